Background: an optimization exercise with open tools, aiming at a short achievable clock period and few clock cycles. Do not read the settings as production practice.
The RTL was checked by simulation tests, not by an equivalence proof against the original design.
Order is by start time. A run may have started before the one above it ended, and the first run may already hold edits.
Not every run is shown, and edits may drop behaviour that the tests do not exercise.

<file path="config.mk">
export PLATFORM = sky130hd
export DESIGN_NAME = lima_vm
export DESIGN_NICKNAME = lima_vm
export VERILOG_FILES = /design/flow/design.v
export SDC_FILE = /design/flow/constraint.sdc
export NUM_CORES = 4
export LEC_CHECK = 0
export CAP_MARGIN = 20
export CORE_MARGIN = 2
export CORE_UTILIZATION = 30
export PLACE_DENSITY = 0.55
export SLEW_MARGIN = 20
</file>
<file path="constraint.sdc">
create_clock -name core_clock -period 22.0 [get_ports {clk}]
set_input_delay 4.4000 -clock core_clock [delete_from_list [all_inputs] [get_ports {clk}]]
set_output_delay 4.4000 -clock core_clock [all_outputs]
set_load 0.01 [all_outputs]
</file>
<file path="design.v">
module lima_vm_idiv (
    input  wire        clk,
    input  wire        rst,
    input  wire        start,
    input  wire [31:0] a,
    input  wire [31:0] b,
    output reg         done,
    output wire [31:0] q
);
    reg        busy;
    reg [5:0]  count;
    reg [31:0] quo;
    reg [32:0] rem;
    reg [31:0] div;
    reg        neg;
    wire [31:0] a_mag = a[31] ? (~a + 32'd1) : a;
    wire [31:0] b_mag = b[31] ? (~b + 32'd1) : b;
    wire [32:0] rem_sh  = {rem[31:0], quo[31]};
    wire [32:0] rem_sub = rem_sh - {1'b0, div};
    wire        fits    = ~rem_sub[32];
    assign q = neg ? (~quo + 32'd1) : quo;
    always @(posedge clk) begin
        if (rst) begin
            busy  <= 1'b0;
            done  <= 1'b0;
            count <= 6'd0;
        end else begin
            done <= 1'b0;
            if (start) begin
                busy  <= 1'b1;
                count <= 6'd32;
                quo   <= a_mag;
                rem   <= 33'd0;
                div   <= b_mag;
                neg   <= a[31] ^ b[31];
            end else if (busy) begin
                rem   <= fits ? rem_sub : rem_sh;
                quo   <= {quo[30:0], fits};
                count <= count - 6'd1;
                if (count == 6'd1) begin
                    busy <= 1'b0;
                    done <= 1'b1;
                end
            end
        end
    end
endmodule
module lima_vm_fpu (
    input  wire        clk,
    input  wire        rst,
    input  wire        start,
    input  wire [1:0]  op,
    input  wire [31:0] a,
    input  wire [31:0] b,
    output reg         done,
    output reg  [31:0] res
);
    localparam [31:0] QNAN = 32'h7FC00000;
    wire        sa = a[31];
    wire        sb = b[31] ^ (op == 2'd1);       
    wire [7:0]  xa = a[30:23];
    wire [7:0]  xb = b[30:23];
    wire [22:0] fa = a[22:0];
    wire [22:0] fb = b[22:0];
    wire a_nan  = (xa == 8'hFF) && (fa != 0);
    wire b_nan  = (xb == 8'hFF) && (fb != 0);
    wire a_inf  = (xa == 8'hFF) && (fa == 0);
    wire b_inf  = (xb == 8'hFF) && (fb == 0);
    wire a_zero = (xa == 8'h00) && (fa == 0);
    wire b_zero = (xb == 8'h00) && (fb == 0);
    wire [23:0] ma = {xa != 8'h00, fa};
    wire [23:0] mb = {xb != 8'h00, fb};
    wire [9:0]  ea = (xa == 8'h00) ? 10'd1 : {2'b00, xa};
    wire [9:0]  eb = (xb == 8'h00) ? 10'd1 : {2'b00, xb};
    wire        a_big  = a[30:0] >= b[30:0];
    wire [23:0] m_big  = a_big ? ma : mb;
    wire [23:0] m_sml  = a_big ? mb : ma;
    wire [9:0]  e_big  = a_big ? ea : eb;
    wire [9:0]  e_sml  = a_big ? eb : ea;
    wire        s_big  = a_big ? sa : sb;
    wire        s_sml  = a_big ? sb : sa;
    wire [9:0]  e_diff = e_big - e_sml;
    wire [26:0] sml_ext = {m_sml, 3'b000};
    reg  [26:0] sml_al;
    integer     k;
    always @* begin
        if (e_diff >= 10'd27) begin
            sml_al = {26'd0, |m_sml};
        end else begin
            sml_al = sml_ext >> e_diff;
            for (k = 0; k < 27; k = k + 1)
                if (k < e_diff && sml_ext[k])
                    sml_al[0] = 1'b1;
        end
    end
    wire        eff_sub = s_big ^ s_sml;
    wire [27:0] add_sum = eff_sub ? ({1'b0, m_big, 3'b000} - {1'b0, sml_al})
                                  : ({1'b0, m_big, 3'b000} + {1'b0, sml_al});
    reg [4:0] add_lz;
    integer   j;
    always @* begin
        add_lz = 5'd28;
        for (j = 0; j < 28; j = j + 1)
            if (add_sum[j])
                add_lz = 5'd27 - j[4:0];
    end
    reg [26:0] add_sig;
    reg [10:0] add_exp;
    always @* begin
        if (add_sum[27]) begin
            add_sig = {add_sum[27:2], add_sum[1] | add_sum[0]};
            add_exp = {1'b0, e_big} + 11'd1;
        end else begin
            add_sig = add_sum[26:0] << (add_lz - 5'd1);
            add_exp = {1'b0, e_big} - {6'd0, add_lz} + 11'd1;
        end
    end
    wire add_is_zero = (add_sum == 28'd0);
    wire [47:0] prod = ma * mb;
    reg [5:0] mul_lz;
    integer   i;
    always @* begin
        mul_lz = 6'd48;
        for (i = 0; i < 48; i = i + 1)
            if (prod[i])
                mul_lz = 6'd47 - i[5:0];
    end
    wire [47:0] prod_n  = prod << mul_lz;
    wire [26:0] mul_sig = {prod_n[47:22], |prod_n[21:0]};
    wire [10:0] mul_exp = {1'b0, ea} + {1'b0, eb} - 11'd126 - {5'd0, mul_lz};
    reg [4:0] lza, lzb;
    integer   n;
    always @* begin
        lza = 5'd0;
        lzb = 5'd0;
        for (n = 0; n < 24; n = n + 1) begin
            if (ma[n]) lza = 5'd23 - n[4:0];
            if (mb[n]) lzb = 5'd23 - n[4:0];
        end
    end
    reg        div_busy;
    reg        div_fin;
    reg [4:0]  div_count;
    reg [24:0] div_rem;
    reg [23:0] div_dvs;
    reg [27:0] div_quo;
    reg [10:0] div_exp;
    reg        div_sign;
    wire [25:0] div_diff = {1'b0, div_rem} - {2'b00, div_dvs};
    wire        div_fits = ~div_diff[25];
    wire [24:0] div_left = div_fits ? div_diff[24:0] : div_rem;
    wire [26:0] div_sig = div_quo[27] ? {div_quo[27:2], div_quo[1] | div_quo[0] | (div_rem != 0)}
                                      : {div_quo[26:1], div_quo[0] | (div_rem != 0)};
    wire [10:0] div_e   = div_quo[27] ? div_exp : div_exp - 11'd1;
    reg  [26:0] rnd_sig;
    reg  [10:0] rnd_exp;
    reg         rnd_sign;
    reg  [26:0] den_sig;
    reg  [7:0]  den_field;
    reg  [10:0] den_shift;
    integer     m;
    always @* begin
        if ($signed(rnd_exp) >= 11'sd1) begin
            den_sig   = rnd_sig;
            den_field = rnd_exp[7:0];
            den_shift = 11'd0;
        end else begin
            den_shift = 11'd1 - rnd_exp;
            den_field = 8'd0;
            if (den_shift >= 11'd27) begin
                den_sig = {26'd0, |rnd_sig};
            end else begin
                den_sig = rnd_sig >> den_shift;
                for (m = 0; m < 27; m = m + 1)
                    if (m < den_shift && rnd_sig[m])
                        den_sig[0] = 1'b1;
            end
        end
    end
    wire        rnd_g   = den_sig[2];
    wire        rnd_rs  = den_sig[1] | den_sig[0];
    wire        rnd_inc = rnd_g & (rnd_rs | den_sig[3]);
    wire [30:0] rnd_mag = {den_field, den_sig[25:3]} + {30'd0, rnd_inc};
    wire        rnd_ovf = ($signed(rnd_exp) >= 11'sd255);
    wire [31:0] rnd_out = rnd_ovf ? {rnd_sign, 8'hFF, 23'd0} : {rnd_sign, rnd_mag};
    always @* begin
        case (op)
            2'd0, 2'd1: begin rnd_sig = add_sig; rnd_exp = add_exp; rnd_sign = s_big;    end
            2'd2:       begin rnd_sig = mul_sig; rnd_exp = mul_exp; rnd_sign = sa ^ sb;  end
            default:    begin rnd_sig = div_sig; rnd_exp = div_e;   rnd_sign = div_sign; end
        endcase
    end
    reg [31:0] add_res, mul_res;
    always @* begin
        if (a_nan || b_nan || (a_inf && b_inf && (sa != sb)))
            add_res = QNAN;
        else if (a_inf)
            add_res = {sa, 8'hFF, 23'd0};
        else if (b_inf)
            add_res = {sb, 8'hFF, 23'd0};
        else if (add_is_zero)
            add_res = {sa & sb, 31'd0};
        else
            add_res = rnd_out;
        if (a_nan || b_nan || (a_inf && b_zero) || (a_zero && b_inf))
            mul_res = QNAN;
        else if (a_inf || b_inf)
            mul_res = {sa ^ sb, 8'hFF, 23'd0};
        else if (a_zero || b_zero)
            mul_res = {sa ^ sb, 31'd0};
        else
            mul_res = rnd_out;
    end
    always @(posedge clk) begin
        if (rst) begin
            done     <= 1'b0;
            div_busy <= 1'b0;
            div_fin  <= 1'b0;
        end else begin
            done <= 1'b0;
            if (start) begin
                case (op)
                    2'd0, 2'd1: begin res <= add_res; done <= 1'b1; end
                    2'd2:       begin res <= mul_res; done <= 1'b1; end
                    default: begin
                        if (a_nan || b_nan || (a_inf && b_inf)) begin
                            res  <= QNAN;
                            done <= 1'b1;
                        end else if (a_inf) begin
                            res  <= {sa ^ sb, 8'hFF, 23'd0};
                            done <= 1'b1;
                        end else if (b_inf || a_zero) begin
                            res  <= {sa ^ sb, 31'd0};
                            done <= 1'b1;
                        end else begin
                            div_busy  <= 1'b1;
                            div_count <= 5'd27;
                            div_rem   <= {1'b0, ma << lza};
                            div_dvs   <= mb << lzb;
                            div_quo   <= 28'd0;
                            div_exp   <= {1'b0, ea} - {1'b0, eb} - {6'd0, lza} + {6'd0, lzb} + 11'd127;
                            div_sign  <= sa ^ sb;
                        end
                    end
                endcase
            end else if (div_busy) begin
                div_quo   <= {div_quo[26:0], div_fits};
                div_rem   <= {div_left[23:0], 1'b0};
                div_count <= div_count - 5'd1;
                if (div_count == 5'd0) begin
                    div_busy <= 1'b0;
                    div_fin  <= 1'b1;
                end
            end else if (div_fin) begin
                div_fin <= 1'b0;
                done    <= 1'b1;
                res     <= rnd_out;
            end
        end
    end
endmodule
module lima_vm (
    input  wire        clk,
    input  wire        rst,           
    input  wire [15:0] entry,         
    output reg         mem_valid,
    output reg         mem_we,
    output reg  [15:0] mem_addr,
    output reg  [31:0] mem_wdata,
    input  wire        mem_ready,
    input  wire [31:0] mem_rdata,
    output wire        in_req,
    output wire        in_float,
    input  wire        in_valid,
    input  wire        in_fail,
    input  wire [31:0] in_data,
    output wire        out_valid,
    output wire        out_float,
    output wire [31:0] out_data,
    input  wire        out_ready,
    output wire        halted,
    output wire [2:0]  err_code,
    output wire [15:0] ip,
    output wire [3:0]  flags,         
    output wire [31:0] r0,
    output wire [31:0] r1
);
    localparam [2:0] E_OOB = 3'd1, E_OPC = 3'd3, E_REG = 3'd4, E_DIV = 3'd5, E_IO = 3'd6;
    localparam [7:0] OP_IADD = 8'h01, OP_ISUB = 8'h02, OP_IMUL = 8'h03, OP_IDIV = 8'h04,
                     OP_IIN  = 8'h11, OP_IOUT = 8'h12,
                     OP_ADDR = 8'h14, OP_SUBR = 8'h15, OP_MOVR = 8'h16,
                     OP_RADD = 8'h21, OP_RSUB = 8'h22, OP_RMUL = 8'h23, OP_RDIV = 8'h24,
                     OP_RIN  = 8'h31, OP_ROUT = 8'h32,
                     OP_JZ   = 8'h41, OP_JG   = 8'h42, OP_JL   = 8'h43,
                     OP_LOAD = 8'h44, OP_STORE = 8'h45;
    localparam [3:0] S_FETCH = 4'd0, S_DECODE = 4'd1, S_READ1 = 4'd2, S_READ2 = 4'd3,
                     S_EXEC  = 4'd4, S_WAIT   = 4'd5, S_WRITE = 4'd6, S_IN    = 4'd7,
                     S_OUT   = 4'd8, S_HALT   = 4'd9;
    reg [3:0]  state;
    reg [15:0] ip_q;
    reg [31:0] x0, x1;
    reg        fs, fv, fz, fc;
    reg        err;
    reg [2:0]  err_q;
    reg [31:0] ir;                
    reg [15:0] ea1, ea2;          
    reg [31:0] w1, w2;            
    reg [31:0] result;            
    reg        ns, nv, nz, nc;    
    reg        set_flags;
    reg        mul_check;         
    reg [31:0] out_q;
    assign halted   = err;
    assign err_code = err_q;
    assign ip       = ip_q;
    assign flags    = {fs, fv, fz, fc};
    assign r0       = x0;
    assign r1       = x1;
    wire [7:0]  opc = ir[31:24];
    wire [1:0]  bb  = ir[23:22];
    wire [11:0] a1  = ir[21:10];
    wire [9:0]  a2  = ir[9:0];
    wire [2:0]  ri  = a1[2:0];    
    wire [2:0]  si  = a2[2:0];    
    wire is_m2   = (opc == OP_IADD) || (opc == OP_ISUB) || (opc == OP_IMUL) || (opc == OP_IDIV) ||
                   (opc == OP_RADD) || (opc == OP_RSUB) || (opc == OP_RMUL) || (opc == OP_RDIV);
    wire is_in   = (opc == OP_IIN)  || (opc == OP_RIN);
    wire is_out  = (opc == OP_IOUT) || (opc == OP_ROUT);
    wire is_jmp  = (opc == OP_JZ)   || (opc == OP_JG)   || (opc == OP_JL);
    wire is_rr   = (opc == OP_ADDR) || (opc == OP_SUBR) || (opc == OP_MOVR);
    wire is_load = (opc == OP_LOAD);
    wire is_stor = (opc == OP_STORE);
    wire legal   = is_m2 || is_in || is_out || is_jmp || is_rr || is_load || is_stor;
    wire [31:0] xr = ri[0] ? x1 : x0;
    wire [31:0] xs = si[0] ? x1 : x0;
    wire        r_bad = ri[2:1] != 2'b00;
    wire        s_bad = si[2:1] != 2'b00;
    reg  [15:0] ea_1, ea_2;
    always @* begin
        case (bb)
            2'b00: begin ea_1 = {4'd0, a1};          ea_2 = {6'd0, a2};          end
            2'b01: begin ea_1 = {4'd0, a1} + x0[15:0]; ea_2 = {6'd0, a2} + x0[15:0]; end
            2'b10: begin ea_1 = xr[15:0];            ea_2 = xr[15:0];            end
            default: begin ea_1 = {4'd0, a1} + xr[15:0]; ea_2 = {6'd0, a2} + xr[15:0]; end
        endcase
    end
    wire ea_reg_bad = bb[1] && r_bad;
    wire oob1 = ea_1 > 16'hFFFC;
    wire oob2 = ea_2 > 16'hFFFC;
    wire fw_zero = !(fs || fv || fz || fc);
    wire taken   = (opc == OP_JZ) ? fw_zero :
                   (opc == OP_JG) ? (!fs && (fv || fz || fc)) :
                                    fs;
    wire        is_sub_op = (opc == OP_ISUB) || (opc == OP_SUBR);
    wire [31:0] ia = is_rr ? xr : w1;
    wire [31:0] ib = is_rr ? xs : w2;
    wire [31:0] isum  = ia + ib;
    wire [31:0] idiff = ia - ib;
    wire [31:0] ires  = is_sub_op ? idiff : isum;
    wire        add_v = (!ia[31] && ia != 0 && !ib[31] && ib != 0 && isum[31]) ||
                        (ia[31] && ib[31] && !isum[31] && isum != 0);
    wire        sub_v = (!ia[31] && ia != 0 && ib[31] && idiff[31]) ||
                        (ia[31] && !ib[31] && ib != 0 && !idiff[31] && idiff != 0);
    wire        sub_c = ia < ib;
    wire        iv    = is_sub_op ? sub_v : add_v;
    wire        ic    = is_sub_op ? sub_c : isum[31];
    wire [31:0] iprod = w1 * w2;
    reg         div_start;
    reg  [31:0] div_a, div_b;
    wire        div_done;
    wire [31:0] div_q;
    lima_vm_idiv u_idiv (
        .clk   (clk),
        .rst   (rst),
        .start (div_start),
        .a     (div_a),
        .b     (div_b),
        .done  (div_done),
        .q     (div_q)
    );
    reg         fpu_start;
    wire        fpu_done;
    wire [31:0] fpu_res;
    lima_vm_fpu u_fpu (
        .clk   (clk),
        .rst   (rst),
        .start (fpu_start),
        .op    (opc[1:0] - 2'd1),
        .a     (w1),
        .b     (w2),
        .done  (fpu_done),
        .res   (fpu_res)
    );
    wire fpu_nan = (fpu_res[30:23] == 8'hFF) && (fpu_res[22:0] != 0);
    wire w2_fzero = (w2[30:0] == 31'd0);
    assign in_req    = (state == S_IN);
    assign in_float  = opc[5];
    assign out_valid = (state == S_OUT);
    assign out_float = opc[5];
    assign out_data  = out_q;
    always @(posedge clk) begin
        if (rst) begin
            state     <= S_FETCH;
            ip_q      <= entry;
            x0        <= 32'd0;
            x1        <= 32'd0;
            fs        <= 1'b0;
            fv        <= 1'b0;
            fz        <= 1'b0;
            fc        <= 1'b0;
            err       <= 1'b0;
            err_q     <= 3'd0;
            mem_valid <= 1'b0;
            mem_we    <= 1'b0;
            div_start <= 1'b0;
            fpu_start <= 1'b0;
        end else begin
            div_start <= 1'b0;
            fpu_start <= 1'b0;
            case (state)
                S_FETCH: begin
                    if (ip_q > 16'hFFFC) begin
                        err   <= 1'b1;
                        err_q <= E_OOB;
                        state <= S_HALT;
                    end else if (!mem_valid) begin
                        mem_valid <= 1'b1;
                        mem_we    <= 1'b0;
                        mem_addr  <= ip_q;
                    end else if (mem_ready) begin
                        mem_valid <= 1'b0;
                        ir        <= mem_rdata;
                        state     <= S_DECODE;
                    end
                end
                S_DECODE: begin
                    ea1 <= ea_1;
                    ea2 <= ea_2;
                    if (!legal) begin
                        err   <= 1'b1;
                        err_q <= E_OPC;
                        state <= S_HALT;
                    end else if (is_m2 || is_out) begin
                        if (ea_reg_bad) begin
                            err <= 1'b1; err_q <= E_REG; state <= S_HALT;
                        end else if (oob1 || (is_m2 && oob2)) begin
                            err <= 1'b1; err_q <= E_OOB; state <= S_HALT;
                        end else begin
                            state <= S_READ1;
                        end
                    end else if (is_in) begin
                        if (ea_reg_bad) begin
                            err <= 1'b1; err_q <= E_REG; state <= S_HALT;
                        end else begin
                            state <= S_IN;
                        end
                    end else if (is_jmp) begin
                        if (!taken) begin
                            ip_q  <= ip_q + 16'd1;
                            state <= S_FETCH;
                        end else if (ea_reg_bad) begin
                            err <= 1'b1; err_q <= E_REG; state <= S_HALT;
                        end else begin
                            ip_q  <= ea_1 + 16'd1;
                            state <= S_FETCH;
                        end
                    end else if (is_load) begin
                        if (r_bad) begin
                            err <= 1'b1; err_q <= E_REG; state <= S_HALT;
                        end else begin
                            ea1   <= {6'd0, a2};
                            state <= S_READ1;
                        end
                    end else if (is_stor) begin
                        if (s_bad) begin
                            err <= 1'b1; err_q <= E_REG; state <= S_HALT;
                        end else begin
                            ea1       <= {4'd0, a1};
                            result    <= xs;
                            set_flags <= 1'b0;
                            state     <= S_WRITE;
                        end
                    end else begin
                        if (r_bad || s_bad) begin
                            err <= 1'b1; err_q <= E_REG; state <= S_HALT;
                        end else begin
                            if (opc == OP_MOVR) begin
                                if (ri[0]) x1 <= xs; else x0 <= xs;
                            end else begin
                                if (ri[0]) x1 <= ires; else x0 <= ires;
                                fs <= ires[31];
                                fz <= (ires == 32'd0);
                                fc <= ic;
                                fv <= iv;
                            end
                            ip_q  <= ip_q + 16'd1;
                            state <= S_FETCH;
                        end
                    end
                end
                S_READ1: begin
                    if (!mem_valid) begin
                        mem_valid <= 1'b1;
                        mem_we    <= 1'b0;
                        mem_addr  <= ea1;
                    end else if (mem_ready) begin
                        mem_valid <= 1'b0;
                        w1        <= mem_rdata;
                        if (is_m2) begin
                            state <= S_READ2;
                        end else if (is_out) begin
                            out_q <= mem_rdata;
                            state <= S_OUT;
                        end else begin
                            if (ri[0]) x1 <= mem_rdata; else x0 <= mem_rdata;
                            ip_q  <= ip_q + 16'd1;
                            state <= S_FETCH;
                        end
                    end
                end
                S_READ2: begin
                    if (!mem_valid) begin
                        mem_valid <= 1'b1;
                        mem_we    <= 1'b0;
                        mem_addr  <= ea2;
                    end else if (mem_ready) begin
                        mem_valid <= 1'b0;
                        w2        <= mem_rdata;
                        state     <= S_EXEC;
                    end
                end
                S_EXEC: begin
                    set_flags <= 1'b1;
                    mul_check <= 1'b0;
                    case (opc)
                        OP_IADD, OP_ISUB: begin
                            result <= ires;
                            ns <= ires[31];
                            nz <= (ires == 32'd0);
                            nc <= ic;
                            nv <= iv;
                            state <= S_WRITE;
                        end
                        OP_IMUL: begin
                            result <= iprod;
                            ns <= iprod[31];
                            nz <= (iprod == 32'd0);
                            nc <= 1'b0;
                            nv <= 1'b0;
                            if (w2 == 32'd0) begin
                                state <= S_WRITE;
                            end else begin
                                div_start <= 1'b1;
                                div_a     <= iprod;
                                div_b     <= w2;
                                mul_check <= 1'b1;
                                state     <= S_WAIT;
                            end
                        end
                        OP_IDIV: begin
                            if (w2 == 32'd0) begin
                                err <= 1'b1; err_q <= E_DIV; state <= S_HALT;
                            end else begin
                                div_start <= 1'b1;
                                div_a     <= w1;
                                div_b     <= w2;
                                state     <= S_WAIT;
                            end
                        end
                        default: begin
                            if (opc == OP_RDIV && w2_fzero) begin
                                err <= 1'b1; err_q <= E_DIV; state <= S_HALT;
                            end else begin
                                fpu_start <= 1'b1;
                                state     <= S_WAIT;
                            end
                        end
                    endcase
                end
                S_WAIT: begin
                    if (div_done) begin
                        if (mul_check) begin
                            nv <= (div_q != w1);
                        end else begin
                            result <= div_q;
                            ns <= div_q[31];
                            nz <= (div_q == 32'd0);
                            nc <= 1'b0;
                            nv <= 1'b0;
                        end
                        state <= S_WRITE;
                    end else if (fpu_done) begin
                        result <= fpu_res;
                        ns <= fpu_res[31] && !fpu_nan && (fpu_res[30:0] != 31'd0);
                        nz <= (fpu_res[30:0] == 31'd0);
                        nc <= 1'b0;
                        nv <= 1'b0;
                        state <= S_WRITE;
                    end
                end
                S_WRITE: begin
                    if (!mem_valid) begin
                        mem_valid <= 1'b1;
                        mem_we    <= 1'b1;
                        mem_addr  <= ea1;
                        mem_wdata <= result;
                    end else if (mem_ready) begin
                        mem_valid <= 1'b0;
                        mem_we    <= 1'b0;
                        if (set_flags) begin
                            fs <= ns;
                            fv <= nv;
                            fz <= nz;
                            fc <= nc;
                        end
                        ip_q  <= ip_q + 16'd1;
                        state <= S_FETCH;
                    end
                end
                S_IN: begin
                    if (in_valid) begin
                        if (in_fail) begin
                            err <= 1'b1; err_q <= E_IO; state <= S_HALT;
                        end else if (ea1 > 16'hFFFC) begin
                            err <= 1'b1; err_q <= E_OOB; state <= S_HALT;
                        end else begin
                            result    <= in_data;
                            set_flags <= 1'b0;
                            state     <= S_WRITE;
                        end
                    end
                end
                S_OUT: begin
                    if (out_ready) begin
                        ip_q  <= ip_q + 16'd1;
                        state <= S_FETCH;
                    end
                end
                default: begin
                    state <= S_HALT;
                end
            endcase
        end
    end
endmodule
</file>
<file path="run.sh">
#!/bin/bash
# synth_recipe.tcl (not shown) runs the flow's synth.tcl, then flattens the netlist and writes it again
# the make line also repeats each setting of config.mk as NAME=value (left out here)
make -C /OpenROAD-flow-scripts/flow DESIGN_CONFIG=/design/flow/config.mk WORK_HOME=/design/flow/orfs CLKGATE_MAP_FILE= SYNTH_SCRIPT=/design/flow/synth_recipe.tcl finish
</file>
==> results of run 1 <==
-- cell families after synthesis --
kind of cell             Yosys count
AO/OA/AOI/OAI                   2560
XOR/XNOR                         468
adder cells (fa/ha/maj)         1527
buffers and inverters           2232
flip-flops                       640
multiplexers                     409
AND/OR/NAND/NOR                 3536
-- routing by layer --
layer  share of wire, %  vias to the layer above  GRT usage [%]
li1                   -                    38600              -
met1                 41                    42800           33.8
met2                 43                     4543           38.2
met3                9.9                     1011           5.44
met4                5.3                       10           10.9
met5              0.048                        -          0.298
-- layout by cell type (no fill, tap or decap), types with 75 or more instances in the layout --
master	count
sky130_fd_sc_hd__a211oi_1	182
sky130_fd_sc_hd__a21o_1	109
sky130_fd_sc_hd__a21oi_1	735
sky130_fd_sc_hd__and2_1	347
sky130_fd_sc_hd__buf_4	259
sky130_fd_sc_hd__clkdlybuf4s50_1	258
sky130_fd_sc_hd__dfxtp_1	89
sky130_fd_sc_hd__edfxtp_1	549
sky130_fd_sc_hd__fa_1	916
sky130_fd_sc_hd__ha_1	608
sky130_fd_sc_hd__inv_1	1562
sky130_fd_sc_hd__mux2i_1	334
sky130_fd_sc_hd__nand2_1	1181
sky130_fd_sc_hd__nand3_1	177
sky130_fd_sc_hd__nand4_1	79
sky130_fd_sc_hd__nor2_1	964
sky130_fd_sc_hd__nor2b_1	85
sky130_fd_sc_hd__nor3_1	203
sky130_fd_sc_hd__nor4_1	75
sky130_fd_sc_hd__o21ai_0	564
sky130_fd_sc_hd__o21bai_1	75
sky130_fd_sc_hd__or3_1	83
sky130_fd_sc_hd__xnor2_1	296
sky130_fd_sc_hd__xor2_1	164
-- path summary, 6_finish.rpt --
| path | slack, ns | startpoint | endpoint | cells after the start |
|---|---|---|---|---|
| worst max-delay path | 2.98 | w1[23] | u_fpu.res[30] | 54 |
| worst min-delay path | 0.42 | result[30] | mem_wdata[30] | 0 |
| worst max register to register | 2.98 | w1[23] | u_fpu.res[30] | 54 |
| worst min register to register | 0.42 | result[30] | mem_wdata[30] | 0 |
-- layout make-up --
type                            count  share of cell area (%)
Tap cell                         4160                    4.97
Inverter                         1582                    5.68
Antenna cell                       26                  0.0622
Clock inverter                     43                   0.582
Multi-Input combinational cell   8500                    65.1
Clock buffer                       88                    1.79
Sequential cell                   640                    17.5
Timing Repair Buffer              520                    4.36
-- metrics by stage --
stage	setup slack, ns	hold slack (ns)	instances	utilization (%)	instance area [um^2]
2_1_floorplan	5.07	0.400	11400	-	94600
3_3_place_gp	3.51	0.402	15400	32.5	102000
3_5_place_dp	3.43	0.405	15400	32.5	102000
4_1_cts	3.34	0.421	15500	33.3	105000
5_1_grt	1.82	0.425	15500	33.3	105000
6_report	2.98	0.420	15600	33.3	105000
-- critical path, delay by kind of cell, from the launching register on --
| family | cells | cell delay [ns] |
|---|---|---|
| AO/OA/AOI/OAI | 20 | 6.00 |
| adder cells (fa/ha/maj) | 12 | 5.57 |
| AND/OR/NAND/NOR | 14 | 4.75 |
| buffers and inverters | 7 | 1.48 |
| flip-flops | 1 | 0.78 |
| XOR/XNOR | 1 | 0.09 |
-- flip-flops by register name, indices dropped and copies added, names as in the netlist, 24 cells and up --
signal and cells:
u_fpu.div_dvs 24, ir 32, out_q 32, w2 32, w1 32, x0 32
u_fpu.res 32, u_idiv.rem 32, mem_wdata 32, result 32, u_idiv.div 32, div_b 32
div_a 32, u_idiv.quo 32, u_fpu.div_rem 25, u_fpu.div_quo 28, x1 32
==> summary.txt, run 1 <==
Number of core rows - 206
Share of the synthesized area in compound gates (AO/OA/AOI/OAI) - 17.7%
Total wirelength of the detailed-routed design - 409000 um
Area taken by multi-input logic gates - 68100 um^2
Die ar. - 320000 um^2
Worst path slowest cell - sky130_fd_sc_hd__edfxtp_1
CTS buffer count - 71
Sequential area share after synthesis - 19.4%
Post-detailed-route DRC marker count - 0
Fraction of synthesized cell area in xor and xnor cells - 4.40%
Count of endpoints failing hold in the final timing report - 0
CTS tree - built
Startpoint type of the worst setup path - register
Number of H-tree levels - 3
Main combinational cell family by area after synthesis - adder cells
DIE WIDTH - 566 um
Via count normalized by instance count - 5.59
DIE HEIGHT - 566 um
Mux share of post-synthesis cell area - 4.50%
Share of layout cells above drive strength 1 - 5.65%
Warnings, synthesis - 3
Initial Util - 30.1%
Final-layout setup total negative slack - 0 ns
First-pass GRT wire length - 591000 um
Routed wirelength normalized by instance count - 26.3 um
Number of nets with antenna violations after routing - 0
Area grow syn2layout - 10.6%
Result of the run - no timing/DRC/antenna violations
Synth top area cells - sky130_fd_sc_hd__fa_1, sky130_fd_sc_hd__edfxtp_1, sky130_fd_sc_hd__ha_1, sky130_fd_sc_hd__inv_1, sky130_fd_sc_hd__nand2_1
Instance count of the mapped netlist - 11400
Critical path endpoint category - register
Cts hold-fix bufs - 0
Routability congestion estimate - 1.02
Top Ports - 260
Count of filler cells inserted in the layout - 33200
Vias in the first global route - 83700
Number of unique standard cell types used by synthesis - 142
Number of enable flip-flop cells after synthesis - 549
Arr. time, crit path - 19.43 ns
Hold crit path type - reg2reg
Setup repair after global routing missed its margin - no
Clock input transition at the sequential cells of the worst setup and hold paths - 0.07 ns
Input/output buffers - 259
Pre-antenna DRT Iters - 7
Number of flip-flops and latches in the synthesized netlist - 640
Routed via count - 87000
Cell type contributing the most total cell area after synthesis - sky130_fd_sc_hd__fa_1
CP dominant cell by count - sky130_fd_sc_hd__fa_1
Synthesized area per cell - 8.32 um^2
Initial antenna violation count - 36
Shortest period the worst path allows - 19.02 ns
Worst path max stage delay - 0.78 ns
Global router's overall resource usage - 25.0%
Data required time of the critical path - 22.42 ns
Maximum root-to-sink buffer count - 3
Fraction of synthesized cell area taken by the top area cell type - 19.4%
Worst slew pin tran - 1.24 ns
Number of endpoints failing setup at the final stage - 0
Post-cts gate resize count - 0
DRC marker count from the first detailed-route iteration - 10500
Worst skew pair latency - 0.73 ns
Critical path class - reg2reg
Count of max-cap constraint violations - 0
Part of the cycle the worst path needs - 86.4%
Highest fanout seen on the critical path - 44
Maximum clock frequency - 52.6 MHz
Pins over their slew limit - 0
Library cell used as clock root buffer - sky130_fd_sc_hd__clkbuf_16
Core region area - 314000 um^2
CTS sink count - 640
Most common cell in the netlist - sky130_fd_sc_hd__inv_1
Share of flip-flops with an asynchronous set or reset after synthesis - 0%
Post-CTS setup buffer count - 0
Synth top cells by count - sky130_fd_sc_hd__inv_1, sky130_fd_sc_hd__nand2_1, sky130_fd_sc_hd__nor2_1
Flip-flop cell with the highest count after synthesis - sky130_fd_sc_hd__edfxtp_1
Gr ovfl total - 0
Adder-cell area share of the yosys netlist - 27.5%
Synthesized area - 94600 um^2
Simple-gate share of the synthesized area - 17.5%
Area of all sequential standard cells - 18300 um^2
Number of nets produced by synthesis - 13000
Post-Route Skew - 0.0667 ns
Largest net degree at the start of global routing - 96
Detailed placer's ending HPWL - 318000 um
Layout Nets - 12900
Worst slew margin relative to its limit - 17.5%
Testbench counts, summed over its fixed seeds: cycles 672,059.
Power of run 1 is not shown: the default activity estimate is doubtful for this run.
--- run 2: outline of the changes from run 1 ---
design.v: 645 -> 6808 lines; modules unchanged: 0
  lima_vm_imul: new, 27 lines
  lima_vm_idiv: edited, 47 -> 77 lines
  lima_vm_fpu: edited, 214 -> 230 lines
  lima_vm_csa32s: new, 3855 lines, shown in part
  lima_vm_csa24u: new, 2127 lines, not shown
  lima_vm: edited, 384 -> 492 lines
==> module lima_vm_imul as of run 2 <==
module lima_vm_imul (
    input  wire        clk,
    input  wire        rst,
    input  wire        start,
    input  wire [31:0] a,
    input  wire [31:0] b,
    output reg         done,
    output wire [31:0] res,
    output wire        ovf
);
    wire [63:0] s, c;
    lima_vm_csa32s u_csa (.a(a), .b(b), .s(s), .c(c));
    reg [63:0] s_q, c_q;
    reg        spec_q;
    always @(posedge clk) begin
        if (rst) done <= 1'b0;
        else     done <= start;
        if (start) begin
            s_q    <= s;
            c_q    <= c;
            spec_q <= (a == 32'h80000000) && (b == 32'hFFFFFFFF);
        end
    end
    wire [63:0] p = s_q + c_q;
    assign res = p[31:0];
    assign ovf = !((&p[63:31]) || !(|p[63:31])) && !spec_q;
endmodule
==> module lima_vm_idiv as of run 2 <==
module lima_vm_idiv (
    input  wire        clk,
    input  wire        rst,
    input  wire        start,
    input  wire [31:0] a,
    input  wire [31:0] b,
    output wire        done,
    output wire [31:0] q
);
    function [5:0] clz32(input [31:0] v);
        integer i;
        begin
            clz32 = 6'd32;
            for (i = 0; i < 32; i = i + 1)
                if (v[i]) clz32 = 6'd31 - i[5:0];
        end
    endfunction
    reg        a_v;
    reg [31:0] am, bm;
    reg        neg;
    reg        busy;
    reg [5:0]  cnt;
    reg [31:0] rem, dvs, quo;
    reg        fin;
    wire [5:0]  za = clz32(am);
    wire [5:0]  zb = clz32(bm);
    wire [5:0]  sh = zb - za;
    wire        a_lt_b = am < bm;
    wire [32:0] d1 = {1'b0, rem} - {1'b0, dvs};
    wire        f1 = !d1[32];
    wire [31:0] r1 = f1 ? d1[31:0] : rem;
    wire [31:0] dv1 = {1'b0, dvs[31:1]};
    wire [32:0] d2 = {1'b0, r1} - {1'b0, dv1};
    wire        f2 = !d2[32];
    wire [31:0] r2 = f2 ? d2[31:0] : r1;
    assign done = fin;
    assign q = neg ? (~quo + 32'd1) : quo;
    always @(posedge clk) begin
        if (rst) begin
            a_v  <= 1'b0;
            busy <= 1'b0;
            fin  <= 1'b0;
        end else begin
            a_v <= start;
            fin <= 1'b0;
            if (start) begin
                am  <= a[31] ? (~a + 32'd1) : a;
                bm  <= b[31] ? (~b + 32'd1) : b;
                neg <= a[31] ^ b[31];
            end
            if (a_v) begin
                quo <= 32'd0;
                rem <= am;
                dvs <= bm << sh;
                cnt <= sh + 6'd1;
                if (a_lt_b) fin <= 1'b1;
                else busy <= 1'b1;
            end else if (busy) begin
                if (cnt == 6'd1) begin
                    rem  <= r1;
                    quo  <= {quo[30:0], f1};
                    busy <= 1'b0;
                    fin  <= 1'b1;
                end else begin
                    rem <= r2;
                    quo <= {quo[29:0], f1, f2};
                    dvs <= {2'b00, dvs[31:2]};
                    cnt <= cnt - 6'd2;
                    if (cnt == 6'd2) begin
                        busy <= 1'b0;
                        fin  <= 1'b1;
                    end
                end
            end
        end
    end
endmodule
==> module lima_vm_fpu as of run 2 <==
module lima_vm_fpu (
    input  wire        clk,
    input  wire        rst,
    input  wire        start,
    input  wire [1:0]  op,
    input  wire [31:0] a,
    input  wire [31:0] b,
    output wire        done,
    output wire [31:0] res
);
    localparam [31:0] QNAN = 32'h7FC00000;
    wire        sa = a[31];
    wire        sb = b[31] ^ (op == 2'd1);
    wire [7:0]  xa = a[30:23];
    wire [7:0]  xb = b[30:23];
    wire [22:0] fa = a[22:0];
    wire [22:0] fb = b[22:0];
    wire a_nan  = (xa == 8'hFF) && (fa != 0);
    wire b_nan  = (xb == 8'hFF) && (fb != 0);
    wire a_inf  = (xa == 8'hFF) && (fa == 0);
    wire b_inf  = (xb == 8'hFF) && (fb == 0);
    wire a_zero = (xa == 8'h00) && (fa == 0);
    wire b_zero = (xb == 8'h00) && (fb == 0);
    wire [23:0] ma = {xa != 8'h00, fa};
    wire [23:0] mb = {xb != 8'h00, fb};
    wire [9:0]  ea = (xa == 8'h00) ? 10'd1 : {2'b00, xa};
    wire [9:0]  eb = (xb == 8'h00) ? 10'd1 : {2'b00, xb};
    wire        a_big  = a[30:0] >= b[30:0];
    wire [23:0] m_big  = a_big ? ma : mb;
    wire [23:0] m_sml  = a_big ? mb : ma;
    wire [9:0]  e_big  = a_big ? ea : eb;
    wire [9:0]  e_sml  = a_big ? eb : ea;
    wire        s_big  = a_big ? sa : sb;
    wire        s_sml  = a_big ? sb : sa;
    wire [47:0] ps, pc;
    lima_vm_csa24u u_csa (.a(ma), .b(mb), .s(ps), .c(pc));
    reg [4:0] lza, lzb;
    integer   n;
    always @* begin
        lza = 5'd0;
        lzb = 5'd0;
        for (n = 0; n < 24; n = n + 1) begin
            if (ma[n]) lza = 5'd23 - n[4:0];
            if (mb[n]) lzb = 5'd23 - n[4:0];
        end
    end
    reg        sp_v;
    reg [31:0] sp_r;
    always @* begin
        sp_v = 1'b1;
        sp_r = QNAN;
        case (op)
            2'd0, 2'd1: begin
                if (a_nan || b_nan || (a_inf && b_inf && (sa != sb))) sp_r = QNAN;
                else if (a_inf) sp_r = {sa, 8'hFF, 23'd0};
                else if (b_inf) sp_r = {sb, 8'hFF, 23'd0};
                else sp_v = 1'b0;
            end
            2'd2: begin
                if (a_nan || b_nan || (a_inf && b_zero) || (a_zero && b_inf)) sp_r = QNAN;
                else if (a_inf || b_inf) sp_r = {sa ^ sb, 8'hFF, 23'd0};
                else if (a_zero || b_zero) sp_r = {sa ^ sb, 31'd0};
                else sp_v = 1'b0;
            end
            default: begin
                if (a_nan || b_nan || (a_inf && b_inf)) sp_r = QNAN;
                else if (a_inf) sp_r = {sa ^ sb, 8'hFF, 23'd0};
                else if (b_inf || a_zero) sp_r = {sa ^ sb, 31'd0};
                else sp_v = 1'b0;
            end
        endcase
    end
    reg         s1_v, s1_mul, s1_spv, s1_zs;
    reg  [31:0] s1_sp;
    reg  [23:0] s1_mbig, s1_msml;
    reg  [9:0]  s1_ebig, s1_ediff;
    reg         s1_sub, s1_sign;
    reg  [47:0] s1_ps, s1_pc;
    reg  [10:0] s1_mexp;
    wire [26:0] sml_ext = {s1_msml, 3'b000};
    reg  [26:0] sml_al;
    integer     k;
    always @* begin
        if (s1_ediff >= 10'd27) begin
            sml_al = {26'd0, |s1_msml};
        end else begin
            sml_al = sml_ext >> s1_ediff;
            for (k = 0; k < 27; k = k + 1)
                if (k < s1_ediff && sml_ext[k])
                    sml_al[0] = 1'b1;
        end
    end
    wire [27:0] add_sum = s1_sub ? ({1'b0, s1_mbig, 3'b000} - {1'b0, sml_al})
                                 : ({1'b0, s1_mbig, 3'b000} + {1'b0, sml_al});
    wire [47:0] prod = s1_ps + s1_pc;
    reg         s2_v, s2_spv, s2_sign;
    reg  [31:0] s2_sp;
    reg  [47:0] s2_val;
    reg  [10:0] s2_exp;
    reg [5:0] lz;
    integer   i;
    always @* begin
        lz = 6'd48;
        for (i = 0; i < 48; i = i + 1)
            if (s2_val[i]) lz = 6'd47 - i[5:0];
    end
    wire [47:0] nrm = s2_val << lz;
    reg         s3_v, s3_spv, s3_sign;
    reg  [31:0] s3_sp;
    reg  [26:0] s3_sig;
    reg  [10:0] s3_exp;
    reg        div_busy, div_fin;
    reg [3:0]  div_cnt;
    reg [24:0] div_rem;
    reg [23:0] div_dvs;
    reg [27:0] div_quo;
    reg [10:0] div_exp;
    reg        div_sign;
    wire [25:0] dd1 = {1'b0, div_rem} - {2'b00, div_dvs};
    wire        df1 = ~dd1[25];
    wire [24:0] dl1 = df1 ? dd1[24:0] : div_rem;
    wire [24:0] dr1 = {dl1[23:0], 1'b0};
    wire [25:0] dd2 = {1'b0, dr1} - {2'b00, div_dvs};
    wire        df2 = ~dd2[25];
    wire [24:0] dl2 = df2 ? dd2[24:0] : dr1;
    wire [24:0] dr2 = {dl2[23:0], 1'b0};
    wire [26:0] div_sig = div_quo[27] ? {div_quo[27:2], div_quo[1] | div_quo[0] | (div_rem != 0)}
                                      : {div_quo[26:1], div_quo[0] | (div_rem != 0)};
    wire [10:0] div_e   = div_quo[27] ? div_exp : div_exp - 11'd1;
    reg  [26:0] den_sig;
    reg  [7:0]  den_field;
    reg  [10:0] den_shift;
    integer     m;
    always @* begin
        if ($signed(s3_exp) >= 11'sd1) begin
            den_sig   = s3_sig;
            den_field = s3_exp[7:0];
            den_shift = 11'd0;
        end else begin
            den_shift = 11'd1 - s3_exp;
            den_field = 8'd0;
            if (den_shift >= 11'd27) begin
                den_sig = {26'd0, |s3_sig};
            end else begin
                den_sig = s3_sig >> den_shift;
                for (m = 0; m < 27; m = m + 1)
                    if (m < den_shift && s3_sig[m])
                        den_sig[0] = 1'b1;
            end
        end
    end
    wire        rnd_g   = den_sig[2];
    wire        rnd_rs  = den_sig[1] | den_sig[0];
    wire        rnd_inc = rnd_g & (rnd_rs | den_sig[3]);
    wire [30:0] rnd_mag = {den_field, den_sig[25:3]} + {30'd0, rnd_inc};
    wire        rnd_ovf = ($signed(s3_exp) >= 11'sd255);
    wire [31:0] rnd_out = rnd_ovf ? {s3_sign, 8'hFF, 23'd0} : {s3_sign, rnd_mag};
    assign done = s3_v;
    assign res  = s3_spv ? s3_sp : rnd_out;
    always @(posedge clk) begin
        if (rst) begin
            s1_v <= 1'b0; s2_v <= 1'b0; s3_v <= 1'b0;
            div_busy <= 1'b0; div_fin <= 1'b0;
        end else begin
            s1_v <= start && (op != 2'd3 || sp_v);
            if (start) begin
                s1_mul   <= op[1];
                s1_spv   <= sp_v;
                s1_sp    <= sp_r;
                s1_zs    <= sa & sb;
                s1_mbig  <= m_big;
                s1_msml  <= m_sml;
                s1_ebig  <= e_big;
                s1_ediff <= e_big - e_sml;
                s1_sub   <= s_big ^ s_sml;
                s1_sign  <= op[1] ? (sa ^ sb) : s_big;
                s1_ps    <= ps;
                s1_pc    <= pc;
                s1_mexp  <= {1'b0, ea} + {1'b0, eb} - 11'd126;
            end
            s2_v <= s1_v;
            if (s1_v) begin
                s2_sign <= s1_sign;
                if (s1_spv) begin
                    s2_spv <= 1'b1;
                    s2_sp  <= s1_sp;
                end else if (!s1_mul && add_sum == 28'd0) begin
                    s2_spv <= 1'b1;
                    s2_sp  <= {s1_zs, 31'd0};
                end else begin
                    s2_spv <= 1'b0;
                    s2_sp  <= s1_sp;
                end
                s2_val <= s1_mul ? prod : {add_sum, 20'd0};
                s2_exp <= s1_mul ? s1_mexp : {1'b0, s1_ebig} + 11'd1;
            end
            s3_v <= s2_v | div_fin;
            if (div_fin) begin
                s3_spv  <= 1'b0;
                s3_sign <= div_sign;
                s3_sig  <= div_sig;
                s3_exp  <= div_e;
            end else if (s2_v) begin
                s3_spv  <= s2_spv;
                s3_sp   <= s2_sp;
                s3_sign <= s2_sign;
                s3_sig  <= {nrm[47:22], |nrm[21:0]};
                s3_exp  <= s2_exp - {5'd0, lz};
            end
            div_fin <= 1'b0;
            if (start && op == 2'd3 && !sp_v) begin
                div_busy <= 1'b1;
                div_cnt  <= 4'd13;
                div_rem  <= {1'b0, ma << lza};
                div_dvs  <= mb << lzb;
                div_quo  <= 28'd0;
                div_exp  <= {1'b0, ea} - {1'b0, eb} - {6'd0, lza} + {6'd0, lzb} + 11'd127;
                div_sign <= sa ^ sb;
            end else if (div_busy) begin
                div_quo <= {div_quo[25:0], df1, df2};
                div_rem <= dr2;
                div_cnt <= div_cnt - 4'd1;
                if (div_cnt == 4'd0) begin
                    div_busy <= 1'b0;
                    div_fin  <= 1'b1;
                end
            end
        end
    end
endmodule
==> module lima_vm_csa32s as of run 2, first 124 of 3855 lines <==
module lima_vm_csa32s (
    input  wire [31:0] a,
    input  wire [31:0] b,
    output wire [63:0] s,
    output wire [63:0] c
);
    wire t1;
    wire t2;
    wire t3;
    wire t4;
    wire t5;
    wire t6;
    wire t7;
    wire t8;
    wire t9;
    wire t10;
    wire t11;
    wire t12;
    wire t13;
    wire t14;
    wire t15;
    wire t16;
    wire t17;
    wire t18;
    wire t19;
    wire t20;
    wire t21;
    wire t22;
    wire t23;
    wire t24;
    wire t25;
    wire t26;
    wire t27;
    wire t28;
    wire t29;
    wire t30;
    wire t31;
    wire t32;
    wire t33;
    wire t34;
    wire t35;
    wire t36;
    wire t37;
    wire t38;
    wire t39;
    wire t40;
    wire t41;
    wire t42;
    wire t43;
    wire t44;
    wire t45;
    wire t46;
    wire t47;
    wire t48;
    wire t49;
    wire t50;
    wire t51;
    wire t52;
    wire t53;
    wire t54;
    wire t55;
    wire t56;
    wire t57;
    wire t58;
    wire t59;
    wire t60;
    wire t61;
    wire t62;
    wire t63;
    wire t64;
    wire t65;
    wire t66;
    wire t67;
    wire t68;
    wire t69;
    wire t70;
    wire t71;
    wire t72;
    wire t73;
    wire t74;
    wire t75;
    wire t76;
    wire t77;
    wire t78;
    wire t79;
    wire t80;
    wire t81;
    wire t82;
    wire t83;
    wire t84;
    wire t85;
    wire t86;
    wire t87;
    wire t88;
    wire t89;
    wire t90;
    wire t91;
    wire t92;
    wire t93;
    wire t94;
    wire t95;
    wire t96;
    wire t97;
    wire t98;
    wire t99;
    wire t100;
    wire t101;
    wire t102;
    wire t103;
    wire t104;
    wire t105;
    wire t106;
    wire t107;
    wire t108;
    wire t109;
    wire t110;
    wire t111;
    wire t112;
    wire t113;
    wire t114;
    wire t115;
    wire t116;
    wire t117;
    wire t118;
==> module lima_vm as of run 2 <==
module lima_vm (
    input  wire        clk,
    input  wire        rst,           
    input  wire [15:0] entry,         
    output reg         mem_valid,
    output reg         mem_we,
    output reg  [15:0] mem_addr,
    output reg  [31:0] mem_wdata,
    input  wire        mem_ready,
    input  wire [31:0] mem_rdata,
    output wire        in_req,
    output wire        in_float,
    input  wire        in_valid,
    input  wire        in_fail,
    input  wire [31:0] in_data,
    output wire        out_valid,
    output wire        out_float,
    output wire [31:0] out_data,
    input  wire        out_ready,
    output wire        halted,
    output wire [2:0]  err_code,
    output wire [15:0] ip,
    output wire [3:0]  flags,         
    output wire [31:0] r0,
    output wire [31:0] r1
);
    localparam [2:0] E_OOB = 3'd1, E_OPC = 3'd3, E_REG = 3'd4, E_DIV = 3'd5, E_IO = 3'd6;
    localparam [7:0] OP_IADD = 8'h01, OP_ISUB = 8'h02, OP_IMUL = 8'h03, OP_IDIV = 8'h04,
                     OP_IIN  = 8'h11, OP_IOUT = 8'h12,
                     OP_ADDR = 8'h14, OP_SUBR = 8'h15, OP_MOVR = 8'h16,
                     OP_RADD = 8'h21, OP_RSUB = 8'h22, OP_RMUL = 8'h23, OP_RDIV = 8'h24,
                     OP_RIN  = 8'h31, OP_ROUT = 8'h32,
                     OP_JZ   = 8'h41, OP_JG   = 8'h42, OP_JL   = 8'h43,
                     OP_LOAD = 8'h44, OP_STORE = 8'h45;
    localparam [2:0] K_ERR = 3'd0, K_M2 = 3'd1, K_LOAD = 3'd2, K_STORE = 3'd3,
                     K_RR = 3'd4, K_IN = 3'd5, K_OUT = 3'd6;
    localparam [3:0] X_IDLE = 4'd0, X_RD1 = 4'd1, X_RD2 = 4'd2, X_EX = 4'd3, X_WAIT = 4'd4,
                     X_PW = 4'd5, X_LD = 4'd6, X_ORD = 4'd7, X_OUT = 4'd8, X_IN = 4'd9,
                     X_ST = 4'd10, X_RR = 4'd11, X_ERR = 4'd12, X_HALT = 4'd13;
    localparam [1:0] P_FETCH = 2'd1, P_XRD = 2'd2, P_WR = 2'd3;
    reg [31:0] x0, x1;
    reg        fs, fv, fz, fc;
    reg        err;
    reg [2:0]  err_q;
    reg [15:0] ip_q;
    assign halted   = err;
    assign err_code = err_q;
    assign ip       = ip_q;
    assign flags    = {fs, fv, fz, fc};
    assign r0       = x0;
    assign r1       = x1;
    reg  [1:0]  p_tag;
    wire        p_done   = mem_valid & mem_ready;
    wire        fetch_done = p_done & (p_tag == P_FETCH);
    wire        xrd_done = p_done & (p_tag == P_XRD);
    wire        wr_done  = p_done & (p_tag == P_WR);
    wire        port_free_n = !mem_valid | mem_ready;
    reg         pw_valid;
    reg  [15:0] pw_addr;
    reg  [31:0] pw_data;
    reg  [7:0]  fb [0:7];
    reg  [3:0]  fcnt;
    reg  [15:0] dip;           
    reg  [16:0] fnext;         
    reg         f_stale;       
    reg         f_realign;     
    wire [31:0] ir  = {fb[3], fb[2], fb[1], fb[0]};
    wire [7:0]  opc = ir[31:24];
    wire [1:0]  bb  = ir[23:22];
    wire [11:0] a1  = ir[21:10];
    wire [9:0]  a2  = ir[9:0];
    wire [2:0]  ri  = a1[2:0];
    wire [2:0]  si  = a2[2:0];
    wire d_m2   = (opc == OP_IADD) || (opc == OP_ISUB) || (opc == OP_IMUL) || (opc == OP_IDIV) ||
                  (opc == OP_RADD) || (opc == OP_RSUB) || (opc == OP_RMUL) || (opc == OP_RDIV);
    wire d_in   = (opc == OP_IIN)  || (opc == OP_RIN);
    wire d_out  = (opc == OP_IOUT) || (opc == OP_ROUT);
    wire d_jmp  = (opc == OP_JZ)   || (opc == OP_JG)   || (opc == OP_JL);
    wire d_rr   = (opc == OP_ADDR) || (opc == OP_SUBR) || (opc == OP_MOVR);
    wire d_load = (opc == OP_LOAD);
    wire d_stor = (opc == OP_STORE);
    wire d_legal = d_m2 || d_in || d_out || d_jmp || d_rr || d_load || d_stor;
    wire [31:0] d_xr = ri[0] ? x1 : x0;
    wire        r_bad = ri[2:1] != 2'b00;
    wire        s_bad = si[2:1] != 2'b00;
    reg  [15:0] d_ea1, d_ea2;
    always @* begin
        case (bb)
            2'b00: begin d_ea1 = {4'd0, a1};            d_ea2 = {6'd0, a2};            end
            2'b01: begin d_ea1 = {4'd0, a1} + x0[15:0]; d_ea2 = {6'd0, a2} + x0[15:0]; end
            2'b10: begin d_ea1 = d_xr[15:0];            d_ea2 = d_xr[15:0];            end
            default: begin d_ea1 = {4'd0, a1} + d_xr[15:0]; d_ea2 = {6'd0, a2} + d_xr[15:0]; end
        endcase
    end
    wire d_ea_bad = bb[1] && r_bad;
    wire d_oob1 = d_ea1 > 16'hFFFC;
    wire d_oob2 = d_ea2 > 16'hFFFC;
    wire fw_zero = !(fs || fv || fz || fc);
    wire d_taken = (opc == OP_JZ) ? fw_zero :
                   (opc == OP_JG) ? (!fs && (fv || fz || fc)) :
                                    fs;
    reg         pk_valid;
    reg  [2:0]  pk_kind;
    reg  [2:0]  pk_code;
    reg  [15:0] pk_ip;
    reg  [7:0]  pk_op;
    reg  [15:0] pk_ea1, pk_ea2;
    reg         pk_d, pk_s;
    reg         dec_stop;
    reg  [3:0]  xs;
    reg  [2:0]  x_kind;
    reg  [7:0]  x_op;
    reg  [15:0] x_ip;
    reg  [15:0] ea1, ea2;
    reg         x_d, x_s;
    reg  [2:0]  x_code;
    reg  [31:0] w1, w2;
    reg  [31:0] res;
    reg         rs_, rv_, rz_, rc_, r_setf;
    reg  [31:0] out_q;
    wire x_busy    = (xs != X_IDLE);
    wire x_xwriter = x_busy && (x_kind == K_LOAD || x_kind == K_RR);
    wire x_fwriter = x_busy && (x_kind == K_M2 || x_kind == K_RR);
    wire d_uses_x  = (bb != 2'b00) && (d_m2 || d_in || d_out || d_jmp);
    wire d_fetch_oob = dip > 16'hFFFC;
    wire d_have    = (fcnt >= 4'd4) || d_fetch_oob;
    wire halting   = (xs == X_ERR) || (xs == X_HALT);
    wire dec_fire  = !dec_stop && !pk_valid && !halting && d_have &&
                     !(d_uses_x && x_xwriter) && !(d_jmp && !d_fetch_oob && x_fwriter);
    reg        d_err;
    reg [2:0]  d_code;
    reg [2:0]  d_kind;
    reg        d_redirect;      
    reg        d_nopk;          
    reg        d_writes;        
    reg [15:0] d_wa;
    always @* begin
        d_err = 1'b0; d_code = E_OPC; d_kind = K_ERR; d_redirect = 1'b0; d_nopk = 1'b0;
        d_writes = 1'b0; d_wa = {4'd0, a1};
        if (d_fetch_oob) begin
            d_err = 1'b1; d_code = E_OOB;
        end else if (!d_legal) begin
            d_err = 1'b1; d_code = E_OPC;
        end else if (d_m2) begin
            d_kind = K_M2; d_writes = 1'b1; d_wa = d_ea1;
            if (d_ea_bad)              begin d_err = 1'b1; d_code = E_REG; end
            else if (d_oob1 || d_oob2) begin d_err = 1'b1; d_code = E_OOB; end
        end else if (d_out) begin
            d_kind = K_OUT;
            if (d_ea_bad)    begin d_err = 1'b1; d_code = E_REG; end
            else if (d_oob1) begin d_err = 1'b1; d_code = E_OOB; end
        end else if (d_in) begin
            d_kind = K_IN; d_writes = !d_oob1; d_wa = d_ea1;
            if (d_ea_bad) begin d_err = 1'b1; d_code = E_REG; end
        end else if (d_jmp) begin
            d_nopk = 1'b1;
            if (d_taken) begin
                if (d_ea_bad) begin d_err = 1'b1; d_code = E_REG; d_nopk = 1'b0; end
                else d_redirect = 1'b1;
            end
        end else if (d_load) begin
            d_kind = K_LOAD;
            if (r_bad) begin d_err = 1'b1; d_code = E_REG; end
        end else if (d_stor) begin
            d_kind = K_STORE; d_writes = 1'b1; d_wa = {4'd0, a1};
            if (s_bad) begin d_err = 1'b1; d_code = E_REG; end
        end else begin
            d_kind = K_RR;
            if (r_bad || s_bad) begin d_err = 1'b1; d_code = E_REG; end
        end
        if (d_err) begin d_kind = K_ERR; d_writes = 1'b0; end
    end
    wire [16:0] d_o     = {1'b0, d_wa} - {1'b0, dip} - 17'd1;
    wire        d_o_neg = d_o[16];
    wire        d_trunc_hit = d_writes && (d_o_neg ? (d_o >= 17'h1FFFD) : (d_o < 17'd12));
    wire [3:0]  d_trunc_pos = d_o_neg ? 4'd0 : (d_o[3:0] > 4'd8 ? 4'd8 : d_o[3:0]);
    wire        is_sub_op = (x_op == OP_ISUB) || (x_op == OP_SUBR);
    wire [31:0] xr_x = x_d ? x1 : x0;
    wire [31:0] xs_x = x_s ? x1 : x0;
    wire [31:0] ia = (x_kind == K_RR) ? xr_x : w1;
    wire [31:0] ib = (x_kind == K_RR) ? xs_x : w2;
    wire [31:0] isum  = ia + ib;
    wire [31:0] idiff = ia - ib;
    wire [31:0] ires  = is_sub_op ? idiff : isum;
    wire        add_v = (!ia[31] && ia != 0 && !ib[31] && ib != 0 && isum[31]) ||
                        (ia[31] && ib[31] && !isum[31] && isum != 0);
    wire        sub_v = (!ia[31] && ia != 0 && ib[31] && idiff[31]) ||
                        (ia[31] && !ib[31] && ib != 0 && !idiff[31] && idiff != 0);
    wire        sub_c = ia < ib;
    wire        iv    = is_sub_op ? sub_v : add_v;
    wire        ic    = is_sub_op ? sub_c : isum[31];
    wire        ex_start = (xs == X_EX);
    wire        w2_zero  = (w2 == 32'd0);
    wire        w2_fzero = (w2[30:0] == 31'd0);
    wire        mul_done, mul_ovf;
    wire [31:0] mul_res;
    lima_vm_imul u_imul (
        .clk(clk), .rst(rst), .start(ex_start && x_op == OP_IMUL),
        .a(w1), .b(w2), .done(mul_done), .res(mul_res), .ovf(mul_ovf)
    );
    wire        div_done;
    wire [31:0] div_q;
    lima_vm_idiv u_idiv (
        .clk(clk), .rst(rst), .start(ex_start && x_op == OP_IDIV && !w2_zero),
        .a(w1), .b(w2), .done(div_done), .q(div_q)
    );
    wire        fpu_done;
    wire [31:0] fpu_res;
    lima_vm_fpu u_fpu (
        .clk(clk), .rst(rst),
        .start(ex_start && x_op[5] && !(x_op == OP_RDIV && w2_fzero)),
        .op(x_op[1:0] - 2'd1), .a(w1), .b(w2), .done(fpu_done), .res(fpu_res)
    );
    wire        u_done = mul_done | div_done | fpu_done;
    wire [31:0] u_res  = mul_done ? mul_res : div_done ? div_q : fpu_res;
    wire        u_nan  = fpu_done && (u_res[30:23] == 8'hFF) && (u_res[22:0] != 0);
    wire        u_s    = fpu_done ? (u_res[31] && !u_nan && (u_res[30:0] != 31'd0)) : u_res[31];
    wire        u_z    = fpu_done ? (u_res[30:0] == 31'd0) : (u_res == 32'd0);
    wire        u_v    = mul_done & mul_ovf;
    wire        pw_slot = !pw_valid;    
    reg  [3:0]  xs_n;
    reg         x_take;         
    reg         pw_make;        
    reg  [31:0] pw_mdata;
    reg  [15:0] pw_maddr;
    reg         f_set;          
    reg         nfs, nfv, nfz, nfc;
    reg         to_pw;          
    reg  [31:0] to_res;
    reg         x_fail;
    reg  [2:0]  x_fcode;
    reg         x_fin;
    always @* begin
        xs_n = xs; x_take = 1'b0; pw_make = 1'b0; pw_mdata = res; pw_maddr = ea1;
        f_set = 1'b0; nfs = rs_; nfv = rv_; nfz = rz_; nfc = rc_;
        to_pw = 1'b0; to_res = res; x_fail = 1'b0; x_fcode = E_DIV; x_fin = 1'b0;
        case (xs)
            X_IDLE: x_fin = 1'b1;
            X_RD1: if (xrd_done) xs_n = X_RD2;
            X_RD2: if (xrd_done) xs_n = X_EX;
            X_EX: begin
                if (x_op == OP_IADD || x_op == OP_ISUB) begin
                    nfs = ires[31]; nfz = (ires == 32'd0); nfc = ic; nfv = iv;
                    if (pw_slot) begin
                        pw_make = 1'b1; pw_mdata = ires; f_set = 1'b1; x_fin = 1'b1;
                    end else begin
                        to_pw = 1'b1; to_res = ires; xs_n = X_PW;
                    end
                end else if (x_op == OP_IDIV && w2_zero) begin
                    x_fail = 1'b1; x_fcode = E_DIV;
                end else if (x_op == OP_RDIV && w2_fzero) begin
                    x_fail = 1'b1; x_fcode = E_DIV;
                end else begin
                    xs_n = X_WAIT;
                end
            end
            X_WAIT: begin
                if (u_done) begin
                    nfs = u_s; nfz = u_z; nfc = 1'b0; nfv = u_v;
                    if (pw_slot) begin
                        pw_make = 1'b1; pw_mdata = u_res; f_set = 1'b1; x_fin = 1'b1;
                    end else begin
                        to_pw = 1'b1; to_res = u_res; xs_n = X_PW;
                    end
                end
            end
            X_PW: begin
                if (pw_slot) begin
                    pw_make = 1'b1; pw_mdata = res; f_set = r_setf; x_fin = 1'b1;
                end
            end
            X_ST: begin
                if (pw_slot) begin
                    pw_make = 1'b1; pw_mdata = xs_x; x_fin = 1'b1;
                end
            end
            X_LD:  if (xrd_done) x_fin = 1'b1;
            X_ORD: if (xrd_done) xs_n = X_OUT;
            X_OUT: if (out_ready) x_fin = 1'b1;
            X_IN: begin
                if (in_valid) begin
                    if (in_fail) begin
                        x_fail = 1'b1; x_fcode = E_IO;
                    end else if (ea1 > 16'hFFFC) begin
                        x_fail = 1'b1; x_fcode = E_OOB;
                    end else if (pw_slot) begin
                        pw_make = 1'b1; pw_mdata = in_data; x_fin = 1'b1;
                    end else begin
                        to_pw = 1'b1; to_res = in_data; xs_n = X_PW;
                    end
                end
            end
            X_RR: x_fin = 1'b1;
            X_ERR: if (!pw_valid && !mem_valid) xs_n = X_HALT;
            default: xs_n = X_HALT;
        endcase
        if (x_fail) xs_n = X_ERR;
        if (x_fin) begin
            xs_n = X_IDLE;
            if (pk_valid) begin
                x_take = 1'b1;
                case (pk_kind)
                    K_ERR:   xs_n = X_ERR;
                    K_M2:    xs_n = X_RD1;
                    K_LOAD:  xs_n = X_LD;
                    K_STORE: xs_n = X_ST;
                    K_RR:    xs_n = X_RR;
                    K_IN:    xs_n = X_IN;
                    default: xs_n = X_ORD;
                endcase
            end
        end
    end
    wire [15:0] ea1_n = x_take ? pk_ea1 : ea1;
    wire [15:0] ea2_n = x_take ? pk_ea2 : ea2;
    wire        pw_valid_n = pw_make | pw_valid;
    wire [15:0] pw_addr_n  = pw_make ? pw_maddr : pw_addr;
    wire [31:0] pw_data_n  = pw_make ? pw_mdata : pw_data;
    wire        x_rd_n   = (xs_n == X_RD1) || (xs_n == X_RD2) || (xs_n == X_LD) || (xs_n == X_ORD);
    wire [15:0] x_addr_n = (xs_n == X_RD2) ? ea2_n : ea1_n;
    wire [15:0] ovd      = x_addr_n - pw_addr_n;
    wire        x_ovl    = (ovd <= 16'd3) || (ovd >= 16'hFFFD);
    wire        f_realign_n = (fnext > 17'hFFFC);
    wire        x_wr_pend = x_busy && !halting && (x_kind == K_M2 || x_kind == K_STORE || x_kind == K_IN);
    wire [15:0] fa        = f_realign_n ? dip : fnext[15:0];
    wire [15:0] fo1 = fa - pw_addr;
    wire [15:0] fo2 = fa - ea1;
    wire [15:0] fo3 = fa - pk_ea1;
    wire        f_blk = (pw_valid && ((fo1 <= 16'd3) || (fo1 >= 16'hFFFD))) ||
                        (x_wr_pend && ((fo2 <= 16'd3) || (fo2 >= 16'hFFFD))) ||
                        (pk_valid && (pk_kind == K_M2 || pk_kind == K_STORE || pk_kind == K_IN) &&
                                     ((fo3 <= 16'd3) || (fo3 >= 16'hFFFD)));
    wire        f_inflight = mem_valid && (p_tag == P_FETCH);
    wire        dec_flush  = dec_fire && (d_redirect || d_trunc_hit);
    wire        fetch_ok = !halting && !dec_stop && !f_inflight && !dec_flush && !f_blk &&
                           (fcnt <= 4'd4) &&
                           (f_realign_n ? (fcnt < 4'd4 && !d_fetch_oob) : 1'b1);
    wire        w_need   = (xs_n == X_PW) || (xs_n == X_ST) || (xs_n == X_IN) ||
                           (xs_n == X_ERR) || ((xs_n == X_EX) && !fetch_ok);
    reg [1:0]  np_tag;
    reg [15:0] np_addr;
    always @* begin
        np_tag = 2'd0; np_addr = pw_addr_n;
        if (xs_n == X_ERR || xs_n == X_HALT) begin
            if (pw_valid_n) np_tag = P_WR;
        end else if (x_rd_n) begin
            if (pw_valid_n && x_ovl) np_tag = P_WR;
            else begin np_tag = P_XRD; np_addr = x_addr_n; end
        end else if (pw_valid_n && w_need) begin
            np_tag = P_WR;
        end else if (fetch_ok) begin
            np_tag = P_FETCH; np_addr = fa;
        end else if (pw_valid_n) begin
            np_tag = P_WR;
        end
    end
    assign in_req    = (xs == X_IN);
    assign in_float  = x_op[5];
    assign out_valid = (xs == X_OUT);
    assign out_float = x_op[5];
    assign out_data  = out_q;
    integer k;
    reg [3:0] fc1;
    always @(posedge clk) begin
        if (rst) begin
            x0 <= 32'd0; x1 <= 32'd0;
            fs <= 1'b0; fv <= 1'b0; fz <= 1'b0; fc <= 1'b0;
            err <= 1'b0; err_q <= 3'd0; ip_q <= entry;
            mem_valid <= 1'b0; mem_we <= 1'b0; p_tag <= 2'd0;
            pw_valid <= 1'b0;
            fcnt <= 4'd0; dip <= entry; fnext <= {1'b0, entry};
            f_stale <= 1'b0; f_realign <= 1'b0;
            pk_valid <= 1'b0; dec_stop <= 1'b0;
            xs <= X_IDLE; x_kind <= K_ERR;
        end else begin
            if (port_free_n) begin
                mem_valid <= (np_tag != 2'd0);
                mem_we    <= (np_tag == P_WR);
                mem_addr  <= np_addr;
                p_tag     <= np_tag;
                if (np_tag == P_WR) mem_wdata <= pw_data_n;
                if (np_tag == P_FETCH) f_realign <= f_realign_n;
            end
            pw_valid <= pw_valid_n && !(port_free_n && np_tag == P_WR);
            if (pw_make) begin
                pw_addr <= pw_maddr;
                pw_data <= pw_mdata;
            end
            fc1 = fcnt;
            if (dec_fire && !d_err && !d_redirect) begin
                for (k = 0; k < 7; k = k + 1) fb[k] <= fb[k + 1];
                fc1 = (fcnt == 4'd0) ? 4'd0 : fcnt - 4'd1;
            end
            if (fetch_done && !f_stale && !dec_flush) begin
                if (f_realign) begin
                    fb[0] <= mem_rdata[7:0];   fb[1] <= mem_rdata[15:8];
                    fb[2] <= mem_rdata[23:16]; fb[3] <= mem_rdata[31:24];
                    fcnt  <= 4'd4;
                    fnext <= {1'b0, dip} + 17'd4;
                end else begin
                    for (k = 0; k < 8; k = k + 1) begin
                        if (k == fc1)     fb[k] <= mem_rdata[7:0];
                        if (k == fc1 + 1) fb[k] <= mem_rdata[15:8];
                        if (k == fc1 + 2) fb[k] <= mem_rdata[23:16];
                        if (k == fc1 + 3) fb[k] <= mem_rdata[31:24];
                    end
                    fcnt  <= fc1 + 4'd4;
                    fnext <= fnext + 17'd4;
                end
            end else begin
                fcnt <= fc1;
            end
            if (port_free_n && np_tag == P_FETCH) f_stale <= 1'b0;
            else if (fetch_done) f_stale <= 1'b0;
            if (dec_fire) begin
                if (d_err) begin
                    dec_stop <= 1'b1;
                end else if (d_redirect) begin
                    dip   <= d_ea1 + 16'd1;
                    fcnt  <= 4'd0;
                    fnext <= {1'b0, d_ea1} + 17'd1;
                    if (f_inflight && !fetch_done) f_stale <= 1'b1;
                end else begin
                    dip <= dip + 16'd1;
                    if (d_trunc_hit) begin
                        if (d_trunc_pos < fc1) begin
                            fcnt  <= d_trunc_pos;
                            fnext <= {1'b0, dip} + 17'd1 + {13'd0, d_trunc_pos};
                        end else begin
                            fcnt  <= fc1;
                            fnext <= {1'b0, dip} + 17'd1 + {13'd0, fc1};
                        end
                        if (f_inflight && !fetch_done) f_stale <= 1'b1;
                    end
                end
            end
            if (dec_fire && !d_nopk) begin
                pk_valid <= 1'b1;
                pk_kind  <= d_kind;
                pk_code  <= d_code;
                pk_ip    <= dip;
                pk_op    <= opc;
                pk_ea1   <= (d_kind == K_LOAD) ? {6'd0, a2} : (d_kind == K_STORE) ? {4'd0, a1} : d_ea1;
                pk_ea2   <= d_ea2;
                pk_d     <= ri[0];
                pk_s     <= si[0];
            end else if (x_take) begin
                pk_valid <= 1'b0;
            end
            xs <= xs_n;
            if (x_take) begin
                x_kind <= pk_kind;
                x_op   <= pk_op;
                x_ip   <= pk_ip;
                ea1    <= pk_ea1;
                ea2    <= pk_ea2;
                x_d    <= pk_d;
                x_s    <= pk_s;
                x_code <= pk_code;
            end
            if (xs == X_RD1 && xrd_done) w1 <= mem_rdata;
            if (xs == X_RD2 && xrd_done) w2 <= mem_rdata;
            if (xs == X_ORD && xrd_done) out_q <= mem_rdata;
            if (xs == X_LD && xrd_done) begin
                if (x_d) x1 <= mem_rdata; else x0 <= mem_rdata;
            end
            if (xs == X_RR) begin
                if (x_op == OP_MOVR) begin
                    if (x_d) x1 <= xs_x; else x0 <= xs_x;
                end else begin
                    if (x_d) x1 <= ires; else x0 <= ires;
                    fs <= ires[31]; fz <= (ires == 32'd0); fc <= ic; fv <= iv;
                end
            end
            if (f_set) begin
                fs <= nfs; fv <= nfv; fz <= nfz; fc <= nfc;
            end
            if (to_pw) begin
                res <= to_res;
                rs_ <= nfs; rv_ <= nfv; rz_ <= nfz; rc_ <= nfc;
                r_setf <= (x_kind == K_M2);
            end
            if (x_take && pk_kind == K_ERR) x_code <= pk_code;
            if (x_fail) x_code <= x_fcode;
            if (xs == X_ERR && xs_n == X_HALT) begin
                err   <= 1'b1;
                err_q <= x_code;
                ip_q  <= x_ip;
            end
        end
    end
endmodule
--- a/config.mk
+++ b/config.mk
@@ -5,6 +5,7 @@
 export SDC_FILE = /design/flow/constraint.sdc
 export NUM_CORES = 4
 export LEC_CHECK = 0
+export ABC_CLOCK_PERIOD_IN_PS = 5000
 export CAP_MARGIN = 20
 export CORE_MARGIN = 2
 export CORE_UTILIZATION = 30
==> run 2 against run 1 <==
Effect of this change: via count increased by 39%; fmax rose by 52%; first-iteration DRC count increased by 48%; sequential share of layout area up 6.3 points; register-to-register slack better by 8.8 ns; clock-buffer cell count is 105 higher; die area is 44% higher; largest cell class unchanged; highest routed layer unchanged; clock skew is 0.016 ns higher; flip-flop and latch count grew 599; final cell count rose by 38%; global-route usage is 0.11 points lower; worst setup slack improved by 6.5 ns.
==> summary.txt, run 2 <==
Setup repair after global routing missed its margin - no
Fraction of synthesized cell area taken by the top area cell type - 24.7%
Synth top area cells - sky130_fd_sc_hd__edfxtp_1, sky130_fd_sc_hd__fa_1, sky130_fd_sc_hd__ha_1, sky130_fd_sc_hd__inv_1, sky130_fd_sc_hd__mux2i_1
Most frequent standard cell in the layout excluding fill and tap cells - sky130_fd_sc_hd__inv_1
Simple-gate share of the synthesized area - 16.1%
Number of unique standard cell types used by synthesis - 108
Worst path slowest cell - sky130_fd_sc_hd__nor2_4
Adder-cell area share of the yosys netlist - 23.3%
Via count normalized by instance count - 5.64
Number of H-tree levels - 4
Post-cts gate resize count - 0
Met2 wire len - 256000 um
Non-Filler Instances - 21400
Result of the run - no timing/DRC/antenna violations
Input/output buffers - 259
Highest routed layer - met5
Library cell used as clock root buffer - sky130_fd_sc_hd__clkbuf_16
Part of the cycle the worst path needs - 56.7%
Total wirelength of the detailed-routed design - 590000 um
Instance count of the mapped netlist - 15300
Fraction of synthesized cell area in xor and xnor cells - 3.43%
Routed length on met1 - 235000 um
Routed wirelength normalized by instance count - 27.6 um
Clock input transition at the sequential cells of the worst setup and hold paths - 0.07 ns
Number of endpoints failing setup at the final stage - 0
CTS tree - built
Number of core rows - 247
CTS sink count - 1239
Routability congestion estimate - 0.985
Die ar. - 459000 um^2
Count of max-cap constraint violations - 0
Warnings, synthesis - 5
Shortest period the worst path allows - 12.48 ns
DIE HEIGHT - 678 um
DIE WIDTH - 678 um
Area taken by multi-input logic gates - 89400 um^2
WP buf/inv - 2
Highest-count cells in the layout ignoring fill and taps - sky130_fd_sc_hd__inv_1, sky130_fd_sc_hd__nor2_1, sky130_fd_sc_hd__nand2_1
Regs by FF count - fb: 64 flops, u_imul.s_q: 63 flops, u_imul.c_q: 62 flops
Final-layout setup total negative slack - 0 ns
Pre-antenna DRT Iters - 6
First-pass GRT wire length - 843000 um
CP dominant cell by count - sky130_fd_sc_hd__o21ai_0
Synthesized area - 136000 um^2
Gr ovfl total - 0
Maximum clock frequency - 80.1 MHz
Detailed placer's ending HPWL - 436000 um
Initial Util - 30.1%
Core region area - 452000 um^2
Largest register by flop count - fb
Startpoint type of the worst setup path - input port
Cts hold-fix bufs - 0
CTS buffer count - 160
Flip-flop cell with the highest count after synthesis - sky130_fd_sc_hd__edfxtp_1
Initial antenna violation count - 60
Cells after DPL - 21100
Number of enable flip-flop cells after synthesis - 1121
Cell type contributing the most total cell area after synthesis - sky130_fd_sc_hd__edfxtp_1
Synth top cells by count - sky130_fd_sc_hd__inv_1, sky130_fd_sc_hd__nor2_1, sky130_fd_sc_hd__nand2_1
Share of layout cells above drive strength 1 - 7.38%
Synthesized area per cell - 8.88 um^2
Largest net degree at the start of global routing - 134
Worst slew margin relative to its limit - 11.4%
Worst path max stage delay - 0.74 ns
Number of nets with antenna violations after routing - 0
Most common cell in the netlist - sky130_fd_sc_hd__inv_1
Worst skew pair latency - 0.93 ns
Highest fanout seen on the critical path - 60
Hold crit path type - reg2reg
DRC marker count from the first detailed-route iteration - 15500
Pins over their slew limit - 0
Global router's overall resource usage - 24.9%
Arr. time, crit path - 13.00 ns
Routed wl met3 - 61200 um
Area grow syn2layout - 11.5%
Count of endpoints failing hold in the final timing report - 0
Post-CTS setup buffer count - 0
Critical path class - in2reg
Top Ports - 260
Number of nets produced by synthesis - 17200
Main combinational cell family by area after synthesis - adder cells
Sequential area share after synthesis - 26.5%
Share of the synthesized area in compound gates (AO/OA/AOI/OAI) - 15.8%
Data required time of the critical path - 22.52 ns
Worst slew pin tran - 1.32 ns
Maximum root-to-sink buffer count - 4
Layout Nets - 17200
Critical path endpoint category - register
Vias in the first global route - 115000
Mux share of post-synthesis cell area - 6.70%
Number of flip-flops and latches in the synthesized netlist - 1239
Post-detailed-route DRC marker count - 0
Routed via count - 121000
Count of filler cells inserted in the layout - 46700
CP delay by family, top - compound AO/OA/AOI/OAI gates
Share of flip-flops with an asynchronous set or reset after synthesis - 0%
Flip-flop count of the largest register, all copies and words added - 64
Area of all sequential standard cells - 36000 um^2
Post-Route Skew - 0.0827 ns
-- run 2: cell count changes after synthesis, sizes merged, moves of 220 or more --
cell	previous run	this run
clkbuf	506	726
edfxtp	549	1121
fa	916	1177
inv	1568	2049
mux2i	335	592
nor2	980	1399
-- run 2: path summary, 6_finish.rpt --
| kind | endpoint | from | cells after the start | slack [ns] |
|---|---|---|---|---|
| worst max-delay path | mem_wdata[16] | in_fail | 28 | 9.52 |
| worst min register to register | u_fpu.s3_sp[31] | u_fpu.s2_sp[31] | 0 | 0.42 |
| worst max register to register | fnext[14] | fb[2][6] | 37 | 11.78 |
| worst min-delay path | u_fpu.s3_sp[31] | u_fpu.s2_sp[31] | 0 | 0.42 |
-- run 2: through the flow --
| stage | setup WS [ns] | util, % | hold WS [ns] | area (um^2) |
|---|---|---|---|---|
| floorplan | 7.38 | - | 0.400 | 136000 |
| global placement | 8.57 | 32.3 | 0.402 | 146000 |
| detailed placement | 8.77 | 32.4 | 0.405 | 146000 |
| CTS | 9.65 | 33.5 | 0.419 | 152000 |
| global route | 8.86 | 33.5 | 0.427 | 152000 |
| finish | 9.52 | 33.6 | 0.417 | 152000 |
-- run 2: cell families after synthesis --
group           Yosys count
simple gates           4658
compound gates         3302
fa+ha+maj              1827
mux                     823
xor+xnor                532
flops                  1239
buf+inv                2944
-- run 2: per-layer routing --
layer | GRT usage (%) | up-vias
li1 | - | 52600
met1 | 32.9 | 59800
met3 | 5.40 | 1510
met4 | 13.3 | 14
met5 | 0.0521 | -
met2 | 38.0 | 6888
-- run 2: layout make-up --
cell class | count | area share [%]
sequential | 1239 | 23.7
clock inverter | 99 | 0.681
tap | 5976 | 4.93
multi-input combinational | 11100 | 58.9
antenna | 35 | 0.0577
timing repair buffer | 663 | 3.74
inverter | 2075 | 5.14
clock buffer | 193 | 2.78
Testbench counts for the RTL of run 2, summed over its fixed seeds: cycles 193,534.
Power of run 2 is not shown: the default activity estimate is doubtful for this run.
==> inputs of run 3 (changes only) <==
--- a/design.v
+++ b/design.v
@@ -46,20 +46,22 @@
     reg [31:0] am, bm;
     reg        neg;
     reg        busy;
-    reg [5:0]  cnt;
-    reg [31:0] rem, dvs, quo;
+    reg [4:0]  cnt;
+    reg [31:0] rem, quo, d1;
+    reg [33:0] d3;
     reg        fin;
     wire [5:0]  za = clz32(am);
     wire [5:0]  zb = clz32(bm);
-    wire [5:0]  sh = zb - za;
-    wire        a_lt_b = am < bm;
-    wire [32:0] d1 = {1'b0, rem} - {1'b0, dvs};
-    wire        f1 = !d1[32];
-    wire [31:0] r1 = f1 ? d1[31:0] : rem;
-    wire [31:0] dv1 = {1'b0, dvs[31:1]};
-    wire [32:0] d2 = {1'b0, r1} - {1'b0, dv1};
-    wire        f2 = !d2[32];
-    wire [31:0] r2 = f2 ? d2[31:0] : r1;
+    wire [5:0]  nq = zb - za + 6'd1;            
+    wire [5:0]  ns = nq + {5'd0, nq[0]};        
+    wire        lt = am < bm;
+    wire [63:0] sh = {32'd0, am} << (6'd32 - ns);
+    wire [33:0] rs  = {rem, quo[31:30]};
+    wire [34:0] t1 = {1'b0, rs} - {3'b000, d1};
+    wire [34:0] t2 = {1'b0, rs} - {2'b00, d1, 1'b0};
+    wire [34:0] t3 = {1'b0, rs} - {1'b0, d3};
+    wire [1:0]  dg = !t3[34] ? 2'd3 : !t2[34] ? 2'd2 : !t1[34] ? 2'd1 : 2'd0;
+    wire [31:0] rn = !t3[34] ? t3[31:0] : !t2[34] ? t2[31:0] : !t1[34] ? t1[31:0] : rs[31:0];
     assign done = fin;
     assign q = neg ? (~quo + 32'd1) : quo;
     always @(posedge clk) begin
@@ -76,27 +78,20 @@
                 neg <= a[31] ^ b[31];
             end
             if (a_v) begin
-                quo <= 32'd0;
-                rem <= am;
-                dvs <= bm << sh;
-                cnt <= sh + 6'd1;
-                if (a_lt_b) fin <= 1'b1;
+                d1  <= bm;
+                d3  <= {2'b00, bm} + {1'b0, bm, 1'b0};
+                rem <= sh[63:32];
+                quo <= lt ? 32'd0 : sh[31:0];
+                cnt <= ns[5:1];
+                if (lt) fin <= 1'b1;
                 else busy <= 1'b1;
             end else if (busy) begin
-                if (cnt == 6'd1) begin
-                    rem  <= r1;
-                    quo  <= {quo[30:0], f1};
+                rem <= rn;
+                quo <= {quo[29:0], dg};
+                cnt <= cnt - 5'd1;
+                if (cnt == 5'd1) begin
                     busy <= 1'b0;
                     fin  <= 1'b1;
-                end else begin
-                    rem <= r2;
-                    quo <= {quo[29:0], f1, f2};
-                    dvs <= {2'b00, dvs[31:2]};
-                    cnt <= cnt - 6'd2;
-                    if (cnt == 6'd2) begin
-                        busy <= 1'b0;
-                        fin  <= 1'b1;
-                    end
                 end
             end
         end
@@ -109,8 +104,10 @@
     input  wire [1:0]  op,
     input  wire [31:0] a,
     input  wire [31:0] b,
-    output wire        done,
-    output wire [31:0] res
+    output reg         done,
+    output reg  [31:0] res,
+    output reg         fl_s,
+    output reg         fl_z
 );
     localparam [31:0] QNAN = 32'h7FC00000;
     wire        sa = a[31];
@@ -197,10 +194,11 @@
     wire [27:0] add_sum = s1_sub ? ({1'b0, s1_mbig, 3'b000} - {1'b0, sml_al})
                                  : ({1'b0, s1_mbig, 3'b000} + {1'b0, sml_al});
     wire [47:0] prod = s1_ps + s1_pc;
+    wire [10:0] s2_exp_in = s1_mul ? s1_mexp : {1'b0, s1_ebig} + 11'd1;
     reg         s2_v, s2_spv, s2_sign;
     reg  [31:0] s2_sp;
     reg  [47:0] s2_val;
-    reg  [10:0] s2_exp;
+    reg  [10:0] s2_exp, s2_ome;      
     reg [5:0] lz;
     integer   i;
     always @* begin
@@ -209,62 +207,55 @@
             if (s2_val[i]) lz = 6'd47 - i[5:0];
     end
     wire [47:0] nrm = s2_val << lz;
-    reg         s3_v, s3_spv, s3_sign;
+    wire [10:0] n_exp = s2_exp - {5'd0, lz};
+    wire [10:0] n_dsh = s2_ome + {5'd0, lz};
+    reg         s3_v, s3_spv, s3_sign, s3_den, s3_ovf;
     reg  [31:0] s3_sp;
     reg  [26:0] s3_sig;
-    reg  [10:0] s3_exp;
-    reg        div_busy, div_fin;
+    reg  [7:0]  s3_field;
+    reg  [4:0]  s3_dsh;
+    reg        div_busy, div_setup, div_fin;
     reg [3:0]  div_cnt;
     reg [24:0] div_rem;
     reg [23:0] div_dvs;
+    reg [25:0] div_dvs3;
     reg [27:0] div_quo;
-    reg [10:0] div_exp;
+    reg [10:0] div_exp, div_ome;
     reg        div_sign;
-    wire [25:0] dd1 = {1'b0, div_rem} - {2'b00, div_dvs};
-    wire        df1 = ~dd1[25];
-    wire [24:0] dl1 = df1 ? dd1[24:0] : div_rem;
-    wire [24:0] dr1 = {dl1[23:0], 1'b0};
-    wire [25:0] dd2 = {1'b0, dr1} - {2'b00, div_dvs};
-    wire        df2 = ~dd2[25];
-    wire [24:0] dl2 = df2 ? dd2[24:0] : dr1;
-    wire [24:0] dr2 = {dl2[23:0], 1'b0};
+    wire [25:0] du  = {div_rem, 1'b0};
+    wire [26:0] dt1 = {1'b0, du} - {3'b000, div_dvs};
+    wire [26:0] dt2 = {1'b0, du} - {2'b00, div_dvs, 1'b0};
+    wire [26:0] dt3 = {1'b0, du} - {1'b0, div_dvs3};
+    wire [1:0]  dq  = !dt3[26] ? 2'd3 : !dt2[26] ? 2'd2 : !dt1[26] ? 2'd1 : 2'd0;
+    wire [25:0] dr  = !dt3[26] ? dt3[25:0] : !dt2[26] ? dt2[25:0] : !dt1[26] ? dt1[25:0] : du;
     wire [26:0] div_sig = div_quo[27] ? {div_quo[27:2], div_quo[1] | div_quo[0] | (div_rem != 0)}
                                       : {div_quo[26:1], div_quo[0] | (div_rem != 0)};
     wire [10:0] div_e   = div_quo[27] ? div_exp : div_exp - 11'd1;
+    wire [10:0] div_dsh = div_quo[27] ? div_ome : div_ome + 11'd1;
     reg  [26:0] den_sig;
-    reg  [7:0]  den_field;
-    reg  [10:0] den_shift;
     integer     m;
     always @* begin
-        if ($signed(s3_exp) >= 11'sd1) begin
-            den_sig   = s3_sig;
-            den_field = s3_exp[7:0];
-            den_shift = 11'd0;
+        if (s3_den) begin
+            den_sig = s3_sig >> s3_dsh;
+            for (m = 0; m < 27; m = m + 1)
+                if (m < s3_dsh && s3_sig[m])
+                    den_sig[0] = 1'b1;
         end else begin
-            den_shift = 11'd1 - s3_exp;
-            den_field = 8'd0;
-            if (den_shift >= 11'd27) begin
-                den_sig = {26'd0, |s3_sig};
-            end else begin
-                den_sig = s3_sig >> den_shift;
-                for (m = 0; m < 27; m = m + 1)
-                    if (m < den_shift && s3_sig[m])
-                        den_sig[0] = 1'b1;
-            end
+            den_sig = s3_sig;
         end
     end
     wire        rnd_g   = den_sig[2];
     wire        rnd_rs  = den_sig[1] | den_sig[0];
     wire        rnd_inc = rnd_g & (rnd_rs | den_sig[3]);
-    wire [30:0] rnd_mag = {den_field, den_sig[25:3]} + {30'd0, rnd_inc};
-    wire        rnd_ovf = ($signed(s3_exp) >= 11'sd255);
-    wire [31:0] rnd_out = rnd_ovf ? {s3_sign, 8'hFF, 23'd0} : {s3_sign, rnd_mag};
-    assign done = s3_v;
-    assign res  = s3_spv ? s3_sp : rnd_out;
+    wire [30:0] rnd_mag = {s3_field, den_sig[25:3]} + {30'd0, rnd_inc};
+    wire [31:0] rnd_out = s3_ovf ? {s3_sign, 8'hFF, 23'd0} : {s3_sign, rnd_mag};
+    wire [31:0] s4_res  = s3_spv ? s3_sp : rnd_out;
+    wire        s4_nan  = (s4_res[30:23] == 8'hFF) && (s4_res[22:0] != 0);
+    wire        s4_z    = (s4_res[30:0] == 31'd0);
     always @(posedge clk) begin
         if (rst) begin
-            s1_v <= 1'b0; s2_v <= 1'b0; s3_v <= 1'b0;
-            div_busy <= 1'b0; div_fin <= 1'b0;
+            s1_v <= 1'b0; s2_v <= 1'b0; s3_v <= 1'b0; done <= 1'b0;
+            div_busy <= 1'b0; div_setup <= 1'b0; div_fin <= 1'b0;
         end else begin
             s1_v <= start && (op != 2'd3 || sp_v);
             if (start) begin
@@ -296,33 +287,51 @@
                     s2_sp  <= s1_sp;
                 end
                 s2_val <= s1_mul ? prod : {add_sum, 20'd0};
-                s2_exp <= s1_mul ? s1_mexp : {1'b0, s1_ebig} + 11'd1;
+                s2_exp <= s2_exp_in;
+                s2_ome <= 11'd1 - s2_exp_in;
             end
             s3_v <= s2_v | div_fin;
             if (div_fin) begin
-                s3_spv  <= 1'b0;
-                s3_sign <= div_sign;
-                s3_sig  <= div_sig;
-                s3_exp  <= div_e;
+                s3_spv   <= 1'b0;
+                s3_sign  <= div_sign;
+                s3_sig   <= div_sig;
+                s3_field <= (!div_dsh[10] && div_dsh != 11'd0) ? 8'd0 : div_e[7:0];
+                s3_den   <= !div_dsh[10] && (div_dsh != 11'd0);
+                s3_dsh   <= (!div_dsh[10] && div_dsh >= 11'd27) ? 5'd27 : div_dsh[4:0];
+                s3_ovf   <= !div_e[10] && (div_e >= 11'd255);
             end else if (s2_v) begin
-                s3_spv  <= s2_spv;
-                s3_sp   <= s2_sp;
-                s3_sign <= s2_sign;
-                s3_sig  <= {nrm[47:22], |nrm[21:0]};
-                s3_exp  <= s2_exp - {5'd0, lz};
+                s3_spv   <= s2_spv;
+                s3_sp    <= s2_sp;
+                s3_sign  <= s2_sign;
+                s3_sig   <= {nrm[47:22], |nrm[21:0]};
+                s3_field <= (!n_dsh[10] && n_dsh != 11'd0) ? 8'd0 : n_exp[7:0];
+                s3_den   <= !n_dsh[10] && (n_dsh != 11'd0);
+                s3_dsh   <= (!n_dsh[10] && n_dsh >= 11'd27) ? 5'd27 : n_dsh[4:0];
+                s3_ovf   <= !n_exp[10] && (n_exp >= 11'd255);
+            end
+            done <= s3_v;
+            if (s3_v) begin
+                res  <= s4_res;
+                fl_s <= s4_res[31] && !s4_nan && !s4_z;
+                fl_z <= s4_z;
             end
-            div_fin <= 1'b0;
+            div_fin   <= 1'b0;
+            div_setup <= 1'b0;
             if (start && op == 2'd3 && !sp_v) begin
+                div_setup <= 1'b1;
+                div_rem   <= {1'b0, ma << lza};
+                div_dvs   <= mb << lzb;
+                div_quo   <= 28'd0;
+                div_exp   <= {1'b0, ea} - {1'b0, eb} - {6'd0, lza} + {6'd0, lzb} + 11'd127;
+                div_sign  <= sa ^ sb;
+            end else if (div_setup) begin
+                div_dvs3 <= {2'b00, div_dvs} + {1'b0, div_dvs, 1'b0};
+                div_ome  <= 11'd1 - div_exp;
                 div_busy <= 1'b1;
                 div_cnt  <= 4'd13;
-                div_rem  <= {1'b0, ma << lza};
-                div_dvs  <= mb << lzb;
-                div_quo  <= 28'd0;
-                div_exp  <= {1'b0, ea} - {1'b0, eb} - {6'd0, lza} + {6'd0, lzb} + 11'd127;
-                div_sign <= sa ^ sb;
             end else if (div_busy) begin
-                div_quo <= {div_quo[25:0], df1, df2};
-                div_rem <= dr2;
+                div_quo <= {div_quo[25:0], dq};
+                div_rem <= {dr[23:0], 1'b0};
                 div_cnt <= div_cnt - 4'd1;
                 if (div_cnt == 4'd0) begin
                     div_busy <= 1'b0;
@@ -6350,10 +6359,18 @@
                      OP_LOAD = 8'h44, OP_STORE = 8'h45;
     localparam [2:0] K_ERR = 3'd0, K_M2 = 3'd1, K_LOAD = 3'd2, K_STORE = 3'd3,
                      K_RR = 3'd4, K_IN = 3'd5, K_OUT = 3'd6;
-    localparam [3:0] X_IDLE = 4'd0, X_RD1 = 4'd1, X_RD2 = 4'd2, X_EX = 4'd3, X_WAIT = 4'd4,
-                     X_PW = 4'd5, X_LD = 4'd6, X_ORD = 4'd7, X_OUT = 4'd8, X_IN = 4'd9,
+    localparam [3:0] X_IDLE = 4'd0, X_RD1 = 4'd1, X_RD2 = 4'd2, X_EX = 4'd3, X_IN2 = 4'd4,
+                     X_PW = 4'd5, X_LD = 4'd6, X_ORD = 4'd7, X_IN = 4'd9,
                      X_ST = 4'd10, X_RR = 4'd11, X_ERR = 4'd12, X_HALT = 4'd13;
     localparam [1:0] P_FETCH = 2'd1, P_XRD = 2'd2, P_WR = 2'd3;
+    function ovl;
+        input [15:0] a, b;
+        reg   [15:0] d;
+        begin
+            d   = a - b;
+            ovl = (d <= 16'd3) || (d >= 16'hFFFD);
+        end
+    endfunction
     reg [31:0] x0, x1;
     reg        fs, fv, fz, fc;
     reg        err;
@@ -6366,11 +6383,9 @@
     assign r0       = x0;
     assign r1       = x1;
     reg  [1:0]  p_tag;
-    wire        p_done   = mem_valid & mem_ready;
-    wire        fetch_done = p_done & (p_tag == P_FETCH);
-    wire        xrd_done = p_done & (p_tag == P_XRD);
-    wire        wr_done  = p_done & (p_tag == P_WR);
-    wire        port_free_n = !mem_valid | mem_ready;
+    wire        stall      = mem_valid & !mem_ready;
+    wire        fetch_done = mem_valid & (p_tag == P_FETCH);
+    wire        xrd_done   = mem_valid & (p_tag == P_XRD);
     reg         pw_valid;
     reg  [15:0] pw_addr;
     reg  [31:0] pw_data;
@@ -6423,6 +6438,7 @@
     reg  [15:0] pk_ea1, pk_ea2;
     reg         pk_d, pk_s;
     reg         dec_stop;
+    reg         x_take;         
     reg  [3:0]  xs;
     reg  [2:0]  x_kind;
     reg  [7:0]  x_op;
@@ -6433,16 +6449,26 @@
     reg  [31:0] w1, w2;
     reg  [31:0] res;
     reg         rs_, rv_, rz_, rc_, r_setf;
+    reg         in_fail_q;
+    reg  [31:0] in_data_q;
+    reg         out_pend, out_fl;
     reg  [31:0] out_q;
+    reg         bk_busy, bk_hold, bk_noflags;
+    reg  [15:0] bk_addr;
+    reg  [31:0] bk_res;
+    reg         bk_s, bk_v, bk_z, bk_c;
     wire x_busy    = (xs != X_IDLE);
     wire x_xwriter = x_busy && (x_kind == K_LOAD || x_kind == K_RR);
-    wire x_fwriter = x_busy && (x_kind == K_M2 || x_kind == K_RR);
+    wire x_fwriter = (x_busy && (x_kind == K_M2 || x_kind == K_RR)) || bk_busy;
     wire d_uses_x  = (bb != 2'b00) && (d_m2 || d_in || d_out || d_jmp);
     wire d_fetch_oob = dip > 16'hFFFC;
     wire d_have    = (fcnt >= 4'd4) || d_fetch_oob;
     wire halting   = (xs == X_ERR) || (xs == X_HALT);
-    wire dec_fire  = !dec_stop && !pk_valid && !halting && d_have &&
-                     !(d_uses_x && x_xwriter) && !(d_jmp && !d_fetch_oob && x_fwriter);
+    wire pk_xw     = pk_valid && (pk_kind == K_LOAD || pk_kind == K_RR);
+    wire pk_fw     = pk_valid && (pk_kind == K_M2 || pk_kind == K_RR);
+    wire dec_fire  = !stall && !dec_stop && (!pk_valid || x_take) && !halting && d_have &&
+                     !(d_uses_x && (x_xwriter || pk_xw)) &&
+                     !(d_jmp && !d_fetch_oob && (x_fwriter || pk_fw));
     reg        d_err;
     reg [2:0]  d_code;
     reg [2:0]  d_kind;
@@ -6466,7 +6492,7 @@
             if (d_ea_bad)    begin d_err = 1'b1; d_code = E_REG; end
             else if (d_oob1) begin d_err = 1'b1; d_code = E_OOB; end
         end else if (d_in) begin
-            d_kind = K_IN; d_writes = !d_oob1; d_wa = d_ea1;
+            d_kind = K_IN; d_writes = 1'b1; d_wa = d_ea1;
             if (d_ea_bad) begin d_err = 1'b1; d_code = E_REG; end
         end else if (d_jmp) begin
             d_nopk = 1'b1;
@@ -6486,10 +6512,11 @@
         end
         if (d_err) begin d_kind = K_ERR; d_writes = 1'b0; end
     end
-    wire [16:0] d_o     = {1'b0, d_wa} - {1'b0, dip} - 17'd1;
-    wire        d_o_neg = d_o[16];
-    wire        d_trunc_hit = d_writes && (d_o_neg ? (d_o >= 17'h1FFFD) : (d_o < 17'd12));
-    wire [3:0]  d_trunc_pos = d_o_neg ? 4'd0 : (d_o[3:0] > 4'd8 ? 4'd8 : d_o[3:0]);
+    wire [11:0] dipb    = dip[15:4];
+    wire [11:0] dipb_p1 = dipb + 12'd1;
+    wire [11:0] dipb_m1 = dipb - 12'd1;
+    wire        d_near  = (d_wa[15:4] == dipb) || (d_wa[15:4] == dipb_p1) || (d_wa[15:4] == dipb_m1);
+    wire        d_flush = d_writes && d_near;
     wire        is_sub_op = (x_op == OP_ISUB) || (x_op == OP_SUBR);
     wire [31:0] xr_x = x_d ? x1 : x0;
     wire [31:0] xs_x = x_s ? x1 : x0;
@@ -6505,37 +6532,45 @@
     wire        sub_c = ia < ib;
     wire        iv    = is_sub_op ? sub_v : add_v;
     wire        ic    = is_sub_op ? sub_c : isum[31];
-    wire        ex_start = (xs == X_EX);
+    wire        mul_done, div_done, fpu_done;
+    wire        u_done   = mul_done | div_done | fpu_done;
     wire        w2_zero  = (w2 == 32'd0);
     wire        w2_fzero = (w2[30:0] == 31'd0);
-    wire        mul_done, mul_ovf;
+    wire        x_single = (x_op == OP_IADD) || (x_op == OP_ISUB);
+    wire        x_zdiv   = (x_op == OP_IDIV && w2_zero) || (x_op == OP_RDIV && w2_fzero);
+    wire        pw_slot  = !pw_valid;    
+    wire        bk_pw    = !stall && bk_busy && pw_slot && (bk_hold || u_done);
+    wire        bk_free  = !bk_busy || bk_pw;
+    wire        ex_start = !stall && (xs == X_EX) && !x_single && !x_zdiv && bk_free;
+    wire        mul_ovf;
     wire [31:0] mul_res;
     lima_vm_imul u_imul (
         .clk(clk), .rst(rst), .start(ex_start && x_op == OP_IMUL),
         .a(w1), .b(w2), .done(mul_done), .res(mul_res), .ovf(mul_ovf)
     );
-    wire        div_done;
     wire [31:0] div_q;
     lima_vm_idiv u_idiv (
-        .clk(clk), .rst(rst), .start(ex_start && x_op == OP_IDIV && !w2_zero),
+        .clk(clk), .rst(rst), .start(ex_start && x_op == OP_IDIV),
         .a(w1), .b(w2), .done(div_done), .q(div_q)
     );
-    wire        fpu_done;
     wire [31:0] fpu_res;
+    wire        fpu_s, fpu_z;
     lima_vm_fpu u_fpu (
         .clk(clk), .rst(rst),
-        .start(ex_start && x_op[5] && !(x_op == OP_RDIV && w2_fzero)),
-        .op(x_op[1:0] - 2'd1), .a(w1), .b(w2), .done(fpu_done), .res(fpu_res)
+        .start(ex_start && x_op[5]),
+        .op(x_op[1:0] - 2'd1), .a(w1), .b(w2), .done(fpu_done), .res(fpu_res),
+        .fl_s(fpu_s), .fl_z(fpu_z)
     );
-    wire        u_done = mul_done | div_done | fpu_done;
     wire [31:0] u_res  = mul_done ? mul_res : div_done ? div_q : fpu_res;
-    wire        u_nan  = fpu_done && (u_res[30:23] == 8'hFF) && (u_res[22:0] != 0);
-    wire        u_s    = fpu_done ? (u_res[31] && !u_nan && (u_res[30:0] != 31'd0)) : u_res[31];
-    wire        u_z    = fpu_done ? (u_res[30:0] == 31'd0) : (u_res == 32'd0);
+    wire        u_s    = fpu_done ? fpu_s : u_res[31];
+    wire        u_z    = fpu_done ? fpu_z : (u_res == 32'd0);
     wire        u_v    = mul_done & mul_ovf;
-    wire        pw_slot = !pw_valid;    
+    wire        bk_busy_n = ex_start || (bk_busy && !bk_pw);
+    wire        pk_ov1 = ex_start ? ovl(pk_ea1, ea1) : ovl(pk_ea1, bk_addr);
+    wire        pk_ov2 = ex_start ? ovl(pk_ea2, ea1) : ovl(pk_ea2, bk_addr);
+    wire        pk_ok_bk = (pk_kind == K_ERR) || (pk_kind == K_RR) ||
+                           (!pk_ov1 && !(pk_kind == K_M2 && pk_ov2));
     reg  [3:0]  xs_n;
-    reg         x_take;         
     reg         pw_make;        
     reg  [31:0] pw_mdata;
     reg  [15:0] pw_maddr;
@@ -6555,65 +6590,56 @@
             X_RD1: if (xrd_done) xs_n = X_RD2;
             X_RD2: if (xrd_done) xs_n = X_EX;
             X_EX: begin
-                if (x_op == OP_IADD || x_op == OP_ISUB) begin
+                if (x_single) begin
                     nfs = ires[31]; nfz = (ires == 32'd0); nfc = ic; nfv = iv;
-                    if (pw_slot) begin
+                    if (bk_pw) begin
+                    end else if (pw_slot) begin
                         pw_make = 1'b1; pw_mdata = ires; f_set = 1'b1; x_fin = 1'b1;
                     end else begin
                         to_pw = 1'b1; to_res = ires; xs_n = X_PW;
                     end
-                end else if (x_op == OP_IDIV && w2_zero) begin
+                end else if (x_zdiv) begin
                     x_fail = 1'b1; x_fcode = E_DIV;
-                end else if (x_op == OP_RDIV && w2_fzero) begin
-                    x_fail = 1'b1; x_fcode = E_DIV;
-                end else begin
-                    xs_n = X_WAIT;
-                end
-            end
-            X_WAIT: begin
-                if (u_done) begin
-                    nfs = u_s; nfz = u_z; nfc = 1'b0; nfv = u_v;
-                    if (pw_slot) begin
-                        pw_make = 1'b1; pw_mdata = u_res; f_set = 1'b1; x_fin = 1'b1;
-                    end else begin
-                        to_pw = 1'b1; to_res = u_res; xs_n = X_PW;
-                    end
+                end else if (bk_free) begin
+                    x_fin = 1'b1;
                 end
             end
             X_PW: begin
-                if (pw_slot) begin
+                if (pw_slot && !bk_pw) begin
                     pw_make = 1'b1; pw_mdata = res; f_set = r_setf; x_fin = 1'b1;
                 end
             end
             X_ST: begin
-                if (pw_slot) begin
+                if (pw_slot && !bk_pw) begin
                     pw_make = 1'b1; pw_mdata = xs_x; x_fin = 1'b1;
                 end
             end
             X_LD:  if (xrd_done) x_fin = 1'b1;
-            X_ORD: if (xrd_done) xs_n = X_OUT;
-            X_OUT: if (out_ready) x_fin = 1'b1;
-            X_IN: begin
-                if (in_valid) begin
-                    if (in_fail) begin
-                        x_fail = 1'b1; x_fcode = E_IO;
-                    end else if (ea1 > 16'hFFFC) begin
-                        x_fail = 1'b1; x_fcode = E_OOB;
-                    end else if (pw_slot) begin
-                        pw_make = 1'b1; pw_mdata = in_data; x_fin = 1'b1;
-                    end else begin
-                        to_pw = 1'b1; to_res = in_data; xs_n = X_PW;
-                    end
+            X_ORD: if (xrd_done) x_fin = 1'b1;
+            X_IN:  if (in_valid) xs_n = X_IN2;
+            X_IN2: begin
+                if (in_fail_q) begin
+                    x_fail = 1'b1; x_fcode = E_IO;
+                end else if (ea1 > 16'hFFFC) begin
+                    x_fail = 1'b1; x_fcode = E_OOB;
+                end else if (pw_slot && !bk_pw) begin
+                    pw_make = 1'b1; pw_mdata = in_data_q; x_fin = 1'b1;
+                end else begin
+                    to_pw = 1'b1; to_res = in_data_q; xs_n = X_PW;
                 end
             end
             X_RR: x_fin = 1'b1;
-            X_ERR: if (!pw_valid && !mem_valid) xs_n = X_HALT;
+            X_ERR: if (!pw_valid && !mem_valid && !bk_busy && !out_pend) xs_n = X_HALT;
             default: xs_n = X_HALT;
         endcase
         if (x_fail) xs_n = X_ERR;
+        if (bk_pw) begin
+            pw_make = 1'b1; pw_maddr = bk_addr;
+            pw_mdata = bk_hold ? bk_res : u_res;
+        end
         if (x_fin) begin
             xs_n = X_IDLE;
-            if (pk_valid) begin
+            if (pk_valid && (!bk_busy_n || pk_ok_bk) && !(pk_kind == K_OUT && (out_pend || xs == X_ORD))) begin
                 x_take = 1'b1;
                 case (pk_kind)
                     K_ERR:   xs_n = X_ERR;
@@ -6627,53 +6653,68 @@
             end
         end
     end
-    wire [15:0] ea1_n = x_take ? pk_ea1 : ea1;
-    wire [15:0] ea2_n = x_take ? pk_ea2 : ea2;
-    wire        pw_valid_n = pw_make | pw_valid;
-    wire [15:0] pw_addr_n  = pw_make ? pw_maddr : pw_addr;
-    wire [31:0] pw_data_n  = pw_make ? pw_mdata : pw_data;
-    wire        x_rd_n   = (xs_n == X_RD1) || (xs_n == X_RD2) || (xs_n == X_LD) || (xs_n == X_ORD);
-    wire [15:0] x_addr_n = (xs_n == X_RD2) ? ea2_n : ea1_n;
-    wire [15:0] ovd      = x_addr_n - pw_addr_n;
-    wire        x_ovl    = (ovd <= 16'd3) || (ovd >= 16'hFFFD);
-    wire        f_realign_n = (fnext > 17'hFFFC);
+    reg         x_rd_n;
+    reg  [15:0] x_addr_n;
+    reg         x_wait_pw;
+    wire        ov_pk1_pw = ovl(pk_ea1, pw_addr);
+    wire        ov_e1_pw  = ovl(ea1, pw_addr);
+    wire        ov_e2_pw  = ovl(ea2, pw_addr);
+    wire        ov_pk1_bk = ovl(pk_ea1, bk_addr);
+    wire        ov_e2_bk  = ovl(ea2, bk_addr);
+    wire        ov_pk1_e1 = ovl(pk_ea1, ea1);
+    wire        ov_e2_e1  = ovl(ea2, ea1);
+    always @* begin
+        x_rd_n = 1'b0; x_addr_n = ea1; x_wait_pw = 1'b0;
+        if (x_take) begin
+            x_rd_n   = (pk_kind == K_M2) || (pk_kind == K_LOAD) || (pk_kind == K_OUT);
+            x_addr_n = pk_ea1;
+            x_wait_pw = (pw_valid && ov_pk1_pw) ||
+                        (pw_make && (bk_pw ? ov_pk1_bk : ov_pk1_e1));
+        end else if (xs_n == X_RD2) begin
+            x_rd_n   = 1'b1;
+            x_addr_n = ea2;
+            x_wait_pw = (pw_valid && ov_e2_pw) ||
+                        (pw_make && (bk_pw ? ov_e2_bk : ov_e2_e1));
+        end else if (xs_n == X_RD1 || xs_n == X_LD || xs_n == X_ORD) begin
+            x_rd_n   = 1'b1;
+            x_addr_n = ea1;
+            x_wait_pw = (pw_valid && ov_e1_pw) || pw_make;
+        end
+    end
     wire        x_wr_pend = x_busy && !halting && (x_kind == K_M2 || x_kind == K_STORE || x_kind == K_IN);
-    wire [15:0] fa        = f_realign_n ? dip : fnext[15:0];
-    wire [15:0] fo1 = fa - pw_addr;
-    wire [15:0] fo2 = fa - ea1;
-    wire [15:0] fo3 = fa - pk_ea1;
-    wire        f_blk = (pw_valid && ((fo1 <= 16'd3) || (fo1 >= 16'hFFFD))) ||
-                        (x_wr_pend && ((fo2 <= 16'd3) || (fo2 >= 16'hFFFD))) ||
+    wire        f_realign_n = (fnext > 17'hFFFC);
+    wire [15:0] fa  = f_realign_n ? dip : fnext[15:0];
+    wire        f_blk = (pw_valid && ovl(fa, pw_addr)) ||
+                        (bk_busy && ovl(fa, bk_addr)) ||
+                        (x_wr_pend && ovl(fa, ea1)) ||
                         (pk_valid && (pk_kind == K_M2 || pk_kind == K_STORE || pk_kind == K_IN) &&
-                                     ((fo3 <= 16'd3) || (fo3 >= 16'hFFFD)));
+                         ovl(fa, pk_ea1));
     wire        f_inflight = mem_valid && (p_tag == P_FETCH);
-    wire        dec_flush  = dec_fire && (d_redirect || d_trunc_hit);
+    wire        dec_flush  = dec_fire && (d_redirect || d_flush);
     wire        fetch_ok = !halting && !dec_stop && !f_inflight && !dec_flush && !f_blk &&
                            (fcnt <= 4'd4) &&
                            (f_realign_n ? (fcnt < 4'd4 && !d_fetch_oob) : 1'b1);
-    wire        w_need   = (xs_n == X_PW) || (xs_n == X_ST) || (xs_n == X_IN) ||
-                           (xs_n == X_ERR) || ((xs_n == X_EX) && !fetch_ok);
+    wire        w_need   = bk_hold || (bk_busy && u_done) || (xs == X_PW) || (xs == X_ST) ||
+                           (xs == X_IN2) || (xs == X_EX) || halting;
     reg [1:0]  np_tag;
     reg [15:0] np_addr;
     always @* begin
-        np_tag = 2'd0; np_addr = pw_addr_n;
-        if (xs_n == X_ERR || xs_n == X_HALT) begin
-            if (pw_valid_n) np_tag = P_WR;
-        end else if (x_rd_n) begin
-            if (pw_valid_n && x_ovl) np_tag = P_WR;
-            else begin np_tag = P_XRD; np_addr = x_addr_n; end
-        end else if (pw_valid_n && w_need) begin
+        np_tag = 2'd0; np_addr = pw_addr;
+        if (x_rd_n) begin
+            if (pw_valid && x_wait_pw) np_tag = P_WR;
+            else if (!x_wait_pw) begin np_tag = P_XRD; np_addr = x_addr_n; end
+        end else if (pw_valid && w_need) begin
             np_tag = P_WR;
         end else if (fetch_ok) begin
             np_tag = P_FETCH; np_addr = fa;
-        end else if (pw_valid_n) begin
+        end else if (pw_valid) begin
             np_tag = P_WR;
         end
     end
     assign in_req    = (xs == X_IN);
     assign in_float  = x_op[5];
-    assign out_valid = (xs == X_OUT);
-    assign out_float = x_op[5];
+    assign out_valid = out_pend;
+    assign out_float = out_fl;
     assign out_data  = out_q;
     integer k;
     reg [3:0] fc1;
@@ -6688,120 +6729,157 @@
             f_stale <= 1'b0; f_realign <= 1'b0;
             pk_valid <= 1'b0; dec_stop <= 1'b0;
             xs <= X_IDLE; x_kind <= K_ERR;
+            bk_busy <= 1'b0; bk_hold <= 1'b0; bk_noflags <= 1'b0;
+            out_pend <= 1'b0;
         end else begin
-            if (port_free_n) begin
+            if (out_ready) out_pend <= 1'b0;
+            if (stall) begin
+                if (bk_busy && !bk_hold && u_done) begin
+                    bk_hold <= 1'b1;
+                    bk_res  <= u_res;
+                    bk_s <= u_s; bk_v <= u_v; bk_z <= u_z; bk_c <= 1'b0;
+                end
+                if (xs == X_IN && in_valid) begin
+                    xs        <= X_IN2;
+                    in_fail_q <= in_fail;
+                    in_data_q <= in_data;
+                end
+            end else begin
                 mem_valid <= (np_tag != 2'd0);
                 mem_we    <= (np_tag == P_WR);
                 mem_addr  <= np_addr;
                 p_tag     <= np_tag;
-                if (np_tag == P_WR) mem_wdata <= pw_data_n;
+                if (np_tag == P_WR) mem_wdata <= pw_data;
                 if (np_tag == P_FETCH) f_realign <= f_realign_n;
-            end
-            pw_valid <= pw_valid_n && !(port_free_n && np_tag == P_WR);
-            if (pw_make) begin
-                pw_addr <= pw_maddr;
-                pw_data <= pw_mdata;
-            end
-            fc1 = fcnt;
-            if (dec_fire && !d_err && !d_redirect) begin
-                for (k = 0; k < 7; k = k + 1) fb[k] <= fb[k + 1];
-                fc1 = (fcnt == 4'd0) ? 4'd0 : fcnt - 4'd1;
-            end
-            if (fetch_done && !f_stale && !dec_flush) begin
-                if (f_realign) begin
-                    fb[0] <= mem_rdata[7:0];   fb[1] <= mem_rdata[15:8];
-                    fb[2] <= mem_rdata[23:16]; fb[3] <= mem_rdata[31:24];
-                    fcnt  <= 4'd4;
-                    fnext <= {1'b0, dip} + 17'd4;
-                end else begin
-                    for (k = 0; k < 8; k = k + 1) begin
-                        if (k == fc1)     fb[k] <= mem_rdata[7:0];
-                        if (k == fc1 + 1) fb[k] <= mem_rdata[15:8];
-                        if (k == fc1 + 2) fb[k] <= mem_rdata[23:16];
-                        if (k == fc1 + 3) fb[k] <= mem_rdata[31:24];
-                    end
-                    fcnt  <= fc1 + 4'd4;
-                    fnext <= fnext + 17'd4;
+                pw_valid <= pw_make | (pw_valid & (np_tag != P_WR));
+                if (pw_make) begin
+                    pw_addr <= pw_maddr;
+                    pw_data <= pw_mdata;
                 end
-            end else begin
-                fcnt <= fc1;
-            end
-            if (port_free_n && np_tag == P_FETCH) f_stale <= 1'b0;
-            else if (fetch_done) f_stale <= 1'b0;
-            if (dec_fire) begin
-                if (d_err) begin
-                    dec_stop <= 1'b1;
-                end else if (d_redirect) begin
-                    dip   <= d_ea1 + 16'd1;
-                    fcnt  <= 4'd0;
-                    fnext <= {1'b0, d_ea1} + 17'd1;
-                    if (f_inflight && !fetch_done) f_stale <= 1'b1;
-                end else begin
-                    dip <= dip + 16'd1;
-                    if (d_trunc_hit) begin
-                        if (d_trunc_pos < fc1) begin
-                            fcnt  <= d_trunc_pos;
-                            fnext <= {1'b0, dip} + 17'd1 + {13'd0, d_trunc_pos};
-                        end else begin
-                            fcnt  <= fc1;
-                            fnext <= {1'b0, dip} + 17'd1 + {13'd0, fc1};
+                fc1 = fcnt;
+                if (dec_fire && !d_err && !d_redirect) begin
+                    for (k = 0; k < 7; k = k + 1) fb[k] <= fb[k + 1];
+                    fc1 = (fcnt == 4'd0) ? 4'd0 : fcnt - 4'd1;
+                end
+                if (fetch_done && !f_stale && !dec_flush) begin
+                    if (f_realign) begin
+                        fb[0] <= mem_rdata[7:0];   fb[1] <= mem_rdata[15:8];
+                        fb[2] <= mem_rdata[23:16]; fb[3] <= mem_rdata[31:24];
+                        fcnt  <= 4'd4;
+                        fnext <= {1'b0, dip} + 17'd4;
+                    end else begin
+                        for (k = 0; k < 8; k = k + 1) begin
+                            if (k == fc1)     fb[k] <= mem_rdata[7:0];
+                            if (k == fc1 + 1) fb[k] <= mem_rdata[15:8];
+                            if (k == fc1 + 2) fb[k] <= mem_rdata[23:16];
+                            if (k == fc1 + 3) fb[k] <= mem_rdata[31:24];
                         end
+                        fcnt  <= fc1 + 4'd4;
+                        fnext <= fnext + 17'd4;
+                    end
+                end else begin
+                    fcnt <= fc1;
+                end
+                if (np_tag == P_FETCH) f_stale <= 1'b0;
+                else if (fetch_done) f_stale <= 1'b0;
+                if (dec_fire) begin
+                    if (d_err) begin
+                        dec_stop <= 1'b1;
+                    end else if (d_redirect) begin
+                        dip   <= d_ea1 + 16'd1;
+                        fcnt  <= 4'd0;
+                        fnext <= {1'b0, d_ea1} + 17'd1;
                         if (f_inflight && !fetch_done) f_stale <= 1'b1;
+                    end else begin
+                        dip <= dip + 16'd1;
+                        if (d_flush) begin
+                            fcnt  <= 4'd0;
+                            fnext <= {1'b0, dip} + 17'd1;
+                            if (f_inflight && !fetch_done) f_stale <= 1'b1;
+                        end
                     end
                 end
-            end
-            if (dec_fire && !d_nopk) begin
-                pk_valid <= 1'b1;
-                pk_kind  <= d_kind;
-                pk_code  <= d_code;
-                pk_ip    <= dip;
-                pk_op    <= opc;
-                pk_ea1   <= (d_kind == K_LOAD) ? {6'd0, a2} : (d_kind == K_STORE) ? {4'd0, a1} : d_ea1;
-                pk_ea2   <= d_ea2;
-                pk_d     <= ri[0];
-                pk_s     <= si[0];
-            end else if (x_take) begin
-                pk_valid <= 1'b0;
-            end
-            xs <= xs_n;
-            if (x_take) begin
-                x_kind <= pk_kind;
-                x_op   <= pk_op;
-                x_ip   <= pk_ip;
-                ea1    <= pk_ea1;
-                ea2    <= pk_ea2;
-                x_d    <= pk_d;
-                x_s    <= pk_s;
-                x_code <= pk_code;
-            end
-            if (xs == X_RD1 && xrd_done) w1 <= mem_rdata;
-            if (xs == X_RD2 && xrd_done) w2 <= mem_rdata;
-            if (xs == X_ORD && xrd_done) out_q <= mem_rdata;
-            if (xs == X_LD && xrd_done) begin
-                if (x_d) x1 <= mem_rdata; else x0 <= mem_rdata;
-            end
-            if (xs == X_RR) begin
-                if (x_op == OP_MOVR) begin
-                    if (x_d) x1 <= xs_x; else x0 <= xs_x;
-                end else begin
-                    if (x_d) x1 <= ires; else x0 <= ires;
-                    fs <= ires[31]; fz <= (ires == 32'd0); fc <= ic; fv <= iv;
+                if (dec_fire && !d_nopk) begin
+                    pk_valid <= 1'b1;
+                    pk_kind  <= d_kind;
+                    pk_code  <= d_code;
+                    pk_ip    <= dip;
+                    pk_op    <= opc;
+                    pk_ea1   <= (d_kind == K_LOAD) ? {6'd0, a2} : (d_kind == K_STORE) ? {4'd0, a1} : d_ea1;
+                    pk_ea2   <= d_ea2;
+                    pk_d     <= ri[0];
+                    pk_s     <= si[0];
+                end else if (x_take) begin
+                    pk_valid <= 1'b0;
+                end
+                xs <= xs_n;
+                if (ex_start) begin
+                    bk_busy <= 1'b1;
+                    bk_hold <= 1'b0;
+                    bk_addr <= ea1;
+                end else if (bk_pw) begin
+                    bk_busy <= 1'b0;
+                    bk_hold <= 1'b0;
+                end else if (bk_busy && u_done) begin
+                    bk_hold <= 1'b1;
+                    bk_res  <= u_res;
+                    bk_s <= u_s; bk_v <= u_v; bk_z <= u_z; bk_c <= 1'b0;
+                end
+                if (x_take) begin
+                    x_kind <= pk_kind;
+                    x_op   <= pk_op;
+                    x_ip   <= pk_ip;
+                    ea1    <= pk_ea1;
+                    ea2    <= pk_ea2;
+                    x_d    <= pk_d;
+                    x_s    <= pk_s;
+                    x_code <= pk_code;
+                end
+                if (xs == X_RD1 && xrd_done) w1 <= mem_rdata;
+                if (xs == X_RD2 && xrd_done) w2 <= mem_rdata;
+                if (xs == X_ORD && xrd_done) begin
+                    out_q    <= mem_rdata;
+                    out_fl   <= x_op[5];
+                    out_pend <= 1'b1;
+                end
+                if (xs == X_IN && in_valid) begin
+                    in_fail_q <= in_fail;
+                    in_data_q <= in_data;
+                end
+                if (xs == X_LD && xrd_done) begin
+                    if (x_d) x1 <= mem_rdata; else x0 <= mem_rdata;
+                end
+                if (bk_pw && !bk_noflags) begin
+                    if (bk_hold) begin
+                        fs <= bk_s; fv <= bk_v; fz <= bk_z; fc <= bk_c;
+                    end else begin
+                        fs <= u_s; fv <= u_v; fz <= u_z; fc <= 1'b0;
+                    end
+                end
+                if (ex_start) bk_noflags <= 1'b0;
+                else if (bk_busy && (f_set || (xs == X_RR && x_op != OP_MOVR))) bk_noflags <= 1'b1;
+                if (xs == X_RR) begin
+                    if (x_op == OP_MOVR) begin
+                        if (x_d) x1 <= xs_x; else x0 <= xs_x;
+                    end else begin
+                        if (x_d) x1 <= ires; else x0 <= ires;
+                        fs <= ires[31]; fz <= (ires == 32'd0); fc <= ic; fv <= iv;
+                    end
+                end
+                if (f_set) begin
+                    fs <= nfs; fv <= nfv; fz <= nfz; fc <= nfc;
+                end
+                if (to_pw) begin
+                    res <= to_res;
+                    rs_ <= nfs; rv_ <= nfv; rz_ <= nfz; rc_ <= nfc;
+                    r_setf <= (x_kind == K_M2);
+                end
+                if (x_fail) x_code <= x_fcode;
+                if (xs == X_ERR && xs_n == X_HALT) begin
+                    err   <= 1'b1;
+                    err_q <= x_code;
+                    ip_q  <= x_ip;
                 end
-            end
-            if (f_set) begin
-                fs <= nfs; fv <= nfv; fz <= nfz; fc <= nfc;
-            end
-            if (to_pw) begin
-                res <= to_res;
-                rs_ <= nfs; rv_ <= nfv; rz_ <= nfz; rc_ <= nfc;
-                r_setf <= (x_kind == K_M2);
-            end
-            if (x_take && pk_kind == K_ERR) x_code <= pk_code;
-            if (x_fail) x_code <= x_fcode;
-            if (xs == X_ERR && xs_n == X_HALT) begin
-                err   <= 1'b1;
-                err_q <= x_code;
-                ip_q  <= x_ip;
             end
         end
     end
==> run 3 against run 2 <==
Effect of this change: sequential share of layout area rose by 0.97 points; die area rose by 13%; non-clock buffer count fell by 4; critical endpoint is now fb[0][2]; flip-flop and latch count rose by 207; still clean on timing, DRC and antenna; area after synthesis rose by 13%.
==> summary.txt, run 3 <==
Result of the run - no timing/DRC/antenna violations
Largest net degree at the start of global routing - 154
Highest fanout seen on the critical path - 44
DIE HEIGHT - 721 um
Via count normalized by instance count - 5.62
DIE WIDTH - 721 um
Initial Util - 30.1%
Number of nets with antenna violations after routing - 0
CTS tree - built
Pins over their slew limit - 0
Global router's overall resource usage - 24.8%
Regs by FF count - fb: 64 flops, u_imul.s_q: 63 flops, u_imul.c_q: 62 flops
Worst slew pin tran - 1.36 ns
Warnings, synthesis - 5
End-of-flow core utilization - 33.4%
Post-cts gate resize count - 0
Post-CTS setup buffer count - 0
CTS buffer count - 179
Clock input transition at the sequential cells of the worst setup and hold paths - 0.07 ns
Critical path endpoint category - register
Core region area - 513000 um^2
Synth top cells by count - sky130_fd_sc_hd__inv_1, sky130_fd_sc_hd__nand2_1, sky130_fd_sc_hd__nor2_1
Number of nets produced by synthesis - 19500
Global-route track usage on met2 - 37.8%
Worst skew pair latency - 0.99 ns
Maximum root-to-sink buffer count - 4
Shortest period the worst path allows - 11.25 ns
Flip-flop cell with the highest count after synthesis - sky130_fd_sc_hd__edfxtp_1
First-pass GRT wire length - 943000 um
Highest-count cells in the layout ignoring fill and taps - sky130_fd_sc_hd__inv_1, sky130_fd_sc_hd__nand2_1, sky130_fd_sc_hd__nor2_1
Routed wirelength normalized by instance count - 27.7 um
Gr ovfl total - 0
Sequential area share after synthesis - 27.5%
Share of flip-flops with an asynchronous set or reset after synthesis - 0%
Part of the cycle the worst path needs - 51.1%
Vias in the first global route - 130000
Post-Route Skew - 0.112 ns
Data required time of the critical path - 22.70 ns
Cts hold-fix bufs - 0
Maximum clock frequency - 88.9 MHz
Final critical-path setup slack - 10.75 ns
Number of flip-flops and latches in the synthesized netlist - 1446
WP buf/inv - 6
CTS sink count - 1446
Most common cell in the netlist - sky130_fd_sc_hd__inv_1
Library cell used as clock root buffer - sky130_fd_sc_hd__clkbuf_16
Initial antenna violation count - 69
Synthesized area per cell - 8.92 um^2
Hold crit path type - reg2reg
Instance count of the mapped netlist - 17300
Number of enable flip-flop cells after synthesis - 1339
Synthesized area - 154000 um^2
CP delay by family, top - simple AND/OR/NAND/NOR gates
Arr. time, crit path - 11.95 ns
Fraction of synthesized cell area taken by the top area cell type - 26.1%
Number of unique standard cell types used by synthesis - 125
DRC marker count from the first detailed-route iteration - 16500
Slack of the worst reg-to-reg path - 10.86 ns
Startpoint type of the worst setup path - input port
Routability congestion estimate - 0.996
Setup repair after global routing missed its margin - no
Area grow syn2layout - 11.1%
Share of layout cells above drive strength 1 - 6.79%
Most frequent standard cell in the layout excluding fill and tap cells - sky130_fd_sc_hd__inv_1
Final-layout setup total negative slack - 0 ns
Critical path class - in2reg
Number of H-tree levels - 4
Routed via count - 136000
Setup WS pre-CTS - 9.79 ns
Post-detailed-route DRC marker count - 0
Number of endpoints failing setup at the final stage - 0
Cell type contributing the most total cell area after synthesis - sky130_fd_sc_hd__edfxtp_1
Total wirelength of the detailed-routed design - 668000 um
Worst path slowest cell - sky130_fd_sc_hd__clkdlybuf4s50_1
Die ar. - 520000 um^2
Largest register by flop count - fb
Global Route met1 Usage - 32.7%
Synth top area cells - sky130_fd_sc_hd__edfxtp_1, sky130_fd_sc_hd__fa_1, sky130_fd_sc_hd__ha_1, sky130_fd_sc_hd__inv_1, sky130_fd_sc_hd__nand2_1
Worst slew margin relative to its limit - 9.08%
Non-Filler Instances - 24200
Layout Nets - 19400
GRT Max-Usage Layer - met2
Detailed placer's ending HPWL - 498000 um
Top Ports - 260
Cells after DPL - 23800
Pre-antenna DRT Iters - 7
GR met3 Demand/Resource - 5.29%
Flip-flop count of the largest register, all copies and words added - 64
Worst path max stage delay - 0.54 ns
Input/output buffers - 259
Number of core rows - 263
Count of endpoints failing hold in the final timing report - 0
Count of max-cap constraint violations - 0
run 3: changes by cell type in the layout (fill, tap and decap cells not counted), sizes merged, moves of 80 or more:
cell and delta:
nand2 +80, edfxtp +218, o21ai +213, nor3 +87, a21oi +154, ha +243
xnor2 +146, inv +230
run 3: cell type report:
class | count | area, um^2
fillers | 53000 | 341000
multi-input cells | 12600 | 100000
flip-flops and latches | 1446 | 42400
inverters | 2294 | 8610
well taps | 6757 | 8450
repair buffers | 659 | 5640
clock buffers | 210 | 4660
clock inverters | 121 | 1400
diodes | 31 | 77.6
run 3: per-layer routing:
| layer | vias up | share of wire (%) | routed length [um] |
|---|---|---|---|
| met5 | - | 0.031 | 208 |
| met4 | 32 | 6.7 | 44900 |
| met3 | 1611 | 9.6 | 64300 |
| met2 | 7039 | 43 | 288000 |
| met1 | 67400 | 41 | 271000 |
| li1 | 59700 | - | - |
run 3: final timing paths:
check                           cells after the start  endpoint       from
worst min-delay path                                0   x_op[4]   pk_op[4]
worst max register to register                     32  fb[6][6]   fb[2][6]
worst min register to register                      0   x_op[4]   pk_op[4]
worst max-delay path                               25  fb[0][2]  mem_ready
run 3: cells by family after synthesis:
| logic type | Yosys count | synth area share, % |
|---|---|---|
| adders and majority gates | 2082 | 22.7 |
| buffers and inverters | 3211 | 7.90 |
| AOI/OAI and AO/OA | 3915 | 16.3 |
| muxes | 732 | 5.25 |
| xor gates and xnor gates | 754 | 4.28 |
| and+or+nand+nor | 5154 | 16.1 |
| DFF | 1446 | 27.5 |
run 3: through the flow:
stage | area (um^2) | hold WS, ns
2_1_floorplan | 154000 | 0.400
6_report | 171000 | 0.411
5_1_grt | 171000 | 0.424
3_5_place_dp | 165000 | 0.405
4_1_cts | 171000 | 0.410
3_3_place_gp | 165000 | 0.400
Testbench counts for the RTL of run 3, summed over its fixed seeds: cycles 162,473.
Power of run 3 is not shown: the default activity estimate is doubtful for this run.
==> inputs of run 4 (changes only) <==
--- a/design.v
+++ b/design.v
@@ -15,7 +15,7 @@
     always @(posedge clk) begin
         if (rst) done <= 1'b0;
         else     done <= start;
-        if (start) begin
+        begin
             s_q    <= s;
             c_q    <= c;
             spec_q <= (a == 32'h80000000) && (b == 32'hFFFFFFFF);
@@ -72,11 +72,11 @@
         end else begin
             a_v <= start;
             fin <= 1'b0;
-            if (start) begin
+            begin
                 am  <= a[31] ? (~a + 32'd1) : a;
                 bm  <= b[31] ? (~b + 32'd1) : b;
-                neg <= a[31] ^ b[31];
             end
+            if (start) neg <= a[31] ^ b[31];
             if (a_v) begin
                 d1  <= bm;
                 d3  <= {2'b00, bm} + {1'b0, bm, 1'b0};
@@ -258,7 +258,7 @@
             div_busy <= 1'b0; div_setup <= 1'b0; div_fin <= 1'b0;
         end else begin
             s1_v <= start && (op != 2'd3 || sp_v);
-            if (start) begin
+            begin
                 s1_mul   <= op[1];
                 s1_spv   <= sp_v;
                 s1_sp    <= sp_r;
@@ -274,7 +274,7 @@
                 s1_mexp  <= {1'b0, ea} + {1'b0, eb} - 11'd126;
             end
             s2_v <= s1_v;
-            if (s1_v) begin
+            begin
                 s2_sign <= s1_sign;
                 if (s1_spv) begin
                     s2_spv <= 1'b1;
@@ -299,7 +299,7 @@
                 s3_den   <= !div_dsh[10] && (div_dsh != 11'd0);
                 s3_dsh   <= (!div_dsh[10] && div_dsh >= 11'd27) ? 5'd27 : div_dsh[4:0];
                 s3_ovf   <= !div_e[10] && (div_e >= 11'd255);
-            end else if (s2_v) begin
+            end else begin
                 s3_spv   <= s2_spv;
                 s3_sp    <= s2_sp;
                 s3_sign  <= s2_sign;
@@ -310,7 +310,7 @@
                 s3_ovf   <= !n_exp[10] && (n_exp >= 11'd255);
             end
             done <= s3_v;
-            if (s3_v) begin
+            begin
                 res  <= s4_res;
                 fl_s <= s4_res[31] && !s4_nan && !s4_z;
                 fl_z <= s4_z;
@@ -6386,14 +6386,13 @@
     wire        stall      = mem_valid & !mem_ready;
     wire        fetch_done = mem_valid & (p_tag == P_FETCH);
     wire        xrd_done   = mem_valid & (p_tag == P_XRD);
-    reg         pw_valid;
-    reg  [15:0] pw_addr;
-    reg  [31:0] pw_data;
+    reg         pw_valid, pw1_valid;
+    reg  [15:0] pw_addr, pw1_addr;
+    reg  [31:0] pw_data, pw1_data;
     reg  [7:0]  fb [0:7];
     reg  [3:0]  fcnt;
     reg  [15:0] dip;           
     reg  [16:0] fnext;         
-    reg         f_stale;       
     reg         f_realign;     
     wire [31:0] ir  = {fb[3], fb[2], fb[1], fb[0]};
     wire [7:0]  opc = ir[31:24];
@@ -6431,6 +6430,13 @@
                    (opc == OP_JG) ? (!fs && (fv || fz || fc)) :
                                     fs;
     reg         pk_valid;
+    reg         pq_valid;
+    reg  [2:0]  pq_kind;
+    reg  [2:0]  pq_code;
+    reg  [15:0] pq_ip;
+    reg  [7:0]  pq_op;
+    reg  [15:0] pq_ea1, pq_ea2;
+    reg         pq_d, pq_s;
     reg  [2:0]  pk_kind;
     reg  [2:0]  pk_code;
     reg  [15:0] pk_ip;
@@ -6453,20 +6459,26 @@
     reg  [31:0] in_data_q;
     reg         out_pend, out_fl;
     reg  [31:0] out_q;
-    reg         bk_busy, bk_hold, bk_noflags;
-    reg  [15:0] bk_addr;
-    reg  [31:0] bk_res;
-    reg         bk_s, bk_v, bk_z, bk_c;
+    reg  [3:0]  s_busy, s_hold, s_nofl;
+    reg  [15:0] s_addr [0:3];
+    reg  [31:0] s_res  [0:3];
+    reg  [3:0]  s_fs, s_fv, s_fz;
+    reg  [3:0]  s_older [0:3];       
+    reg         yf_v;                
+    reg  [1:0]  yf_slot;
+    wire        bk_busy = |s_busy;
     wire x_busy    = (xs != X_IDLE);
     wire x_xwriter = x_busy && (x_kind == K_LOAD || x_kind == K_RR);
-    wire x_fwriter = (x_busy && (x_kind == K_M2 || x_kind == K_RR)) || bk_busy;
+    wire x_fwriter = (x_busy && (x_kind == K_M2 || x_kind == K_RR)) || yf_v;
     wire d_uses_x  = (bb != 2'b00) && (d_m2 || d_in || d_out || d_jmp);
     wire d_fetch_oob = dip > 16'hFFFC;
     wire d_have    = (fcnt >= 4'd4) || d_fetch_oob;
     wire halting   = (xs == X_ERR) || (xs == X_HALT);
-    wire pk_xw     = pk_valid && (pk_kind == K_LOAD || pk_kind == K_RR);
-    wire pk_fw     = pk_valid && (pk_kind == K_M2 || pk_kind == K_RR);
-    wire dec_fire  = !stall && !dec_stop && (!pk_valid || x_take) && !halting && d_have &&
+    wire pk_xw     = (pk_valid && (pk_kind == K_LOAD || pk_kind == K_RR)) ||
+                     (pq_valid && (pq_kind == K_LOAD || pq_kind == K_RR));
+    wire pk_fw     = (pk_valid && (pk_kind == K_M2 || pk_kind == K_RR)) ||
+                     (pq_valid && (pq_kind == K_M2 || pq_kind == K_RR));
+    wire dec_fire  = !dec_stop && !pq_valid && !halting && d_have &&
                      !(d_uses_x && (x_xwriter || pk_xw)) &&
                      !(d_jmp && !d_fetch_oob && (x_fwriter || pk_fw));
     reg        d_err;
@@ -6532,42 +6544,69 @@
     wire        sub_c = ia < ib;
     wire        iv    = is_sub_op ? sub_v : add_v;
     wire        ic    = is_sub_op ? sub_c : isum[31];
-    wire        mul_done, div_done, fpu_done;
-    wire        u_done   = mul_done | div_done | fpu_done;
+    wire        mul_done, div_done, fpu0_done, fpu1_done;
+    wire [3:0]  u_done = {fpu1_done, fpu0_done, div_done, mul_done};
     wire        w2_zero  = (w2 == 32'd0);
     wire        w2_fzero = (w2[30:0] == 31'd0);
     wire        x_single = (x_op == OP_IADD) || (x_op == OP_ISUB);
     wire        x_zdiv   = (x_op == OP_IDIV && w2_zero) || (x_op == OP_RDIV && w2_fzero);
-    wire        pw_slot  = !pw_valid;    
-    wire        bk_pw    = !stall && bk_busy && pw_slot && (bk_hold || u_done);
-    wire        bk_free  = !bk_busy || bk_pw;
-    wire        ex_start = !stall && (xs == X_EX) && !x_single && !x_zdiv && bk_free;
+    wire        pw_slot  = !pw1_valid;   
+    wire [3:0]  s_rdy    = s_busy & (s_hold | u_done);
+    wire [3:0]  s_commit = !pw_slot ? 4'd0 :
+                           s_rdy[0] ? 4'b0001 : s_rdy[1] ? 4'b0010 :
+                           s_rdy[2] ? 4'b0100 : s_rdy[3] ? 4'b1000 : 4'b0000;
+    wire        bk_pw    = |s_commit;
+    wire [1:0]  c_slot   = s_commit[1] ? 2'd1 : s_commit[2] ? 2'd2 : s_commit[3] ? 2'd3 : 2'd0;
+    wire [3:0]  s_free   = ~s_busy | s_commit;
+    wire        x_fp     = x_op[5];
+    wire [1:0]  x_slot   = (x_op == OP_IMUL) ? 2'd0 : (x_op == OP_IDIV) ? 2'd1 :
+                           s_free[2] ? 2'd2 : 2'd3;
+    wire        ex_go    = (xs == X_EX) && !x_single && !x_zdiv && s_free[x_slot];
+    wire [3:0]  s_start  = ex_go ? (4'b0001 << x_slot) : 4'b0000;
+    wire [3:0]  u_start  = stall ? 4'b0000 : s_start;    
+    wire        ex_start = ex_go;
     wire        mul_ovf;
     wire [31:0] mul_res;
     lima_vm_imul u_imul (
-        .clk(clk), .rst(rst), .start(ex_start && x_op == OP_IMUL),
+        .clk(clk), .rst(rst), .start(u_start[0]),
         .a(w1), .b(w2), .done(mul_done), .res(mul_res), .ovf(mul_ovf)
     );
     wire [31:0] div_q;
     lima_vm_idiv u_idiv (
-        .clk(clk), .rst(rst), .start(ex_start && x_op == OP_IDIV),
+        .clk(clk), .rst(rst), .start(u_start[1]),
         .a(w1), .b(w2), .done(div_done), .q(div_q)
     );
-    wire [31:0] fpu_res;
-    wire        fpu_s, fpu_z;
-    lima_vm_fpu u_fpu (
-        .clk(clk), .rst(rst),
-        .start(ex_start && x_op[5]),
-        .op(x_op[1:0] - 2'd1), .a(w1), .b(w2), .done(fpu_done), .res(fpu_res),
-        .fl_s(fpu_s), .fl_z(fpu_z)
+    wire [31:0] fpu0_res, fpu1_res;
+    wire        fpu0_s, fpu0_z, fpu1_s, fpu1_z;
+    lima_vm_fpu u_fpu0 (
+        .clk(clk), .rst(rst), .start(u_start[2]),
+        .op(x_op[1:0] - 2'd1), .a(w1), .b(w2), .done(fpu0_done), .res(fpu0_res),
+        .fl_s(fpu0_s), .fl_z(fpu0_z)
+    );
+    lima_vm_fpu u_fpu1 (
+        .clk(clk), .rst(rst), .start(u_start[3]),
+        .op(x_op[1:0] - 2'd1), .a(w1), .b(w2), .done(fpu1_done), .res(fpu1_res),
+        .fl_s(fpu1_s), .fl_z(fpu1_z)
     );
-    wire [31:0] u_res  = mul_done ? mul_res : div_done ? div_q : fpu_res;
-    wire        u_s    = fpu_done ? fpu_s : u_res[31];
-    wire        u_z    = fpu_done ? fpu_z : (u_res == 32'd0);
-    wire        u_v    = mul_done & mul_ovf;
-    wire        bk_busy_n = ex_start || (bk_busy && !bk_pw);
-    wire        pk_ov1 = ex_start ? ovl(pk_ea1, ea1) : ovl(pk_ea1, bk_addr);
-    wire        pk_ov2 = ex_start ? ovl(pk_ea2, ea1) : ovl(pk_ea2, bk_addr);
+    wire [31:0] u_res [0:3];
+    assign u_res[0] = mul_res;
+    assign u_res[1] = div_q;
+    assign u_res[2] = fpu0_res;
+    assign u_res[3] = fpu1_res;
+    wire [3:0]  u_s = {fpu1_s, fpu0_s, div_q[31], mul_res[31]};
+    wire [3:0]  u_z = {fpu1_z, fpu0_z, div_q == 32'd0, mul_res == 32'd0};
+    wire [3:0]  u_v = {3'b000, mul_ovf};
+    wire [31:0] c_res = s_hold[c_slot] ? s_res[c_slot] : u_res[c_slot];
+    wire        c_fs  = s_hold[c_slot] ? s_fs[c_slot]  : u_s[c_slot];
+    wire        c_fv  = s_hold[c_slot] ? s_fv[c_slot]  : u_v[c_slot];
+    wire        c_fz  = s_hold[c_slot] ? s_fz[c_slot]  : u_z[c_slot];
+    wire        bk_busy_n = ex_start || bk_busy;
+    wire        pk_ov1 = (ex_start && ovl(pk_ea1, ea1)) ||
+                         (s_busy[0] && ovl(pk_ea1, s_addr[0])) || (s_busy[1] && ovl(pk_ea1, s_addr[1])) ||
+                         (s_busy[2] && ovl(pk_ea1, s_addr[2])) || (s_busy[3] && ovl(pk_ea1, s_addr[3]));
+    wire        pk_ov2 = (ex_start && ovl(pk_ea2, ea1)) ||
+                         (s_busy[0] && ovl(pk_ea2, s_addr[0])) || (s_busy[1] && ovl(pk_ea2, s_addr[1])) ||
+                         (s_busy[2] && ovl(pk_ea2, s_addr[2])) || (s_busy[3] && ovl(pk_ea2, s_addr[3]));
     wire        pk_ok_bk = (pk_kind == K_ERR) || (pk_kind == K_RR) ||
                            (!pk_ov1 && !(pk_kind == K_M2 && pk_ov2));
     reg  [3:0]  xs_n;
@@ -6600,7 +6639,7 @@
                     end
                 end else if (x_zdiv) begin
                     x_fail = 1'b1; x_fcode = E_DIV;
-                end else if (bk_free) begin
+                end else if (s_free[x_slot]) begin
                     x_fin = 1'b1;
                 end
             end
@@ -6634,8 +6673,8 @@
         endcase
         if (x_fail) xs_n = X_ERR;
         if (bk_pw) begin
-            pw_make = 1'b1; pw_maddr = bk_addr;
-            pw_mdata = bk_hold ? bk_res : u_res;
+            pw_make = 1'b1; pw_maddr = s_addr[c_slot];
+            pw_mdata = c_res;
         end
         if (x_fin) begin
             xs_n = X_IDLE;
@@ -6656,11 +6695,9 @@
     reg         x_rd_n;
     reg  [15:0] x_addr_n;
     reg         x_wait_pw;
-    wire        ov_pk1_pw = ovl(pk_ea1, pw_addr);
-    wire        ov_e1_pw  = ovl(ea1, pw_addr);
-    wire        ov_e2_pw  = ovl(ea2, pw_addr);
-    wire        ov_pk1_bk = ovl(pk_ea1, bk_addr);
-    wire        ov_e2_bk  = ovl(ea2, bk_addr);
+    wire        ov_pk1_pw = (pw_valid && ovl(pk_ea1, pw_addr)) || (pw1_valid && ovl(pk_ea1, pw1_addr));
+    wire        ov_e1_pw  = (pw_valid && ovl(ea1, pw_addr))    || (pw1_valid && ovl(ea1, pw1_addr));
+    wire        ov_e2_pw  = (pw_valid && ovl(ea2, pw_addr))    || (pw1_valid && ovl(ea2, pw1_addr));
     wire        ov_pk1_e1 = ovl(pk_ea1, ea1);
     wire        ov_e2_e1  = ovl(ea2, ea1);
     always @* begin
@@ -6669,12 +6706,12 @@
             x_rd_n   = (pk_kind == K_M2) || (pk_kind == K_LOAD) || (pk_kind == K_OUT);
             x_addr_n = pk_ea1;
             x_wait_pw = (pw_valid && ov_pk1_pw) ||
-                        (pw_make && (bk_pw ? ov_pk1_bk : ov_pk1_e1));
+                        (pw_make && !bk_pw && ov_pk1_e1);
         end else if (xs_n == X_RD2) begin
             x_rd_n   = 1'b1;
             x_addr_n = ea2;
             x_wait_pw = (pw_valid && ov_e2_pw) ||
-                        (pw_make && (bk_pw ? ov_e2_bk : ov_e2_e1));
+                        (pw_make && !bk_pw && ov_e2_e1);
         end else if (xs_n == X_RD1 || xs_n == X_LD || xs_n == X_ORD) begin
             x_rd_n   = 1'b1;
             x_addr_n = ea1;
@@ -6684,9 +6721,12 @@
     wire        x_wr_pend = x_busy && !halting && (x_kind == K_M2 || x_kind == K_STORE || x_kind == K_IN);
     wire        f_realign_n = (fnext > 17'hFFFC);
     wire [15:0] fa  = f_realign_n ? dip : fnext[15:0];
-    wire        f_blk = (pw_valid && ovl(fa, pw_addr)) ||
-                        (bk_busy && ovl(fa, bk_addr)) ||
+    wire        f_blk = (pw_valid && ovl(fa, pw_addr)) || (pw1_valid && ovl(fa, pw1_addr)) ||
+                        (s_busy[0] && ovl(fa, s_addr[0])) || (s_busy[1] && ovl(fa, s_addr[1])) ||
+                        (s_busy[2] && ovl(fa, s_addr[2])) || (s_busy[3] && ovl(fa, s_addr[3])) ||
                         (x_wr_pend && ovl(fa, ea1)) ||
+                        (pq_valid && (pq_kind == K_M2 || pq_kind == K_STORE || pq_kind == K_IN) &&
+                         ovl(fa, pq_ea1)) ||
                         (pk_valid && (pk_kind == K_M2 || pk_kind == K_STORE || pk_kind == K_IN) &&
                          ovl(fa, pk_ea1));
     wire        f_inflight = mem_valid && (p_tag == P_FETCH);
@@ -6694,7 +6734,7 @@
     wire        fetch_ok = !halting && !dec_stop && !f_inflight && !dec_flush && !f_blk &&
                            (fcnt <= 4'd4) &&
                            (f_realign_n ? (fcnt < 4'd4 && !d_fetch_oob) : 1'b1);
-    wire        w_need   = bk_hold || (bk_busy && u_done) || (xs == X_PW) || (xs == X_ST) ||
+    wire        w_need   = (|s_rdy) || (xs == X_PW) || (xs == X_ST) || (xs == X_IN) ||
                            (xs == X_IN2) || (xs == X_EX) || halting;
     reg [1:0]  np_tag;
     reg [15:0] np_addr;
@@ -6724,21 +6764,22 @@
             fs <= 1'b0; fv <= 1'b0; fz <= 1'b0; fc <= 1'b0;
             err <= 1'b0; err_q <= 3'd0; ip_q <= entry;
             mem_valid <= 1'b0; mem_we <= 1'b0; p_tag <= 2'd0;
-            pw_valid <= 1'b0;
+            pw_valid <= 1'b0; pw1_valid <= 1'b0;
             fcnt <= 4'd0; dip <= entry; fnext <= {1'b0, entry};
-            f_stale <= 1'b0; f_realign <= 1'b0;
-            pk_valid <= 1'b0; dec_stop <= 1'b0;
+            f_realign <= 1'b0;
+            pk_valid <= 1'b0; pq_valid <= 1'b0; dec_stop <= 1'b0;
             xs <= X_IDLE; x_kind <= K_ERR;
-            bk_busy <= 1'b0; bk_hold <= 1'b0; bk_noflags <= 1'b0;
+            s_busy <= 4'd0; s_hold <= 4'd0; s_nofl <= 4'd0; yf_v <= 1'b0;
             out_pend <= 1'b0;
         end else begin
             if (out_ready) out_pend <= 1'b0;
             if (stall) begin
-                if (bk_busy && !bk_hold && u_done) begin
-                    bk_hold <= 1'b1;
-                    bk_res  <= u_res;
-                    bk_s <= u_s; bk_v <= u_v; bk_z <= u_z; bk_c <= 1'b0;
-                end
+                for (k = 0; k < 4; k = k + 1)
+                    if (s_busy[k] && !s_hold[k] && u_done[k]) begin
+                        s_hold[k] <= 1'b1;
+                        s_res[k]  <= u_res[k];
+                        s_fs[k] <= u_s[k]; s_fv[k] <= u_v[k]; s_fz[k] <= u_z[k];
+                    end
                 if (xs == X_IN && in_valid) begin
                     xs        <= X_IN2;
                     in_fail_q <= in_fail;
@@ -6751,22 +6792,38 @@
                 p_tag     <= np_tag;
                 if (np_tag == P_WR) mem_wdata <= pw_data;
                 if (np_tag == P_FETCH) f_realign <= f_realign_n;
-                pw_valid <= pw_make | (pw_valid & (np_tag != P_WR));
-                if (pw_make) begin
-                    pw_addr <= pw_maddr;
-                    pw_data <= pw_mdata;
+                if (np_tag == P_WR) begin
+                    pw_valid  <= pw1_valid | pw_make;
+                    pw1_valid <= pw1_valid & pw_make;
+                    if (pw1_valid) begin
+                        pw_addr <= pw1_addr;
+                        pw_data <= pw1_data;
+                        if (pw_make) begin
+                            pw1_addr <= pw_maddr;
+                            pw1_data <= pw_mdata;
+                        end
+                    end else if (pw_make) begin
+                        pw_addr <= pw_maddr;
+                        pw_data <= pw_mdata;
+                    end
+                end else if (pw_make) begin
+                    if (pw_valid) begin
+                        pw1_valid <= 1'b1;
+                        pw1_addr  <= pw_maddr;
+                        pw1_data  <= pw_mdata;
+                    end else begin
+                        pw_valid <= 1'b1;
+                        pw_addr  <= pw_maddr;
+                        pw_data  <= pw_mdata;
+                    end
                 end
-                fc1 = fcnt;
-                if (dec_fire && !d_err && !d_redirect) begin
+                fc1 = (dec_fire && fcnt != 4'd0) ? fcnt - 4'd1 : fcnt;
+                if (dec_fire)
                     for (k = 0; k < 7; k = k + 1) fb[k] <= fb[k + 1];
-                    fc1 = (fcnt == 4'd0) ? 4'd0 : fcnt - 4'd1;
-                end
-                if (fetch_done && !f_stale && !dec_flush) begin
+                if (fetch_done) begin
                     if (f_realign) begin
                         fb[0] <= mem_rdata[7:0];   fb[1] <= mem_rdata[15:8];
                         fb[2] <= mem_rdata[23:16]; fb[3] <= mem_rdata[31:24];
-                        fcnt  <= 4'd4;
-                        fnext <= {1'b0, dip} + 17'd4;
                     end else begin
                         for (k = 0; k < 8; k = k + 1) begin
                             if (k == fc1)     fb[k] <= mem_rdata[7:0];
@@ -6774,56 +6831,78 @@
                             if (k == fc1 + 2) fb[k] <= mem_rdata[23:16];
                             if (k == fc1 + 3) fb[k] <= mem_rdata[31:24];
                         end
-                        fcnt  <= fc1 + 4'd4;
-                        fnext <= fnext + 17'd4;
                     end
-                end else begin
-                    fcnt <= fc1;
                 end
-                if (np_tag == P_FETCH) f_stale <= 1'b0;
-                else if (fetch_done) f_stale <= 1'b0;
-                if (dec_fire) begin
-                    if (d_err) begin
-                        dec_stop <= 1'b1;
-                    end else if (d_redirect) begin
-                        dip   <= d_ea1 + 16'd1;
-                        fcnt  <= 4'd0;
-                        fnext <= {1'b0, d_ea1} + 17'd1;
-                        if (f_inflight && !fetch_done) f_stale <= 1'b1;
+                if (dec_fire && d_err) begin
+                    dec_stop <= 1'b1;
+                end else if (dec_fire && d_redirect) begin
+                    dip   <= d_ea1 + 16'd1;
+                    fcnt  <= 4'd0;
+                    fnext <= {1'b0, d_ea1} + 17'd1;
+                end else if (dec_fire && d_flush) begin
+                    dip   <= dip + 16'd1;
+                    fcnt  <= 4'd0;
+                    fnext <= {1'b0, dip} + 17'd1;
+                end else begin
+                    if (dec_fire) dip <= dip + 16'd1;
+                    if (fetch_done) begin
+                        fcnt  <= f_realign ? 4'd4 : fc1 + 4'd4;
+                        fnext <= f_realign ? {1'b0, dip} + 17'd4 : fnext + 17'd4;
                     end else begin
-                        dip <= dip + 16'd1;
-                        if (d_flush) begin
-                            fcnt  <= 4'd0;
-                            fnext <= {1'b0, dip} + 17'd1;
-                            if (f_inflight && !fetch_done) f_stale <= 1'b1;
-                        end
+                        fcnt <= fc1;
                     end
                 end
-                if (dec_fire && !d_nopk) begin
+                if (dec_fire && !d_nopk && (x_take || !pk_valid)) begin
                     pk_valid <= 1'b1;
                     pk_kind  <= d_kind;
                     pk_code  <= d_code;
                     pk_ip    <= dip;
                     pk_op    <= opc;
-                    pk_ea1   <= (d_kind == K_LOAD) ? {6'd0, a2} : (d_kind == K_STORE) ? {4'd0, a1} : d_ea1;
+                    pk_ea1   <= d_load ? {6'd0, a2} : d_stor ? {4'd0, a1} : d_ea1;
                     pk_ea2   <= d_ea2;
                     pk_d     <= ri[0];
                     pk_s     <= si[0];
                 end else if (x_take) begin
-                    pk_valid <= 1'b0;
+                    pk_valid <= pq_valid;
+                    pk_kind  <= pq_kind;
+                    pk_code  <= pq_code;
+                    pk_ip    <= pq_ip;
+                    pk_op    <= pq_op;
+                    pk_ea1   <= pq_ea1;
+                    pk_ea2   <= pq_ea2;
+                    pk_d     <= pq_d;
+                    pk_s     <= pq_s;
+                end
+                if (dec_fire && !d_nopk && !x_take && pk_valid) begin
+                    pq_valid <= 1'b1;
+                    pq_kind  <= d_kind;
+                    pq_code  <= d_code;
+                    pq_ip    <= dip;
+                    pq_op    <= opc;
+                    pq_ea1   <= d_load ? {6'd0, a2} : d_stor ? {4'd0, a1} : d_ea1;
+                    pq_ea2   <= d_ea2;
+                    pq_d     <= ri[0];
+                    pq_s     <= si[0];
+                end else if (x_take) begin
+                    pq_valid <= 1'b0;
                 end
                 xs <= xs_n;
-                if (ex_start) begin
-                    bk_busy <= 1'b1;
-                    bk_hold <= 1'b0;
-                    bk_addr <= ea1;
-                end else if (bk_pw) begin
-                    bk_busy <= 1'b0;
-                    bk_hold <= 1'b0;
-                end else if (bk_busy && u_done) begin
-                    bk_hold <= 1'b1;
-                    bk_res  <= u_res;
-                    bk_s <= u_s; bk_v <= u_v; bk_z <= u_z; bk_c <= 1'b0;
+                for (k = 0; k < 4; k = k + 1) begin
+                    if (!s_start[k]) s_older[k] <= s_older[k] & ~s_start;
+                    if (s_start[k]) begin
+                        s_busy[k]  <= 1'b1;
+                        s_hold[k]  <= 1'b0;
+                        s_nofl[k]  <= 1'b0;
+                        s_addr[k]  <= ea1;
+                        s_older[k] <= s_busy & ~s_commit;
+                    end else if (s_commit[k]) begin
+                        s_busy[k] <= 1'b0;
+                        s_hold[k] <= 1'b0;
+                    end else if (s_busy[k] && !s_hold[k] && u_done[k]) begin
+                        s_hold[k] <= 1'b1;
+                        s_res[k]  <= u_res[k];
+                        s_fs[k] <= u_s[k]; s_fv[k] <= u_v[k]; s_fz[k] <= u_z[k];
+                    end
                 end
                 if (x_take) begin
                     x_kind <= pk_kind;
@@ -6849,15 +6928,20 @@
                 if (xs == X_LD && xrd_done) begin
                     if (x_d) x1 <= mem_rdata; else x0 <= mem_rdata;
                 end
-                if (bk_pw && !bk_noflags) begin
-                    if (bk_hold) begin
-                        fs <= bk_s; fv <= bk_v; fz <= bk_z; fc <= bk_c;
-                    end else begin
-                        fs <= u_s; fv <= u_v; fz <= u_z; fc <= 1'b0;
-                    end
+                if (bk_pw && !s_nofl[c_slot]) begin
+                    fs <= c_fs; fv <= c_fv; fz <= c_fz; fc <= 1'b0;
+                end
+                for (k = 0; k < 4; k = k + 1) begin
+                    if (s_busy[k] && ((f_set || (xs == X_RR && x_op != OP_MOVR)) ||
+                                      (bk_pw && s_older[c_slot][k])))
+                        s_nofl[k] <= 1'b1;
+                end
+                if (ex_start) begin
+                    yf_v <= 1'b1; yf_slot <= x_slot;
+                end else if (f_set || (xs == X_RR && x_op != OP_MOVR) ||
+                             (bk_pw && yf_slot == c_slot)) begin
+                    yf_v <= 1'b0;
                 end
-                if (ex_start) bk_noflags <= 1'b0;
-                else if (bk_busy && (f_set || (xs == X_RR && x_op != OP_MOVR))) bk_noflags <= 1'b1;
                 if (xs == X_RR) begin
                     if (x_op == OP_MOVR) begin
                         if (x_d) x1 <= xs_x; else x0 <= xs_x;
==> run 4 against run 3 <==
Effect of this change: still clean on timing, DRC and antenna; routed wire length grew 23%; sequential share of layout area up 1.8 points; critical path depth up 1; area after synthesis rose by 23%; first-iteration DRC count rose by 26%; via count up 23%; global-route usage up 0.14 points; fmax rose by 22%; flip-flop and latch count rose by 507; hold slack worse by 0.0084 ns; critical path type is now reg2reg; highest routed layer unchanged.
==> summary.txt, run 4 <==
Largest net degree at the start of global routing - 170
CTS sink count - 1953
Post-detailed-route DRC marker count - 0
DIE WIDTH - 799 um
Number of endpoints failing setup at the final stage - 0
Post-Route Skew - 0.190 ns
Pre-antenna DRT Iters - 9
Most frequent standard cell in the layout excluding fill and tap cells - sky130_fd_sc_hd__inv_1
Global router's overall resource usage - 24.9%
Input/output buffers - 259
Number of unique standard cell types used by synthesis - 122
Routability congestion estimate - 0.987
Critical path class - reg2reg
Share of layout cells above drive strength 1 - 6.80%
Final-layout setup total negative slack - 0 ns
Via count normalized by instance count - 5.64
Arr. time, crit path - 9.86 ns
Flip-flop count of the largest register, all copies and words added - 126
Count of max-cap constraint violations - 0
Synth top cells by count - sky130_fd_sc_hd__inv_1, sky130_fd_sc_hd__nor2_1, sky130_fd_sc_hd__nand2_1
CTS buffer count - 238
Routed wirelength normalized by instance count - 27.8 um
Worst slew pin tran - 1.46 ns
Maximum root-to-sink buffer count - 4
Warnings, synthesis - 8
Highest fanout seen on the critical path - 48
Number of nets produced by synthesis - 23500
Most common cell in the netlist - sky130_fd_sc_hd__inv_1
Die ar. - 638000 um^2
Share of flip-flops with an asynchronous set or reset after synthesis - 0%
Setup repair after global routing missed its margin - no
Area grow syn2layout - 11.5%
Startpoint type of the worst setup path - register
Result of the run - no timing/DRC/antenna violations
Post-CTS setup buffer count - 0
Synthesized area - 190000 um^2
Clock input transition at the sequential cells of the worst setup and hold paths - 0.06 ns
Largest register by flop count - s_res
Initial Util - 30.1%
Initial antenna violation count - 81
Regs by FF count - s_res: 126 flops, fb: 64 flops, s_addr: 64 flops
Cts hold-fix bufs - 0
Part of the cycle the worst path needs - 41.9%
CTS tree - built
Flip-flop cell with the highest count after synthesis - sky130_fd_sc_hd__edfxtp_1
Gr ovfl total - 0
Layout Nets - 23500
Hold crit path type - reg2reg
Worst slew margin relative to its limit - 2.25%
Total wirelength of the detailed-routed design - 825000 um
Data required time of the critical path - 22.64 ns
Number of core rows - 292
DRC marker count from the first detailed-route iteration - 20800
Library cell used as clock root buffer - sky130_fd_sc_hd__clkbuf_16
Synthesized area per cell - 9.00 um^2
Core region area - 631000 um^2
Number of flip-flops and latches in the synthesized netlist - 1953
Cell area after layout - 211000 um^2
Worst skew pair latency - 1.06 ns
Pins over their slew limit - 0
Count of endpoints failing hold in the final timing report - 0
Detailed placer's ending HPWL - 618000 um
Number of H-tree levels - 4
Count of filler cells inserted in the layout - 64800
Post-cts gate resize count - 0
Critical path endpoint category - register
First-pass GRT wire length - 1160000 um
Dpl cell area - 203000 um^2
Instance count of the mapped netlist - 21100
Cell type contributing the most total cell area after synthesis - sky130_fd_sc_hd__edfxtp_1
Fraction of synthesized cell area taken by the top area cell type - 26.9%
Sequential area share after synthesis - 29.6%
Shortest period the worst path allows - 9.23 ns
Vias in the first global route - 159000
Number of enable flip-flop cells after synthesis - 1701
Maximum clock frequency - 108 MHz
DIE HEIGHT - 799 um
Highest-count cells in the layout ignoring fill and taps - sky130_fd_sc_hd__inv_1, sky130_fd_sc_hd__nor2_1, sky130_fd_sc_hd__nand2_1
Synth top area cells - sky130_fd_sc_hd__edfxtp_1, sky130_fd_sc_hd__fa_1, sky130_fd_sc_hd__ha_1, sky130_fd_sc_hd__inv_1, sky130_fd_sc_hd__nor2_1
Number of nets with antenna violations after routing - 0
Top Ports - 260
Routed via count - 167000
run 4: metrics by stage:
stage / hold WS, ns / cells / utilization (%) / worst slack (ns)
final: 0.403 / 29700 / 33.5 / 12.77
after global routing: 0.416 / 29700 / 33.5 / 12.16
after CTS: 0.399 / 29600 / 33.5 / 12.76
after detailed placement: 0.405 / 29200 / 32.2 / 12.76
after floorplan: 0.400 / 21100 / - / 6.84
after global placement: 0.403 / 29200 / 32.2 / 12.73
run 4: worst max-delay path, cell delays in order (launching register included):
cell                        delay [ns]
sky130_fd_sc_hd__edfxtp_1         0.41
sky130_fd_sc_hd__nand2b_1         0.28
sky130_fd_sc_hd__nand2_1          0.11
sky130_fd_sc_hd__buf_4            0.34
sky130_fd_sc_hd__mux2i_1          0.34
sky130_fd_sc_hd__inv_1            0.16
sky130_fd_sc_hd__fa_1             0.47
sky130_fd_sc_hd__a211oi_1         0.62
sky130_fd_sc_hd__o21ai_0          0.33
sky130_fd_sc_hd__a41oi_1          0.53
sky130_fd_sc_hd__o21ai_0          0.16
sky130_fd_sc_hd__a211oi_1         0.78
sky130_fd_sc_hd__nor2_1           0.15
sky130_fd_sc_hd__xnor2_1          0.41
sky130_fd_sc_hd__xnor2_1          0.17
sky130_fd_sc_hd__o31ai_1          0.09
sky130_fd_sc_hd__o2111a_1         0.18
sky130_fd_sc_hd__a311oi_4         0.25
sky130_fd_sc_hd__buf_4            0.34
sky130_fd_sc_hd__nand2_1          0.28
sky130_fd_sc_hd__nor3_1           0.28
sky130_fd_sc_hd__nand3_1          0.16
sky130_fd_sc_hd__nor2_2           0.11
sky130_fd_sc_hd__buf_4            0.36
sky130_fd_sc_hd__nor2_1           0.27
sky130_fd_sc_hd__a2111oi_2        0.55
sky130_fd_sc_hd__buf_4            0.62
run 4: area by class of cell:
| cell class | instances | area (um^2) | share of cell area, % |
|---|---|---|---|
| antenna | 63 | 158 | 0.0746 |
| clock buffer | 297 | 6410 | 3.04 |
| clock inverter | 145 | 1460 | 0.692 |
| inverter | 2488 | 9350 | 4.42 |
| multi-input combinational | 15600 | 121000 | 57.1 |
| sequential | 1953 | 56100 | 26.6 |
| tap | 8379 | 10500 | 4.96 |
| timing repair buffer | 773 | 6570 | 3.11 |
run 4: cells by family after synthesis:
group	synth area share, %
multiplexers	5.41
XOR/XNOR	4.75
buffers and inverters	7.02
AND/OR/NAND/NOR	16.3
AO/OA/AOI/OAI	16.3
flip-flops	29.6
adder cells (fa/ha/maj)	20.6
run 4: final timing paths:
| check | from | to | slack (ns) | cells past startpoint |
|---|---|---|---|---|
| min reg2reg | u_fpu1.res[1] | s_res[3][1] | 0.40 | 0 |
| max | fb[2][7] | pw1_addr[14] | 12.77 | 26 |
| max reg2reg | fb[2][7] | pw1_addr[14] | 12.77 | 26 |
| min | u_fpu1.res[1] | s_res[3][1] | 0.40 | 0 |
run 4: metal layers:
layer | track usage [%] | up-vias | share of wire, %
met5 | 0.472 | - | 0.076
met1 | 33.1 | 82700 | 41
met4 | 12.6 | 50 | 6.3
met3 | 6.05 | 2008 | 10
li1 | - | 73900 | -
met2 | 37.7 | 8751 | 43
Testbench counts for the RTL of run 4, summed over its fixed seeds: cycles 139,694.
Power of run 4 is not shown: the default activity estimate is doubtful for this run.
==> inputs of run 5 (changes only) <==
--- a/design.v
+++ b/design.v
@@ -65,11 +65,7 @@
     assign done = fin;
     assign q = neg ? (~quo + 32'd1) : quo;
     always @(posedge clk) begin
-        if (rst) begin
-            a_v  <= 1'b0;
-            busy <= 1'b0;
-            fin  <= 1'b0;
-        end else begin
+        begin
             a_v <= start;
             fin <= 1'b0;
             begin
@@ -95,6 +91,11 @@
                 end
             end
         end
+        if (rst) begin
+            a_v  <= 1'b0;
+            busy <= 1'b0;
+            fin  <= 1'b0;
+        end
     end
 endmodule
 module lima_vm_fpu (
@@ -178,6 +179,9 @@
     reg         s1_sub, s1_sign;
     reg  [47:0] s1_ps, s1_pc;
     reg  [10:0] s1_mexp;
+    reg         s1_div, s1_dsign;
+    reg  [23:0] s1_dma, s1_dmb;
+    reg  [10:0] s1_dexp;
     wire [26:0] sml_ext = {s1_msml, 3'b000};
     reg  [26:0] sml_al;
     integer     k;
@@ -253,10 +257,7 @@
     wire        s4_nan  = (s4_res[30:23] == 8'hFF) && (s4_res[22:0] != 0);
     wire        s4_z    = (s4_res[30:0] == 31'd0);
     always @(posedge clk) begin
-        if (rst) begin
-            s1_v <= 1'b0; s2_v <= 1'b0; s3_v <= 1'b0; done <= 1'b0;
-            div_busy <= 1'b0; div_setup <= 1'b0; div_fin <= 1'b0;
-        end else begin
+        begin
             s1_v <= start && (op != 2'd3 || sp_v);
             begin
                 s1_mul   <= op[1];
@@ -317,16 +318,19 @@
             end
             div_fin   <= 1'b0;
             div_setup <= 1'b0;
-            if (start && op == 2'd3 && !sp_v) begin
-                div_setup <= 1'b1;
-                div_rem   <= {1'b0, ma << lza};
-                div_dvs   <= mb << lzb;
-                div_quo   <= 28'd0;
-                div_exp   <= {1'b0, ea} - {1'b0, eb} - {6'd0, lza} + {6'd0, lzb} + 11'd127;
-                div_sign  <= sa ^ sb;
-            end else if (div_setup) begin
-                div_dvs3 <= {2'b00, div_dvs} + {1'b0, div_dvs, 1'b0};
-                div_ome  <= 11'd1 - div_exp;
+            s1_div   <= start && op == 2'd3 && !sp_v;
+            s1_dma   <= ma << lza;
+            s1_dmb   <= mb << lzb;
+            s1_dexp  <= {1'b0, ea} - {1'b0, eb} - {6'd0, lza} + {6'd0, lzb} + 11'd127;
+            s1_dsign <= sa ^ sb;
+            if (s1_div) begin
+                div_rem  <= {1'b0, s1_dma};
+                div_dvs  <= s1_dmb;
+                div_dvs3 <= {2'b00, s1_dmb} + {1'b0, s1_dmb, 1'b0};
+                div_quo  <= 28'd0;
+                div_exp  <= s1_dexp;
+                div_ome  <= 11'd1 - s1_dexp;
+                div_sign <= s1_dsign;
                 div_busy <= 1'b1;
                 div_cnt  <= 4'd13;
             end else if (div_busy) begin
@@ -339,6 +343,10 @@
                 end
             end
         end
+        if (rst) begin
+            s1_v <= 1'b0; s2_v <= 1'b0; s3_v <= 1'b0; done <= 1'b0;
+            div_busy <= 1'b0; div_setup <= 1'b0; div_fin <= 1'b0; s1_div <= 1'b0;
+        end
     end
 endmodule
 module lima_vm_csa32s (
@@ -6394,6 +6402,7 @@
     reg  [15:0] dip;           
     reg  [16:0] fnext;         
     reg         f_realign;     
+    reg         f_stale;       
     wire [31:0] ir  = {fb[3], fb[2], fb[1], fb[0]};
     wire [7:0]  opc = ir[31:24];
     wire [1:0]  bb  = ir[23:22];
@@ -6467,9 +6476,13 @@
     reg         yf_v;                
     reg  [1:0]  yf_slot;
     wire        bk_busy = |s_busy;
+    reg         ex_v;
+    reg  [7:0]  ex_op;
+    reg  [15:0] ex_ip, ex_addr;
+    reg  [31:0] ex_a, ex_b;
     wire x_busy    = (xs != X_IDLE);
     wire x_xwriter = x_busy && (x_kind == K_LOAD || x_kind == K_RR);
-    wire x_fwriter = (x_busy && (x_kind == K_M2 || x_kind == K_RR)) || yf_v;
+    wire x_fwriter = (x_busy && (x_kind == K_M2 || x_kind == K_RR)) || ex_v || yf_v;
     wire d_uses_x  = (bb != 2'b00) && (d_m2 || d_in || d_out || d_jmp);
     wire d_fetch_oob = dip > 16'hFFFC;
     wire d_have    = (fcnt >= 4'd4) || d_fetch_oob;
@@ -6529,11 +6542,11 @@
     wire [11:0] dipb_m1 = dipb - 12'd1;
     wire        d_near  = (d_wa[15:4] == dipb) || (d_wa[15:4] == dipb_p1) || (d_wa[15:4] == dipb_m1);
     wire        d_flush = d_writes && d_near;
-    wire        is_sub_op = (x_op == OP_ISUB) || (x_op == OP_SUBR);
+    wire        is_sub_op = (x_op == OP_SUBR);
     wire [31:0] xr_x = x_d ? x1 : x0;
     wire [31:0] xs_x = x_s ? x1 : x0;
-    wire [31:0] ia = (x_kind == K_RR) ? xr_x : w1;
-    wire [31:0] ib = (x_kind == K_RR) ? xs_x : w2;
+    wire [31:0] ia = xr_x;
+    wire [31:0] ib = xs_x;
     wire [31:0] isum  = ia + ib;
     wire [31:0] idiff = ia - ib;
     wire [31:0] ires  = is_sub_op ? idiff : isum;
@@ -6544,12 +6557,23 @@
     wire        sub_c = ia < ib;
     wire        iv    = is_sub_op ? sub_v : add_v;
     wire        ic    = is_sub_op ? sub_c : isum[31];
+    wire        e_sub   = (ex_op == OP_ISUB);
+    wire [31:0] esum    = ex_a + ex_b;
+    wire [31:0] ediff   = ex_a - ex_b;
+    wire [31:0] eres    = e_sub ? ediff : esum;
+    wire        e_add_v = (!ex_a[31] && ex_a != 0 && !ex_b[31] && ex_b != 0 && esum[31]) ||
+                          (ex_a[31] && ex_b[31] && !esum[31] && esum != 0);
+    wire        e_sub_v = (!ex_a[31] && ex_a != 0 && ex_b[31] && ediff[31]) ||
+                          (ex_a[31] && !ex_b[31] && ex_b != 0 && !ediff[31] && ediff != 0);
+    wire        e_v     = e_sub ? e_sub_v : e_add_v;
+    wire        e_c     = e_sub ? (ex_a < ex_b) : esum[31];
     wire        mul_done, div_done, fpu0_done, fpu1_done;
     wire [3:0]  u_done = {fpu1_done, fpu0_done, div_done, mul_done};
-    wire        w2_zero  = (w2 == 32'd0);
-    wire        w2_fzero = (w2[30:0] == 31'd0);
-    wire        x_single = (x_op == OP_IADD) || (x_op == OP_ISUB);
-    wire        x_zdiv   = (x_op == OP_IDIV && w2_zero) || (x_op == OP_RDIV && w2_fzero);
+    wire        ex_single = (ex_op == OP_IADD) || (ex_op == OP_ISUB);
+    wire        ex_mayfail = (ex_op == OP_IDIV) || (ex_op == OP_RDIV);
+    wire        ex_zdiv  = (ex_op == OP_IDIV && ex_b == 32'd0) ||
+                           (ex_op == OP_RDIV && ex_b[30:0] == 31'd0);
+    wire        ex_fault = ex_v && ex_zdiv;
     wire        pw_slot  = !pw1_valid;   
     wire [3:0]  s_rdy    = s_busy & (s_hold | u_done);
     wire [3:0]  s_commit = !pw_slot ? 4'd0 :
@@ -6558,34 +6582,35 @@
     wire        bk_pw    = |s_commit;
     wire [1:0]  c_slot   = s_commit[1] ? 2'd1 : s_commit[2] ? 2'd2 : s_commit[3] ? 2'd3 : 2'd0;
     wire [3:0]  s_free   = ~s_busy | s_commit;
-    wire        x_fp     = x_op[5];
-    wire [1:0]  x_slot   = (x_op == OP_IMUL) ? 2'd0 : (x_op == OP_IDIV) ? 2'd1 :
+    wire [1:0]  ex_slot  = (ex_op == OP_IMUL) ? 2'd0 : (ex_op == OP_IDIV) ? 2'd1 :
                            s_free[2] ? 2'd2 : 2'd3;
-    wire        ex_go    = (xs == X_EX) && !x_single && !x_zdiv && s_free[x_slot];
-    wire [3:0]  s_start  = ex_go ? (4'b0001 << x_slot) : 4'b0000;
+    wire        ex_pw    = ex_v && ex_single && pw_slot && !bk_pw;
+    wire        ex_go    = ex_v && !ex_single && !ex_zdiv && s_free[ex_slot];
+    wire        ex_free  = !ex_v || ex_pw || ex_go;
+    wire [3:0]  s_start  = ex_go ? (4'b0001 << ex_slot) : 4'b0000;
     wire [3:0]  u_start  = stall ? 4'b0000 : s_start;    
     wire        ex_start = ex_go;
     wire        mul_ovf;
     wire [31:0] mul_res;
     lima_vm_imul u_imul (
         .clk(clk), .rst(rst), .start(u_start[0]),
-        .a(w1), .b(w2), .done(mul_done), .res(mul_res), .ovf(mul_ovf)
+        .a(ex_a), .b(ex_b), .done(mul_done), .res(mul_res), .ovf(mul_ovf)
     );
     wire [31:0] div_q;
     lima_vm_idiv u_idiv (
         .clk(clk), .rst(rst), .start(u_start[1]),
-        .a(w1), .b(w2), .done(div_done), .q(div_q)
+        .a(ex_a), .b(ex_b), .done(div_done), .q(div_q)
     );
     wire [31:0] fpu0_res, fpu1_res;
     wire        fpu0_s, fpu0_z, fpu1_s, fpu1_z;
     lima_vm_fpu u_fpu0 (
         .clk(clk), .rst(rst), .start(u_start[2]),
-        .op(x_op[1:0] - 2'd1), .a(w1), .b(w2), .done(fpu0_done), .res(fpu0_res),
+        .op(ex_op[1:0] - 2'd1), .a(ex_a), .b(ex_b), .done(fpu0_done), .res(fpu0_res),
         .fl_s(fpu0_s), .fl_z(fpu0_z)
     );
     lima_vm_fpu u_fpu1 (
         .clk(clk), .rst(rst), .start(u_start[3]),
-        .op(x_op[1:0] - 2'd1), .a(w1), .b(w2), .done(fpu1_done), .res(fpu1_res),
+        .op(ex_op[1:0] - 2'd1), .a(ex_a), .b(ex_b), .done(fpu1_done), .res(fpu1_res),
         .fl_s(fpu1_s), .fl_z(fpu1_z)
     );
     wire [31:0] u_res [0:3];
@@ -6600,15 +6625,21 @@
     wire        c_fs  = s_hold[c_slot] ? s_fs[c_slot]  : u_s[c_slot];
     wire        c_fv  = s_hold[c_slot] ? s_fv[c_slot]  : u_v[c_slot];
     wire        c_fz  = s_hold[c_slot] ? s_fz[c_slot]  : u_z[c_slot];
-    wire        bk_busy_n = ex_start || bk_busy;
-    wire        pk_ov1 = (ex_start && ovl(pk_ea1, ea1)) ||
+    wire        x_hand = (ex_free && !ex_fault) &&
+                         ((xs == X_RD2 && xrd_done) || xs == X_EX);
+    wire        e_busy_n = x_hand || ex_v;      
+    wire        e_fail_n = x_hand ? ((x_op == OP_IDIV) || (x_op == OP_RDIV)) : (ex_v && ex_mayfail);
+    wire        bk_busy_n = e_busy_n || bk_busy || ex_go;
+    wire        pk_ov1 = (x_hand && ovl(pk_ea1, ea1)) || (ex_v && ovl(pk_ea1, ex_addr)) ||
                          (s_busy[0] && ovl(pk_ea1, s_addr[0])) || (s_busy[1] && ovl(pk_ea1, s_addr[1])) ||
                          (s_busy[2] && ovl(pk_ea1, s_addr[2])) || (s_busy[3] && ovl(pk_ea1, s_addr[3]));
-    wire        pk_ov2 = (ex_start && ovl(pk_ea2, ea1)) ||
+    wire        pk_ov2 = (x_hand && ovl(pk_ea2, ea1)) || (ex_v && ovl(pk_ea2, ex_addr)) ||
                          (s_busy[0] && ovl(pk_ea2, s_addr[0])) || (s_busy[1] && ovl(pk_ea2, s_addr[1])) ||
                          (s_busy[2] && ovl(pk_ea2, s_addr[2])) || (s_busy[3] && ovl(pk_ea2, s_addr[3]));
-    wire        pk_ok_bk = (pk_kind == K_ERR) || (pk_kind == K_RR) ||
-                           (!pk_ov1 && !(pk_kind == K_M2 && pk_ov2));
+    wire        pk_ok_bk = (pk_kind == K_ERR) ||
+                           ((pk_kind == K_RR) ? !e_busy_n :
+                            (!pk_ov1 && !(pk_kind == K_M2 && pk_ov2) &&
+                             !(e_fail_n && pk_kind != K_M2)));
     reg  [3:0]  xs_n;
     reg         pw_make;        
     reg  [31:0] pw_mdata;
@@ -6622,34 +6653,23 @@
     reg         x_fin;
     always @* begin
         xs_n = xs; x_take = 1'b0; pw_make = 1'b0; pw_mdata = res; pw_maddr = ea1;
-        f_set = 1'b0; nfs = rs_; nfv = rv_; nfz = rz_; nfc = rc_;
+        f_set = 1'b0; nfs = eres[31]; nfv = e_v; nfz = (eres == 32'd0); nfc = e_c;
         to_pw = 1'b0; to_res = res; x_fail = 1'b0; x_fcode = E_DIV; x_fin = 1'b0;
         case (xs)
             X_IDLE: x_fin = 1'b1;
             X_RD1: if (xrd_done) xs_n = X_RD2;
-            X_RD2: if (xrd_done) xs_n = X_EX;
-            X_EX: begin
-                if (x_single) begin
-                    nfs = ires[31]; nfz = (ires == 32'd0); nfc = ic; nfv = iv;
-                    if (bk_pw) begin
-                    end else if (pw_slot) begin
-                        pw_make = 1'b1; pw_mdata = ires; f_set = 1'b1; x_fin = 1'b1;
-                    end else begin
-                        to_pw = 1'b1; to_res = ires; xs_n = X_PW;
-                    end
-                end else if (x_zdiv) begin
-                    x_fail = 1'b1; x_fcode = E_DIV;
-                end else if (s_free[x_slot]) begin
-                    x_fin = 1'b1;
-                end
-            end
+            X_RD2: if (xrd_done) begin
+                       if (x_hand) x_fin = 1'b1;
+                       else        xs_n = X_EX;
+                   end
+            X_EX:  if (x_hand) x_fin = 1'b1;
             X_PW: begin
-                if (pw_slot && !bk_pw) begin
-                    pw_make = 1'b1; pw_mdata = res; f_set = r_setf; x_fin = 1'b1;
+                if (pw_slot && !bk_pw && !ex_pw) begin
+                    pw_make = 1'b1; pw_mdata = res; x_fin = 1'b1;
                 end
             end
             X_ST: begin
-                if (pw_slot && !bk_pw) begin
+                if (pw_slot && !bk_pw && !ex_pw) begin
                     pw_make = 1'b1; pw_mdata = xs_x; x_fin = 1'b1;
                 end
             end
@@ -6661,22 +6681,25 @@
                     x_fail = 1'b1; x_fcode = E_IO;
                 end else if (ea1 > 16'hFFFC) begin
                     x_fail = 1'b1; x_fcode = E_OOB;
-                end else if (pw_slot && !bk_pw) begin
+                end else if (pw_slot && !bk_pw && !ex_pw) begin
                     pw_make = 1'b1; pw_mdata = in_data_q; x_fin = 1'b1;
                 end else begin
                     to_pw = 1'b1; to_res = in_data_q; xs_n = X_PW;
                 end
             end
             X_RR: x_fin = 1'b1;
-            X_ERR: if (!pw_valid && !mem_valid && !bk_busy && !out_pend) xs_n = X_HALT;
+            X_ERR: if (!pw_valid && !mem_valid && !bk_busy && !ex_v && !out_pend) xs_n = X_HALT;
             default: xs_n = X_HALT;
         endcase
         if (x_fail) xs_n = X_ERR;
         if (bk_pw) begin
             pw_make = 1'b1; pw_maddr = s_addr[c_slot];
             pw_mdata = c_res;
+        end else if (ex_pw) begin
+            pw_make = 1'b1; pw_maddr = ex_addr;
+            pw_mdata = eres; f_set = 1'b1;
         end
-        if (x_fin) begin
+        if (x_fin && !ex_fault) begin
             xs_n = X_IDLE;
             if (pk_valid && (!bk_busy_n || pk_ok_bk) && !(pk_kind == K_OUT && (out_pend || xs == X_ORD))) begin
                 x_take = 1'b1;
@@ -6691,6 +6714,7 @@
                 endcase
             end
         end
+        if (ex_fault) xs_n = X_ERR;
     end
     reg         x_rd_n;
     reg  [15:0] x_addr_n;
@@ -6706,13 +6730,13 @@
             x_rd_n   = (pk_kind == K_M2) || (pk_kind == K_LOAD) || (pk_kind == K_OUT);
             x_addr_n = pk_ea1;
             x_wait_pw = (pw_valid && ov_pk1_pw) ||
-                        (pw_make && !bk_pw && ov_pk1_e1);
-        end else if (xs_n == X_RD2) begin
+                        (pw_make && !bk_pw && !ex_pw && ov_pk1_e1);
+        end else if ((xs == X_RD1 && xrd_done) || (xs == X_RD2 && !xrd_done)) begin
             x_rd_n   = 1'b1;
             x_addr_n = ea2;
             x_wait_pw = (pw_valid && ov_e2_pw) ||
-                        (pw_make && !bk_pw && ov_e2_e1);
-        end else if (xs_n == X_RD1 || xs_n == X_LD || xs_n == X_ORD) begin
+                        (pw_make && !bk_pw && !ex_pw && ov_e2_e1);
+        end else if ((xs == X_RD1 || xs == X_LD || xs == X_ORD) && !xrd_done) begin
             x_rd_n   = 1'b1;
             x_addr_n = ea1;
             x_wait_pw = (pw_valid && ov_e1_pw) || pw_make;
@@ -6724,14 +6748,14 @@
     wire        f_blk = (pw_valid && ovl(fa, pw_addr)) || (pw1_valid && ovl(fa, pw1_addr)) ||
                         (s_busy[0] && ovl(fa, s_addr[0])) || (s_busy[1] && ovl(fa, s_addr[1])) ||
                         (s_busy[2] && ovl(fa, s_addr[2])) || (s_busy[3] && ovl(fa, s_addr[3])) ||
-                        (x_wr_pend && ovl(fa, ea1)) ||
+                        (x_wr_pend && ovl(fa, ea1)) || (ex_v && ovl(fa, ex_addr)) ||
                         (pq_valid && (pq_kind == K_M2 || pq_kind == K_STORE || pq_kind == K_IN) &&
                          ovl(fa, pq_ea1)) ||
                         (pk_valid && (pk_kind == K_M2 || pk_kind == K_STORE || pk_kind == K_IN) &&
                          ovl(fa, pk_ea1));
     wire        f_inflight = mem_valid && (p_tag == P_FETCH);
     wire        dec_flush  = dec_fire && (d_redirect || d_flush);
-    wire        fetch_ok = !halting && !dec_stop && !f_inflight && !dec_flush && !f_blk &&
+    wire        fetch_ok = !halting && !dec_stop && !f_inflight && !f_blk &&
                            (fcnt <= 4'd4) &&
                            (f_realign_n ? (fcnt < 4'd4 && !d_fetch_oob) : 1'b1);
     wire        w_need   = (|s_rdy) || (xs == X_PW) || (xs == X_ST) || (xs == X_IN) ||
@@ -6759,19 +6783,7 @@
     integer k;
     reg [3:0] fc1;
     always @(posedge clk) begin
-        if (rst) begin
-            x0 <= 32'd0; x1 <= 32'd0;
-            fs <= 1'b0; fv <= 1'b0; fz <= 1'b0; fc <= 1'b0;
-            err <= 1'b0; err_q <= 3'd0; ip_q <= entry;
-            mem_valid <= 1'b0; mem_we <= 1'b0; p_tag <= 2'd0;
-            pw_valid <= 1'b0; pw1_valid <= 1'b0;
-            fcnt <= 4'd0; dip <= entry; fnext <= {1'b0, entry};
-            f_realign <= 1'b0;
-            pk_valid <= 1'b0; pq_valid <= 1'b0; dec_stop <= 1'b0;
-            xs <= X_IDLE; x_kind <= K_ERR;
-            s_busy <= 4'd0; s_hold <= 4'd0; s_nofl <= 4'd0; yf_v <= 1'b0;
-            out_pend <= 1'b0;
-        end else begin
+        begin
             if (out_ready) out_pend <= 1'b0;
             if (stall) begin
                 for (k = 0; k < 4; k = k + 1)
@@ -6791,7 +6803,10 @@
                 mem_addr  <= np_addr;
                 p_tag     <= np_tag;
                 if (np_tag == P_WR) mem_wdata <= pw_data;
-                if (np_tag == P_FETCH) f_realign <= f_realign_n;
+                if (np_tag == P_FETCH) begin
+                    f_realign <= f_realign_n;
+                    f_stale   <= dec_flush;
+                end
                 if (np_tag == P_WR) begin
                     pw_valid  <= pw1_valid | pw_make;
                     pw1_valid <= pw1_valid & pw_make;
@@ -6820,7 +6835,7 @@
                 fc1 = (dec_fire && fcnt != 4'd0) ? fcnt - 4'd1 : fcnt;
                 if (dec_fire)
                     for (k = 0; k < 7; k = k + 1) fb[k] <= fb[k + 1];
-                if (fetch_done) begin
+                if (fetch_done && !f_stale) begin
                     if (f_realign) begin
                         fb[0] <= mem_rdata[7:0];   fb[1] <= mem_rdata[15:8];
                         fb[2] <= mem_rdata[23:16]; fb[3] <= mem_rdata[31:24];
@@ -6845,7 +6860,7 @@
                     fnext <= {1'b0, dip} + 17'd1;
                 end else begin
                     if (dec_fire) dip <= dip + 16'd1;
-                    if (fetch_done) begin
+                    if (fetch_done && !f_stale) begin
                         fcnt  <= f_realign ? 4'd4 : fc1 + 4'd4;
                         fnext <= f_realign ? {1'b0, dip} + 17'd4 : fnext + 17'd4;
                     end else begin
@@ -6893,7 +6908,7 @@
                         s_busy[k]  <= 1'b1;
                         s_hold[k]  <= 1'b0;
                         s_nofl[k]  <= 1'b0;
-                        s_addr[k]  <= ea1;
+                        s_addr[k]  <= ex_addr;
                         s_older[k] <= s_busy & ~s_commit;
                     end else if (s_commit[k]) begin
                         s_busy[k] <= 1'b0;
@@ -6937,7 +6952,7 @@
                         s_nofl[k] <= 1'b1;
                 end
                 if (ex_start) begin
-                    yf_v <= 1'b1; yf_slot <= x_slot;
+                    yf_v <= 1'b1; yf_slot <= ex_slot;
                 end else if (f_set || (xs == X_RR && x_op != OP_MOVR) ||
                              (bk_pw && yf_slot == c_slot)) begin
                     yf_v <= 1'b0;
@@ -6959,6 +6974,20 @@
                     r_setf <= (x_kind == K_M2);
                 end
                 if (x_fail) x_code <= x_fcode;
+                if (x_hand) begin
+                    ex_v    <= 1'b1;
+                    ex_op   <= x_op;
+                    ex_ip   <= x_ip;
+                    ex_addr <= ea1;
+                    ex_a    <= w1;
+                    ex_b    <= (xs == X_RD2) ? mem_rdata : w2;
+                end else if (ex_pw || ex_go || ex_fault) begin
+                    ex_v    <= 1'b0;
+                end
+                if (ex_fault) begin
+                    x_code <= E_DIV;
+                    x_ip   <= ex_ip;
+                end
                 if (xs == X_ERR && xs_n == X_HALT) begin
                     err   <= 1'b1;
                     err_q <= x_code;
@@ -6966,5 +6995,19 @@
                 end
             end
         end
+        if (rst) begin
+            x0 <= 32'd0; x1 <= 32'd0;
+            fs <= 1'b0; fv <= 1'b0; fz <= 1'b0; fc <= 1'b0;
+            err <= 1'b0; err_q <= 3'd0; ip_q <= entry;
+            mem_valid <= 1'b0; mem_we <= 1'b0; p_tag <= 2'd0;
+            pw_valid <= 1'b0; pw1_valid <= 1'b0;
+            fcnt <= 4'd0; dip <= entry; fnext <= {1'b0, entry};
+            f_realign <= 1'b0; f_stale <= 1'b0;
+            pk_valid <= 1'b0; pq_valid <= 1'b0; dec_stop <= 1'b0;
+            xs <= X_IDLE; x_kind <= K_ERR;
+            s_busy <= 4'd0; s_hold <= 4'd0; s_nofl <= 4'd0; yf_v <= 1'b0;
+            out_pend <= 1'b0;
+            ex_v <= 1'b0;
+        end
     end
 endmodule
==> run 5 against run 4 <==
Effect of this change: highest routed layer unchanged; final cell count rose by 0.41%; first-iteration DRC count fell by 6.1%; die area fell by 0.27%; flip-flop and latch count rose by 111.
==> summary.txt, run 5 <==
Result of the run - no timing/DRC/antenna violations
Most frequent standard cell in the layout excluding fill and tap cells - sky130_fd_sc_hd__inv_1
Synthesized area - 189000 um^2
Reg-to-reg critical path endpoint - pw_data[22]
Arr. time, crit path - 9.68 ns
Shortest period the worst path allows - 9.02 ns
Data required time of the critical path - 22.67 ns
Launching element of the worst setup path - ex_op[0]
Cts hold-fix bufs - 0
Layout Nets - 23700
Area grow syn2layout - 11.7%
Pins over their slew limit - 0
Fraction of synthesized cell area taken by the top area cell type - 20.0%
Post-CTS setup buffer count - 0
Number of enable flip-flop cells after synthesis - 1259
Number of flip-flops and latches in the synthesized netlist - 2064
Worst path max stage delay - 0.98 ns
Count of endpoints failing hold in the final timing report - 0
Final-layout setup total negative slack - 0 ns
Flip-flop cell with the highest count after synthesis - sky130_fd_sc_hd__edfxtp_1
Number of nets produced by synthesis - 23700
Vias in the first global route - 159000
Top Ports - 260
Largest register by flop count - s_res
RR Startpoint - ex_op[0]
Pre-antenna DRT Iters - 7
CTS sink count - 2064
Number of H-tree levels - 4
Worst path slowest cell - sky130_fd_sc_hd__a2111oi_1
Critical path endpoint category - register
Detailed placer's ending HPWL - 614000 um
Maximum clock frequency - 111 MHz
CTS buffer count - 237
Synthesized area per cell - 8.91 um^2
Worst slew margin relative to its limit - 14.6%
Setup repair after global routing missed its margin - no
DIE WIDTH - 798 um
DRC marker count from the first detailed-route iteration - 19500
Gr ovfl total - 0
Core region area - 628000 um^2
Most common cell in the netlist - sky130_fd_sc_hd__inv_1
Share of flip-flops with an asynchronous set or reset after synthesis - 0%
Share of layout cells above drive strength 1 - 7.23%
Highest-count cells in the layout ignoring fill and taps - sky130_fd_sc_hd__inv_1, sky130_fd_sc_hd__nor2_1, sky130_fd_sc_hd__nand2_1
Sequence of cells on the critical path - inv_1 -> ha_1 -> nand2_1 -> nor3_1 -> nor3_1 -> a2111oi_1 -> o21a_1 -> nor3_2 -> buf_4 -> nor2_1 -> nand4_1 -> and4b_1 -> mux2i_1 -> nand4_1 -> o31ai_1 -> a31oi_1 -> o31ai_4 -> buf_4 -> nor4_4 -> buf_4 -> mux2_2
Post-detailed-route DRC marker count - 0
Worst skew pair latency - 1.04 ns
Instance count of the mapped netlist - 21200
First-pass GRT wire length - 1160000 um
Global router's overall resource usage - 24.7%
CTS tree - built
Slack of the worst reg-to-reg path - 12.98 ns
Synth top cells by count - sky130_fd_sc_hd__inv_1, sky130_fd_sc_hd__nor2_1, sky130_fd_sc_hd__nand2_1
Via count normalized by instance count - 5.58
Part of the cycle the worst path needs - 41.0%
Input/output buffers - 259
Maximum root-to-sink buffer count - 4
Number of endpoints failing setup at the final stage - 0
Flip-flop count of the largest register, all copies and words added - 126
Number of nets with antenna violations after routing - 0
Reg2reg path depth - 21
Routability congestion estimate - 0.973
Startpoint type of the worst setup path - register
Capturing element of the worst setup path - pw_data[22]
Initial Util - 30.1%
Hold crit path type - reg2reg
Largest net degree at the start of global routing - 106
Number of core rows - 291
Clock input transition at the sequential cells of the worst setup and hold paths - 0.07 ns
Sequential area share after synthesis - 28.5%
Cell type contributing the most total cell area after synthesis - sky130_fd_sc_hd__edfxtp_1
Total wirelength of the detailed-routed design - 817000 um
Die ar. - 637000 um^2
CP dominant cell by count - sky130_fd_sc_hd__buf_4
Regs by FF count - s_res: 126 flops, fb: 64 flops, s_addr: 64 flops
DIE HEIGHT - 798 um
Post-Route Skew - 0.140 ns
Count of max-cap constraint violations - 0
Post-cts gate resize count - 0
Routed via count - 166000
Critical path class - reg2reg
Warnings, synthesis - 8
Worst slew pin tran - 1.27 ns
Routed wirelength normalized by instance count - 27.4 um
Synth top area cells - sky130_fd_sc_hd__edfxtp_1, sky130_fd_sc_hd__fa_1, sky130_fd_sc_hd__dfxtp_1, sky130_fd_sc_hd__ha_1, sky130_fd_sc_hd__inv_1
Highest fanout seen on the critical path - 38
Initial antenna violation count - 83
Number of unique standard cell types used by synthesis - 113
Library cell used as clock root buffer - sky130_fd_sc_hd__clkbuf_16
==> run 5: logic make-up after synthesis <==
| family | Yosys count | share of synthesized area (%) |
|---|---|---|
| flip-flops | 2064 | 28.5 |
| buffers and inverters | 3554 | 7.10 |
| adder cells (fa/ha/maj) | 2392 | 20.6 |
| AO/OA/AOI/OAI | 4778 | 16.2 |
| multiplexers | 1057 | 6.29 |
| AND/OR/NAND/NOR | 6287 | 16.2 |
| XOR/XNOR | 1098 | 5.09 |
==> run 5: how the worst min path moves through the flow <==
stage	startpoint	end	slack [ns]	cells past startpoint
floorplan	u_fpu1.s1_sign	u_fpu1.s2_sign	0.31	0
global placement	u_fpu1.s1_sign	u_fpu1.s2_sign	0.31	0
detailed placement	u_fpu1.s1_sign	u_fpu1.s2_sign	0.33	0
CTS	u_fpu0.res[15]	s_res[2][15]	0.33	0
global route	u_fpu1.s1_sign	u_fpu1.s2_sign	0.35	0
finish	u_fpu0.res[15]	s_res[2][15]	0.34	0
==> run 5: layout make-up <==
| type | count | area (um^2) |
|---|---|---|
| fillers | 64800 | 417000 |
| multi-input cells | 15600 | 122000 |
| flip-flops and latches | 2064 | 53900 |
| well taps | 8350 | 10400 |
| inverters | 2540 | 9540 |
| clock buffers | 328 | 6870 |
| repair buffers | 758 | 6380 |
| clock inverters | 119 | 1510 |
| diodes | 46 | 115 |
==> run 5: per-stage QoR <==
step | cell area (um^2) | hold slack [ns] | instances | util [%] | setup slack, ns
CTS | 211000 | 0.325 | 29800 | 33.6 | 13.10
finish | 211000 | 0.341 | 29800 | 33.6 | 12.98
global placement | 203000 | 0.310 | 29300 | 32.2 | 13.20
detailed placement | 203000 | 0.330 | 29300 | 32.3 | 13.21
floorplan | 189000 | 0.310 | 21200 | - | 9.16
global route | 211000 | 0.351 | 29800 | 33.6 | 12.71
==> run 5: critical path: cells and delay by family, from the launching register on <==
| kind | cells | cell delay (ns) |
|---|---|---|
| compound gates | 5 | 2.45 |
| fa+ha+maj | 1 | 0.41 |
| buf+inv | 4 | 1.25 |
| flops | 1 | 0.48 |
| mux | 2 | 0.58 |
| simple gates | 9 | 3.38 |
==> run 5: routing by layer <==
layer  vias up  wire (um)  global-route usage, %  share of wire (%)
met1     82400     348000                   34.3                 43
met5         -        150                      0              0.018
li1      74100          -                      -                  -
met3      1560      79300                   4.83                9.7
met4        22      44600                   10.9                5.5
met2      8312     344000                   37.2                 42
Testbench counts for the RTL of run 5, summed over its fixed seeds: cycles 135,603.
Power of run 5 is not shown: the default activity estimate is doubtful for this run.
==> inputs of run 6 (changes only) <==
--- a/design.v
+++ b/design.v
@@ -6431,6 +6431,9 @@
             default: begin d_ea1 = {4'd0, a1} + d_xr[15:0]; d_ea2 = {6'd0, a2} + d_xr[15:0]; end
         endcase
     end
+    wire [15:0] d_base  = (bb == 2'b00) ? 16'd0 : (bb == 2'b01) ? x0[15:0] : d_xr[15:0];
+    wire [15:0] d_off   = (bb == 2'b10) ? 16'd0 : {4'd0, a1};
+    wire [15:0] d_ea1p  = d_off + d_base + 16'd1;
     wire d_ea_bad = bb[1] && r_bad;
     wire d_oob1 = d_ea1 > 16'hFFFC;
     wire d_oob2 = d_ea2 > 16'hFFFC;
@@ -6480,6 +6483,7 @@
     reg  [7:0]  ex_op;
     reg  [15:0] ex_ip, ex_addr;
     reg  [31:0] ex_a, ex_b;
+    reg         ex_zdiv;         
     wire x_busy    = (xs != X_IDLE);
     wire x_xwriter = x_busy && (x_kind == K_LOAD || x_kind == K_RR);
     wire x_fwriter = (x_busy && (x_kind == K_M2 || x_kind == K_RR)) || ex_v || yf_v;
@@ -6571,8 +6575,6 @@
     wire [3:0]  u_done = {fpu1_done, fpu0_done, div_done, mul_done};
     wire        ex_single = (ex_op == OP_IADD) || (ex_op == OP_ISUB);
     wire        ex_mayfail = (ex_op == OP_IDIV) || (ex_op == OP_RDIV);
-    wire        ex_zdiv  = (ex_op == OP_IDIV && ex_b == 32'd0) ||
-                           (ex_op == OP_RDIV && ex_b[30:0] == 31'd0);
     wire        ex_fault = ex_v && ex_zdiv;
     wire        pw_slot  = !pw1_valid;   
     wire [3:0]  s_rdy    = s_busy & (s_hold | u_done);
@@ -6625,6 +6627,7 @@
     wire        c_fs  = s_hold[c_slot] ? s_fs[c_slot]  : u_s[c_slot];
     wire        c_fv  = s_hold[c_slot] ? s_fv[c_slot]  : u_v[c_slot];
     wire        c_fz  = s_hold[c_slot] ? s_fz[c_slot]  : u_z[c_slot];
+    wire [31:0] h_b = (xs == X_RD2) ? mem_rdata : w2;
     wire        x_hand = (ex_free && !ex_fault) &&
                          ((xs == X_RD2 && xrd_done) || xs == X_EX);
     wire        e_busy_n = x_hand || ex_v;      
@@ -6851,9 +6854,9 @@
                 if (dec_fire && d_err) begin
                     dec_stop <= 1'b1;
                 end else if (dec_fire && d_redirect) begin
-                    dip   <= d_ea1 + 16'd1;
+                    dip   <= d_ea1p;
                     fcnt  <= 4'd0;
-                    fnext <= {1'b0, d_ea1} + 17'd1;
+                    fnext <= {(d_ea1p == 16'd0), d_ea1p};
                 end else if (dec_fire && d_flush) begin
                     dip   <= dip + 16'd1;
                     fcnt  <= 4'd0;
@@ -6980,7 +6983,9 @@
                     ex_ip   <= x_ip;
                     ex_addr <= ea1;
                     ex_a    <= w1;
-                    ex_b    <= (xs == X_RD2) ? mem_rdata : w2;
+                    ex_b    <= h_b;
+                    ex_zdiv <= (x_op == OP_IDIV && h_b == 32'd0) ||
+                               (x_op == OP_RDIV && h_b[30:0] == 31'd0);
                 end else if (ex_pw || ex_go || ex_fault) begin
                     ex_v    <= 1'b0;
                 end
==> run 6 against run 5 <==
Effect of this change: register-to-register slack improved by 0.28 ns; clock-buffer cell count down 21; flip-flop and latch count grew 2; hold slack better by 0.015 ns; area after synthesis grew 0.69%; critical path depth unchanged.
==> summary.txt, run 6 <==
Result of the run - no timing/DRC/antenna violations
Non-Filler Instances - 30000
Number of nets produced by synthesis - 23900
Largest register by flop count - s_res
End-of-flow core utilization - 33.6%
Cell type contributing the most total cell area after synthesis - sky130_fd_sc_hd__edfxtp_1
Maximum clock frequency - 114 MHz
Area grow syn2layout - 11.5%
Data required time of the critical path - 22.68 ns
Synth top area cells - sky130_fd_sc_hd__edfxtp_1, sky130_fd_sc_hd__fa_1, sky130_fd_sc_hd__dfxtp_1, sky130_fd_sc_hd__ha_1, sky130_fd_sc_hd__inv_1
Hold path cells - 0
Synthesized area - 190000 um^2
Number of unique standard cell types used by synthesis - 114
Most frequent standard cell in the layout excluding fill and tap cells - sky130_fd_sc_hd__inv_1
Share of layout cells above drive strength 1 - 7.46%
Pins over their slew limit - 0
Worst slew margin relative to its limit - 18.1%
Worst hold slack - 0.356 ns
First-pass GRT wire length - 1190000 um
Highest fanout seen on the critical path - 42
Startpoint of the most critical hold path - u_fpu1.s1_sign
Post-cts gate resize count - 0
Via count normalized by instance count - 5.67
Cells after DPL - 29500
Detailed placer's ending HPWL - 637000 um
Most common cell in the netlist - sky130_fd_sc_hd__inv_1
Arr. time, crit path - 9.41 ns
Share of flip-flops with an asynchronous set or reset after synthesis - 0%
Layout Nets - 23900
Count of filler cells inserted in the layout - 65300
Routed via count - 170000
Number of H-tree levels - 4
CTS tree - built
Routed wirelength normalized by instance count - 28.1 um
Part of the cycle the worst path needs - 39.7%
Worst skew pair latency - 1.07 ns
Die ar. - 641000 um^2
Critical path endpoint category - register
Post-CTS setup buffer count - 0
Warnings, synthesis - 8
Largest net degree at the start of global routing - 83
Input/output buffers - 259
Vias in the first global route - 162000
Hold crit path type - reg2reg
RR Startpoint - pw1_valid
Routability congestion estimate - 1.01
Reg2reg path depth - 21
Min-Delay Endpoint - u_fpu1.s2_sign
Fraction of synthesized cell area taken by the top area cell type - 19.9%
Synth top cells by count - sky130_fd_sc_hd__inv_1, sky130_fd_sc_hd__nor2_1, sky130_fd_sc_hd__nand2_1
Regs by FF count - s_res: 126 flops, fb: 64 flops, s_addr: 64 flops
Startpoint type of the worst setup path - register
Pre-antenna DRT Iters - 14
Number of enable flip-flop cells after synthesis - 1260
Post-detailed-route DRC marker count - 0
Initial antenna violation count - 86
Count of max-cap constraint violations - 0
Shortest period the worst path allows - 8.74 ns
Final-layout setup total negative slack - 0 ns
Initial Util - 30.1%
Maximum root-to-sink buffer count - 4
DIE WIDTH - 801 um
DIE HEIGHT - 801 um
Gr ovfl total - 0
Post-Route Skew - 0.134 ns
Highest-count cells in the layout ignoring fill and taps - sky130_fd_sc_hd__inv_1, sky130_fd_sc_hd__nor2_1, sky130_fd_sc_hd__nand2_1
Instance count of the mapped netlist - 21400
Setup repair after global routing missed its margin - no
Reg-to-reg critical path endpoint - pw_data[19]
DRC marker count from the first detailed-route iteration - 20300
Flip-flop cell with the highest count after synthesis - sky130_fd_sc_hd__edfxtp_1
Total wirelength of the detailed-routed design - 845000 um
Global router's overall resource usage - 25.2%
Number of core rows - 292
CTS sink count - 2066
Synthesized area per cell - 8.89 um^2
Cts hold-fix bufs - 0
Count of endpoints failing hold in the final timing report - 0
Number of nets with antenna violations after routing - 0
Core region area - 632000 um^2
Number of flip-flops and latches in the synthesized netlist - 2066
Slack of the worst reg-to-reg path - 13.26 ns
Number of endpoints failing setup at the final stage - 0
Top Ports - 260
Sequential area share after synthesis - 28.3%
Clock input transition at the sequential cells of the worst setup and hold paths - 0.06 ns
Critical path class - reg2reg
Worst slew pin tran - 1.22 ns
Library cell used as clock root buffer - sky130_fd_sc_hd__clkbuf_16
Flip-flop count of the largest register, all copies and words added - 126
CTS buffer count - 242
==> run 6: cell type report <==
type	instances	area, um^2	area share (%)
timing repair buffer	761	6370	3.00
tap	8379	10500	4.94
multi-input combinational	15900	124000	58.3
inverter	2441	9170	4.32
clock buffer	307	6710	3.16
sequential	2066	54000	25.4
clock inverter	152	1720	0.811
antenna	42	105	0.0495
==> run 6: cells by family after synthesis <==
| group | after synthesis | share of synthesized area [%] |
|---|---|---|
| buf+inv | 3481 | 6.95 |
| fa+ha+maj | 2387 | 20.4 |
| mux | 941 | 5.66 |
| simple gates | 6442 | 16.5 |
| xor+xnor | 1084 | 4.99 |
| flops | 2066 | 28.3 |
| compound gates | 5029 | 17.1 |
==> run 6: stage by stage <==
step | cell area (um^2) | setup WS [ns]
after floorplan | 190000 | 12.17
after global placement | 204000 | 13.23
after detailed placement | 204000 | 13.19
after CTS | 212000 | 13.24
after global routing | 212000 | 12.79
final | 212000 | 13.26
==> run 6: critical path: stages, from the launching register on <==
cell                        delay [ns]
sky130_fd_sc_hd__dfxtp_1          0.30
sky130_fd_sc_hd__buf_4            0.22
sky130_fd_sc_hd__inv_1            0.39
sky130_fd_sc_hd__nand3_1          0.32
sky130_fd_sc_hd__o21ai_1          0.54
sky130_fd_sc_hd__inv_1            0.18
sky130_fd_sc_hd__nand3_1          0.16
sky130_fd_sc_hd__o221ai_1         0.16
sky130_fd_sc_hd__buf_4            0.27
sky130_fd_sc_hd__a31oi_1          0.84
sky130_fd_sc_hd__nor4_1           0.15
sky130_fd_sc_hd__nor4_1           0.77
sky130_fd_sc_hd__and3_1           0.33
sky130_fd_sc_hd__nand3_1          0.11
sky130_fd_sc_hd__nor3_1           0.84
sky130_fd_sc_hd__o21ai_4          0.10
sky130_fd_sc_hd__buf_4            0.31
sky130_fd_sc_hd__o2bb2ai_1        0.26
sky130_fd_sc_hd__and3_1           0.54
sky130_fd_sc_hd__nand3b_1         0.45
sky130_fd_sc_hd__a21oi_4          0.59
sky130_fd_sc_hd__buf_4            0.55
==> run 6: how the worst max path moves through the flow <==
stage,slack [ns],start,cells after the start,to
after floorplan,12.17,mem_ready,4,ex_a[0]
after global placement,13.23,pw1_valid,21,pw_data[19]
after detailed placement,13.19,pw1_valid,21,pw_data[6]
after CTS,13.24,pw1_valid,21,pw_data[6]
after global routing,12.79,fb[2][7],20,fnext[10]
final,13.26,pw1_valid,21,pw_data[19]
==> run 6: per-layer routing <==
| metal | vias to the layer above | track usage [%] | part of all wire (%) |
|---|---|---|---|
| li1 | 75300 | - | - |
| met1 | 83900 | 32.5 | 40 |
| met2 | 8882 | 38.9 | 43 |
| met3 | 2064 | 5.61 | 9.6 |
| met4 | 42 | 14.7 | 7.0 |
| met5 | - | 0 | 0.041 |
Testbench counts for the RTL of run 6, summed over its fixed seeds: cycles 135,603.
Power of run 6 is not shown: the default activity estimate is doubtful for this run.
==> inputs of run 7 (changes only) <==
--- a/config.mk
+++ b/config.mk
@@ -8,6 +8,6 @@
 export ABC_CLOCK_PERIOD_IN_PS = 5000
 export CAP_MARGIN = 20
 export CORE_MARGIN = 2
-export CORE_UTILIZATION = 30
-export PLACE_DENSITY = 0.55
+export CORE_UTILIZATION = 40
+export PLACE_DENSITY = 0.62
 export SLEW_MARGIN = 20
==> run 7 against run 6 <==
Effect of this change: first-iteration DRC count is 8.7% higher; via count rose by 0.56%; flip-flop and latch count did not move; design area down 1.2%; worst setup slack better by 0.033 ns; hold slack lost 0.028 ns; clock-buffer cell count increased by 25; largest cell class unchanged; die area fell by 25%; area after synthesis is the same; critical path type unchanged; non-clock buffer count increased by 15; sequential share of layout area is 0.30 points higher.
==> summary.txt, run 7 <==
Synthesized area per cell - 8.89 um^2
DIE WIDTH - 694 um
Most frequent standard cell in the layout excluding fill and tap cells - sky130_fd_sc_hd__inv_1
Area grow syn2layout - 10.2%
Area of all sequential standard cells - 54000 um^2
Initial antenna violation count - 131
Part of the cycle the worst path needs - 39.6%
Clock input transition at the sequential cells of the worst setup and hold paths - 0.07 ns
Setup repair after global routing missed its margin - no
Final critical-path setup slack - 13.30 ns
Synth top area cells - sky130_fd_sc_hd__edfxtp_1, sky130_fd_sc_hd__fa_1, sky130_fd_sc_hd__dfxtp_1, sky130_fd_sc_hd__ha_1, sky130_fd_sc_hd__inv_1
Cell type contributing the most total cell area after synthesis - sky130_fd_sc_hd__edfxtp_1
Number of unique standard cell types used by synthesis - 114
Most common cell in the netlist - sky130_fd_sc_hd__inv_1
Maximum clock frequency - 115 MHz
Number of endpoints failing setup at the final stage - 0
DRC marker count from the first detailed-route iteration - 22000
Routed via count - 171000
Routed wirelength normalized by instance count - 30.0 um
Count of endpoints failing hold in the final timing report - 0
Library cell used as clock root buffer - sky130_fd_sc_hd__clkbuf_16
Reg2reg path depth - 24
Worst slew margin relative to its limit - 11.9%
CTS sink count - 2066
DIE HEIGHT - 694 um
Share of layout cells above drive strength 1 - 7.48%
Number of flip-flops and latches in the synthesized netlist - 2066
Data required time of the critical path - 22.61 ns
Detailed placer's ending HPWL - 634000 um
Number of nets with antenna violations after routing - 0
Number of nets produced by synthesis - 23900
End-of-flow core utilization - 44.2%
Vias in the first global route - 163000
Share of flip-flops with an asynchronous set or reset after synthesis - 0%
Number of core rows - 253
Startpoint type of the worst setup path - register
Top Ports - 260
Global router's overall resource usage - 33.7%
Warnings, synthesis - 8
Hold path cells - 0
Synthesized area - 190000 um^2
Result of the run - no timing/DRC/antenna violations
Cts hold-fix bufs - 0
Post-cts gate resize count - 0
Count of filler cells inserted in the layout - 46300
Post-detailed-route DRC marker count - 0
Critical path class - reg2reg
Final-layout setup total negative slack - 0 ns
Core region area - 475000 um^2
Setup WS pre-CTS - 13.58 ns
Input/output buffers - 259
Sequential area share after synthesis - 28.3%
Maximum root-to-sink buffer count - 4
Hold crit path type - reg2reg
Largest net degree at the start of global routing - 84
Initial Util - 40.1%
Regs by FF count - s_res: 126 flops, fb: 64 flops, s_addr: 64 flops
CTS tree - built
Instance count of the mapped netlist - 21400
Pins over their slew limit - 0
Flip-flop count of the largest register, all copies and words added - 126
Routability congestion estimate - 1.04
Synth top cells by count - sky130_fd_sc_hd__inv_1, sky130_fd_sc_hd__nor2_1, sky130_fd_sc_hd__nand2_1
Critical path endpoint category - register
Gr ovfl total - 0
Worst skew pair latency - 1.04 ns
Largest register by flop count - s_res
Layout Nets - 23900
Highest fanout seen on the critical path - 37
Number of H-tree levels - 4
Area taken by multi-input logic gates - 124000 um^2
Highest-count cells in the layout ignoring fill and taps - sky130_fd_sc_hd__inv_1, sky130_fd_sc_hd__nor2_1, sky130_fd_sc_hd__nand2_1
Count of max-cap constraint violations - 0
First-pass GRT wire length - 1180000 um
Fraction of synthesized cell area taken by the top area cell type - 19.9%
Number of enable flip-flop cells after synthesis - 1260
Via count normalized by instance count - 6.12
Shortest period the worst path allows - 8.70 ns
Total wirelength of the detailed-routed design - 839000 um
Post-Route Skew - 0.102 ns
Pre-antenna DRT Iters - 10
Non-Filler Instances - 28000
Post-CTS setup buffer count - 0
Die ar. - 482000 um^2
Cells after DPL - 27400
CTS buffer count - 243
Worst slew pin tran - 1.31 ns
Arr. time, crit path - 9.31 ns
Flip-flop cell with the highest count after synthesis - sky130_fd_sc_hd__edfxtp_1
## run 7: cell counts after synthesis
Identical to the previous run, type by type.
## run 7: worst paths after layout
path | startpoint | endpoint | slack, ns
hold / removal | u_fpu1.s1_sign | u_fpu1.s2_sign | 0.33
hold reg to reg | u_fpu1.s1_sign | u_fpu1.s2_sign | 0.33
setup / recovery | fnext[11] | pw_data[9] | 13.30
setup reg to reg | fnext[11] | pw_data[9] | 13.30
## run 7: worst max-delay path, stage by stage (launching register included)
cell and delay, ns:
sky130_fd_sc_hd__edfxtp_1 0.44, sky130_fd_sc_hd__nand3_1 0.14, sky130_fd_sc_hd__nor3_1 0.08, sky130_fd_sc_hd__a21oi_2 0.54, sky130_fd_sc_hd__buf_4 0.35, sky130_fd_sc_hd__nor2_1 0.07
sky130_fd_sc_hd__a21oi_1 0.40, sky130_fd_sc_hd__inv_1 0.10, sky130_fd_sc_hd__buf_4 0.34, sky130_fd_sc_hd__fa_1 0.53, sky130_fd_sc_hd__a211oi_1 0.36, sky130_fd_sc_hd__o21ai_0 0.20
sky130_fd_sc_hd__a21o_1 0.21, sky130_fd_sc_hd__a221o_1 0.36, sky130_fd_sc_hd__xnor2_1 0.16, sky130_fd_sc_hd__or4_1 0.48, sky130_fd_sc_hd__nor4bb_1 0.25, sky130_fd_sc_hd__or4b_1 0.45
sky130_fd_sc_hd__a21oi_1 0.79, sky130_fd_sc_hd__nor4_1 0.13, sky130_fd_sc_hd__o21a_1 0.17, sky130_fd_sc_hd__and3_1 0.31, sky130_fd_sc_hd__nand3b_1 0.35, sky130_fd_sc_hd__a21oi_4 0.46
sky130_fd_sc_hd__buf_4 0.52
## run 7: per-stage QoR
step | cell area [um^2] | hold WS (ns)
2_1_floorplan | 190000 | 0.310
3_5_place_dp | 201000 | 0.319
5_1_grt | 210000 | 0.331
4_1_cts | 210000 | 0.329
6_report | 210000 | 0.329
3_3_place_gp | 201000 | 0.316
## run 7: final cells by class
type / instances / area share, %
diodes: 88 / 0.105
repair buffers: 776 / 3.13
clock buffers: 332 / 3.31
inverters: 2441 / 4.37
clock inverters: 120 / 0.626
flip-flops and latches: 2066 / 25.7
multi-input cells: 15900 / 59.0
well taps: 6247 / 3.73
## run 7: logic make-up after synthesis
| logic type | after synthesis | synth area share (%) |
|---|---|---|
| simple gates | 6442 | 16.5 |
| mux | 941 | 5.66 |
| xor+xnor | 1084 | 4.99 |
| buf+inv | 3481 | 6.95 |
| fa+ha+maj | 2387 | 20.4 |
| compound gates | 5029 | 17.1 |
| flops | 2066 | 28.3 |
## run 7: per-layer routing
metal | vias up | part of all wire (%) | GRT usage [%]
li1 | 75400 | - | -
met1 | 83600 | 39 | 44.0
met2 | 9866 | 42 | 49.9
met3 | 2190 | 12 | 9.34
met4 | 54 | 7.0 | 19.5
met5 | - | 0.043 | 0
Power of run 7 is not shown: the default activity estimate is doubtful for this run.

-- separate check: timing with driven ports --
Ports are ideal in the flow. The routed layouts listed here were re-timed in OpenROAD. Step 1 sets driving cells, clkbuf_16 on the clock port and buf_2 on the other inputs (assumed; they add their load-dependent delay and slew). Step 2 adds t to the input delays and takes it off the output delays; t is the mean of the earliest and latest rising clock arrival at the registers after step 1. Input paths then give back, and output paths get back, about the clock's delay inside the block. Three values: ideal, step 1, step 2; two values: the first two.
| run | shift t [ns] | slack for setup (ns) | hold WS [ns] | worst setup path at the end | pins driven straight from the clock port |
|---|---|---|---|---|---|
| run 1 | 0.787 | 2.985 / 2.985 / 2.985 | 0.420 / 0.420 / 0.420 | register to register | 1 |
| run 2 | 0.998 | 9.516 / 9.604 / 8.607 | 0.417 / 0.417 / 0.417 | input to register | 1 |
| run 3 | 1.058 | 10.751 / 10.846 / 9.788 | 0.411 / 0.411 / 0.411 | input to register | 1 |
| run 4 | 1.105 | 12.774 / 12.774 / 12.766 | 0.403 / 0.403 / 0.403 | input to register | 1 |
| run 5 | 1.088 | 12.985 / 12.985 / 12.985 | 0.341 / 0.341 / 0.341 | register to register | 1 |
| run 6 | 1.120 | 13.263 / 13.263 / 13.263 | 0.356 / 0.356 / 0.356 | register to register | 1 |
| run 7 | 1.098 | 13.296 / 13.296 / 13.296 | 0.329 / 0.329 / 0.329 | register to register | 1 |
After both steps setup and hold are still met in every run listed. The setup slack of run 3, which loses most, moves by +0.095 ns with the drivers and by -0.963 ns with both steps.
